What follows belongs to an exercise in optimizing a design on an open flow for small area; a production flow would make more cautious choices.
In this exercise RTL edits were held to simulation tests only and were not proved equivalent to the original.
The runs stand in the order in which they began. Some may have run side by side, so a run need not build on the results above it, and the first need not be the original design.
The series may have gaps, and a smaller design here may also do less where the tests do not look.
No driver is modelled on the clock port, so clocking that relies on it looks cheaper here than on a real chip.
Power is estimated from default activity; no workload was simulated.

--- flow/design.v ---
module ts100_i2cm (
    input  wire        clk,
    input  wire        rst_n,
    input  wire        h_valid,
    input  wire        h_write,
    input  wire [2:0]  h_size,
    input  wire [4:0]  h_addr,
    input  wire [31:0] h_wdata,
    output reg  [31:0] h_rdata,
    output wire        h_err,
    input  wire        scl_i,
    input  wire        sda_i,
    output wire        scl_o,
    output wire        sda_o
);
    localparam [3:0] ST_OFF      = 4'd0,
                     ST_IDLE     = 4'd1,
                     ST_STARTING = 4'd2,
                     ST_STARTED  = 4'd3,
                     ST_ADDRESS  = 4'd4,
                     ST_READY    = 4'd5,
                     ST_TRANSMIT = 4'd6,
                     ST_STOPPING = 4'd7;
    localparam [3:0] PH_NONE = 4'd0,
                     PH_S0   = 4'd1,
                     PH_S1   = 4'd2,
                     PH_B0   = 4'd3,
                     PH_B1   = 4'd4,
                     PH_B2   = 4'd5,
                     PH_B3   = 4'd6,
                     PH_A0   = 4'd7,
                     PH_A1   = 4'd8,
                     PH_A2   = 4'd9,
                     PH_A3   = 4'd10,
                     PH_P0   = 4'd11,
                     PH_P1   = 4'd12,
                     PH_P2   = 4'd13,
                     PH_P3   = 4'd14;
    localparam [3:0] OP_NOP   = 4'd0,
                     OP_START = 4'd1,
                     OP_ADDRW = 4'd2,
                     OP_WRITE = 4'd3,
                     OP_STOP  = 4'd4;
    localparam [3:0] E_CMD_RESERVED  = 4'd1,
                     E_CMD_DISABLED  = 4'd2,
                     E_CMD_SEQUENCE  = 4'd3,
                     E_NACK_ADDR     = 4'd4,
                     E_NACK_DATA     = 4'd5,
                     E_TIMEOUT_START = 4'd6,
                     E_TIMEOUT_ADDR  = 4'd7,
                     E_TIMEOUT_DATA  = 4'd8,
                     E_TIMEOUT_STOP  = 4'd9;
    localparam [4:0] A_CTRL    = 5'h00,
                     A_TIMING  = 5'h04,
                     A_TIMEOUT = 5'h08,
                     A_CMD     = 5'h0C,
                     A_STAT    = 5'h10;
    reg        en;
    reg [11:0] ccr;
    reg        fs;
    reg [5:0]  trise;
    reg [15:0] to;
    reg [3:0]  st;
    reg [3:0]  ph;
    reg [7:0]  shreg;
    reg [3:0]  bitcnt;
    reg        ack;
    reg [15:0] wcnt;
    reg        sent;
    reg        spend;
    reg        scl_drv;
    reg        sda_drv;
    reg [11:0] div;
    reg        nackf;
    reg        tof;
    reg        cmderr;
    reg [3:0]  errcode;
    assign scl_o = scl_drv;
    assign sda_o = sda_drv;
    wire scl_line = ~scl_drv & scl_i;
    wire sda_line = ~sda_drv & sda_i;
    assign h_err = h_valid & ((h_size != 3'd4) | (h_addr[1:0] != 2'b00));
    wire acc    = h_valid & ~h_err;
    wire wr     = acc & h_write;
    wire rd     = acc & ~h_write;
    wire wr_ctrl    = wr & (h_addr == A_CTRL);
    wire wr_timing  = wr & (h_addr == A_TIMING);
    wire wr_timeout = wr & (h_addr == A_TIMEOUT);
    wire wr_cmd     = wr & (h_addr == A_CMD);
    wire wr_stat    = wr & (h_addr == A_STAT);
    wire f_sb    = (st == ST_STARTED);
    wire f_msl   = (st == ST_STARTED) | (st == ST_ADDRESS) | (st == ST_READY) |
                   (st == ST_TRANSMIT) | (st == ST_STOPPING);
    wire f_busy  = f_msl | (st == ST_STARTING);
    wire f_addr  = (st == ST_READY) & ~sent;
    wire f_txe   = (st == ST_READY);
    wire f_btf   = (st == ST_READY) & sent;
    wire f_tra   = (st == ST_READY) | (st == ST_TRANSMIT);
    wire [31:0] stat_val = {4'b0, st, 6'b0, sda_line, scl_line,
                            errcode, 1'b0, cmderr, tof, nackf,
                            spend, f_tra, f_btf, f_txe, f_addr, f_busy, f_msl, f_sb};
    always @(*) begin
        h_rdata = 32'd0;
        if (rd) begin
            case (h_addr)
                A_CTRL:    h_rdata = {31'd0, en};
                A_TIMING:  h_rdata = {10'd0, trise, fs, 3'd0, ccr};
                A_TIMEOUT: h_rdata = {16'd0, to};
                A_STAT:    h_rdata = stat_val;
                default:   h_rdata = 32'd0;
            endcase
        end
    end
    wire [3:0] cmd_op  = h_wdata[3:0];
    wire [7:0] cmd_arg = h_wdata[15:8];
    wire cmd_valid = (h_wdata[31:16] == 16'd0) && (h_wdata[7:4] == 4'd0) &&
                     (cmd_op <= OP_STOP) &&
                     !(((cmd_op == OP_NOP) || (cmd_op == OP_START) || (cmd_op == OP_STOP)) &&
                       (cmd_arg != 8'd0)) &&
                     !((cmd_op == OP_ADDRW) && cmd_arg[7]);
    reg cmd_allowed;
    always @(*) begin
        case (cmd_op)
            OP_START: cmd_allowed = (st == ST_IDLE) || ((st == ST_STOPPING) && !spend);
            OP_ADDRW: cmd_allowed = (st == ST_STARTED);
            OP_WRITE: cmd_allowed = (st == ST_READY);
            OP_STOP:  cmd_allowed = (st == ST_STARTED) || (st == ST_READY);
            default:  cmd_allowed = 1'b0;
        endcase
    end
    wire ticking = (st == ST_STARTING) || (st == ST_ADDRESS) ||
                   (st == ST_TRANSMIT) || (st == ST_STOPPING);
    wire tick    = ticking && !wr && (div >= ccr);
    reg [3:0] wait_code;
    always @(*) begin
        case (st)
            ST_STARTING: wait_code = E_TIMEOUT_START;
            ST_ADDRESS:  wait_code = E_TIMEOUT_ADDR;
            ST_TRANSMIT: wait_code = E_TIMEOUT_DATA;
            default:     wait_code = E_TIMEOUT_STOP;
        endcase
    end
    reg       raise;
    reg [3:0] raise_code;
    always @(posedge clk) begin
        if (!rst_n) begin
            en      <= 1'b0;
            ccr     <= 12'd0;
            fs      <= 1'b0;
            trise   <= 6'd0;
            to      <= 16'hFFFF;
            st      <= ST_OFF;
            ph      <= PH_NONE;
            shreg   <= 8'd0;
            bitcnt  <= 4'd0;
            ack     <= 1'b0;
            wcnt    <= 16'd0;
            sent    <= 1'b0;
            spend   <= 1'b0;
            scl_drv <= 1'b0;
            sda_drv <= 1'b0;
            div     <= 12'd0;
            nackf   <= 1'b0;
            tof     <= 1'b0;
            cmderr  <= 1'b0;
            errcode <= 4'd0;
        end else begin
            raise      = 1'b0;
            raise_code = 4'd0;
            if (!ticking)
                div <= 12'd0;
            else if (!wr)
                div <= tick ? 12'd0 : div + 12'd1;
            if (wr_ctrl) begin
                en <= h_wdata[0];
                if (!en && h_wdata[0]) begin
                    st <= ST_IDLE;
                    ph <= PH_NONE;
                end
                if (en && !h_wdata[0]) begin
                    scl_drv <= 1'b0;
                    sda_drv <= 1'b0;
                    st      <= ST_OFF;
                    ph      <= PH_NONE;
                    spend   <= 1'b0;
                    wcnt    <= 16'd0;
                    sent    <= 1'b0;
                    bitcnt  <= 4'd0;
                    div     <= 12'd0;
                end
            end
            if (wr_timing) begin
                ccr   <= h_wdata[11:0];
                fs    <= h_wdata[15];
                trise <= h_wdata[21:16];
            end
            if (wr_timeout)
                to <= h_wdata[15:0];
            if (wr_stat) begin
                if (h_wdata[8])  nackf  <= 1'b0;
                if (h_wdata[9])  tof    <= 1'b0;
                if (h_wdata[10]) cmderr <= 1'b0;
                if ((nackf & ~h_wdata[8]) == 1'b0 &&
                    (tof & ~h_wdata[9]) == 1'b0 &&
                    (cmderr & ~h_wdata[10]) == 1'b0)
                    errcode <= 4'd0;
            end
            if (wr_cmd) begin
                if (!cmd_valid) begin
                    raise      = 1'b1;
                    raise_code = E_CMD_RESERVED;
                end else if (cmd_op == OP_NOP) begin
                end else if (!en) begin
                    raise      = 1'b1;
                    raise_code = E_CMD_DISABLED;
                end else if (!cmd_allowed) begin
                    raise      = 1'b1;
                    raise_code = E_CMD_SEQUENCE;
                end else begin
                    case (cmd_op)
                        OP_START: begin
                            if (st == ST_IDLE) begin
                                st   <= ST_STARTING;
                                ph   <= PH_S0;
                                wcnt <= 16'd0;
                            end else begin
                                spend <= 1'b1;
                            end
                        end
                        OP_ADDRW: begin
                            shreg  <= {cmd_arg[6:0], 1'b0};
                            bitcnt <= 4'd8;
                            st     <= ST_ADDRESS;
                            ph     <= PH_B0;
                            wcnt   <= 16'd0;
                        end
                        OP_WRITE: begin
                            shreg  <= cmd_arg;
                            bitcnt <= 4'd8;
                            st     <= ST_TRANSMIT;
                            ph     <= PH_B0;
                            wcnt   <= 16'd0;
                        end
                        OP_STOP: begin
                            st   <= ST_STOPPING;
                            ph   <= PH_P0;
                            wcnt <= 16'd0;
                        end
                        default: ;
                    endcase
                end
            end
            if (tick) begin
                case (ph)
                    PH_S0: begin
                        if (scl_line && sda_line) begin
                            wcnt    <= 16'd0;
                            sda_drv <= 1'b1;
                            ph      <= PH_S1;
                        end else if (wcnt >= to) begin
                            raise      = 1'b1;
                            raise_code = wait_code;
                        end else begin
                            wcnt <= wcnt + 16'd1;
                        end
                    end
                    PH_S1: begin
                        scl_drv <= 1'b1;
                        st      <= ST_STARTED;
                        ph      <= PH_NONE;
                    end
                    PH_B0: begin
                        sda_drv <= ~shreg[7];
                        ph      <= PH_B1;
                    end
                    PH_B1: begin
                        scl_drv <= 1'b0;
                        ph      <= PH_B2;
                    end
                    PH_B2: begin
                        if (scl_line) begin
                            wcnt <= 16'd0;
                            ph   <= PH_B3;
                        end else if (wcnt >= to) begin
                            raise      = 1'b1;
                            raise_code = wait_code;
                        end else begin
                            wcnt <= wcnt + 16'd1;
                        end
                    end
                    PH_B3: begin
                        scl_drv <= 1'b1;
                        shreg   <= {shreg[6:0], 1'b0};
                        bitcnt  <= bitcnt - 4'd1;
                        ph      <= (bitcnt == 4'd1) ? PH_A0 : PH_B0;
                    end
                    PH_A0: begin
                        sda_drv <= 1'b0;
                        ph      <= PH_A1;
                    end
                    PH_A1: begin
                        scl_drv <= 1'b0;
                        ph      <= PH_A2;
                    end
                    PH_A2: begin
                        if (scl_line) begin
                            wcnt <= 16'd0;
                            ack  <= ~sda_line;
                            ph   <= PH_A3;
                        end else if (wcnt >= to) begin
                            raise      = 1'b1;
                            raise_code = wait_code;
                        end else begin
                            wcnt <= wcnt + 16'd1;
                        end
                    end
                    PH_A3: begin
                        scl_drv <= 1'b1;
                        if (ack) begin
                            sent <= (st == ST_TRANSMIT);
                            st   <= ST_READY;
                            ph   <= PH_NONE;
                        end else begin
                            raise      = 1'b1;
                            raise_code = (st == ST_ADDRESS) ? E_NACK_ADDR : E_NACK_DATA;
                            st         <= ST_STOPPING;
                            ph         <= PH_P0;
                            wcnt       <= 16'd0;
                        end
                    end
                    PH_P0: begin
                        sda_drv <= 1'b1;
                        ph      <= PH_P1;
                    end
                    PH_P1: begin
                        scl_drv <= 1'b0;
                        ph      <= PH_P2;
                    end
                    PH_P2: begin
                        if (scl_line) begin
                            wcnt <= 16'd0;
                            ph   <= PH_P3;
                        end else if (wcnt >= to) begin
                            raise      = 1'b1;
                            raise_code = wait_code;
                        end else begin
                            wcnt <= wcnt + 16'd1;
                        end
                    end
                    PH_P3: begin
                        sda_drv <= 1'b0;
                        if (spend) begin
                            spend <= 1'b0;
                            st    <= ST_STARTING;
                            ph    <= PH_S0;
                            wcnt  <= 16'd0;
                        end else begin
                            st <= ST_IDLE;
                            ph <= PH_NONE;
                        end
                    end
                    default: ;
                endcase
                if (raise && raise_code >= E_TIMEOUT_START) begin
                    scl_drv <= 1'b0;
                    sda_drv <= 1'b0;
                    spend   <= 1'b0;
                    wcnt    <= 16'd0;
                    st      <= ST_IDLE;
                    ph      <= PH_NONE;
                end
            end
            if (raise) begin
                if (!nackf && !tof && !cmderr)
                    errcode <= raise_code;
                case (raise_code)
                    E_NACK_ADDR, E_NACK_DATA: nackf <= 1'b1;
                    E_TIMEOUT_START, E_TIMEOUT_ADDR,
                    E_TIMEOUT_DATA, E_TIMEOUT_STOP: tof <= 1'b1;
                    default: cmderr <= 1'b1;
                endcase
            end
        end
    end
endmodule
--- flow/constraint.sdc ---
create_clock -name core_clock -period 10.0 [get_ports {clk}]
set_input_delay 2.0000 -clock core_clock [delete_from_list [all_inputs] [get_ports {clk}]]
set_output_delay 2.0000 -clock core_clock [all_outputs]
set_load 0.01 [all_outputs]
--- flow/run.sh ---
#!/bin/bash
# synth_recipe.tcl (not shown) runs the flow's synth.tcl, then flattens the netlist and writes it again
# the make line also repeats each setting of config.mk as NAME=value (left out here)
make -C /OpenROAD-flow-scripts/flow DESIGN_CONFIG=/design/flow/config.mk WORK_HOME=/design/flow/orfs CLKGATE_MAP_FILE= SYNTH_SCRIPT=/design/flow/synth_recipe.tcl finish
--- flow/config.mk ---
export PLATFORM = sky130hd
export DESIGN_NAME = ts100_i2cm
export DESIGN_NICKNAME = ts100_i2cm
export VERILOG_FILES = /design/flow/design.v
export SDC_FILE = /design/flow/constraint.sdc
export NUM_CORES = 4
export LEC_CHECK = 0
export CAP_MARGIN = 20
export CORE_MARGIN = 2
export CORE_UTILIZATION = 40
export SLEW_MARGIN = 20
==> results of run 1 <==
[power groups by stage]
stage	Sequential, mW	Clock [mW]	Combinational [mW]
after floorplan	0.391	0	0.0252
after global placement	0.391	0	0.0537
after detailed placement	0.391	0	0.0538
after CTS	0.382	0.364	0.0541
after global routing	0.382	0.379	0.0584
final	0.382	0.358	0.0544
[Yosys cell counts (3+ instances only)]
master,n
nand2_1,120
dfxtp_1,96
nor2_1,95
a21oi_1,67
inv_1,48
o21ai_0,37
clkbuf_1,32
ha_1,32
o211ai_1,23
nor3_1,20
nand3_1,17
a31oi_1,16
and3_1,16
buf_2,15
nand3b_1,12
o22ai_1,12
a222oi_1,10
a22oi_1,10
mux2i_1,10
nand2b_1,10
and2_1,9
nand4_1,9
xor2_1,9
buf_4,8
nor2b_1,8
or3_1,8
o21ai_1,7
a211o_1,5
nor4_1,5
a211oi_1,4
a221oi_1,4
a41oi_1,4
or4_1,4
xnor2_1,4
a311oi_1,3
a32oi_1,3
maj3_1,3
nand4b_1,3
nor3b_1,3
[worst min-delay path, cell delays in order, from the launching register on]
cell     delay [ps]
dfxtp_1         310
nand2_1          50
a21oi_1          50
[worst max path at each step]
| stage | startpoint | to | depth (start not counted) |
|---|---|---|---|
| final | h_addr[1] | h_rdata[0] | 6 |
| after global routing | h_addr[1] | h_rdata[0] | 6 |
| after CTS | h_addr[1] | h_rdata[0] | 6 |
| after detailed placement | h_addr[0] | h_rdata[0] | 6 |
| after global placement | h_addr[1] | h_rdata[6] | 6 |
| after floorplan | h_addr[1] | h_rdata[10] | 6 |
[cell families after synthesis]
logic type | Yosys count | share of synthesized area [%]
multiplexers | 10 | 1.603
buffers and inverters | 106 | 7.392
adder cells (fa/ha/maj) | 35 | 6.891
XOR/XNOR | 13 | 1.823
other | 1 | 0.06004
AND/OR/NAND/NOR | 357 | 28.05
AO/OA/AOI/OAI | 224 | 23.42
flip-flops | 96 | 30.77
[layer usage]
metal | GRT usage [%] | share of wire [%]
met5 | 0 | 0
met4 | 5.243 | 1.3
met2 | 35.73 | 43
met1 | 33.58 | 49
met3 | 3.493 | 6.4
[state kept, by name (all words and copies together), names as in the netlist, 4 cells and up]
| signal | flops |
|---|---|
| wcnt | 16 |
| to | 16 |
| div | 12 |
| shreg | 8 |
| ph | 4 |
| errcode | 4 |
| st | 4 |
| trise | 6 |
| ccr | 12 |
| bitcnt | 4 |
[through the flow]
step	worst slack (ps)	power, mW	std cells	utilization, %
3_3_place_gp	3108	0.4446	1080	46.16
3_5_place_dp	3062	0.4448	1080	46.16
2_1_floorplan	4360	0.4161	847	-
4_1_cts	3028	0.8004	1096	48.10
6_report	3040	0.7944	1096	48.10
5_1_grt	2851	0.8188	1096	48.10
[area by class of cell]
class | count | area (sq um)
timing repair buffer | 80 | 785.8
tap | 211 | 264.0
clock buffer | 10 | 229.0
clock inverter | 6 | 67.56
fill | 1555 | 7919
inverter | 48 | 180.2
sequential | 96 | 1922
multi-input combinational | 645 | 3891
==> results.sh, run 1 <==
export IMPL_grt_pass1_wl_um=29900
export IMPL_vias_per_cell=5.591
export IMPL_cp_start_kind="input port"
export IMPL_layout_common_cells="nand2_1, dfxtp_1, nor2_1"
export IMPL_die_h_um=129.0
export IMPL_cts_root_buf="clkbuf_16"
export IMPL_cts_hold_buffers=0
export IMPL_layout_min_cycle_time_ps=6960
export IMPL_cts_sinks=96
export IMPL_period_share_pct=69.60
export IMPL_yosys_top_cells_area="dfxtp_1, nand2_1, ha_1"
export IMPL_dr_first_iter_drc_count=546
export IMPL_hold_viol=0
export IMPL_stdcell_area_sq_um=7340
export IMPL_setup_tns_ps=0
export IMPL_pin_count=81
export IMPL_drt_pass1_iter_count=5
export IMPL_layout_commonest_cell="nand2_1"
export IMPL_synth_edf_count=0
export IMPL_p_comb_share_pct=6.8
export IMPL_hold_path_class="reg -> reg"
export IMPL_powerDensity_nw_per_um2=108.2
export IMPL_cts_tree="built"
export IMPL_rsz0062_at_grt="no"
export IMPL_critPathMostFrequentCell="clkdlybuf4s50_1"
export IMPL_r2r_cells=10
export IMPL_power_frac_seq_pct=48.1
export IMPL_drc_errors=0
export IMPL_finalSetupViolations=0
export IMPL_hold_end="trise[3]"
export IMPL_report_final_slew_viol_count=0
export IMPL_start_util_pct=40.93
export IMPL_postSynthCellCount=842
export IMPL_cts_max_level=3
export IMPL_fmax_mhz=143.7
export IMPL_crit_chain="clkdlybuf4s50_1 > nor4_2 > nand4b_1 > or4_1 > a21oi_1 > clkdlybuf4s50_1"
export IMPL_wl_per_cell_um=17.38
export IMPL_leakagePower_nw=2.633
export IMPL_synth_warnings=1
export IMPL_hold_ws_ps=446.7
export IMPL_p_switching_mw=0.1935
export IMPL_vias=6128
export IMPL_portBuffers=74
export IMPL_ff2ff_setup_slack_ps=6600
export IMPL_status="finished clean"
export IMPL_hold_depth=2
export IMPL_cap_violations=0
export IMPL_gp_congestion=0.8365
export IMPL_ys_seq_elements=96
export IMPL_cp_max_fo=18
export IMPL_grt_start_max_net_pins=50
export IMPL_path_buf_inv=2
export IMPL_synthArstFlopShare_pct=0
export IMPL_path_class="in -> out"
export IMPL_post_dp_hpwl_um=13600
export IMPL_ys_seq_area_share_pct=30.77
export IMPL_dpl_cell_area_sq_um=7043
export IMPL_core_area_sq_um=15260
export IMPL_synth_top_flop_cell="dfxtp_1"
export IMPL_cts_resized=0
export IMPL_clock_latency_ps=350
export IMPL_slew_limit_headroom_pct=34.28
export IMPL_die_x_um=129.0
export IMPL_grt_use_total_pct=22.98
export IMPL_num_rows=45
export IMPL_post_cts_buffers=0
export IMPL_gr_total_overflow=0
export IMPL_numCtsBuffers=9
export IMPL_r2r_start="ccr[5]"
export IMPL_cp_required_ps=8000
export IMPL_drt_total_wl_um=19050
export IMPL_rr_endpoint="wcnt[3]"
export IMPL_tightest_slew_ps=982.2
export IMPL_critical_path_top_delay_family="simple AND/OR/NAND/NOR gates"
export IMPL_slowest_delay_ps=910
export IMPL_finClkSkew_ps=8.002
export IMPL_antenna_left=0
export IMPL_intPower_mw=0.6009
export IMPL_end_kind="primary output"
export IMPL_ir_drop_uv=78.69
export IMPL_syn_area_per_cell_sq_um=7.418
export IMPL_clockBufferDepth=2
export IMPL_grt_pass1_vias=5519
export IMPL_antenna_found_initial=0
export IMPL_finalNetCount=958
export IMPL_clkSlewWorstSetupHoldPaths_ps=70
export IMPL_swShare_pct=24.36
export IMPL_arrival_ps=4960
export IMPL_cp_slowest_cell="or4_1"
export IMPL_pwr_share_clk_pct=45.1
export IMPL_areaGrowthSynthToFinish_pct=17.51
export IMPL_synth_cell_area_sq_um=6246
export IMPL_worstHoldStart="trise[3]"
export IMPL_synth_cell_types=74
export IMPL_yosysTopAreaCell="dfxtp_1"
export IMPL_yosys_area_top_type_share_pct=30.77
export IMPL_diodes=0
export IMPL_fp_dieArea_sq_um=16630
export IMPL_drive_gt1_share_pct=4.520
==> run 2: changes to the inputs <==
==> flow/design.v (replaced) <==
module ts100_i2cm (
    input  wire        clk,
    input  wire        rst_n,
    input  wire        h_valid,
    input  wire        h_write,
    input  wire [2:0]  h_size,
    input  wire [4:0]  h_addr,
    input  wire [31:0] h_wdata,
    output reg  [31:0] h_rdata,
    output wire        h_err,
    input  wire        scl_i,
    input  wire        sda_i,
    output wire        scl_o,
    output wire        sda_o
);
    localparam [2:0] ST_OFF      = 3'd0,
                     ST_IDLE     = 3'd1,
                     ST_STARTING = 3'd2,
                     ST_STARTED  = 3'd3,
                     ST_ADDRESS  = 3'd4,
                     ST_READY    = 3'd5,
                     ST_TRANSMIT = 3'd6,
                     ST_STOPPING = 3'd7;
    reg [11:0] ccr;
    reg        fs;
    reg [5:0]  trise;
    reg [15:0] to;
    reg [2:0]  st;
    reg [1:0]  ph;
    reg [8:0]  sh;
    reg [15:0] wcnt;
    reg [11:0] div;
    reg        spend;
    reg        sda_drv;
    reg        nackf;
    reg        tof;
    reg        cmderr;
    reg [3:0]  errcode;
    wire st_off   = (st == ST_OFF);
    wire st_idle  = (st == ST_IDLE);
    wire st_sting = (st == ST_STARTING);
    wire st_sted  = (st == ST_STARTED);
    wire st_addr  = (st == ST_ADDRESS);
    wire st_ready = (st == ST_READY);
    wire st_tx    = (st == ST_TRANSMIT);
    wire st_stop  = (st == ST_STOPPING);
    wire st_frame = st_addr | st_tx;
    wire scl_drv = (st[2] & ~ph[1]) | st_sted;
    assign scl_o = scl_drv;
    assign sda_o = sda_drv;
    wire scl_line = ~scl_drv & scl_i;
    wire sda_line = ~sda_drv & sda_i;
    assign h_err = (h_size != 3'd4) | (h_addr[1:0] != 2'b00);
    wire wr = h_valid & h_write & ~h_err;
    wire [2:0] ra = h_addr[4:2];
    wire wr_ctrl    = wr & (ra == 3'd0);
    wire wr_timing  = wr & (ra == 3'd1);
    wire wr_timeout = wr & (ra == 3'd2);
    wire wr_cmd     = wr & (ra == 3'd3);
    wire wr_stat    = wr & (ra == 3'd4);
    wire sent = ph[0];
    wire [31:0] stat_val = {5'b0, st, 6'b0, sda_line, scl_line,
                            errcode, 1'b0, cmderr, tof, nackf,
                            spend, st_ready | st_tx, st_ready & sent, st_ready,
                            st_ready & ~sent, st[2] | st[1], st[2] | st_sted, st_sted};
    always @(*) begin
        case (ra)
            3'd0:    h_rdata = {31'd0, ~st_off};
            3'd1:    h_rdata = {10'd0, trise, fs, 3'd0, ccr};
            3'd2:    h_rdata = {16'd0, to};
            3'd4:    h_rdata = stat_val;
            default: h_rdata = 32'd0;
        endcase
    end
    wire [3:0] op  = h_wdata[3:0];
    wire [7:0] arg = h_wdata[15:8];
    wire op_nop   = (op == 4'd0);
    wire op_start = (op == 4'd1);
    wire op_addrw = (op == 4'd2);
    wire op_write = (op == 4'd3);
    wire op_stop  = (op == 4'd4);
    wire cmd_valid = (h_wdata[31:16] == 16'd0) && (h_wdata[7:4] == 4'd0) &&
                     (op_addrw ? ~arg[7] : (op_write | ((op_nop | op_start | op_stop) & (arg == 8'd0))));
    wire cmd_allowed = (op_start & (st_idle | (st_stop & ~spend))) |
                       (op_addrw & st_sted) |
                       (op_write & st_ready) |
                       (op_stop & (st_sted | st_ready));
    wire c_err1 = ~cmd_valid;
    wire c_err2 = cmd_valid & ~op_nop & st_off;
    wire c_err3 = cmd_valid & ~op_nop & ~st_off & ~cmd_allowed;
    wire c_go   = wr_cmd & cmd_valid & ~op_nop & ~st_off & cmd_allowed;
    wire ticking = st_sting | st_addr | st_tx | st_stop;
    wire tick    = ticking & ~wr & (div >= ccr);
    wire is_ack   = (sh[7:0] == 8'd0);           
    wire to_hit   = (wcnt >= to);
    wire wait_ph  = st_sting ? (ph == 2'd0) : (ph == 2'd2);
    wire wait_ok  = st_sting ? (scl_line & sda_line) : scl_line;
    wire waiting  = wait_ph & ~wait_ok;          
    wire t_to     = tick & waiting & to_hit;     
    wire t_nack   = tick & st_frame & (ph == 2'd3) & is_ack & ~sh[8];
    wire [3:0] wait_code = st_sting ? 4'd6 : st_addr ? 4'd7 : st_tx ? 4'd8 : 4'd9;
    wire       raise = (wr_cmd & (c_err1 | c_err2 | c_err3)) | t_to | t_nack;
    wire [3:0] raise_code = t_to ? wait_code :
                            t_nack ? (st_addr ? 4'd4 : 4'd5) :
                            c_err1 ? 4'd1 : c_err2 ? 4'd2 : 4'd3;
    always @(posedge clk) begin
        if (!ticking)
            div <= 12'd0;
        else if (!wr)
            div <= tick ? 12'd0 : div + 12'd1;
        if (!ticking)
            wcnt <= 16'd0;
        else if (tick)
            wcnt <= (waiting & ~to_hit) ? wcnt + 16'd1 : 16'd0;
        if (c_go & op_addrw)
            sh <= {h_wdata[14:8], 1'b0, 1'b1};
        else if (c_go & op_write)
            sh <= {h_wdata[15:8], 1'b1};
        else if (tick & st_frame) begin
            if (ph == 2'd3 & ~is_ack)
                sh <= {sh[7:0], 1'b0};
            else if (ph == 2'd2 & is_ack & scl_line)
                sh[8] <= ~sda_line;
        end
        if (c_go & ~st_stop)
            ph <= 2'd0;
        else if (tick & ~waiting) begin
            if (st_frame & (ph == 2'd3) & is_ack & sh[8])
                ph <= {1'b0, st_tx};
            else
                ph <= ph + 2'd1;
        end
    end
    always @(posedge clk) begin
        if (!rst_n) begin
            ccr     <= 12'd0;
            fs      <= 1'b0;
            trise   <= 6'd0;
            to      <= 16'hFFFF;
            st      <= ST_OFF;
            spend   <= 1'b0;
            sda_drv <= 1'b0;
            nackf   <= 1'b0;
            tof     <= 1'b0;
            cmderr  <= 1'b0;
            errcode <= 4'd0;
        end else begin
            if (wr_ctrl) begin
                if (st_off & h_wdata[0])
                    st <= ST_IDLE;
                if (~st_off & ~h_wdata[0]) begin
                    st      <= ST_OFF;
                    spend   <= 1'b0;
                    sda_drv <= 1'b0;
                end
            end
            if (wr_timing) begin
                ccr   <= h_wdata[11:0];
                fs    <= h_wdata[15];
                trise <= h_wdata[21:16];
            end
            if (wr_timeout)
                to <= h_wdata[15:0];
            if (wr_stat) begin
                if (h_wdata[8])  nackf  <= 1'b0;
                if (h_wdata[9])  tof    <= 1'b0;
                if (h_wdata[10]) cmderr <= 1'b0;
                if (~(nackf & ~h_wdata[8]) & ~(tof & ~h_wdata[9]) & ~(cmderr & ~h_wdata[10]))
                    errcode <= 4'd0;
            end
            if (c_go) begin
                if (op_start) begin
                    if (st_idle) st <= ST_STARTING;
                    else         spend <= 1'b1;
                end
                if (op_addrw) st <= ST_ADDRESS;
                if (op_write) st <= ST_TRANSMIT;
                if (op_stop)  st <= ST_STOPPING;
            end
            if (tick) begin
                if (st_sting) begin
                    if (ph == 2'd0) begin
                        if (wait_ok) sda_drv <= 1'b1;
                    end else
                        st <= ST_STARTED;
                end
                if (st_frame) begin
                    if (ph == 2'd0)
                        sda_drv <= ~is_ack & ~sh[8];
                    if (ph == 2'd3 & is_ack)
                        st <= sh[8] ? ST_READY : ST_STOPPING;
                end
                if (st_stop) begin
                    if (ph == 2'd0)
                        sda_drv <= 1'b1;
                    if (ph == 2'd3) begin
                        sda_drv <= 1'b0;
                        spend   <= 1'b0;
                        st      <= spend ? ST_STARTING : ST_IDLE;
                    end
                end
                if (t_to) begin
                    sda_drv <= 1'b0;
                    spend   <= 1'b0;
                    st      <= ST_IDLE;
                end
            end
            if (raise) begin
                if (~nackf & ~tof & ~cmderr)
                    errcode <= raise_code;
                if (t_nack)                    nackf  <= 1'b1;
                else if (t_to)                 tof    <= 1'b1;
                else                           cmderr <= 1'b1;
            end
        end
    end
endmodule
==> run 2 against run 1 <==
Critical path depth did not move; core utilization increased by 2.0 points; first-iteration DRC count down 57%; final area decreased by 13%; clock skew grew 1.0 ps; synthesized cell count down 21%; clock-buffer cell count up 3; register-to-register slack better by 30 ps; power fell by 7.0%.
==> results.sh, run 2 <==
export IMPL_status="finished clean"
export IMPL_cap_violations=0
export IMPL_grtUsageMet1_pct=31.05
export IMPL_postSynthCellCount=669
export IMPL_ys_seq_area_share_pct=34.22
export IMPL_leakagePower_nw=2.539
export IMPL_cp_required_ps=8000
export IMPL_cts_sinks=86
export IMPL_ir_drop_uv=72.51
export IMPL_layout_common_cells="nand2_1, dfxtp_1, clkdlybuf4s50_1"
export IMPL_largestRegisters="to (16), wcnt (16)"
export IMPL_post_cts_buffers=0
export IMPL_cts_hold_buffers=0
export IMPL_yosysTopAreaCell="dfxtp_1"
export IMPL_ys_seq_elements=86
export IMPL_yosys_area_top_type_share_pct=30.20
export IMPL_vias=5049
export IMPL_grtUsageMet3_pct=4.971
export IMPL_clockBufferDepth=2
export IMPL_synth_cell_area_sq_um=5236
export IMPL_report_final_slew_viol_count=0
export IMPL_stdcell_area_sq_um=6371
export IMPL_num_rows=41
export IMPL_post_dp_hpwl_um=12210
export IMPL_r2r_cells=7
export IMPL_synthTopCellsByCount="nand2_1, dfxtp_1, nor2_1"
export IMPL_grt_start_max_net_pins=33
export IMPL_antenna_left=0
export IMPL_fmax_mhz=146.3
export IMPL_dp_cells=889
export IMPL_drive_gt1_share_pct=3.962
export IMPL_diodes=0
export IMPL_numCtsBuffers=9
export IMPL_hold_viol=0
export IMPL_drt_total_wl_um=16360
export IMPL_clock_latency_ps=350
export IMPL_r2r_start="st[1]"
export IMPL_path_class="in -> out"
export IMPL_cp_max_fo=13
export IMPL_portBuffers=73
export IMPL_grt_most_used_layer="met2"
export IMPL_core_area_sq_um=12720
export IMPL_dpl_cell_area_sq_um=6086
export IMPL_finClkSkew_ps=9.019
export IMPL_setup_tns_ps=0
export IMPL_vias_per_cell=5.585
export IMPL_die_x_um=118.4
export IMPL_slew_limit_headroom_pct=31.30
export IMPL_grt_use_total_pct=23.64
export IMPL_rsz0062_at_grt="no"
export IMPL_clkSlewWorstSetupHoldPaths_ps=60
export IMPL_powerDensity_nw_per_um2=116.0
export IMPL_synthArstFlopShare_pct=0
export IMPL_pin_count=81
export IMPL_syn_area_per_cell_sq_um=7.827
export IMPL_start_util_pct=41.16
export IMPL_period_share_pct=68.37
export IMPL_drt_pass1_iter_count=5
export IMPL_gp_congestion=0.8514
export IMPL_hold_depth=2
export IMPL_grt_pass1_vias=4808
export IMPL_end_kind="primary output"
export IMPL_arrival_ps=4840
export IMPL_tightest_slew_ps=1027
export IMPL_drc_errors=0
export IMPL_synth_edf_count=7
export IMPL_yosysMostFrequentCell="nand2_1"
export IMPL_cts_resized=0
export IMPL_die_h_um=118.4
export IMPL_synth_top_flop_cell="dfxtp_1"
export IMPL_layout_min_cycle_time_ps=6837
export IMPL_grt_pass1_wl_um=25970
export IMPL_rr_endpoint="sh[8]"
export IMPL_fp_dieArea_sq_um=14020
export IMPL_cts_root_buf="clkbuf_16"
export IMPL_hold_end="fs"
export IMPL_gr_total_overflow=0
export IMPL_worstHoldStart="fs"
export IMPL_yosys_top_cells_area="dfxtp_1, nand2_1, ha_1"
export IMPL_cts_tree="built"
export IMPL_final_cells=904
export IMPL_layout_commonest_cell="nand2_1"
export IMPL_dr_first_iter_drc_count=233
export IMPL_antenna_found_initial=0
export IMPL_wl_per_cell_um=18.10
export IMPL_met2_usage_pct=37.61
export IMPL_hold_path_class="reg -> reg"
export IMPL_cts_max_level=3
export IMPL_synth_warnings=1
export IMPL_finalNetCount=807
export IMPL_areaGrowthSynthToFinish_pct=21.67
export IMPL_finalSetupViolations=0
export IMPL_ff2ff_setup_slack_ps=6630
export IMPL_cp_start_kind="input port"
export IMPL_synth_cell_types=67
## run 2: changes by cell type after synthesis, moves of 8 or more
cell / before / now
nor2_1: 95 / 56
a21oi_1: 67 / 44
dfxtp_1: 96 / 79
xor2_1: 9 / 22
a31oi_1: 16 / 4
buf_2: 15 / 4
nor3_1: 20 / 9
clkbuf_1: 32 / 22
a222oi_1: 10 / 1
nand3b_1: 12 / 3
o22ai_1: 12 / 3
o21ai_0: 37 / 29
or3_1: 8 / 0
## run 2: final cells by class
type | count | area, sq um
Clock buffer | 13 | 250.2
Clock inverter | 2 | 35.03
Fill cell | 1270 | 6351
Inverter | 42 | 157.7
Multi-Input combinational cell | 513 | 3168
Sequential cell | 86 | 1792
Tap cell | 172 | 215.2
Timing Repair Buffer | 76 | 753.2
## run 2: where the power goes
part | switching, mW | internal, mW
registers | 0.000128 | 0.347
clock network | 0.138 | 0.199
logic | 0.0288 | 0.0266
total | 0.167 | 0.572
## run 2: layer usage
metal / part of all wire, % / vias to the layer above
li1: - / 2480
met1: 45 / 2354
met5: 0 / -
met4: 3.1 / 0
met3: 6.8 / 33
met2: 45 / 182
## run 2: how the worst max path moves through the flow
stage / startpoint / endpoint / slack, ps / depth (start not counted)
6_report: h_addr[2] / h_rdata[3] / 3160 / 6
2_1_floorplan: h_addr[3] / h_rdata[2] / 4790 / 6
5_1_grt: h_addr[4] / h_rdata[5] / 3040 / 7
4_1_cts: h_addr[2] / h_rdata[3] / 3230 / 6
3_5_place_dp: h_addr[4] / h_rdata[5] / 3220 / 7
3_3_place_gp: h_addr[3] / h_rdata[3] / 3050 / 6
## run 2: cell families after synthesis
kind of cell | share of synthesized area, %
simple gates | 25.54
fa+ha+maj | 7.885
buf+inv | 6.045
xor+xnor | 4.182
flops | 34.22
mux | 2.485
other cells | 0.07162
compound gates | 19.57
## run 2: worst max-delay path, cell delays in order
cell	delay [ps]
clkdlybuf4s50_1	650
nor2b_1	840
and2_1	480
a22oi_1	140
o21ai_0	140
clkdlybuf4s50_1	590
## run 2: through the flow
| stage | hold slack (ps) | total power, mW | util, % | setup slack [ps] |
|---|---|---|---|---|
| detailed placement | 458.5 | 0.4092 | 47.84 | 3221 |
| global placement | 442.3 | 0.4082 | 47.79 | 3051 |
| finish | 466.9 | 0.7391 | 50.08 | 3163 |
| global route | 492.5 | 0.7620 | 50.08 | 3037 |
| floorplan | 431.9 | 0.3759 | - | 4793 |
| CTS | 467.3 | 0.7437 | 50.08 | 3229 |
==> run 3: changes to the inputs <==
--- a/flow/config.mk
+++ b/flow/config.mk
@@ -10,2 +10,3 @@
 export CORE_UTILIZATION = 40
+export CTS_BUF_LIST = sky130_fd_sc_hd__clkbuf_8
 export SLEW_MARGIN = 20
==> run 3 against run 2 <==
Power is 13% lower; worst hold slack gained 7.4 ps; non-clock buffer count is the same; critical endpoint unchanged; largest cell class unchanged.
==> results.sh, run 3 <==
export IMPL_syn_area_per_cell_sq_um=7.827
export IMPL_synthTopCellsByCount="nand2_1, dfxtp_1, nor2_1"
export IMPL_synth_cell_types=67
export IMPL_final_cells=904
export IMPL_finalSetupViolations=0
export IMPL_cts_root_buf="clkbuf_8"
export IMPL_grt_pass1_vias=4827
export IMPL_cp_start_kind="input port"
export IMPL_setup_tns_ps=0
export IMPL_rsz0062_at_grt="no"
export IMPL_dr_first_iter_drc_count=269
export IMPL_slowest_delay_ps=830
export IMPL_layout_commonest_cell="nand2_1"
export IMPL_dp_cells=889
export IMPL_end_kind="primary output"
export IMPL_layout_common_cells="nand2_1, dfxtp_1, clkdlybuf4s50_1"
export IMPL_post_cts_buffers=0
export IMPL_hold_ws_ps=474.3
export IMPL_path_class="in -> out"
export IMPL_yosysMostFrequentCell="nand2_1"
export IMPL_multi_input_area_sq_um=3168
export IMPL_r2r_start="st[1]"
export IMPL_clock_latency_ps=380
export IMPL_area_sequential_sq_um=1792
export IMPL_core_area_sq_um=12720
export IMPL_cap_violations=0
export IMPL_yosys_area_top_type_share_pct=30.20
export IMPL_layout_min_cycle_time_ps=6835
export IMPL_cts_hold_buffers=0
export IMPL_hold_path_class="reg -> reg"
export IMPL_wl_per_cell_um=18.01
export IMPL_cts_sinks=86
export IMPL_clockBufferDepth=2
export IMPL_arrival_ps=4840
export IMPL_report_final_slew_viol_count=0
export IMPL_tightest_slew_ps=1029
export IMPL_die_h_um=118.4
export IMPL_largestRegisters="to (16), wcnt (16)"
export IMPL_cts_tree="built"
export IMPL_portBuffers=73
export IMPL_slew_limit_headroom_pct=31.19
export IMPL_num_rows=41
export IMPL_cts_max_level=3
export IMPL_worstHoldStart="fs"
export IMPL_cts_resized=0
export IMPL_postSynthCellCount=669
export IMPL_areaGrowthSynthToFinish_pct=19.74
export IMPL_crit_chain="clkdlybuf4s50_1 > nor2b_1 > and2_1 > a22oi_1 > o21ai_0 > clkdlybuf4s50_1"
export IMPL_gp_congestion=0.8514
export IMPL_pin_count=81
export IMPL_ir_drop_uv=55.58
export IMPL_totalPowerFinal_mw=0.6457
export IMPL_clkSlewWorstSetupHoldPaths_ps=80
export IMPL_hold_viol=0
export IMPL_synth_edf_count=7
export IMPL_stdcell_area_sq_um=6270
export IMPL_fmax_mhz=146.3
export IMPL_yosysTopAreaCell="dfxtp_1"
export IMPL_synth_top_flop_cell="dfxtp_1"
export IMPL_grt_pass1_wl_um=26020
export IMPL_drc_errors=0
export IMPL_met1Wirelength_um=7512
export IMPL_numCtsBuffers=9
export IMPL_die_x_um=118.4
export IMPL_cp_slowest_cell="nor2b_1"
export IMPL_num_fill_cells=1285
export IMPL_vias_per_cell=5.583
export IMPL_rr_endpoint="sh[8]"
export IMPL_finClkSkew_ps=19.13
export IMPL_drt_pass1_iter_count=5
export IMPL_r2r_cells=7
export IMPL_gr_total_overflow=0
export IMPL_fp_dieArea_sq_um=14020
export IMPL_highest_layer="met4"
export IMPL_antenna_found_initial=0
export IMPL_synth_warnings=1
export IMPL_setup_slack_ps=3165
export IMPL_start_util_pct=41.16
export IMPL_yosys_top_cells_area="dfxtp_1, nand2_1, ha_1"
export IMPL_ff2ff_setup_slack_ps=6600
export IMPL_grt_start_max_net_pins=33
export IMPL_cp_max_fo=13
export IMPL_antenna_left=0
export IMPL_synthArstFlopShare_pct=0
export IMPL_ys_seq_area_share_pct=34.22
export IMPL_dpl_cell_area_sq_um=6086
export IMPL_synth_cell_area_sq_um=5236
export IMPL_period_share_pct=68.35
export IMPL_powerDensity_nw_per_um2=103.0
export IMPL_hold_end="fs"
export IMPL_drive_gt1_share_pct=3.962
export IMPL_drt_total_wl_um=16280
export IMPL_critPathMostFrequentCell="clkdlybuf4s50_1"
export IMPL_grt_use_total_pct=23.60
export IMPL_hold_depth=2
export IMPL_vias=5047
export IMPL_post_place_ws_ps=3221
export IMPL_status="finished clean"
export IMPL_ys_seq_elements=86
export IMPL_leakagePower_nw=2.505
export IMPL_final_core_util_pct=49.28
export IMPL_post_dp_hpwl_um=12210
export IMPL_wl_met2_um=7243
export IMPL_wl_met3_um=1008
export IMPL_finalNetCount=807
export IMPL_diodes=0
export IMPL_cp_required_ps=8000
run 3: cell types whose count changed in the layout (fill, tap and decap cells not counted):
| cell | before | now |
|---|---|---|
| clkbuf_1 | 3 | 0 |
| clkbuf_16 | 9 | 0 |
| clkbuf_8 | 1 | 10 |
| inv_1 | 42 | 45 |
run 3: report_power, final:
part           leakage [nW]  internal [mW]  switching [mW]
logic                  1.68         0.0266          0.0288
registers             0.716          0.346        0.000130
clock network         0.106          0.118           0.126
total                  2.51          0.491           0.155
run 3: per-layer routing:
layer,track usage [%],up-vias
met5,0,-
met4,9.970,0
met3,4.875,29
met2,37.64,179
met1,30.94,2366
li1,-,2473
run 3: how the worst max path moves through the flow:
stage                 end  startpoint  slack, ps  cells after the start
3_3_place_gp   h_rdata[3]   h_addr[3]       3050                      6
6_report       h_rdata[3]   h_addr[2]       3160                      6
4_1_cts        h_rdata[3]   h_addr[2]       3230                      6
3_5_place_dp   h_rdata[5]   h_addr[4]       3220                      7
5_1_grt        h_rdata[5]   h_addr[4]       3020                      7
2_1_floorplan  h_rdata[2]   h_addr[3]       4790                      6
run 3: logic make-up after synthesis:
kind of cell	count (synthesis)	share of synthesized area [%]
mux	13	2.485
other cells	1	0.07162
simple gates	279	25.54
xor+xnor	25	4.182
fa+ha+maj	33	7.885
compound gates	156	19.57
flops	86	34.22
buf+inv	76	6.045
run 3: cell type report:
class / count / area share (%)
multi-input cells: 513 / 50.53
flip-flops and latches: 86 / 28.58
repair buffers: 76 / 12.01
well taps: 172 / 3.432
inverters: 42 / 2.514
clock buffers: 10 / 2.195
clock inverters: 5 / 0.7384
run 3: critical path, delay by kind of cell:
family | cells | cell delay (ps)
buffers and inverters | 2 | 1240
AOI/OAI and AO/OA | 2 | 280
and+or+nand+nor | 2 | 1310
==> run 4: changes to the inputs <==
==> flow/flow/run.sh (new file) <==
#!/bin/bash
# Standard layout, with the port buffers made from the smallest buffer cell.
set -o pipefail




export BUFFER_PORTS_ARGS="-buffer_cell sky130_fd_sc_hd__buf_1"
bash standard.sh > standard.log 2>&1
==> flow/standard.sh (new file) <==
#!/bin/bash
# synth_recipe.tcl (not shown) runs the flow's synth.tcl, then flattens the netlist and writes it again
# the make line also repeats each setting of config.mk as NAME=value (left out here)
make -C /OpenROAD-flow-scripts/flow DESIGN_CONFIG=/design/flow/config.mk WORK_HOME=/design/flow/orfs CLKGATE_MAP_FILE= SYNTH_SCRIPT=/design/flow/synth_recipe.tcl "${@:-finish}"
--- a/flow/config.mk
+++ b/flow/config.mk
@@ -10,3 +10,5 @@
 export CORE_UTILIZATION = 40
-export CTS_BUF_LIST = sky130_fd_sc_hd__clkbuf_8
+export CTS_BUF_LIST = sky130_fd_sc_hd__clkbuf_16
+export CTS_CLUSTER_DIAMETER = 500
+export CTS_CLUSTER_SIZE = 100
 export SLEW_MARGIN = 20
removed: flow/run.sh
==> run 4 against run 3 <==
Global-route usage decreased by 0.57 points; clock skew is 7.3 ps lower; routed wire length down 2.5%; core utilization shrank 2.2 points; cell count increased by 0.22%; critical path depth is the same; via count down 0.14%; power grew 21%; sequential share of layout area grew 1.3 points; critical path type unchanged; largest power group is now clock.
==> results.sh, run 4 <==
export IMPL_status="finished clean"
export IMPL_ir_drop_uv=93.72
export IMPL_grt_start_max_net_pins=33
export IMPL_synthTopCellsByCount="nand2_1, dfxtp_1, nor2_1"
export IMPL_cap_violations=0
export IMPL_synth_edf_count=7
export IMPL_worstHoldStart="trise[4]"
export IMPL_ys_seq_area_share_pct=34.22
export IMPL_syn_area_per_cell_sq_um=7.827
export IMPL_synth_cell_area_sq_um=5236
export IMPL_stdcell_area_sq_um=5988
export IMPL_r2r_start="st[1]"
export IMPL_drt_total_wl_um=15870
export IMPL_synth_warnings=1
export IMPL_cts_tree="built"
export IMPL_arrival_ps=4150
export IMPL_cp_required_ps=8000
export IMPL_diodes=0
export IMPL_report_final_slew_viol_count=0
export IMPL_finClkSkew_ps=11.87
export IMPL_cp_start_kind="input port"
export IMPL_ff2ff_setup_slack_ps=6680
export IMPL_antenna_found_initial=0
export IMPL_areaGrowthSynthToFinish_pct=14.36
export IMPL_hold_path_class="reg -> reg"
export IMPL_cts_sinks=86
export IMPL_core_area_sq_um=12720
export IMPL_synth_comb_area_leader="simple AND/OR/NAND/NOR gates"
export IMPL_slew_limit_headroom_pct=32.99
export IMPL_layout_common_cells="nand2_1, dfxtp_1, buf_1"
export IMPL_ys_seq_elements=86
export IMPL_cp_max_fo=13
export IMPL_die_x_um=118.4
export IMPL_rr_endpoint="sh[8]"
export IMPL_pin_count=81
export IMPL_die_h_um=118.4
export IMPL_rsz0062_at_grt="no"
export IMPL_yosys_area_top_type_share_pct=30.20
export IMPL_hold_viol=0
export IMPL_largestRegisters="to (16), wcnt (16)"
export IMPL_post_dp_hpwl_um=11860
export IMPL_synthArstFlopShare_pct=0
export IMPL_leakagePower_nw=2.387
export IMPL_fp_dieArea_sq_um=14020
export IMPL_finalSetupViolations=0
export IMPL_path_class="in -> out"
export IMPL_yosysTopAreaCell="dfxtp_1"
export IMPL_drt_pass1_iter_count=5
export IMPL_cts_root_buf="clkbuf_16"
export IMPL_yosysMostFrequentCell="nand2_1"
export IMPL_cts_hold_buffers=0
export IMPL_dr_first_iter_drc_count=341
export IMPL_finalNetCount=808
export IMPL_post_cts_buffers=0
export IMPL_grt_pass1_wl_um=25430
export IMPL_cts_resized=0
export IMPL_final_core_util_pct=47.07
export IMPL_num_rows=41
export IMPL_vias=5040
export IMPL_synth_top_flop_cell="dfxtp_1"
export IMPL_synth_area_mux_share_pct=2.485
export IMPL_synth_xor_area_share_pct=4.182
export IMPL_start_util_pct=41.16
export IMPL_setup_tns_ps=0
export IMPL_r2r_cells=7
export IMPL_hold_end="trise[4]"
export IMPL_clockBufferDepth=2
export IMPL_layout_min_cycle_time_ps=6148
export IMPL_portBuffers=73
export IMPL_powerDensity_nw_per_um2=130.4
export IMPL_wl_per_cell_um=17.51
export IMPL_clock_latency_ps=350
export IMPL_layout_commonest_cell="nand2_1"
export IMPL_drc_errors=0
export IMPL_postSynthCellCount=669
export IMPL_cts_max_level=3
export IMPL_hold_depth=2
export IMPL_period_share_pct=61.48
export IMPL_dpl_cell_area_sq_um=5637
export IMPL_tightest_slew_ps=1003
export IMPL_synth_simple_area_share_pct=25.54
export IMPL_synth_compound_area_share_pct=19.57
export IMPL_fmax_mhz=162.7
export IMPL_vias_per_cell=5.563
export IMPL_yosys_top_cells_area="dfxtp_1, nand2_1, ha_1"
export IMPL_drive_gt1_share_pct=4.360
export IMPL_gp_congestion=0.9552
export IMPL_synth_cell_types=67
export IMPL_end_kind="primary output"
export IMPL_antenna_left=0
export IMPL_numCtsBuffers=9
export IMPL_gr_total_overflow=0
export IMPL_clkSlewWorstSetupHoldPaths_ps=70
export IMPL_yosys_area_share_adder_pct=7.885
export IMPL_grt_pass1_vias=4883
export IMPL_grt_use_total_pct=23.03
run 4: cell counts after synthesis:
Identical to the previous run, type by type.
run 4: cell families (layout without fill, tap and decap cells):
logic type | count (synthesis) | after routing
other | 1 | 7
AO/OA/AOI/OAI | 156 | 156
buffers and inverters | 76 | 135
flip-flops | 86 | 86
AND/OR/NAND/NOR | 279 | 279
adder cells (fa/ha/maj) | 33 | 33
XOR/XNOR | 25 | 25
multiplexers | 13 | 13
run 4: metrics by stage:
| step | std cells | hold slack (ps) | setup slack [ps] | total power, mW |
|---|---|---|---|---|
| 6_report | 906 | 453.3 | 3852 | 0.7811 |
| 5_1_grt | 906 | 482.3 | 3751 | 0.8018 |
| 4_1_cts | 906 | 451.1 | 3911 | 0.7862 |
| 3_5_place_dp | 890 | 442.0 | 3921 | 0.3945 |
| 3_3_place_gp | 890 | 442.0 | 3778 | 0.3933 |
| 2_1_floorplan | 675 | 431.9 | 4793 | 0.3759 |
run 4: how the worst max path moves through the flow:
| stage | endpoint | cells after the start | startpoint |
|---|---|---|---|
| 2_1_floorplan | h_rdata[2] | 6 | h_addr[3] |
| 3_3_place_gp | h_rdata[3] | 6 | h_addr[3] |
| 3_5_place_dp | h_rdata[5] | 7 | h_addr[4] |
| 4_1_cts | h_rdata[5] | 7 | h_addr[4] |
| 5_1_grt | h_rdata[3] | 6 | h_addr[2] |
| 6_report | h_rdata[3] | 6 | h_addr[2] |
run 4: area by class of cell:
cell class / count / area (sq um)
repair buffers: 77 / 304.0
clock buffers: 11 / 275.3
flip-flops and latches: 86 / 1792
fillers: 1285 / 6734
well taps: 172 / 215.2
multi-input cells: 513 / 3168
inverters: 42 / 157.7
clock inverters: 5 / 76.32
run 4: metal layers:
layer	GRT usage [%]	vias up	wire [um]	part of all wire (%)
met5	0	-	0	0
li1	-	2471	-	-
met1	30.50	2355	7185	45
met4	9.301	0	392	2.5
met2	36.85	185	7108	45
met3	4.440	29	1180	7.4
run 4: where the power goes:
group	switching [mW]	leakage, nW	total, mW	internal [mW]
Combinational	0.0288	1.50	0.0406	0.0118
Clock	0.146	0.171	0.394	0.248
Sequential	0.000127	0.716	0.347	0.346
run 4: critical path: stages:
cell and delay [ps]:
buf_1 280, nor2b_1 850, and2_1 520, a22oi_1 150, o21ai_0 150, buf_1 190
==> run 5: changes to the inputs <==
--- a/flow/config.mk
+++ b/flow/config.mk
@@ -10,3 +10,3 @@
 export CORE_UTILIZATION = 40
-export CTS_BUF_LIST = sky130_fd_sc_hd__clkbuf_16
+export CTS_BUF_LIST = sky130_fd_sc_hd__clkbuf_8
 export CTS_CLUSTER_DIAMETER = 500
==> run 5 against run 4 <==
Area after synthesis unchanged; routed wire length hardly changed; first-iteration DRC count up 13%; clock skew up 11 ps; combinational power hardly changed; core utilization down 0.56 points; non-clock buffer count did not move; clock-buffer cell count is the same; sequential power about the same; sequential share of layout area grew 0.36 points; power down 6.8%; largest cell class unchanged; largest power group is now sequential cells.
==> results.sh, run 5 <==
export IMPL_ys_seq_elements=86
export IMPL_setup_tns_ps=0
export IMPL_wl_per_cell_um=17.52
export IMPL_areaGrowthSynthToFinish_pct=13.00
export IMPL_tightest_slew_ps=986.8
export IMPL_totalPowerFinal_mw=0.7277
export IMPL_clockBufferDepth=2
export IMPL_grt_use_total_pct=23.01
export IMPL_fp_dieArea_sq_um=14020
export IMPL_largestRegisters="to (16), wcnt (16)"
export IMPL_syn_area_per_cell_sq_um=7.827
export IMPL_grt_start_max_net_pins=33
export IMPL_ff2ff_setup_slack_ps=6690
export IMPL_grt_pass1_vias=4870
export IMPL_antenna_left=0
export IMPL_core_area_sq_um=12720
export IMPL_leakagePower_nw=2.356
export IMPL_end_kind="primary output"
export IMPL_cp_required_ps=8000
export IMPL_critical_path_top_delay_family="simple AND/OR/NAND/NOR gates"
export IMPL_crit_chain="buf_1 > nor2b_1 > and3_1 > nor3b_1 > a222oi_1 > inv_1 > buf_1"
export IMPL_hold_path_class="reg -> reg"
export IMPL_synth_warnings=1
export IMPL_path_class="in -> out"
export IMPL_numCtsBuffers=9
export IMPL_final_core_util_pct=46.51
export IMPL_cp_slowest_cell="nor2b_1"
export IMPL_yosys_top_cells_area="dfxtp_1, nand2_1, ha_1"
export IMPL_setup_slack_ps=3852
export IMPL_vias=5123
export IMPL_finClkSkew_ps=22.59
export IMPL_die_h_um=118.4
export IMPL_status="finished clean"
export IMPL_layout_min_cycle_time_ps=6148
export IMPL_synth_edf_count=7
export IMPL_ys_seq_area_share_pct=34.22
export IMPL_post_place_ws_ps=3921
export IMPL_hold_ws_ps=462.5
export IMPL_cts_root_buf="clkbuf_8"
export IMPL_cts_resized=0
export IMPL_drive_gt1_share_pct=4.632
export IMPL_cts_tree="built"
export IMPL_vias_per_cell=5.655
export IMPL_dr_first_iter_drc_count=386
export IMPL_drt_pass1_iter_count=6
export IMPL_period_share_pct=61.48
export IMPL_yosysMostFrequentCell="nand2_1"
export IMPL_postSynthCellCount=669
export IMPL_yosysTopAreaCell="dfxtp_1"
export IMPL_cp_max_fo=10
export IMPL_synth_cell_area_sq_um=5236
export IMPL_post_dp_hpwl_um=11860
export IMPL_synth_cell_types=67
export IMPL_diodes=0
export IMPL_start_util_pct=41.16
export IMPL_dpl_cell_area_sq_um=5637
export IMPL_pin_count=81
export IMPL_drt_total_wl_um=15870
export IMPL_r2r_cells=7
export IMPL_grt_pass1_wl_um=25470
export IMPL_antenna_found_initial=0
export IMPL_rsz0062_at_grt="no"
export IMPL_startpoint="h_addr[4]"
export IMPL_layout_commonest_cell="nand2_1"
export IMPL_drc_errors=0
export IMPL_cts_max_level=3
export IMPL_gp_congestion=0.9552
export IMPL_cts_sinks=86
export IMPL_ir_drop_uv=64.21
export IMPL_powerDensity_nw_per_um2=123.0
export IMPL_r2r_start="st[1]"
export IMPL_yosys_area_top_type_share_pct=30.20
export IMPL_fmax_mhz=162.6
export IMPL_synth_top_flop_cell="dfxtp_1"
export IMPL_slowest_delay_ps=710
export IMPL_gr_total_overflow=0
export IMPL_clkSlewWorstSetupHoldPaths_ps=90
export IMPL_cts_hold_buffers=0
export IMPL_dp_cells=890
export IMPL_die_x_um=118.4
export IMPL_cap_violations=0
export IMPL_finalNetCount=808
export IMPL_stdcell_area_sq_um=5917
export IMPL_portBuffers=73
export IMPL_path_buf_inv=3
export IMPL_arrival_ps=4150
export IMPL_layout_common_cells="nand2_1, dfxtp_1, buf_1"
export IMPL_num_rows=41
export IMPL_report_final_slew_viol_count=0
export IMPL_rr_endpoint="sh[8]"
export IMPL_cp_num_cells=7
export IMPL_final_cells=906
export IMPL_post_cts_buffers=0
export IMPL_clock_latency_ps=380
export IMPL_finalSetupViolations=0
export IMPL_hold_viol=0
export IMPL_cp_start_kind="input port"
export IMPL_synthArstFlopShare_pct=0
export IMPL_critPathCapture="h_rdata[5]"
export IMPL_critPathMostFrequentCell="buf_1"
export IMPL_synthTopCellsByCount="nand2_1, dfxtp_1, nor2_1"
export IMPL_slew_limit_headroom_pct=34.21
-- run 5: cell counts after synthesis --
No cell type changed its count.
-- run 5: final cells by class --
| cell class | count | area [sq um] |
|---|---|---|
| Clock buffer | 11 | 151.4 |
| Sequential cell | 86 | 1792 |
| Multi-Input combinational cell | 513 | 3168 |
| Clock inverter | 5 | 128.9 |
| Fill cell | 1291 | 6805 |
| Inverter | 42 | 157.7 |
| Tap cell | 172 | 215.2 |
| Timing Repair Buffer | 77 | 304.0 |
-- run 5: where the power goes --
group	internal (mW)	switching (mW)
sequential	0.346	0.000126
combinational	0.0118	0.0290
clock	0.205	0.135
-- run 5: cell families (layout without fill, tap and decap cells) --
kind of cell,after synthesis,after routing,share of synthesized area [%]
mux,13,13,2.485
compound gates,156,156,19.57
buf+inv,76,135,6.045
other cells,1,7,0.07162
xor+xnor,25,25,4.182
fa+ha+maj,33,33,7.885
simple gates,279,279,25.54
flops,86,86,34.22
-- run 5: worst min path at each step --
| stage | cells after the start | end | slack (ps) | from |
|---|---|---|---|---|
| floorplan | 2 | trise[2] | 430 | trise[2] |
| global placement | 2 | trise[2] | 440 | trise[2] |
| detailed placement | 2 | trise[4] | 440 | trise[4] |
| CTS | 2 | trise[4] | 460 | trise[4] |
| global route | 2 | trise[0] | 490 | trise[0] |
| finish | 2 | trise[2] | 460 | trise[2] |
-- run 5: tightest hold or removal path: stages, from the launching register on --
cell     delay (ps)
dfxtp_1         320
nand2_1          50
a21oi_1          50
-- run 5: metal layers --
layer | vias to the layer above | global-route usage (%) | routed length [um]
met2 | 211 | 36.74 | 7132
met3 | 24 | 4.295 | 1260
met4 | 0 | 8.780 | 345
met1 | 2414 | 30.83 | 7136
li1 | 2474 | - | -
met5 | - | 0 | 0
==> run 6: changes to the inputs <==
==> flow/flow/run.sh (replaced) <==
#!/bin/bash
# Own layout flow: the standard flow (standard.sh) with two changes.
#  1. Synthesis is the standard flow's own script (synth_recipe.tcl, unchanged), except that
#     the abc call maps the logic with the area-oriented script flow/area.abc
#     instead of ORFS's speed script. Everything before and after abc (and so
#     every register, its name and cell) is the standard synthesis's.
#  2. Port buffers are made from sky130_fd_sc_hd__buf_1.
# Each tool's output goes to a log file in this folder.
set -euo pipefail
HERE=$(pwd)
{
  cat <<'EOT'
proc abc {args} {
  set i [lsearch -exact $args -script]
  if {$i >= 0} {
    set args [lreplace $args [expr {$i + 1}] [expr {$i + 1}] $::env(OWN_ABC_SCRIPT)]
  }
  yosys abc {*}$args
}
EOT
  cat synth_recipe.tcl
} > own_synth.tcl
sed "s|SYNTH_SCRIPT=[^ ]*|SYNTH_SCRIPT=$HERE/own_synth.tcl|" standard.sh > own_standard.sh
grep -q "SYNTH_SCRIPT=$HERE/own_synth.tcl" own_standard.sh
export OWN_ABC_SCRIPT="$HERE/flow/area.abc"
export BUFFER_PORTS_ARGS="-buffer_cell sky130_fd_sc_hd__buf_1"
bash own_standard.sh > standard.log 2>&1
==> flow/flow/area.abc (new file) <==
strash
&get -n
&deepsyn -T 60
&put
strash
&get -n
&dch -f
&nf -a -R 20
&put
--- a/flow/config.mk
+++ b/flow/config.mk
@@ -11,4 +11,2 @@
 export CTS_BUF_LIST = sky130_fd_sc_hd__clkbuf_8
-export CTS_CLUSTER_DIAMETER = 500
-export CTS_CLUSTER_SIZE = 100
 export SLEW_MARGIN = 20
==> run 6 against run 5 <==
Worst hold slack improved by 20 ps; setup slack improved by 520 ps; synthesized cell count decreased by 22%; flip-flop and latch count unchanged; area after synthesis decreased by 13%; clock skew decreased by 14 ps; critical endpoint is now h_rdata[9]; largest cell class unchanged; highest routed layer unchanged.
==> results.sh, run 6 <==
export IMPL_status="finished clean"
export IMPL_fmax_mhz=177.6
export IMPL_antenna_left=0
export IMPL_yosysTopAreaCell="dfxtp_1"
export IMPL_rsz0062_at_grt="no"
export IMPL_cap_violations=0
export IMPL_areaGrowthSynthToFinish_pct=16.10
export IMPL_core_area_sq_um=10940
export IMPL_cp_required_ps=8000
export IMPL_leakagePower_nw=2.062
export IMPL_finalSetupViolations=0
export IMPL_diodes=0
export IMPL_yosys_top_cells_area="dfxtp_1, ha_1, a22o_1"
export IMPL_grt_use_total_pct=22.44
export IMPL_drc_errors=0
export IMPL_layout_common_cells="dfxtp_1, buf_1, clkinv_1"
export IMPL_critPathMostFrequentCell="buf_1"
export IMPL_cts_hold_buffers=0
export IMPL_slew_limit_headroom_pct=34.53
export IMPL_postSynthCellCount=524
export IMPL_gr_total_overflow=0
export IMPL_grt_pass1_wl_um=22050
export IMPL_hold_ws_ps=482.6
export IMPL_arrival_ps=3630
export IMPL_finClkSkew_ps=8.887
export IMPL_cts_tree="built"
export IMPL_wl_per_cell_um=17.93
export IMPL_synthTopCellsByCount="dfxtp_1, clkinv_1, nand2_1"
export IMPL_vias=4343
export IMPL_drt_total_wl_um=13550
export IMPL_num_fill_cells=1115
export IMPL_ff2ff_setup_slack_ps=5000
export IMPL_grt_pass1_vias=4274
export IMPL_pin_count=81
export IMPL_post_cts_buffers=0
export IMPL_die_h_um=110.4
export IMPL_met2_usage_pct=36.11
export IMPL_grt_most_used_layer="met2"
export IMPL_synth_edf_count=7
export IMPL_clockBufferDepth=2
export IMPL_dpl_cell_area_sq_um=4990
export IMPL_cts_sinks=86
export IMPL_cts_root_buf="clkbuf_8"
export IMPL_grtUsageMet1_pct=30.23
export IMPL_start_util_pct=41.43
export IMPL_slowest_delay_ps=550
export IMPL_die_x_um=110.4
export IMPL_num_rows=38
export IMPL_layout_commonest_cell="dfxtp_1"
export IMPL_tightest_slew_ps=974.6
export IMPL_drive_gt1_share_pct=3.571
export IMPL_cts_max_level=3
export IMPL_synth_top_flop_cell="dfxtp_1"
export IMPL_yosysMostFrequentCell="dfxtp_1"
export IMPL_yosys_area_top_type_share_pct=34.91
export IMPL_synth_warnings=1
export IMPL_synth_cell_types=43
export IMPL_ys_seq_elements=86
export IMPL_period_share_pct=56.30
export IMPL_report_final_slew_viol_count=0
export IMPL_grtUsageMet3_pct=5.049
export IMPL_path_buf_inv=3
export IMPL_syn_area_per_cell_sq_um=8.646
export IMPL_antenna_found_initial=0
export IMPL_largestRegisters="to (16), wcnt (16)"
export IMPL_fp_dieArea_sq_um=12190
export IMPL_vias_per_cell=5.745
export IMPL_drt_pass1_iter_count=4
export IMPL_path_class="in -> out"
export IMPL_ys_seq_area_share_pct=39.55
export IMPL_clock_latency_ps=360
export IMPL_dr_first_iter_drc_count=274
export IMPL_hold_path_class="reg -> reg"
export IMPL_setup_tns_ps=0
export IMPL_cp_max_fo=10
export IMPL_hold_viol=0
export IMPL_ir_drop_uv=86.16
export IMPL_powerDensity_nw_per_um2=136.1
export IMPL_numCtsBuffers=9
export IMPL_cts_resized=0
export IMPL_cp_slowest_cell="a222oi_1"
export IMPL_layout_min_cycle_time_ps=5630
export IMPL_post_dp_hpwl_um=10070
export IMPL_portBuffers=73
export IMPL_critical_path_top_delay_family="simple AND/OR/NAND/NOR gates"
export IMPL_cp_start_kind="input port"
export IMPL_clkSlewWorstSetupHoldPaths_ps=90
export IMPL_synth_cell_area_sq_um=4531
export IMPL_gp_congestion=0.9439
export IMPL_synthArstFlopShare_pct=0
export IMPL_finalNetCount=690
export IMPL_stdcell_area_sq_um=5260
export IMPL_crit_chain="buf_1 > nor2_1 > and2_0 > a222oi_1 > clkinv_1 > buf_1"
export IMPL_grt_start_max_net_pins=21
export IMPL_end_kind="primary output"
-- run 6: cell types whose count changed after synthesis, sizes merged, moves of 10 or more --
| cell | previous run | this run |
|---|---|---|
| nand2 | 114 | 42 |
| clkinv | 0 | 45 |
| inv | 42 | 0 |
| a22o | 6 | 28 |
| clkbuf | 22 | 0 |
| nor2 | 57 | 36 |
| nor3 | 10 | 30 |
| o211ai | 22 | 2 |
| xor2 | 22 | 2 |
| o22a | 0 | 16 |
| mux2i | 13 | 1 |
| and3 | 15 | 26 |
| nand4 | 14 | 4 |
| o21ai | 32 | 22 |
-- run 6: cells by family (layout without fill, tap and decap cells) --
logic type	after synthesis	in the layout	share of synthesized area (%)
fa+ha+maj	33	33	9.114
compound gates	158	158	24.61
buf+inv	52	138	4.888
simple gates	190	190	20.96
flops	86	86	39.55
other cells	1	7	0.08277
xor+xnor	3	3	0.5801
mux	1	1	0.2209
-- run 6: routing by layer --
metal	up-vias	routed length, um
met2	169	6137
met4	0	185
met3	19	944
li1	2107	-
met5	-	0
met1	2048	6283
-- run 6: area by class of cell --
| class | instances | area (sq um) | area share, % |
|---|---|---|---|
| multi-input combinational | 392 | 2550 | 48.48 |
| timing repair buffer | 77 | 304.0 | 5.780 |
| clock inverter | 6 | 132.6 | 2.521 |
| tap | 140 | 175.2 | 3.330 |
| clock buffer | 10 | 137.6 | 2.617 |
| sequential | 86 | 1792 | 34.06 |
| inverter | 45 | 168.9 | 3.211 |
-- run 6: where the power goes --
group / internal (mW) / switching, mW / leakage [nW] / total (mW)
sequential: 0.347 / 0.000792 / 0.716 / 0.347
clock: 0.198 / 0.131 / 0.132 / 0.328
combinational: 0.0123 / 0.0278 / 1.21 / 0.0401
-- run 6: final timing paths --
| path | startpoint | end | depth (start not counted) |
|---|---|---|---|
| max | h_addr[2] | h_rdata[9] | 6 |
| min | trise[3] | trise[3] | 1 |
| max reg2reg | div[0] | wcnt[15] | 25 |
| min reg2reg | trise[3] | trise[3] | 1 |
-- run 6: stage by stage --
stage               setup slack (ps)  util [%]  instances  power [mW]
global route                    4225     48.10        756      0.7365
CTS                             4353     48.10        756      0.7207
global placement                4400     45.63        740      0.3941
finish                          4370     48.10        756      0.7159
detailed placement              4347     45.63        740      0.3946
floorplan                       4520         -        530      0.3741
==> run 7: changes to the inputs <==
--- a/flow/flow/run.sh
+++ b/flow/flow/run.sh
@@ -7,2 +7,3 @@
 #  2. Port buffers are made from sky130_fd_sc_hd__buf_1.
+#  3. The clock tree is built with the options in flow/cts_args (no dummy loads).
 # Each tool's output goes to a log file in this folder.
@@ -26,2 +27,4 @@
 export BUFFER_PORTS_ARGS="-buffer_cell sky130_fd_sc_hd__buf_1"
+# clock tree options (flow/cts_args), in place of ORFS's defaults
+export CTS_ARGS="$(cat flow/cts_args)"
 bash own_standard.sh > standard.log 2>&1
==> flow/flow/cts_args (new file) <==
-sink_clustering_enable -repair_clock_nets -buf_list sky130_fd_sc_hd__clkbuf_8 -dont_use_dummy_load
==> run 7 against run 6 <==
Still clean; first-iteration DRC count up 22%; cell count decreased by 0.93%; critical path depth unchanged; maximum frequency fell by 0.25%; setup slack got worse by 14 ps; via count decreased by 0.81%; clock-buffer cell count decreased by 1; flip-flop and latch count unchanged; critical path type unchanged; critical endpoint unchanged; largest cell class unchanged.
==> results.sh, run 7 <==
export IMPL_status="finished clean"
export IMPL_synthArstFlopShare_pct=0
export IMPL_gp_congestion=0.9439
export IMPL_areaGrowthSynthToFinish_pct=12.87
export IMPL_cts_root_buf="clkbuf_8"
export IMPL_yosys_top_cells_area="dfxtp_1, ha_1, a22o_1"
export IMPL_critical_path_top_delay_family="simple AND/OR/NAND/NOR gates"
export IMPL_cp_max_fo=10
export IMPL_cp_start_kind="input port"
export IMPL_yosysTopAreaCell="dfxtp_1"
export IMPL_diodes=0
export IMPL_wl_per_cell_um=17.94
export IMPL_p_switching_mw=0.1428
export IMPL_cts_sinks=86
export IMPL_arrival_ps=3640
export IMPL_cts_hold_buffers=0
export IMPL_finClkSkew_ps=15.89
export IMPL_post_dp_hpwl_um=10070
export IMPL_cap_violations=0
export IMPL_fp_dieArea_sq_um=12190
export IMPL_finalSetupViolations=0
export IMPL_grt_pass1_vias=4225
export IMPL_synth_top_flop_cell="dfxtp_1"
export IMPL_pin_count=81
export IMPL_tightest_slew_ps=987.3
export IMPL_slew_limit_headroom_pct=33.67
export IMPL_crit_chain="buf_1 > nor2_1 > and2_0 > a222oi_1 > clkinv_1 > buf_1"
export IMPL_cts_max_level=3
export IMPL_vias_per_cell=5.752
export IMPL_ir_drop_uv=78.28
export IMPL_synth_cell_types=43
export IMPL_drt_total_wl_um=13440
export IMPL_drive_gt1_share_pct=2.463
export IMPL_core_area_sq_um=10940
export IMPL_clock_latency_ps=370
export IMPL_gr_total_overflow=0
export IMPL_hold_ws_ps=476.7
export IMPL_yosys_area_top_type_share_pct=34.91
export IMPL_syn_area_per_cell_sq_um=8.646
export IMPL_layout_commonest_cell="dfxtp_1"
export IMPL_dr_first_iter_drc_count=334
export IMPL_yosysMostFrequentCell="dfxtp_1"
export IMPL_path_class="in -> out"
export IMPL_layout_min_cycle_time_ps=5644
export IMPL_clockBufferDepth=2
export IMPL_postSynthCellCount=524
export IMPL_setup_tns_ps=0
export IMPL_finalNetCount=690
export IMPL_antenna_left=0
export IMPL_antenna_found_initial=0
export IMPL_vias=4308
export IMPL_report_final_slew_viol_count=0
export IMPL_num_rows=38
export IMPL_critPathMostFrequentCell="buf_1"
export IMPL_cts_tree="built"
export IMPL_layout_common_cells="dfxtp_1, buf_1, clkinv_1"
export IMPL_pwr_share_clk_pct=33.5
export IMPL_synth_warnings=1
export IMPL_leakagePower_nw=1.994
export IMPL_synthTopCellsByCount="dfxtp_1, clkinv_1, nand2_1"
export IMPL_powerDensity_nw_per_um2=113.9
export IMPL_grt_start_max_net_pins=21
export IMPL_end_kind="primary output"
export IMPL_power_frac_seq_pct=59.7
export IMPL_largestRegisters="to (16), wcnt (16)"
export IMPL_numCtsBuffers=9
export IMPL_ys_seq_elements=86
export IMPL_portBuffers=73
export IMPL_grt_most_used_layer="met2"
export IMPL_path_buf_inv=3
export IMPL_rsz0062_at_grt="no"
export IMPL_synth_edf_count=7
export IMPL_fmax_mhz=177.2
export IMPL_die_x_um=110.4
export IMPL_start_util_pct=41.43
export IMPL_grt_use_total_pct=22.37
export IMPL_drc_errors=0
export IMPL_swShare_pct=24.52
export IMPL_slowest_delay_ps=560
export IMPL_cp_slowest_cell="a222oi_1"
export IMPL_synth_cell_area_sq_um=4531
export IMPL_grtUsageMet3_pct=5.379
export IMPL_cp_required_ps=8000
export IMPL_clkSlewWorstSetupHoldPaths_ps=80
export IMPL_ys_seq_area_share_pct=39.55
export IMPL_cts_resized=0
export IMPL_period_share_pct=56.44
export IMPL_met2_usage_pct=35.58
export IMPL_die_h_um=110.4
export IMPL_post_cts_buffers=0
export IMPL_grt_pass1_wl_um=21960
export IMPL_hold_path_class="reg -> reg"
export IMPL_p_comb_share_pct=6.8
export IMPL_intPower_mw=0.4396
export IMPL_drt_pass1_iter_count=5
export IMPL_hold_viol=0
export IMPL_grtUsageMet1_pct=30.15
-- run 7: changes by cell type in the layout (fill, tap and decap cells not counted), sizes merged --
cell	previous run	this run
bufinv	4	0
clkbuf	10	9
clkinv	46	45
clkinvlp	1	0
-- run 7: layout make-up --
type | instances | area [sq um]
Sequential cell | 86 | 1792
Timing Repair Buffer | 77 | 304.0
Multi-Input combinational cell | 392 | 2550
Tap cell | 140 | 175.2
Inverter | 45 | 168.9
Clock buffer | 9 | 123.9
Fill cell | 1124 | 5822
-- run 7: logic make-up after synthesis --
family          after synthesis  share of synthesized area, %
compound gates              158                         24.61
flops                        86                         39.55
xor+xnor                      3                        0.5801
buf+inv                      52                         4.888
other cells                   1                       0.08277
mux                           1                        0.2209
simple gates                190                         20.96
fa+ha+maj                    33                         9.114
-- run 7: worst reg2reg max path, stage by stage, from the launching register on --
cell      delay [ps]
dfxtp_1          420
clkinv_1          90
ha_1             260
nand2b_1         140
a21o_1           180
a21o_1           200
a21o_1           180
a21o_1           170
a21o_1           170
a21o_1           170
a21o_1           170
a21o_1           160
a21o_1           160
a21o_1           160
a21oi_1          310
nor3_1           100
buf_4            200
nand4_1          140
nor2_1            80
and3_1           220
and3_1           220
and3_1           210
and3_1           210
and3_1           220
and3_1           200
nor3_1           160
-- run 7: final timing paths --
| check | startpoint | to | slack, ps | cells past startpoint |
|---|---|---|---|---|
| worst max-delay path | h_addr[3] | h_rdata[9] | 4360 | 6 |
| worst min-delay path | trise[3] | trise[3] | 480 | 1 |
| worst max register to register | div[0] | wcnt[15] | 5000 | 25 |
| worst min register to register | trise[3] | trise[3] | 480 | 1 |
-- run 7: power groups by stage --
stage	logic (mW)	clock network [mW]	registers, mW
finish	0.0399	0.195	0.347
global route	0.0432	0.212	0.347
CTS	0.0394	0.201	0.347
detailed placement	0.0392	0	0.355
global placement	0.0387	0	0.355
floorplan	0.0189	0	0.355
-- run 7: per-stage QoR --
stage,cell area [sq um],setup WS (ps),power [mW],cells,util [%]
after floorplan,4553,4520,0.3741,530,-
after global placement,4990,4400,0.3941,740,45.63
after detailed placement,4990,4347,0.3946,740,45.63
after CTS,5114,4353,0.5879,749,46.76
after global routing,5114,4225,0.6023,749,46.76
final,5114,4356,0.5824,749,46.76
-- run 7: metal layers --
metal  vias to the layer above  part of all wire (%)
met5                         -                     0
met4                         0                   1.4
met3                        21                   6.5
met2                       162                    46
met1                      2025                    47
li1                       2100                     -
==> run 8: changes to the inputs <==
==> flow/flow/cts_args (replaced) <==
-sink_clustering_enable -repair_clock_nets -buf_list sky130_fd_sc_hd__clkbuf_16 -sink_clustering_size 100 -sink_clustering_max_diameter 1000 -dont_use_dummy_load
==> run 8 against run 7 <==
Synthesized cell count did not move; global-route usage barely moved; largest cell class unchanged; die area did not move; still clean on timing, DRC and antenna.
==> results.sh, run 8 <==
export IMPL_status="finished clean"
export IMPL_cp_max_fo=10
export IMPL_diodes=0
export IMPL_grt_pass1_wl_um=22010
export IMPL_fmax_mhz=177.5
export IMPL_power_frac_seq_pct=52.0
export IMPL_hold_end="trise[3]"
export IMPL_synth_warnings=1
export IMPL_synth_top_flop_cell="dfxtp_1"
export IMPL_die_h_um=110.4
export IMPL_grt_use_total_pct=22.39
export IMPL_ff2ff_setup_slack_ps=5010
export IMPL_rsz0062_at_grt="no"
export IMPL_core_area_sq_um=10940
export IMPL_final_cells=749
export IMPL_synth_xor_area_share_pct=0.5800
export IMPL_tightest_slew_ps=991.0
export IMPL_yosys_area_share_adder_pct=9.114
export IMPL_drt_total_wl_um=13530
export IMPL_synth_comb_area_leader="compound AO/OA/AOI/OAI gates"
export IMPL_cts_max_level=3
export IMPL_portBuffers=73
export IMPL_post_cts_buffers=0
export IMPL_ir_drop_uv=83.74
export IMPL_vias=4353
export IMPL_cts_hold_buffers=0
export IMPL_stdcell_area_sq_um=5215
export IMPL_finalSetupViolations=0
export IMPL_layout_commonest_cell="dfxtp_1"
export IMPL_ys_seq_area_share_pct=39.55
export IMPL_finalNetCount=690
export IMPL_final_core_util_pct=47.69
export IMPL_cts_resized=0
export IMPL_hold_path_class="reg -> reg"
export IMPL_pin_count=81
export IMPL_die_x_um=110.4
export IMPL_r2r_cells=25
export IMPL_clockBufferDepth=2
export IMPL_postSynthCellCount=524
export IMPL_yosys_top_cells_area="dfxtp_1, ha_1, a22o_1"
export IMPL_hold_depth=1
export IMPL_path_class="in -> out"
export IMPL_grt_pass1_vias=4240
export IMPL_cp_required_ps=8000
export IMPL_worstHoldStart="trise[3]"
export IMPL_areaGrowthSynthToFinish_pct=15.11
export IMPL_cts_tree="built"
export IMPL_synth_compound_area_share_pct=24.61
export IMPL_setup_tns_ps=0
export IMPL_synth_cell_area_sq_um=4531
export IMPL_num_rows=38
export IMPL_pwr_share_clk_pct=42.1
export IMPL_p_comb_share_pct=5.9
export IMPL_dr_first_iter_drc_count=257
export IMPL_leakagePower_nw=2.041
export IMPL_drive_gt1_share_pct=2.463
export IMPL_wl_per_cell_um=18.07
export IMPL_ys_seq_elements=86
export IMPL_swShare_pct=22.64
export IMPL_slew_limit_headroom_pct=33.42
export IMPL_syn_area_per_cell_sq_um=8.646
export IMPL_cts_root_buf="clkbuf_16"
export IMPL_antenna_left=0
export IMPL_layout_min_cycle_time_ps=5633
export IMPL_hold_viol=0
export IMPL_dp_cells=740
export IMPL_hold_ws_ps=473.1
export IMPL_synth_simple_area_share_pct=20.96
export IMPL_arrival_ps=3630
export IMPL_gp_congestion=0.9439
export IMPL_drc_errors=0
export IMPL_rr_endpoint="wcnt[15]"
export IMPL_drt_pass1_iter_count=7
export IMPL_cts_sinks=86
export IMPL_fp_dieArea_sq_um=12190
export IMPL_grt_start_max_net_pins=21
export IMPL_synth_edf_count=7
export IMPL_finClkSkew_ps=9.671
export IMPL_layout_common_cells="dfxtp_1, buf_1, clkinv_1"
export IMPL_powerDensity_nw_per_um2=128.3
export IMPL_largestRegisters="to (16), wcnt (16)"
export IMPL_period_share_pct=56.33
export IMPL_yosysTopAreaCell="dfxtp_1"
export IMPL_end_kind="primary output"
export IMPL_gr_total_overflow=0
export IMPL_clock_latency_ps=340
export IMPL_synthArstFlopShare_pct=0
export IMPL_start_util_pct=41.43
export IMPL_cap_violations=0
export IMPL_antenna_found_initial=0
export IMPL_intPower_mw=0.5177
export IMPL_numCtsBuffers=9
export IMPL_cp_start_kind="input port"
export IMPL_synth_cell_types=43
export IMPL_clkSlewWorstSetupHoldPaths_ps=60
export IMPL_r2r_start="div[0]"
export IMPL_report_final_slew_viol_count=0
export IMPL_post_dp_hpwl_um=10070
export IMPL_yosys_area_top_type_share_pct=34.91
export IMPL_synthTopCellsByCount="dfxtp_1, clkinv_1, nand2_1"
export IMPL_synth_area_mux_share_pct=0.2209
export IMPL_yosysMostFrequentCell="dfxtp_1"
export IMPL_p_switching_mw=0.1515
export IMPL_dpl_cell_area_sq_um=4990
export IMPL_vias_per_cell=5.812
## run 8: area by class of cell
cell class / instances / area (sq um)
well taps: 140 / 175.2
repair buffers: 77 / 304.0
flip-flops and latches: 86 / 1792
clock buffers: 9 / 225.2
multi-input cells: 392 / 2550
fillers: 1112 / 5720
inverters: 45 / 168.9
## run 8: through the flow
step           setup slack, ps  total power, mW
3_5_place_dp              4347           0.3946
6_report                  4367           0.6693
4_1_cts                   4353           0.6754
2_1_floorplan             4520           0.3741
3_3_place_gp              4400           0.3941
5_1_grt                   4221           0.6892
## run 8: how the worst max path moves through the flow
| stage | start | end | slack (ps) | cells after the start |
|---|---|---|---|---|
| global route | h_addr[2] | h_rdata[9] | 4220 | 6 |
| global placement | h_addr[3] | h_rdata[8] | 4400 | 6 |
| CTS | h_addr[2] | h_rdata[7] | 4350 | 6 |
| detailed placement | h_addr[3] | h_rdata[7] | 4350 | 6 |
| floorplan | h_addr[3] | h_rdata[0] | 4520 | 3 |
| finish | h_addr[2] | h_rdata[9] | 4370 | 6 |
## run 8: kinds of logic after synthesis
| group | Yosys count |
|---|---|
| DFF | 86 |
| AOI/OAI and AO/OA | 158 |
| xor gates and xnor gates | 3 |
| muxes | 1 |
| and+or+nand+nor | 190 |
| other | 1 |
| buffers and inverters | 52 |
| adders and majority gates | 33 |
## run 8: worst max-delay path, stage by stage
cell and delay, ps:
buf_1 240, nor2_1 120, and2_0 450, a222oi_1 550, clkinv_1 120, buf_1 140
## run 8: layer usage
metal,wire length (um),vias up,track usage [%],share of wire [%]
met5,0,-,0,0
met2,6215,159,36.07,46
met4,176,0,6.250,1.3
met1,6199,2070,30.08,46
li1,-,2108,-,-
met3,941,16,5.269,7.0
## run 8: power by group through the flow
stage	clock network [mW]	logic, mW	registers, mW
detailed placement	0	0.0392	0.355
CTS	0.288	0.0394	0.348
global placement	0	0.0387	0.355
global route	0.298	0.0432	0.348
finish	0.282	0.0397	0.348
floorplan	0	0.0189	0.355
==> run 9: changes to the inputs <==
--- a/flow/flow/run.sh
+++ b/flow/flow/run.sh
@@ -6,2 +6,3 @@
 #     every register, its name and cell) is the standard synthesis's.
+#     The adders are left to abc too (ADDER_MAP_FILE empty).
 #  2. Port buffers are made from sky130_fd_sc_hd__buf_1.
@@ -26,2 +27,4 @@
 export OWN_ABC_SCRIPT="$HERE/flow/area.abc"
+# no adder cells from ADDER_MAP_FILE: abc maps the adders with the rest of the logic
+export ADDER_MAP_FILE=
 export BUFFER_PORTS_ARGS="-buffer_cell sky130_fd_sc_hd__buf_1"
==> flow/flow/cts_args (replaced) <==
-sink_clustering_enable -repair_clock_nets -buf_list sky130_fd_sc_hd__clkbuf_8 -dont_use_dummy_load
==> run 9 against run 8 <==
Setup slack better by 200 ps; via count down 9.0%; critical path depth unchanged; clock skew up 13 ps; final area down 9.4%; sequential share of layout area up 3.5 points; sequential power about the same.
==> results.sh, run 9 <==
export IMPL_synth_warnings=1
export IMPL_antenna_found_initial=0
export IMPL_intPower_mw=0.4380
export IMPL_clock_latency_ps=350
export IMPL_final_core_util_pct=46.41
export IMPL_yosys_top_cells_area="dfxtp_1, edfxtp_1, a22o_1"
export IMPL_slew_limit_headroom_pct=23.62
export IMPL_wl_per_cell_um=17.48
export IMPL_ir_drop_uv=61.88
export IMPL_grt_pass1_wl_um=19110
export IMPL_drt_pass1_iter_count=5
export IMPL_yosysMostFrequentCell="dfxtp_1"
export IMPL_cap_violations=0
export IMPL_hold_viol=0
export IMPL_numCtsBuffers=9
export IMPL_drc_errors=0
export IMPL_drive_gt1_share_pct=2.674
export IMPL_die_x_um=105.8
export IMPL_leakagePower_nw=1.500
export IMPL_multi_input_area_sq_um=2176
export IMPL_core_area_sq_um=10180
export IMPL_cts_root_buf="clkbuf_8"
export IMPL_yosys_area_top_type_share_pct=38.12
export IMPL_swShare_pct=23.81
export IMPL_tightest_slew_ps=1137
export IMPL_areaGrowthSynthToFinish_pct=13.93
export IMPL_dr_first_iter_drc_count=219
export IMPL_powerDensity_nw_per_um2=121.6
export IMPL_post_dp_hpwl_um=9143
export IMPL_antenna_left=0
export IMPL_ys_seq_elements=86
export IMPL_area_sequential_sq_um=1792
export IMPL_start_util_pct=40.74
export IMPL_synthTopCellsByCount="dfxtp_1, clkinv_1, nor2_1"
export IMPL_syn_area_per_cell_sq_um=8.716
export IMPL_grt_start_max_net_pins=21
export IMPL_cts_tree="built"
export IMPL_p_comb_share_pct=6.1
export IMPL_yosysTopAreaCell="dfxtp_1"
export IMPL_cp_start_kind="input port"
export IMPL_stdcell_area_sq_um=4727
export IMPL_drt_total_wl_um=12190
export IMPL_postSynthCellCount=476
export IMPL_portBuffers=73
export IMPL_grt_use_total_pct=21.89
export IMPL_layout_min_cycle_time_ps=5435
export IMPL_rsz0062_at_grt="no"
export IMPL_diodes=0
export IMPL_largestRegisters="to (16), wcnt (16)"
export IMPL_pwr_share_clk_pct=33.6
export IMPL_finClkSkew_ps=22.93
export IMPL_finalSetupViolations=0
export IMPL_cts_max_level=3
export IMPL_cts_resized=0
export IMPL_synth_edf_count=7
export IMPL_cp_max_fo=8
export IMPL_clkSlewWorstSetupHoldPaths_ps=60
export IMPL_fmax_mhz=184.0
export IMPL_cts_hold_buffers=0
export IMPL_cp_required_ps=8000
export IMPL_cts_sinks=86
export IMPL_fp_dieArea_sq_um=11200
export IMPL_gr_total_overflow=0
export IMPL_setup_tns_ps=0
export IMPL_period_share_pct=54.35
export IMPL_gp_congestion=0.9040
export IMPL_arrival_ps=3430
export IMPL_finalNetCount=609
export IMPL_synth_cell_area_sq_um=4149
export IMPL_clockBufferDepth=2
export IMPL_synth_top_flop_cell="dfxtp_1"
export IMPL_pin_count=81
export IMPL_end_kind="primary output"
export IMPL_power_frac_seq_pct=60.3
export IMPL_synthArstFlopShare_pct=0
export IMPL_vias=3962
export IMPL_dpl_cell_area_sq_um=4603
export IMPL_synth_cell_types=52
export IMPL_hold_path_class="reg -> reg"
export IMPL_grt_pass1_vias=3691
export IMPL_vias_per_cell=5.684
export IMPL_layout_commonest_cell="dfxtp_1"
export IMPL_num_fill_cells=1042
export IMPL_status="finished clean"
export IMPL_p_switching_mw=0.1369
export IMPL_post_cts_buffers=0
export IMPL_report_final_slew_viol_count=0
export IMPL_layout_common_cells="dfxtp_1, buf_1, clkinv_1"
export IMPL_path_class="in -> out"
export IMPL_die_h_um=105.8
export IMPL_num_rows=37
export IMPL_ys_seq_area_share_pct=43.18
[run 9: routing by layer]
metal	up-vias	share of wire (%)	GRT usage [%]
li1	1948	-	-
met1	1861	47	29.42
met2	123	44	33.64
met3	30	5.3	3.772
met4	0	3.8	11.37
met5	-	0	0
[run 9: kinds of logic (layout without fill, tap and decap cells)]
kind of cell	Yosys count	after routing	share of synthesized area [%]
buffers and inverters	50	129	5.157
adders and majority gates	2	2	0.4825
and+or+nand+nor	164	164	19.96
other	1	7	0.09038
AOI/OAI and AO/OA	161	161	28.53
xor gates and xnor gates	10	10	2.111
muxes	2	2	0.4825
DFF	86	86	43.18
[run 9: power by group through the flow]
| stage | clock network (mW) | registers (mW) | logic [mW] |
|---|---|---|---|
| detailed placement | 0 | 0.355 | 0.0344 |
| floorplan | 0 | 0.354 | 0.0162 |
| CTS | 0.198 | 0.347 | 0.0346 |
| global route | 0.211 | 0.347 | 0.0379 |
| finish | 0.193 | 0.347 | 0.0349 |
| global placement | 0 | 0.355 | 0.0343 |
[run 9: final cells by class]
cell class                      instances  area share, %
Tap cell                              136          3.600
Sequential cell                        86          37.90
Timing Repair Buffer                   77          6.432
Inverter                               43          3.415
Multi-Input combinational cell        346          46.03
Clock buffer                            9          2.620
[run 9: final timing paths]
check        startpoint     endpoint  slack (ps)  depth (start not counted)
max           h_addr[2]  h_rdata[10]        4570                          6
min          errcode[0]   errcode[0]         460                          1
max reg2reg      div[0]     wcnt[14]        5770                         18
min reg2reg  errcode[0]   errcode[0]         460                          1
[run 9: stage by stage]
| step | hold WS, ps | std cells | setup slack (ps) | total power [mW] |
|---|---|---|---|---|
| final | 460.0 | 697 | 4565 | 0.5748 |
| after global routing | 485.0 | 697 | 4412 | 0.5953 |
| after detailed placement | 451.0 | 688 | 4583 | 0.3890 |
| after global placement | 449.6 | 688 | 4616 | 0.3888 |
| after floorplan | 424.0 | 482 | 4529 | 0.3706 |
| after CTS | 466.5 | 697 | 4575 | 0.5788 |
[run 9: worst max-delay path, stage by stage]
cell and delay (ps):
buf_1 190, nor2_1 100, and2_0 380, a222oi_1 520
clkinv_1 110, buf_1 140
==> run 10: changes to the inputs <==
--- a/flow/design.v
+++ b/flow/design.v
@@ -23,6 +23,8 @@
                      ST_STOPPING = 3'd7;
-    reg [11:0] ccr;
+    reg [11:0] ccr_n;            
+    wire [11:0] ccr = ~ccr_n;
     reg        fs;
     reg [5:0]  trise;
-    reg [15:0] to;
+    reg [15:0] to_n;             
+    wire [15:0] to = ~to_n;
     reg [2:0]  st;
@@ -93,3 +95,3 @@
     wire tick    = ticking & ~wr & (div >= ccr);
-    wire is_ack   = (sh[7:0] == 8'd0);           
+    wire is_ack   = (sh[8:1] == 8'd0);           
     wire to_hit   = (wcnt >= to);
@@ -99,5 +101,4 @@
     wire t_to     = tick & waiting & to_hit;     
-    wire t_nack   = tick & st_frame & (ph == 2'd3) & is_ack & ~sh[8];
+    wire t_nack   = tick & st_frame & (ph == 2'd3) & is_ack & ~sh[0];
     wire [3:0] wait_code = st_sting ? 4'd6 : st_addr ? 4'd7 : st_tx ? 4'd8 : 4'd9;
-    wire       raise = (wr_cmd & (c_err1 | c_err2 | c_err3)) | t_to | t_nack;
     wire [3:0] raise_code = t_to ? wait_code :
@@ -119,6 +120,6 @@
         else if (tick & st_frame) begin
-            if (ph == 2'd3 & ~is_ack)
+            if (ph == 2'd0)
                 sh <= {sh[7:0], 1'b0};
             else if (ph == 2'd2 & is_ack & scl_line)
-                sh[8] <= ~sda_line;
+                sh[0] <= ~sda_line;
         end
@@ -127,3 +128,3 @@
         else if (tick & ~waiting) begin
-            if (st_frame & (ph == 2'd3) & is_ack & sh[8])
+            if (st_frame & (ph == 2'd3) & is_ack & sh[0])
                 ph <= {1'b0, st_tx};
@@ -133,27 +134,67 @@
     end
+    reg [2:0] st_d;
+    always @(*) begin
+        st_d = st;
+        if (wr_ctrl) begin
+            if (st_off & h_wdata[0])
+                st_d = ST_IDLE;
+            if (~st_off & ~h_wdata[0])
+                st_d = ST_OFF;
+        end
+        if (c_go) begin
+            if (op_start & st_idle) st_d = ST_STARTING;
+            if (op_addrw)           st_d = ST_ADDRESS;
+            if (op_write)           st_d = ST_TRANSMIT;
+            if (op_stop)            st_d = ST_STOPPING;
+        end
+        if (tick) begin
+            if (st_sting & ph[0])                     
+                st_d = ST_STARTED;
+            if (st_frame & (ph == 2'd3) & is_ack)
+                st_d = sh[0] ? ST_READY : ST_STOPPING;
+            if (st_stop & (ph == 2'd3))
+                st_d = spend ? ST_STARTING : ST_IDLE;
+            if (t_to)
+                st_d = ST_IDLE;
+        end
+        if (!rst_n)
+            st_d = ST_OFF;
+    end
+    wire spend_d = (spend | (c_go & op_start & st_stop)) & (st_d == ST_STOPPING);
+    reg sda_c;
+    always @(*) begin
+        sda_c = sda_drv;
+        if (tick) begin
+            if (st_sting & ~ph[0] & wait_ok)
+                sda_c = 1'b1;
+            if (st_frame & (ph == 2'd0))
+                sda_c = ~sh[8];
+            if (st_stop & (ph == 2'd0))
+                sda_c = 1'b1;
+            if (st_stop & (ph == 2'd3))
+                sda_c = 1'b0;
+        end
+    end
+    wire sda_d = (st_d[2] | st_d[1]) & sda_c;
+    wire nackf_d  = rst_n & ((nackf  & ~(wr_stat & h_wdata[8]))  | t_nack);
+    wire tof_d    = rst_n & ((tof    & ~(wr_stat & h_wdata[9]))  | t_to);
+    wire cmderr_d = rst_n & ((cmderr & ~(wr_stat & h_wdata[10])) | (wr_cmd & (c_err1 | c_err2 | c_err3)));
+    wire [3:0] errcode_d = (nackf_d | tof_d | cmderr_d) ?
+                           ((nackf | tof | cmderr) ? errcode : raise_code) : 4'd0;
     always @(posedge clk) begin
+        st      <= st_d;
+        spend   <= spend_d;
+        sda_drv <= sda_d;
+        nackf   <= nackf_d;
+        tof     <= tof_d;
+        cmderr  <= cmderr_d;
+        errcode <= errcode_d;
         if (!rst_n) begin
-            ccr     <= 12'd0;
-            fs      <= 1'b0;
-            trise   <= 6'd0;
-            to      <= 16'hFFFF;
-            st      <= ST_OFF;
-            spend   <= 1'b0;
-            sda_drv <= 1'b0;
-            nackf   <= 1'b0;
-            tof     <= 1'b0;
-            cmderr  <= 1'b0;
-            errcode <= 4'd0;
+            ccr_n <= 12'hFFF;
+            fs    <= 1'b0;
+            trise <= 6'd0;
+            to_n  <= 16'h0000;
         end else begin
-            if (wr_ctrl) begin
-                if (st_off & h_wdata[0])
-                    st <= ST_IDLE;
-                if (~st_off & ~h_wdata[0]) begin
-                    st      <= ST_OFF;
-                    spend   <= 1'b0;
-                    sda_drv <= 1'b0;
-                end
-            end
             if (wr_timing) begin
-                ccr   <= h_wdata[11:0];
+                ccr_n <= ~h_wdata[11:0];
                 fs    <= h_wdata[15];
@@ -162,54 +203,3 @@
             if (wr_timeout)
-                to <= h_wdata[15:0];
-            if (wr_stat) begin
-                if (h_wdata[8])  nackf  <= 1'b0;
-                if (h_wdata[9])  tof    <= 1'b0;
-                if (h_wdata[10]) cmderr <= 1'b0;
-                if (~(nackf & ~h_wdata[8]) & ~(tof & ~h_wdata[9]) & ~(cmderr & ~h_wdata[10]))
-                    errcode <= 4'd0;
-            end
-            if (c_go) begin
-                if (op_start) begin
-                    if (st_idle) st <= ST_STARTING;
-                    else         spend <= 1'b1;
-                end
-                if (op_addrw) st <= ST_ADDRESS;
-                if (op_write) st <= ST_TRANSMIT;
-                if (op_stop)  st <= ST_STOPPING;
-            end
-            if (tick) begin
-                if (st_sting) begin
-                    if (ph == 2'd0) begin
-                        if (wait_ok) sda_drv <= 1'b1;
-                    end else
-                        st <= ST_STARTED;
-                end
-                if (st_frame) begin
-                    if (ph == 2'd0)
-                        sda_drv <= ~is_ack & ~sh[8];
-                    if (ph == 2'd3 & is_ack)
-                        st <= sh[8] ? ST_READY : ST_STOPPING;
-                end
-                if (st_stop) begin
-                    if (ph == 2'd0)
-                        sda_drv <= 1'b1;
-                    if (ph == 2'd3) begin
-                        sda_drv <= 1'b0;
-                        spend   <= 1'b0;
-                        st      <= spend ? ST_STARTING : ST_IDLE;
-                    end
-                end
-                if (t_to) begin
-                    sda_drv <= 1'b0;
-                    spend   <= 1'b0;
-                    st      <= ST_IDLE;
-                end
-            end
-            if (raise) begin
-                if (~nackf & ~tof & ~cmderr)
-                    errcode <= raise_code;
-                if (t_nack)                    nackf  <= 1'b1;
-                else if (t_to)                 tof    <= 1'b1;
-                else                           cmderr <= 1'b1;
-            end
+                to_n <= ~h_wdata[15:0];
         end
==> flow/flow/cts_args (replaced) <==
-sink_clustering_enable -repair_clock_nets -root_buf sky130_fd_sc_hd__clkbuf_8 -buf_list sky130_fd_sc_hd__clkbuf_4 -dont_use_dummy_load
==> run 10 against run 9 <==
Clock skew increased by 4.9 ps; sequential power about the same; critical path depth unchanged; final area decreased by 3.5%; synthesized cell count increased by 2.3%; flip-flop and latch count unchanged; routed wire length decreased by 5.4%; first-iteration DRC count increased by 28%; critical path type unchanged; largest power group unchanged.
==> results.sh, run 10 <==
export IMPL_synth_top_flop_cell="dfxtp_1"
export IMPL_drc_errors=0
export IMPL_multi_input_area_sq_um=2143
export IMPL_start_util_pct=41.14
export IMPL_critPathMostFrequentCell="buf_1"
export IMPL_p_switching_mw=0.1342
export IMPL_drt_total_wl_um=11530
export IMPL_cts_tree="built"
export IMPL_gp_congestion=0.9018
export IMPL_finClkSkew_ps=27.84
export IMPL_num_fill_cells=1018
export IMPL_hold_depth=1
export IMPL_ys_seq_area_share_pct=44.56
export IMPL_end_kind="primary output"
export IMPL_crit_chain="buf_1 > nor2b_1 > nand2b_1 > o22a_1 > o21ai_0 > buf_1"
export IMPL_gr_total_overflow=0
export IMPL_tightest_slew_ps=966.5
export IMPL_p_comb_share_pct=5.8
export IMPL_final_cells=702
export IMPL_portBuffers=73
export IMPL_vias_per_cell=5.637
export IMPL_critical_path_top_delay_family="simple AND/OR/NAND/NOR gates"
export IMPL_clkSlewWorstSetupHoldPaths_ps=80
export IMPL_arrival_ps=3350
export IMPL_cp_num_cells=6
export IMPL_yosysTopAreaCell="dfxtp_1"
export IMPL_drt_pass1_iter_count=5
export IMPL_synthArstFlopShare_pct=0
export IMPL_synth_edf_count=7
export IMPL_slew_limit_headroom_pct=35.13
export IMPL_ir_drop_uv=66.17
export IMPL_synth_xor_area_share_pct=1.742
export IMPL_synth_cell_types=47
export IMPL_cts_resized=0
export IMPL_cts_root_buf="clkbuf_8"
export IMPL_syn_area_per_cell_sq_um=8.257
export IMPL_post_dp_hpwl_um=8747
export IMPL_postSynthCellCount=487
export IMPL_cp_max_fo=17
export IMPL_vias=3957
export IMPL_cts_sinks=86
export IMPL_path_buf_inv=2
export IMPL_finalNetCount=617
export IMPL_grt_pass1_vias=3661
export IMPL_grt_start_max_net_pins=21
export IMPL_antenna_found_initial=0
export IMPL_yosys_area_top_type_share_pct=39.33
export IMPL_ys_seq_elements=86
export IMPL_rsz0062_at_grt="no"
export IMPL_report_final_slew_viol_count=0
export IMPL_slowest_delay_ps=390
export IMPL_largestRegisters="to_n (16), wcnt (16)"
export IMPL_cts_hold_buffers=0
export IMPL_setup_tns_ps=0
export IMPL_clock_latency_ps=360
export IMPL_post_cts_buffers=0
export IMPL_grt_use_total_pct=21.69
export IMPL_synth_area_mux_share_pct=0
export IMPL_cp_slowest_cell="nand2b_1"
export IMPL_cap_violations=0
export IMPL_pwr_share_clk_pct=33.4
export IMPL_leakagePower_nw=1.566
export IMPL_synth_simple_area_share_pct=25.26
export IMPL_status="finished clean"
export IMPL_diodes=0
export IMPL_layout_commonest_cell="dfxtp_1"
export IMPL_power_frac_seq_pct=60.8
export IMPL_dr_first_iter_drc_count=281
export IMPL_finalSetupViolations=0
export IMPL_synth_comb_area_leader="compound AO/OA/AOI/OAI gates"
export IMPL_numCtsBuffers=9
export IMPL_cp_start_kind="input port"
export IMPL_period_share_pct=53.54
export IMPL_swShare_pct=23.46
export IMPL_hold_viol=0
export IMPL_r2r_cells=17
export IMPL_die_h_um=104.3
export IMPL_layout_common_cells="dfxtp_1, buf_1, nand2_1"
export IMPL_wl_per_cell_um=16.42
export IMPL_die_x_um=104.3
export IMPL_yosysMostFrequentCell="dfxtp_1"
export IMPL_layout_min_cycle_time_ps=5354
export IMPL_synth_warnings=1
export IMPL_hold_path_class="reg -> reg"
export IMPL_grt_pass1_wl_um=18980
export IMPL_cts_max_level=3
export IMPL_area_sequential_sq_um=1792
export IMPL_synth_cell_area_sq_um=4021
export IMPL_cp_required_ps=8000
export IMPL_powerDensity_nw_per_um2=125.3
export IMPL_path_class="in -> out"
export IMPL_intPower_mw=0.4378
export IMPL_fp_dieArea_sq_um=10870
export IMPL_areaGrowthSynthToFinish_pct=13.47
export IMPL_dp_cells=693
export IMPL_ff2ff_setup_slack_ps=6020
export IMPL_core_area_sq_um=9774
export IMPL_yosys_top_cells_area="dfxtp_1, nand2_1, edfxtp_1"
export IMPL_num_rows=36
export IMPL_pin_count=81
export IMPL_yosys_area_share_adder_pct=0
export IMPL_drive_gt1_share_pct=1.757
export IMPL_antenna_left=0
export IMPL_fmax_mhz=186.8
export IMPL_clockBufferDepth=2
export IMPL_synth_compound_area_share_pct=25.64
export IMPL_synthTopCellsByCount="dfxtp_1, nand2_1, nor2_1"
run 10: changes by cell type after synthesis, sizes merged, moves of 13 or more:
cell,before,now
a22o,23,10
o21ai,24,39
a21oi,20,36
nand2,36,65
nor2,38,52
clkinv,43,15
run 10: routing by layer:
metal,vias to the layer above,wire (um),global-route usage (%)
li1,1961,-,-
met1,1833,5567,30.66
met2,147,5151,33.61
met3,16,645,4.511
met4,0,165,5.792
met5,-,0,0
run 10: stage by stage:
step	hold slack (ps)	power (mW)	utilization, %	setup slack [ps]	cell area (sq um)
floorplan	423.6	0.3713	-	4971	4044
global placement	452.4	0.3879	45.42	4634	4439
detailed placement	450.6	0.3885	45.42	4644	4439
CTS	472.3	0.5741	46.68	4640	4563
global route	498.9	0.5929	46.68	4414	4563
finish	475.0	0.5719	46.68	4646	4563
run 10: layout make-up:
type                       count  area share (%)
multi-input combinational    385           46.97
inverter                      15           1.234
tap                          133           3.647
timing repair buffer          74           6.169
sequential                    86           39.27
clock buffer                   9           2.715
run 10: power by group through the flow:
stage                     Clock [mW]  Combinational, mW  Sequential (mW)
final                          0.191             0.0331            0.348
after global routing           0.209             0.0365            0.348
after CTS                      0.193             0.0330            0.348
after detailed placement           0             0.0329            0.356
after global placement             0             0.0323            0.356
after floorplan                    0             0.0159            0.355
run 10: path summary, 6_finish.rpt:
check | startpoint | endpoint
worst max-delay path | h_addr[4] | h_rdata[3]
worst min-delay path | trise[5] | trise[5]
worst max register to register | ccr_n[1] | wcnt[14]
worst min register to register | trise[5] | trise[5]
run 10: cell families (layout without fill, tap and decap cells):
| logic type | Yosys count | after routing |
|---|---|---|
| and+or+nand+nor | 212 | 212 |
| AOI/OAI and AO/OA | 158 | 158 |
| DFF | 86 | 86 |
| buffers and inverters | 22 | 98 |
| xor gates and xnor gates | 8 | 8 |
| other | 1 | 7 |
==> run 11: changes to the inputs <==
==> flow/flow/cts_args (replaced) <==
-sink_clustering_enable -repair_clock_nets -buf_list {sky130_fd_sc_hd__clkbuf_2 sky130_fd_sc_hd__clkbuf_4 sky130_fd_sc_hd__clkbuf_8} -dont_use_dummy_load
==> run 11 against run 10 <==
Flip-flop and latch count is the same; power is the same; clock skew is the same; clock-buffer cell count is the same; synthesized cell count is the same; maximum frequency is the same; combinational power is essentially flat; core utilization is the same; global-route usage is the same; first-iteration DRC count is the same; sequential share of layout area is the same; critical path depth is the same.
==> results.sh, run 11 <==
export IMPL_num_rows=36
export IMPL_rr_endpoint="wcnt[14]"
export IMPL_status="finished clean"
export IMPL_largestRegisters="to_n (16), wcnt (16)"
export IMPL_post_dp_hpwl_um=8747
export IMPL_start_util_pct=41.14
export IMPL_cts_max_level=3
export IMPL_core_area_sq_um=9774
export IMPL_totalPowerFinal_mw=0.5719
export IMPL_layout_common_cells="dfxtp_1, buf_1, nand2_1"
export IMPL_yosysMostFrequentCell="dfxtp_1"
export IMPL_gp_congestion=0.9018
export IMPL_hold_path_class="reg -> reg"
export IMPL_path_class="in -> out"
export IMPL_dp_cells=693
export IMPL_synth_top_flop_cell="dfxtp_1"
export IMPL_cp_required_ps=8000
export IMPL_vias_per_cell=5.637
export IMPL_post_place_ws_ps=4644
export IMPL_ff2ff_setup_slack_ps=6020
export IMPL_die_h_um=104.3
export IMPL_finalNetCount=617
export IMPL_rsz0062_at_grt="no"
export IMPL_arrival_ps=3350
export IMPL_cts_resized=0
export IMPL_period_share_pct=53.54
export IMPL_antenna_left=0
export IMPL_hold_end="trise[5]"
export IMPL_layout_commonest_cell="dfxtp_1"
export IMPL_leakagePower_nw=1.566
export IMPL_post_cts_buffers=0
export IMPL_finalSetupViolations=0
export IMPL_ys_seq_elements=86
export IMPL_postSynthCellCount=487
export IMPL_grt_start_max_net_pins=21
export IMPL_drt_total_wl_um=11530
export IMPL_synthTopCellsByCount="dfxtp_1, nand2_1, nor2_1"
export IMPL_drc_errors=0
export IMPL_fp_dieArea_sq_um=10870
export IMPL_cp_start_kind="input port"
export IMPL_gr_total_overflow=0
export IMPL_synthArstFlopShare_pct=0
export IMPL_ys_seq_area_share_pct=44.56
export IMPL_cts_sinks=86
export IMPL_cp_max_fo=17
export IMPL_drt_pass1_iter_count=5
export IMPL_cts_root_buf="clkbuf_8"
export IMPL_grt_pass1_wl_um=18980
export IMPL_antenna_found_initial=0
export IMPL_layout_min_cycle_time_ps=5354
export IMPL_yosysTopAreaCell="dfxtp_1"
export IMPL_grt_pass1_vias=3661
export IMPL_stdcell_area_sq_um=4563
export IMPL_hold_viol=0
export IMPL_syn_area_per_cell_sq_um=8.257
export IMPL_dr_first_iter_drc_count=281
export IMPL_ir_drop_uv=66.17
export IMPL_powerDensity_nw_per_um2=125.3
export IMPL_pin_count=81
export IMPL_fmax_mhz=186.8
export IMPL_cts_hold_buffers=0
export IMPL_clkSlewWorstSetupHoldPaths_ps=80
export IMPL_finClkSkew_ps=27.84
export IMPL_clock_latency_ps=360
export IMPL_end_kind="primary output"
export IMPL_grt_use_total_pct=21.69
export IMPL_clockBufferDepth=2
export IMPL_diodes=0
export IMPL_tightest_slew_ps=966.5
export IMPL_r2r_start="ccr_n[1]"
export IMPL_worstHoldStart="trise[5]"
export IMPL_hold_ws_ps=475.0
export IMPL_setup_slack_ps=4646
export IMPL_cap_violations=0
export IMPL_final_cells=702
export IMPL_dpl_cell_area_sq_um=4439
export IMPL_drive_gt1_share_pct=1.757
export IMPL_hold_depth=1
export IMPL_startpoint="h_addr[4]"
export IMPL_synth_warnings=1
export IMPL_synth_cell_area_sq_um=4021
export IMPL_numCtsBuffers=9
export IMPL_vias=3957
export IMPL_die_x_um=104.3
export IMPL_yosys_top_cells_area="dfxtp_1, nand2_1, edfxtp_1"
export IMPL_r2r_cells=17
export IMPL_final_core_util_pct=46.68
export IMPL_synth_cell_types=47
export IMPL_setup_tns_ps=0
export IMPL_areaGrowthSynthToFinish_pct=13.47
export IMPL_yosys_area_top_type_share_pct=39.33
export IMPL_slew_limit_headroom_pct=35.13
export IMPL_portBuffers=73
export IMPL_report_final_slew_viol_count=0
export IMPL_synth_edf_count=7
export IMPL_wl_per_cell_um=16.42
export IMPL_cts_tree="built"
[run 11: area by class of cell]
cell class	instances	area, sq um
repair buffers	74	281.5
flip-flops and latches	86	1792
well taps	133	166.4
inverters	15	56.30
clock buffers	9	123.9
fillers	1018	5211
multi-input cells	385	2143
[run 11: worst max-delay path, cell delays in order]
cell and delay (ps):
buf_1 160, nor2b_1 190, nand2b_1 390, o22a_1 350, o21ai_0 80, buf_1 180
[run 11: kinds of logic after synthesis]
| family | Yosys count | share of synthesized area (%) |
|---|---|---|
| AND/OR/NAND/NOR | 212 | 25.26 |
| buffers and inverters | 22 | 2.707 |
| AO/OA/AOI/OAI | 158 | 25.64 |
| flip-flops | 86 | 44.56 |
| XOR/XNOR | 8 | 1.742 |
| other | 1 | 0.09325 |
[run 11: how the worst max path moves through the flow]
stage	endpoint	slack [ps]	cells after the start
2_1_floorplan	h_rdata[3]	4970	5
3_3_place_gp	h_rdata[3]	4630	6
3_5_place_dp	h_rdata[6]	4640	7
4_1_cts	h_rdata[3]	4640	7
5_1_grt	h_rdata[3]	4410	7
6_report	h_rdata[3]	4650	6
[run 11: layer usage]
metal  vias to the layer above  track usage (%)  wire (um)
met5                         -                0          0
met4                         0            5.792        165
met3                        16            4.511        645
met2                       147            33.61       5151
met1                      1833            30.66       5567
li1                       1961                -          -
[run 11: power by group]
| group | internal, mW | switching (mW) | total [mW] |
|---|---|---|---|
| Clock | 0.0807 | 0.111 | 0.191 |
| Sequential | 0.347 | 0.000840 | 0.348 |
| Combinational | 0.0102 | 0.0228 | 0.0331 |
==> run 12: changes to the inputs <==
==> flow/flow/run.sh (replaced) <==
#!/bin/bash
# Own layout flow: the standard flow (standard.sh) with these changes.
#  1. Synthesis is the standard flow's own script (synth_recipe.tcl, unchanged), except
#     that the abc call maps the logic for area: it runs abc once with each
#     script in flow/abc/ on the same input and keeps the smallest result.
#     Everything before and after abc, and so every register with its name
#     and cell, is the standard synthesis's. The adders are left to abc
#     too (ADDER_MAP_FILE empty) instead of being mapped to adder cells.
#  2. Port buffers are made from sky130_fd_sc_hd__buf_1.
#  3. The clock tree is built with the options in flow/cts_args (no dummy
#     loads).
# Each tool's output goes to a log file in this folder.
set -euo pipefail
HERE=$(pwd)
{
  cat <<'EOT'
proc abc {args} {
  set i [lsearch -exact $args -script]
  set l [lsearch -exact $args -liberty]
  set lib [lindex $args [expr {$l + 1}]]
  yosys design -save own_pre_abc
  set best_area -1
  set best -1
  set n 0
  foreach script [lsort [glob $::env(OWN_ABC_DIR)/*.abc]] {
    yosys design -load own_pre_abc
    yosys abc {*}[lreplace $args [expr {$i + 1}] [expr {$i + 1}] $script]
    set rep [tee -q -s result.string stat -liberty $lib]
    if {![regexp {Chip area for module[^:]*:\s*([0-9.]+)} $rep -> area]} {
      error "own abc: no area for $script"
    }
    puts "own abc: [file tail $script] area $area"
    yosys design -save own_cand_$n
    if {$best < 0 || $area < $best_area} {
      set best_area $area
      set best $n
    }
    incr n
  }
  puts "own abc: keeping candidate $best, area $best_area"
  yosys design -load own_cand_$best
}
EOT
  cat synth_recipe.tcl
} > own_synth.tcl
sed "s|SYNTH_SCRIPT=[^ ]*|SYNTH_SCRIPT=$HERE/own_synth.tcl|" standard.sh > own_standard.sh
grep -q "SYNTH_SCRIPT=$HERE/own_synth.tcl" own_standard.sh
export OWN_ABC_DIR="$HERE/flow/abc"
# no adder cells from ADDER_MAP_FILE: abc maps the adders with the rest of the logic
export ADDER_MAP_FILE=
export BUFFER_PORTS_ARGS="-buffer_cell sky130_fd_sc_hd__buf_1"
# clock tree options (flow/cts_args), in place of ORFS's defaults
export CTS_ARGS="$(cat flow/cts_args)"
bash own_standard.sh > standard.log 2>&1
==> flow/flow/abc/ds1a.abc (new file) <==
strash
&get -n
&deepsyn -T 45 -S 1
&put
strash
&get -n
&dch -f
&nf -a -R 20
&put
==> flow/flow/abc/ds1b.abc (new file) <==
strash
&get -n
&deepsyn -T 45 -S 1
&dch -f
&nf -a -p -R 1000
&put
==> flow/flow/abc/ds2a.abc (new file) <==
strash
&get -n
&deepsyn -T 45 -S 2
&put
strash
&get -n
&dch -f
&nf -a -R 20
&put
==> flow/flow/abc/ds2b.abc (new file) <==
strash
&get -n
&deepsyn -T 45 -S 2
&dch -f
&nf -a -p -R 1000
&put
==> flow/flow/abc/ds3a.abc (new file) <==
strash
&get -n
&deepsyn -T 45 -S 3
&put
strash
&get -n
&dch -f
&nf -a -R 20
&put
==> flow/flow/abc/ds3b.abc (new file) <==
strash
&get -n
&deepsyn -T 45 -S 3
&dch -f
&nf -a -p -R 1000
&put
==> flow/flow/cts_args (replaced) <==
-sink_clustering_enable -repair_clock_nets -buf_list sky130_fd_sc_hd__clkbuf_8 -dont_use_dummy_load
removed: flow/flow/area.abc
==> run 12 against run 11 <==
Combinational power down 4%; clock skew down 8.5 ps; maximum frequency down 2.3%; critical path depth down 1; critical endpoint is now h_rdata[15]; cell count down 2.3%; highest routed layer unchanged; sequential power about the same; final area down 1.8%; synthesized cell count down 3.1%.
==> results.sh, run 12 <==
export IMPL_status="finished clean"
export IMPL_clock_latency_ps=350
export IMPL_slew_limit_headroom_pct=33.14
export IMPL_yosys_top_cells_area="dfxtp_1, nand2_1, a21oi_1"
export IMPL_synth_top_flop_cell="dfxtp_1"
export IMPL_clkSlewWorstSetupHoldPaths_ps=70
export IMPL_layout_commonest_cell="dfxtp_1"
export IMPL_grt_start_max_net_pins=21
export IMPL_report_final_slew_viol_count=0
export IMPL_core_area_sq_um=9684
export IMPL_cts_tree="built"
export IMPL_post_cts_buffers=0
export IMPL_synth_edf_count=7
export IMPL_end_kind="primary output"
export IMPL_wl_per_cell_um=17.20
export IMPL_drive_gt1_share_pct=1.627
export IMPL_die_x_um=103.3
export IMPL_yosysTopAreaCell="dfxtp_1"
export IMPL_post_place_ws_ps=4429
export IMPL_drt_total_wl_um=11800
export IMPL_ys_seq_area_share_pct=45.40
export IMPL_dr_first_iter_drc_count=230
export IMPL_pin_count=81
export IMPL_areaGrowthSynthToFinish_pct=13.54
export IMPL_path_class="in -> out"
export IMPL_cts_hold_buffers=0
export IMPL_vias_per_cell=5.755
export IMPL_finClkSkew_ps=19.29
export IMPL_hold_path_class="reg -> reg"
export IMPL_grt_use_total_pct=22.93
export IMPL_postSynthCellCount=472
export IMPL_portBuffers=73
export IMPL_finalSetupViolations=0
export IMPL_start_util_pct=40.75
export IMPL_setup_slack_ps=4519
export IMPL_antenna_found_initial=1
export IMPL_yosys_area_top_type_share_pct=40.08
export IMPL_post_dp_hpwl_um=8764
export IMPL_synthArstFlopShare_pct=0
export IMPL_cts_root_buf="clkbuf_8"
export IMPL_cts_sinks=86
export IMPL_arrival_ps=3480
export IMPL_syn_area_per_cell_sq_um=8.361
export IMPL_synth_cell_area_sq_um=3946
export IMPL_cts_resized=0
export IMPL_numCtsBuffers=9
export IMPL_layout_common_cells="dfxtp_1, buf_1, nand2_1"
export IMPL_cts_max_level=3
export IMPL_fmax_mhz=182.5
export IMPL_num_fill_cells=1020
export IMPL_antenna_left=0
export IMPL_drc_errors=0
export IMPL_powerDensity_nw_per_um2=126.9
export IMPL_gp_congestion=0.9131
export IMPL_diodes=0
export IMPL_hold_viol=0
export IMPL_setup_tns_ps=0
export IMPL_tightest_slew_ps=996.3
export IMPL_leakagePower_nw=1.405
export IMPL_finalNetCount=601
export IMPL_cap_violations=0
export IMPL_die_h_um=103.3
export IMPL_fp_dieArea_sq_um=10680
export IMPL_cp_start_kind="input port"
export IMPL_cp_required_ps=8000
export IMPL_layout_min_cycle_time_ps=5481
export IMPL_synthTopCellsByCount="dfxtp_1, nand2_1, nor2_1"
export IMPL_clockBufferDepth=2
export IMPL_ir_drop_uv=60.56
export IMPL_grt_pass1_vias=3728
export IMPL_synth_warnings=1
export IMPL_num_rows=36
export IMPL_yosysMostFrequentCell="dfxtp_1"
export IMPL_ys_seq_elements=86
export IMPL_synth_cell_types=45
export IMPL_drt_pass1_iter_count=5
export IMPL_period_share_pct=54.81
export IMPL_cp_max_fo=8
export IMPL_rsz0062_at_grt="no"
export IMPL_vias=3948
export IMPL_largestRegisters="to_n (16), wcnt (16)"
export IMPL_gr_total_overflow=0
export IMPL_grt_pass1_wl_um=18870
-- run 12: cell count changes in the layout (fill, tap and decap cells not counted), sizes merged, moves of 3 or more --
cell	delta
clkinv	-10
a31oi	-3
a21o	-3
nand3b	+3
nand3	-3
a21oi	+8
o22a	-5
nand2b	+3
nand2	-5
a22oi	+7
-- run 12: cell families after synthesis --
logic type      share of synthesized area (%)
compound gates                          26.70
other cells                           0.09503
xor+xnor                                1.554
buf+inv                                 1.807
flops                                   45.40
simple gates                            24.45
-- run 12: worst max-delay path: stages --
cell and delay, ps:
buf_1 170, nor3b_1 720, a22oi_1 260, o21ai_0 150
buf_1 180
-- run 12: stage by stage --
| stage | cell area, sq um | power [mW] | cells | utilization, % | hold WS (ps) |
|---|---|---|---|---|---|
| 2_1_floorplan | 3969 | 0.3687 | 478 | - | 425.9 |
| 3_3_place_gp | 4357 | 0.3852 | 677 | 44.99 | 449.6 |
| 3_5_place_dp | 4357 | 0.3856 | 677 | 44.99 | 448.0 |
| 4_1_cts | 4481 | 0.5737 | 686 | 46.27 | 472.0 |
| 5_1_grt | 4481 | 0.5879 | 686 | 46.27 | 488.4 |
| 6_report | 4481 | 0.5687 | 686 | 46.27 | 471.5 |
-- run 12: final cells by class --
class	count	area [sq um]	share of cell area, %
multi-input cells	380	2106	47.00
clock buffers	9	123.9	2.765
inverters	5	18.77	0.4189
repair buffers	73	274.0	6.116
flip-flops and latches	86	1792	39.99
well taps	133	166.4	3.714
-- run 12: path summary, 6_finish.rpt --
path / from / to / slack, ps / depth (start not counted)
setup / recovery: h_addr[2] / h_rdata[15] / 4520 / 5
hold / removal: trise[2] / trise[2] / 470 / 1
setup reg to reg: div[1] / wcnt[14] / 5660 / 18
hold reg to reg: trise[2] / trise[2] / 470 / 1
-- run 12: where the power goes --
part	internal, mW	total, mW	switching [mW]
logic	0.00935	0.0317	0.0223
clock network	0.0808	0.191	0.110
registers	0.346	0.346	0.000121
total	0.436	0.569	0.132
-- run 12: layer usage --
metal  wire length [um]  vias to the layer above  global-route usage, %
li1                   -                     1920                      -
met4                272                        0                  8.401
met1               5249                     1883                  29.23
met3                596                       26                  4.435
met2               5681                      119                  38.71
met5                  0                        -                      0
==> run 13: changes to the inputs <==
--- a/flow/design.v
+++ b/flow/design.v
@@ -106,2 +106,11 @@
                             c_err1 ? 4'd1 : c_err2 ? 4'd2 : 4'd3;
+    wire sh_lda  = c_go & op_addrw;                          
+    wire sh_ldw  = c_go & op_write;                          
+    wire sh_shf  = tick & st_frame & (ph == 2'd0);           
+    wire sh_ack  = tick & st_frame & (ph == 2'd2) & is_ack & scl_line;
+    wire sh_hold = ~(sh_lda | sh_ldw | sh_shf);
+    wire [8:0] sh_d = ({9{sh_lda}}  & {h_wdata[14:8], 1'b0, 1'b1}) |
+                      ({9{sh_ldw}}  & {h_wdata[15:8], 1'b1}) |
+                      ({9{sh_shf}}  & {sh[7:0], 1'b0}) |
+                      ({9{sh_hold}} & {sh[8:1], sh_ack ? ~sda_line : sh[0]});
     always @(posedge clk) begin
@@ -115,12 +124,3 @@
             wcnt <= (waiting & ~to_hit) ? wcnt + 16'd1 : 16'd0;
-        if (c_go & op_addrw)
-            sh <= {h_wdata[14:8], 1'b0, 1'b1};
-        else if (c_go & op_write)
-            sh <= {h_wdata[15:8], 1'b1};
-        else if (tick & st_frame) begin
-            if (ph == 2'd0)
-                sh <= {sh[7:0], 1'b0};
-            else if (ph == 2'd2 & is_ack & scl_line)
-                sh[0] <= ~sda_line;
-        end
+        sh <= sh_d;
         if (c_go & ~st_stop)
--- a/flow/flow/run.sh
+++ b/flow/flow/run.sh
@@ -9,4 +9,5 @@
 #  2. Port buffers are made from sky130_fd_sc_hd__buf_1.
-#  3. The clock tree is built with the options in flow/cts_args (no dummy
-#     loads).
+#  3. The clock tree is built with the options in flow/cts_args (small
+#     buffers, no dummy loads); flow/post_cts.tcl then upsizes the leaf
+#     buffers whose flip-flop clock pins would see a slow slew.
 # Each tool's output goes to a log file in this folder.
@@ -53,2 +54,4 @@
 export CTS_ARGS="$(cat flow/cts_args)"
+# after CTS: upsize the clock tree's leaf buffers that give a slow clock slew
+export POST_CTS_TCL="$HERE/flow/post_cts.tcl"
 bash own_standard.sh > standard.log 2>&1
==> flow/flow/cts_args (replaced) <==
-sink_clustering_enable -repair_clock_nets -buf_list sky130_fd_sc_hd__clkbuf_4 -dont_use_dummy_load
==> flow/flow/post_cts.tcl (new file) <==
# Own flow, after CTS: the clock tree is built from sky130_fd_sc_hd__clkbuf_4
# (flow/cts_args). A leaf buffer (all its loads are flip-flop clock pins) whose
# worst clock-pin slew, with placement parasitics, is above own_slew_limit
# becomes a sky130_fd_sc_hd__clkbuf_8; the placement is legalized again, and
# this repeats until no leaf is above the limit.
set own_slew_limit 0.118
proc own_upsize_leaves {} {
  global own_slew_limit
  estimate_parasitics -placement
  set resized 0
  foreach net [get_nets clknet_*] {
    set drv [get_pins -of_objects $net -filter "direction==output"]
    if {[llength $drv] != 1} { continue }
    set cell [get_cells -of_objects $drv]
    if {[get_property $cell ref_name] ne "sky130_fd_sc_hd__clkbuf_4"} { continue }
    set pins [get_pins -of_objects $net -filter "direction==input"]
    set clk_pins {}
    foreach pin $pins {
      if {[get_property $pin lib_pin_name] eq "CLK"} { lappend clk_pins $pin }
    }
    if {[llength $clk_pins] == 0 || [llength $clk_pins] != [llength $pins]} { continue }
    set worst 0
    foreach pin $clk_pins {
      foreach e {rise fall} {
        set s [get_property $pin slew_max_$e]
        if {$s > $worst} { set worst $s }
      }
    }
    if {$worst > $own_slew_limit} {
      puts "own post-cts: [get_full_name $cell] drives [get_full_name $net], slew $worst: clkbuf_8"
      replace_cell $cell sky130_fd_sc_hd__clkbuf_8
      incr resized
    }
  }
  if {$resized > 0} {
    detailed_placement
    check_placement -verbose
  }
  return $resized
}
for {set own_pass 0} {$own_pass < 5} {incr own_pass} {
  if {[own_upsize_leaves] == 0} { break }
}
estimate_parasitics -placement
==> run 13 against run 12 <==
Synthesized cell count is 0.85% lower; area after synthesis fell by 1.4%; the flow now stops in clock tree synthesis (4_1_cts).
==> results.sh, run 13 <==
export IMPL_status="aborted with a tool error"
export IMPL_flow_stopped_at="clock tree synthesis (4_1_cts)"
export IMPL_tool_error="Error: cts.tcl, 90 can't read \"own_slew_limit\": no such variable"
export IMPL_die_x_um=102.6
export IMPL_yosysMostFrequentCell="dfxtp_1"
export IMPL_postSynthCellCount=468
export IMPL_synthTopCellsByCount="dfxtp_1, nand2_1, nor2_1"
export IMPL_gp_congestion=0.8589
export IMPL_post_dp_hpwl_um=8623
export IMPL_syn_area_per_cell_sq_um=8.312
export IMPL_synth_cell_types=40
export IMPL_cts_sinks=86
export IMPL_yosys_top_cells_area="dfxtp_1, nand2_1, o21ai_0"
export IMPL_pin_count=81
export IMPL_num_rows=35
export IMPL_ys_seq_elements=86
export IMPL_yosysTopAreaCell="dfxtp_1"
export IMPL_yosys_area_top_type_share_pct=44.26
export IMPL_synthArstFlopShare_pct=0
export IMPL_dp_cells=670
export IMPL_start_util_pct=41.70
export IMPL_synth_edf_count=0
export IMPL_synth_cell_area_sq_um=3890
export IMPL_die_h_um=102.6
export IMPL_synth_warnings=1
export IMPL_ys_seq_area_share_pct=44.26
export IMPL_synth_top_flop_cell="dfxtp_1"
export IMPL_post_place_ws_ps=4366
export IMPL_dpl_cell_area_sq_um=4308
export IMPL_portBuffers=73
==> run 13: logic make-up after synthesis <==
kind of cell	after synthesis	synth area share [%]
flops	86	44.26
simple gates	207	25.86
xor+xnor	7	1.576
buf+inv	12	1.833
compound gates	155	26.38
other cells	1	0.09640
==> run 13: power groups by stage <==
stage	registers (mW)	clock network, mW	logic (mW)
after floorplan	0.350	0	0.0136
after global placement	0.350	0	0.0299
after detailed placement	0.350	0	0.0302
==> run 13: worst min-delay path by stage <==
stage,start,to,cells past startpoint
detailed placement,sh[7],sh[7],2
floorplan,errcode[3],errcode[3],2
global placement,sh[6],sh[6],2
==> run 14: changes to the inputs <==
--- a/flow/flow/post_cts.tcl
+++ b/flow/flow/post_cts.tcl
@@ -2,8 +2,6 @@
 # (flow/cts_args). A leaf buffer (all its loads are flip-flop clock pins) whose
-# worst clock-pin slew, with placement parasitics, is above own_slew_limit
+# worst clock-pin slew, with placement parasitics, is above 118 ps
 # becomes a sky130_fd_sc_hd__clkbuf_8; the placement is legalized again, and
 # this repeats until no leaf is above the limit.
-set own_slew_limit 0.118
-proc own_upsize_leaves {} {
-  global own_slew_limit
+proc own_upsize_leaves {own_slew_limit} {
   estimate_parasitics -placement
@@ -41,3 +39,3 @@
 for {set own_pass 0} {$own_pass < 5} {incr own_pass} {
-  if {[own_upsize_leaves] == 0} { break }
+  if {[own_upsize_leaves 0.118] == 0} { break }
 }
==> run 14 against run 13 <==
Now clean on timing, DRC and antenna; area after synthesis is the same; synthesized cell count is the same.
==> results.sh, run 14 <==
export IMPL_largestRegisters="to_n (16), wcnt (16)"
export IMPL_fp_dieArea_sq_um=10530
export IMPL_end_kind="primary output"
export IMPL_report_final_slew_viol_count=0
export IMPL_portBuffers=73
export IMPL_cts_tree="built"
export IMPL_vias=3905
export IMPL_critical_path_top_delay_family="simple AND/OR/NAND/NOR gates"
export IMPL_ir_drop_uv=53.29
export IMPL_post_dp_hpwl_um=8623
export IMPL_ys_seq_elements=86
export IMPL_synth_edf_count=0
export IMPL_synth_cell_types=40
export IMPL_synth_top_flop_cell="dfxtp_1"
export IMPL_worstHoldStart="sh[7]"
export IMPL_cts_sinks=86
export IMPL_powerDensity_nw_per_um2=123.2
export IMPL_cap_violations=0
export IMPL_grt_pass1_wl_um=18400
export IMPL_die_x_um=102.6
export IMPL_dr_first_iter_drc_count=222
export IMPL_totalPowerFinal_mw=0.5420
export IMPL_gr_total_overflow=0
export IMPL_r2r_cells=14
export IMPL_drive_gt1_share_pct=2.000
export IMPL_drc_errors=0
export IMPL_synth_warnings=1
export IMPL_slew_limit_headroom_pct=32.38
export IMPL_hold_path_class="reg -> reg"
export IMPL_finalSetupViolations=0
export IMPL_ff2ff_setup_slack_ps=5820
export IMPL_drt_pass1_iter_count=5
export IMPL_finClkSkew_ps=32.23
export IMPL_grt_use_total_pct=22.62
export IMPL_path_class="in -> out"
export IMPL_period_share_pct=54.83
export IMPL_diodes=0
export IMPL_yosys_top_cells_area="dfxtp_1, nand2_1, o21ai_0"
export IMPL_synthTopCellsByCount="dfxtp_1, nand2_1, nor2_1"
export IMPL_hold_depth=2
export IMPL_core_area_sq_um=9328
export IMPL_finalNetCount=598
export IMPL_antenna_left=0
export IMPL_drt_total_wl_um=11580
export IMPL_cp_slowest_cell="nor3b_1"
export IMPL_grt_pass1_vias=3594
export IMPL_layout_commonest_cell="dfxtp_1"
export IMPL_critPathMostFrequentCell="buf_1"
export IMPL_crit_chain="buf_1 > nor3b_1 > a221oi_1 > o21ai_0 > buf_1"
export IMPL_hold_end="sh[7]"
export IMPL_cp_max_fo=8
export IMPL_clkSlewWorstSetupHoldPaths_ps=100
export IMPL_synthArstFlopShare_pct=0
export IMPL_ys_seq_area_share_pct=44.26
export IMPL_yosysTopAreaCell="dfxtp_1"
export IMPL_slowest_delay_ps=720
export IMPL_areaGrowthSynthToFinish_pct=13.12
export IMPL_layout_common_cells="dfxtp_1, buf_1, nand2_1"
export IMPL_postSynthCellCount=468
export IMPL_start_util_pct=41.70
export IMPL_layout_min_cycle_time_ps=5483
export IMPL_rr_endpoint="wcnt[14]"
export IMPL_cp_required_ps=8000
export IMPL_gp_congestion=0.8589
export IMPL_clock_latency_ps=440
export IMPL_syn_area_per_cell_sq_um=8.312
export IMPL_cp_start_kind="input port"
export IMPL_synth_cell_area_sq_um=3890
export IMPL_setup_tns_ps=0
export IMPL_wl_per_cell_um=17.05
export IMPL_die_h_um=102.6
export IMPL_hold_ws_ps=463.0
export IMPL_final_core_util_pct=47.18
export IMPL_leakagePower_nw=1.494
export IMPL_status="finished clean"
export IMPL_num_rows=35
export IMPL_dp_cells=670
export IMPL_antenna_found_initial=0
export IMPL_pin_count=81
export IMPL_yosys_area_top_type_share_pct=44.26
export IMPL_vias_per_cell=5.751
export IMPL_final_cells=679
export IMPL_fmax_mhz=182.4
export IMPL_grt_start_max_net_pins=21
export IMPL_r2r_start="st[2]"
export IMPL_path_buf_inv=2
export IMPL_arrival_ps=3480
export IMPL_hold_viol=0
export IMPL_yosysMostFrequentCell="dfxtp_1"
export IMPL_rsz0062_at_grt="no"
export IMPL_tightest_slew_ps=1014
-- run 14: cell counts after synthesis --
Identical to the previous run, type by type.
-- run 14: routing by layer --
metal | up-vias | part of all wire (%) | global-route usage (%)
met5 | - | 0 | 0
met4 | 0 | 1.9 | 8.410
met3 | 17 | 6.8 | 3.729
met2 | 161 | 45 | 35.19
met1 | 1810 | 46 | 31.60
li1 | 1917 | - | -
-- run 14: final cells by class --
cell class,instances,area [sq um]
clock buffers,9,92.59
flip-flops and latches,86,1722
repair buffers,74,281.5
well taps,129,161.4
inverters,5,18.77
fillers,951,4927
multi-input cells,376,2125
-- run 14: where the power goes --
group | switching (mW) | total (mW) | internal (mW) | leakage, nW
sequential | 0.000124 | 0.342 | 0.342 | 0.693
clock | 0.110 | 0.169 | 0.0589 | 0.0518
combinational | 0.0216 | 0.0304 | 0.00890 | 0.749
-- run 14: worst max-delay path by stage --
stage,from,endpoint,slack (ps),cells past startpoint
after global routing,h_addr[3],h_rdata[2],4290,6
after global placement,h_addr[2],h_rdata[1],4500,5
after floorplan,h_addr[1],wcnt[15],4960,16
after detailed placement,h_addr[1],wcnt[15],4370,17
final,h_addr[2],h_rdata[1],4520,5
-- run 14: worst register-to-register path, cell delays in order (launching register included) --
cell      delay, ps
dfxtp_1         720
nor2_1          140
o21ai_0         410
o211ai_1        150
a21oi_1         390
and2_0          300
and3_1          270
and3_1          240
and3_1          250
and3_1          210
and2_0          240
and3_1          220
and2_0          250
and3_1          210
nor3_1           50
-- run 14: kinds of logic (layout without fill, tap and decap cells) --
family / Yosys count / in the layout / synth area share [%]
other: 1 / 7 / 0.09640
flip-flops: 86 / 86 / 44.26
AO/OA/AOI/OAI: 155 / 155 / 26.38
buffers and inverters: 12 / 88 / 1.833
AND/OR/NAND/NOR: 207 / 207 / 25.86
XOR/XNOR: 7 / 7 / 1.576
-- run 14: per-stage QoR --
stage	area [sq um]	setup slack [ps]
2_1_floorplan	3913	4963
3_3_place_gp	4308	4496
3_5_place_dp	4308	4366
5_1_grt	4400	4288
6_report	4400	4517
==> run 15: changes to the inputs <==
--- a/flow/flow/run.sh
+++ b/flow/flow/run.sh
@@ -56,2 +56,4 @@
 export POST_CTS_TCL="$HERE/flow/post_cts.tcl"
+# one tie cell for all the constant outputs
+export SKIP_REPAIR_TIE_FANOUT=1
 bash own_standard.sh > standard.log 2>&1
==> run 15 against run 14 <==
Routed wire length shrank 0.18%; clock skew up 1.5 ps; via count grew 0.61%; first-iteration DRC count is 25% higher; global-route usage is essentially flat; die area stayed put; largest power group unchanged; highest routed layer unchanged.
==> results.sh, run 15 <==
export IMPL_status="finished clean"
export IMPL_path_class="in -> out"
export IMPL_synth_compound_area_share_pct=26.38
export IMPL_layout_min_cycle_time_ps=5519
export IMPL_postSynthCellCount=468
export IMPL_powerDensity_nw_per_um2=124.4
export IMPL_final_cells=673
export IMPL_synth_warnings=1
export IMPL_r2r_start="st[2]"
export IMPL_antenna_left=0
export IMPL_largestRegisters="to_n (16), wcnt (16)"
export IMPL_yosysTopAreaCell="dfxtp_1"
export IMPL_cp_required_ps=8000
export IMPL_fp_dieArea_sq_um=10530
export IMPL_clkSlewWorstSetupHoldPaths_ps=80
export IMPL_gp_congestion=0.8874
export IMPL_hold_ws_ps=457.8
export IMPL_grt_pass1_wl_um=18490
export IMPL_core_area_sq_um=9328
export IMPL_die_x_um=102.6
export IMPL_finalNetCount=592
export IMPL_post_place_ws_ps=4428
export IMPL_fmax_mhz=181.2
export IMPL_synth_cell_area_sq_um=3890
export IMPL_setup_tns_ps=0
export IMPL_layout_common_cells="dfxtp_1, buf_1, nand2_1"
export IMPL_drive_gt1_share_pct=2.022
export IMPL_layout_commonest_cell="dfxtp_1"
export IMPL_yosys_area_top_type_share_pct=44.26
export IMPL_finClkSkew_ps=33.76
export IMPL_synthTopCellsByCount="dfxtp_1, nand2_1, nor2_1"
export IMPL_synth_top_flop_cell="dfxtp_1"
export IMPL_end_kind="primary output"
export IMPL_antenna_found_initial=0
export IMPL_drt_pass1_iter_count=5
export IMPL_ys_seq_area_share_pct=44.26
export IMPL_die_h_um=102.6
export IMPL_finalSetupViolations=0
export IMPL_grt_start_max_net_pins=20
export IMPL_synthArstFlopShare_pct=0
export IMPL_tightest_slew_ps=1034
export IMPL_synth_area_mux_share_pct=0
export IMPL_synth_xor_area_share_pct=1.576
export IMPL_vias_per_cell=5.838
export IMPL_worstHoldStart="sh[6]"
export IMPL_arrival_ps=3520
export IMPL_portBuffers=73
export IMPL_grt_pass1_vias=3592
export IMPL_synth_simple_area_share_pct=25.86
export IMPL_ir_drop_uv=53.00
export IMPL_dp_cells=664
export IMPL_drt_total_wl_um=11550
export IMPL_areaGrowthSynthToFinish_pct=12.70
export IMPL_cts_sinks=86
export IMPL_ys_seq_elements=86
export IMPL_setup_slack_ps=4481
export IMPL_dr_first_iter_drc_count=277
export IMPL_grt_use_total_pct=22.62
export IMPL_yosys_top_cells_area="dfxtp_1, nand2_1, o21ai_0"
export IMPL_post_dp_hpwl_um=8567
export IMPL_report_final_slew_viol_count=0
export IMPL_drc_errors=0
export IMPL_hold_path_class="reg -> reg"
export IMPL_cp_max_fo=8
export IMPL_syn_area_per_cell_sq_um=8.312
export IMPL_startpoint="h_addr[2]"
export IMPL_cap_violations=0
export IMPL_period_share_pct=55.19
export IMPL_hold_viol=0
export IMPL_clock_latency_ps=440
export IMPL_yosysMostFrequentCell="dfxtp_1"
export IMPL_rsz0062_at_grt="no"
export IMPL_synth_comb_area_leader="compound AO/OA/AOI/OAI gates"
export IMPL_vias=3929
export IMPL_gr_total_overflow=0
export IMPL_wl_per_cell_um=17.17
export IMPL_pin_count=81
export IMPL_leakagePower_nw=1.477
export IMPL_yosys_area_share_adder_pct=0
export IMPL_synth_cell_types=40
export IMPL_synth_edf_count=0
export IMPL_cp_start_kind="input port"
export IMPL_diodes=0
export IMPL_cts_tree="built"
export IMPL_start_util_pct=41.70
export IMPL_num_rows=35
export IMPL_slew_limit_headroom_pct=31.01
-- run 15: cell counts after synthesis --
Identical to the previous run, type by type.
-- run 15: through the flow --
step                      area (sq um)  utilization, %  power (mW)
after global placement            4285           45.94      0.3805
final                             4384           47.00      0.5455
after floorplan                   3890               -      0.3640
after detailed placement          4285           45.94      0.3806
after global routing              4384           47.00      0.5677
-- run 15: layer usage --
layer / routed length (um) / GRT usage, % / vias up / part of all wire [%]
li1: - / - / 1914 / -
met1: 5394 / 32.37 / 1862 / 47
met2: 5311 / 34.69 / 140 / 46
met3: 697 / 4.407 / 13 / 6.0
met4: 149 / 6.564 / 0 / 1.3
met5: 0 / 0 / - / 0
-- run 15: area by class of cell --
class	instances	area, sq um
multi-input cells	370	2102
inverters	5	18.77
well taps	129	161.4
flip-flops and latches	86	1722
fillers	952	4943
clock buffers	9	98.84
repair buffers	74	281.5
-- run 15: logic make-up after synthesis --
| family | count (synthesis) |
|---|---|
| AND/OR/NAND/NOR | 207 |
| AO/OA/AOI/OAI | 155 |
| flip-flops | 86 |
| buffers and inverters | 12 |
| XOR/XNOR | 7 |
| other | 1 |
-- run 15: critical path, cell delays in order --
cell and delay (ps):
buf_1 190, nor3b_1 740, a221oi_1 250, o21ai_0 150
buf_1 190
-- run 15: worst paths after layout --
kind	slack [ps]	cells after the start	end
setup / recovery	4480	5	h_rdata[1]
hold / removal	460	2	sh[6]
setup reg to reg	5840	15	wcnt[15]
hold reg to reg	460	2	sh[6]
-- run 15: where the power goes --
part / internal (mW) / total, mW / switching [mW]
registers: 0.342 / 0.342 / 0.000124
logic: 0.00889 / 0.0304 / 0.0215
clock network: 0.0631 / 0.173 / 0.110
total: 0.414 / 0.545 / 0.131
==> run 16: changes to the inputs <==
--- a/flow/config.mk
+++ b/flow/config.mk
@@ -9,3 +9,3 @@
 export CORE_MARGIN = 2
-export CORE_UTILIZATION = 40
+export CORE_UTILIZATION = 65
 export CTS_BUF_LIST = sky130_fd_sc_hd__clkbuf_8
==> run 16 against run 15 <==
Cell count decreased by 7.9%; critical endpoint is now h_rdata[16]; final area decreased by 1.8%; still clean; clock power decreased by 12%; global-route usage increased by 10 points; flip-flop and latch count unchanged; combinational power about the same; die area decreased by 37%; largest cell class unchanged; maximum frequency about the same.
==> results.sh, run 16 <==
export IMPL_antenna_found_initial=0
export IMPL_num_fill_cells=477
export IMPL_hold_path_class="reg -> reg"
export IMPL_grtUsageMet3_pct=5.333
export IMPL_finalNetCount=593
export IMPL_cp_start_kind="input port"
export IMPL_start_util_pct=66.49
export IMPL_drt_pass1_iter_count=7
export IMPL_powerDensity_nw_per_um2=122.0
export IMPL_synth_cell_types=40
export IMPL_pin_count=81
export IMPL_post_dp_hpwl_um=7831
export IMPL_cts_tree="built"
export IMPL_syn_area_per_cell_sq_um=8.312
export IMPL_pwr_share_clk_pct=29.1
export IMPL_synth_cell_area_sq_um=3890
export IMPL_clock_latency_ps=420
export IMPL_largestRegisters="to_n (16), wcnt (16)"
export IMPL_die_h_um=81.36
export IMPL_grt_pass1_vias=3466
export IMPL_met2_usage_pct=51.23
export IMPL_slew_limit_headroom_pct=39.02
export IMPL_synth_warnings=1
export IMPL_num_rows=28
export IMPL_diodes=0
export IMPL_yosys_area_top_type_share_pct=44.26
export IMPL_power_frac_seq_pct=65.2
export IMPL_rsz0062_at_grt="no"
export IMPL_area_sequential_sq_um=1722
export IMPL_clkSlewWorstSetupHoldPaths_ps=110
export IMPL_finClkSkew_ps=30.37
export IMPL_gp_congestion=0.9651
export IMPL_hold_ws_ps=465.9
export IMPL_synthTopCellsByCount="dfxtp_1, nand2_1, nor2_1"
export IMPL_synthArstFlopShare_pct=0
export IMPL_p_comb_share_pct=5.8
export IMPL_layout_min_cycle_time_ps=5523
export IMPL_intPower_mw=0.4020
export IMPL_status="finished clean"
export IMPL_grt_use_total_pct=32.70
export IMPL_ys_seq_elements=86
export IMPL_portBuffers=73
export IMPL_cap_violations=0
export IMPL_layout_common_cells="dfxtp_1, buf_1, nand2_1"
export IMPL_critPathMostFrequentCell="buf_1"
export IMPL_fp_dieArea_sq_um=6619
export IMPL_yosys_top_cells_area="dfxtp_1, nand2_1, o21ai_0"
export IMPL_yosysMostFrequentCell="dfxtp_1"
export IMPL_fmax_mhz=181.0
export IMPL_leakagePower_nw=1.474
export IMPL_report_final_slew_viol_count=0
export IMPL_grt_most_used_layer="met2"
export IMPL_antenna_left=0
export IMPL_dr_first_iter_drc_count=384
export IMPL_drive_gt1_share_pct=2.202
export IMPL_slowest_delay_ps=620
export IMPL_period_share_pct=55.23
export IMPL_postSynthCellCount=468
export IMPL_layout_commonest_cell="dfxtp_1"
export IMPL_cp_max_fo=12
export IMPL_vias=3983
export IMPL_arrival_ps=3520
export IMPL_yosysTopAreaCell="dfxtp_1"
export IMPL_final_core_util_pct=73.59
export IMPL_grtUsageMet1_pct=43.94
export IMPL_cp_required_ps=8000
export IMPL_swShare_pct=23.49
export IMPL_final_cells=620
export IMPL_ys_seq_area_share_pct=44.26
export IMPL_gr_total_overflow=0
export IMPL_critical_path_top_delay_family="simple AND/OR/NAND/NOR gates"
export IMPL_drc_errors=0
export IMPL_areaGrowthSynthToFinish_pct=10.68
export IMPL_multi_input_area_sq_um=2102
export IMPL_grt_start_max_net_pins=19
export IMPL_setup_tns_ps=0
export IMPL_vias_per_cell=6.424
export IMPL_cts_sinks=86
export IMPL_end_kind="primary output"
export IMPL_synth_top_flop_cell="dfxtp_1"
export IMPL_grt_pass1_wl_um=16460
export IMPL_die_x_um=81.36
export IMPL_path_buf_inv=2
export IMPL_finalSetupViolations=0
export IMPL_hold_viol=0
export IMPL_drt_total_wl_um=10620
export IMPL_core_area_sq_um=5851
export IMPL_p_switching_mw=0.1234
export IMPL_dp_cells=611
export IMPL_tightest_slew_ps=891.7
export IMPL_synth_edf_count=0
export IMPL_ir_drop_uv=86.42
export IMPL_cp_slowest_cell="and2_0"
export IMPL_crit_chain="buf_1 > nor2_1 > and2_0 > nand2_1 > o21ai_0 > buf_1"
export IMPL_path_class="in -> out"
export IMPL_wl_per_cell_um=17.13
run 16: cell counts after synthesis:
No cell type changed its count.
run 16: final cells by class:
class / count / share of cell area, %
multi-input cells: 370 / 48.82
flip-flops and latches: 86 / 39.99
repair buffers: 75 / 6.713
well taps: 75 / 2.180
clock buffers: 9 / 1.860
inverters: 5 / 0.4359
run 16: metal layers:
metal	vias to the layer above	wire length, um	share of wire, %
li1	1917	-	-
met3	26	762	7.2
met4	0	262	2.5
met2	181	5087	48
met1	1859	4507	42
met5	-	0	0
run 16: through the flow:
step / power (mW) / cell area [sq um] / worst slack [ps]
finish: 0.5254 / 4305 / 4477
global route: 0.5397 / 4305 / 4359
global placement: 0.3796 / 4225 / 4541
detailed placement: 0.3800 / 4225 / 4457
floorplan: 0.3640 / 3890 / 4963
run 16: path summary, 6_finish.rpt:
path	endpoint	slack (ps)	cells after the start	from
max	h_rdata[16]	4480	6	h_addr[3]
min	sh[2]	470	2	sh[2]
max reg2reg	wcnt[15]	5740	15	st[2]
min reg2reg	sh[2]	470	2	sh[2]
run 16: cell families after synthesis:
family	synth area share (%)
AOI/OAI and AO/OA	26.38
xor gates and xnor gates	1.576
buffers and inverters	1.833
DFF	44.26
other	0.09640
and+or+nand+nor	25.86
run 16: power groups by stage:
stage,sequential (mW),clock (mW),combinational [mW]
2_1_floorplan,0.350,0,0.0136
3_3_place_gp,0.350,0,0.0292
3_5_place_dp,0.350,0,0.0297
5_1_grt,0.343,0.164,0.0333
6_report,0.342,0.153,0.0303
run 16: worst register-to-register path, stage by stage, from the launching register on:
cell      delay [ps]
dfxtp_1          750
nor2_1           140
o21ai_0          380
o211ai_1         150
a21oi_1          390
and2_0           300
and3_1           270
and3_1           240
and3_1           260
and3_1           230
and2_0           250
and3_1           230
and2_0           250
and3_1           220
nor2_1            50
nor2_1            80
==> run 17: changes to the inputs <==
--- a/flow/config.mk
+++ b/flow/config.mk
@@ -7,3 +7,3 @@
 export LEC_CHECK = 0
-export CAP_MARGIN = 20
+export CAP_MARGIN = 0
 export CORE_MARGIN = 2
@@ -11,2 +11,2 @@
 export CTS_BUF_LIST = sky130_fd_sc_hd__clkbuf_8
-export SLEW_MARGIN = 20
+export SLEW_MARGIN = 0
==> run 17 against run 16 <==
Combinational power about the same; via count did not move; final area unchanged; worst hold slack unchanged; power stayed put; area after synthesis is the same; maximum frequency stayed put; cell count unchanged; global-route usage did not move; critical path type unchanged; critical endpoint unchanged; largest power group unchanged.
==> results.sh, run 17 <==
export IMPL_synth_cell_area_sq_um=3890
export IMPL_grt_use_total_pct=32.70
export IMPL_path_buf_inv=2
export IMPL_dr_first_iter_drc_count=384
export IMPL_setup_tns_ps=0
export IMPL_grt_start_max_net_pins=19
export IMPL_num_fill_cells=477
export IMPL_report_final_slew_viol_count=0
export IMPL_rsz0062_at_grt="no"
export IMPL_layout_common_cells="dfxtp_1, buf_1, nand2_1"
export IMPL_finalNetCount=593
export IMPL_grt_pass1_wl_um=16460
export IMPL_powerDensity_nw_per_um2=122.0
export IMPL_die_x_um=81.36
export IMPL_tightest_slew_ps=891.7
export IMPL_drive_gt1_share_pct=2.202
export IMPL_ys_seq_area_share_pct=44.26
export IMPL_pwr_share_clk_pct=29.1
export IMPL_clkSlewWorstSetupHoldPaths_ps=110
export IMPL_clock_latency_ps=420
export IMPL_portBuffers=73
export IMPL_cap_violations=0
export IMPL_yosys_top_cells_area="dfxtp_1, nand2_1, o21ai_0"
export IMPL_cts_sinks=86
export IMPL_slew_limit_headroom_pct=39.02
export IMPL_finalSetupViolations=0
export IMPL_wl_per_cell_um=17.13
export IMPL_synth_warnings=1
export IMPL_synth_cell_types=40
export IMPL_hold_ws_ps=465.9
export IMPL_start_util_pct=66.49
export IMPL_leakagePower_nw=1.474
export IMPL_slowest_delay_ps=620
export IMPL_arrival_ps=3520
export IMPL_drc_errors=0
export IMPL_cp_max_fo=12
export IMPL_layout_min_cycle_time_ps=5523
export IMPL_synth_edf_count=0
export IMPL_p_switching_mw=0.1234
export IMPL_antenna_found_initial=0
export IMPL_drt_pass1_iter_count=7
export IMPL_dpl_cell_area_sq_um=4225
export IMPL_p_comb_share_pct=5.8
export IMPL_cp_start_kind="input port"
export IMPL_vias=3983
export IMPL_layout_commonest_cell="dfxtp_1"
export IMPL_syn_area_per_cell_sq_um=8.312
export IMPL_areaGrowthSynthToFinish_pct=10.68
export IMPL_path_class="in -> out"
export IMPL_hold_path_class="reg -> reg"
export IMPL_diodes=0
export IMPL_grt_pass1_vias=3466
export IMPL_period_share_pct=55.23
export IMPL_fmax_mhz=181.0
export IMPL_ys_seq_elements=86
export IMPL_intPower_mw=0.4020
export IMPL_synthArstFlopShare_pct=0
export IMPL_synthTopCellsByCount="dfxtp_1, nand2_1, nor2_1"
export IMPL_cp_required_ps=8000
export IMPL_synth_top_flop_cell="dfxtp_1"
export IMPL_yosys_area_top_type_share_pct=44.26
export IMPL_power_frac_seq_pct=65.2
export IMPL_yosysMostFrequentCell="dfxtp_1"
export IMPL_vias_per_cell=6.424
export IMPL_largestRegisters="to_n (16), wcnt (16)"
export IMPL_fp_dieArea_sq_um=6619
export IMPL_finClkSkew_ps=30.37
export IMPL_die_h_um=81.36
export IMPL_critPathMostFrequentCell="buf_1"
export IMPL_postSynthCellCount=468
export IMPL_core_area_sq_um=5851
export IMPL_num_rows=28
export IMPL_cts_tree="built"
export IMPL_swShare_pct=23.49
export IMPL_antenna_left=0
export IMPL_end_kind="primary output"
export IMPL_gr_total_overflow=0
export IMPL_gp_congestion=0.9651
export IMPL_post_dp_hpwl_um=7831
export IMPL_pin_count=81
export IMPL_yosysTopAreaCell="dfxtp_1"
export IMPL_drt_total_wl_um=10620
export IMPL_critical_path_top_delay_family="simple AND/OR/NAND/NOR gates"
export IMPL_hold_viol=0
export IMPL_stdcell_area_sq_um=4305
export IMPL_ir_drop_uv=86.42
export IMPL_crit_chain="buf_1 > nor2_1 > and2_0 > nand2_1 > o21ai_0 > buf_1"
export IMPL_cp_slowest_cell="and2_0"
export IMPL_status="finished clean"
## run 17: cell counts after synthesis
Identical to the previous run, type by type.
## run 17: power groups by stage
stage	combinational [mW]	clock (mW)	sequential (mW)
floorplan	0.0136	0	0.350
global route	0.0333	0.164	0.343
detailed placement	0.0297	0	0.350
global placement	0.0292	0	0.350
finish	0.0303	0.153	0.342
## run 17: per-layer routing
metal  track usage [%]  up-vias  share of wire, %
met5                 0        -                 0
met4             15.42        0               2.5
met3             5.333       26               7.2
met2             51.23      181                48
met1             43.94     1859                42
li1                  -     1917                 -
## run 17: kinds of logic after synthesis
logic type | share of synthesized area (%)
AND/OR/NAND/NOR | 25.86
AO/OA/AOI/OAI | 26.38
flip-flops | 44.26
other | 0.09640
buffers and inverters | 1.833
XOR/XNOR | 1.576
## run 17: worst paths after layout
kind / startpoint / endpoint / slack (ps) / depth (start not counted)
min reg2reg: sh[2] / sh[2] / 470 / 2
max reg2reg: st[2] / wcnt[15] / 5740 / 15
min: sh[2] / sh[2] / 470 / 2
max: h_addr[3] / h_rdata[16] / 4480 / 6
## run 17: metrics by stage
step | utilization (%) | cells | worst slack, ps | total power [mW]
after floorplan | - | 468 | 4963 | 0.3640
after global placement | 72.22 | 611 | 4541 | 0.3796
after detailed placement | 72.22 | 611 | 4457 | 0.3800
after global routing | 73.59 | 620 | 4359 | 0.5397
final | 73.59 | 620 | 4477 | 0.5254
## run 17: final cells by class
| cell class | instances | area (sq um) | area share [%] |
|---|---|---|---|
| Inverter | 5 | 18.77 | 0.4359 |
| Tap cell | 75 | 93.84 | 2.180 |
| Multi-Input combinational cell | 370 | 2102 | 48.82 |
| Sequential cell | 86 | 1722 | 39.99 |
| Timing Repair Buffer | 75 | 289.0 | 6.713 |
| Clock buffer | 9 | 80.08 | 1.860 |
## run 17: worst min-delay path, cell delays in order (launching register included)
cell	delay, ps
dfxtp_1	340
nand2_1	50
nand2_1	40

re-timing with driven ports:
The results above use ideal ports. As a check the final layouts listed here were re-extracted and re-timed, cells and wires unchanged.
Step 1 assumes that a clkbuf_16 drives the clock port and a buf_2 every other input.
Step 2 also shifts input and output timing later by t, the mid clock arrival at the registers, as if the neighbouring blocks saw the same clock.
a / b / c = ideal / step 1 / step 2; a / b = the first two.
| run | t (ns) | setup WS [ns] | cell pins on the clock port's net |
|---|---|---|---|
| run 1 | 0.393 | 3.040 / 3.012 / 3.012 | 1 |
| run 2 | 0.385 | 3.163 / 3.130 / 3.130 | 1 |
| run 3 | 0.405 | 3.165 / 3.132 / 3.132 | 1 |
| run 4 | 0.385 | 3.852 / 3.826 / 3.826 | 1 |
| run 5 | 0.406 | 3.852 / 3.829 / 3.829 | 1 |
| run 6 | 0.392 | 4.370 / 4.347 / 4.347 | 1 |
| run 7 | 0.392 | 4.356 / 4.331 / 4.331 | 1 |
| run 8 | 0.370 | 4.367 / 4.346 / 4.346 | 1 |
| run 9 | 0.374 | 4.565 / 4.521 / 4.521 | 1 |
| run 10 | 0.383 | 4.646 / 4.620 / 4.620 | 1 |
| run 11 | 0.383 | 4.646 / 4.620 / 4.620 | 1 |
| run 12 | 0.375 | 4.519 / 4.498 / 4.418 | 1 |
| run 14 | 0.457 | 4.517 / 4.494 / 4.384 | 1 |
| run 15 | 0.451 | 4.481 / 4.459 / 4.456 | 1 |
| run 16 | 0.434 | 4.477 / 4.457 / 4.367 | 1 |
| run 17 | 0.434 | 4.477 / 4.457 / 4.367 | 1 |
After both steps every run listed still meets setup and hold. For run 14, which loses most, drivers alone change the setup slack by -0.023 ns; drivers and shift together by -0.133 ns.
